This is an optimization exercise on Yosys and OpenROAD, whose aim is a short achievable clock period and few clock cycles per item, not a production implementation. Where RTL was checked, it was by simulation tests only, not by an equivalence proof against the original. Runs are listed by start time; runs that overlapped did not see each other's results, and the first one shown may already differ from the original design. The series may have gaps, and a smaller design here may also do less where the tests do not look. For runs 3, 6, 7, 10, 11, 13 and 14, only the layout was checked, not whether the RTL still works. Power and IR drop assume default switching activity.

<file path="flow/design.v">
module rlc_decoder (
    input  wire        clk,
    input  wire        rst,           
    input  wire        arm,
    input  wire [5:0]  cfg_dw,        
    input  wire [4:0]  cfg_c,         
    input  wire [15:0] cfg_limit,     
    input  wire [6:0]  cfg_ratio,     
    output wire        idle,
    input  wire        rx_valid,
    input  wire [7:0]  rx_data,
    output wire        rx_ready,
    output wire        out_valid,
    input  wire        out_ready,
    output wire [31:0] out_data,
    output wire        out_pre,
    output wire        done,
    output wire        done_err,
    output wire [31:0] total_samples,
    output wire [31:0] delay_value
);
    localparam DEPTH = 8;
    localparam AW    = 3;
    reg         idle_q;
    reg         done_q;
    reg         err_q;
    reg         rx_ready_q;
    reg         rx_active_q;      
    reg  [5:0]  dw_q;
    reg  [4:0]  c_q;
    reg  [15:0] lim_q;
    reg  [6:0]  ratio_q;
    wire take = arm & idle_q;
    wire cfg_ok = (cfg_dw != 6'd0) && (cfg_dw <= 6'd32) && (cfg_c <= 5'd16) &&
                  (cfg_limit != 16'd0) && (cfg_ratio <= 7'd100);
    wire [6:0]  sum_w      = {1'b0, dw_q} + {2'b00, c_q} + 7'd7;
    wire [2:0]  rb         = sum_w[5:3];                  
    wire [6:0]  dsum_w     = {1'b0, dw_q} + 7'd7;
    wire [2:0]  db         = dsum_w[5:3];                 
    wire        rb_is1     = (rb == 3'd1);
    wire [5:0]  rl_sh      = 6'd1 << (rb - 3'd2);
    reg  [31:0] pmask_q;      
    reg  [15:0] cmask_q;      
    integer j;
    always @(posedge clk) begin
        for (j = 0; j < 32; j = j + 1)
            pmask_q[j] <= (j < {db, 3'b000}) && (j + c_q < {rb, 3'b000});
        for (j = 0; j < 16; j = j + 1)
            cmask_q[j] <= (j < c_q);
    end
    reg  [19:0] mul_a_q;      
    reg  [18:0] mul_b_q;      
    reg  [22:0] m_q;
    reg         mv1_q, mv2_q, m_valid_q;
    always @(posedge clk) begin
        mul_a_q <= lim_q * ratio_q[3:0];
        mul_b_q <= lim_q * ratio_q[6:4];
        m_q     <= {3'b000, mul_a_q} + {mul_b_q, 4'b0000} - {16'd0, ratio_q};
    end
    reg  [5:0]  lane_q;       
    reg         first_q;      
    reg         lastb_q;      
    reg         lasts_q;      
    reg  [15:0] scnt_q;       
    reg  [47:0] w_q;
    wire lastb  = first_q ? rb_is1 : lastb_q;
    wire accept = rx_valid & rx_ready_q;
    wire compl  = accept & lastb;
    reg         cmpl_q;       
    reg         cmpl_last_q;  
    wire [47:0] w_sh    = w_q >> c_q;
    wire [31:0] x_data  = w_sh[31:0] & pmask_q;
    wire [15:0] x_code  = w_q[15:0] & cmask_q;
    wire        x_zero  = (x_code == 16'd0);
    reg  [31:0] f_data [0:DEPTH-1];
    reg  [15:0] f_code [0:DEPTH-1];
    reg         f_zero [0:DEPTH-1];
    reg         f_last [0:DEPTH-1];
    reg  [AW-1:0] wptr_q, rptr_q;
    reg  [AW:0]   cnt_q;
    wire        f_ne   = (cnt_q != 0);
    wire        h_v    = f_ne | cmpl_q;
    wire [31:0] h_data = f_ne ? f_data[rptr_q] : x_data;
    wire [15:0] h_code = f_ne ? f_code[rptr_q] : x_code;
    wire        h_zero = f_ne ? f_zero[rptr_q] : x_zero;
    wire        h_last = f_ne ? f_last[rptr_q] : cmpl_last_q;
    wire [AW+1:0] pend = {1'b0, cnt_q} + {{AW+1{1'b0}}, cmpl_q} +
                         {{AW+1{1'b0}}, (rx_ready_q & lastb)};
    wire room = (pend <= DEPTH - 1);
    reg         ov_q;
    reg  [31:0] od_q;
    reg         opre_q;
    reg  [15:0] rem_q;
    reg         olast_q;      
    reg         olsamp_q;     
    reg  [22:0] y_q;          
    reg         ld_q;
    reg  [15:0] lcode_q;
    reg         lpre_q;
    reg  [31:0] total_q, delay_q;
    wire pre_next = (y_q <= m_q);
    wire fire     = ov_q & out_ready;
    wire load     = ~ov_q | (out_ready & olast_q);
    wire ld       = load & h_v & m_valid_q;
    wire pop      = ld;         
    wire push     = cmpl_q;
    assign idle          = idle_q;
    assign rx_ready      = rx_ready_q;
    assign out_valid     = ov_q;
    assign out_data      = od_q;
    assign out_pre       = opre_q;
    assign done          = done_q;
    assign done_err      = err_q;
    assign total_samples = total_q;
    assign delay_value   = delay_q;
    always @(posedge clk) begin
        if (push) begin
            f_data[wptr_q] <= x_data;
            f_code[wptr_q] <= x_code;
            f_zero[wptr_q] <= x_zero;
            f_last[wptr_q] <= cmpl_last_q;
        end
    end
    always @(posedge clk) begin
        if (take) begin
            dw_q    <= cfg_dw;
            c_q     <= cfg_c;
            lim_q   <= cfg_limit;
            ratio_q <= cfg_ratio;
        end
        if (accept) begin
            if (lane_q[0]) w_q[7:0]   <= rx_data;
            if (lane_q[1]) w_q[15:8]  <= rx_data;
            if (lane_q[2]) w_q[23:16] <= rx_data;
            if (lane_q[3]) w_q[31:24] <= rx_data;
            if (lane_q[4]) w_q[39:32] <= rx_data;
            if (lane_q[5]) w_q[47:40] <= rx_data;
        end
        if (ld) begin
            od_q     <= h_data;
            opre_q   <= pre_next;
            lcode_q  <= h_code;
        end
        lpre_q <= pre_next;
        if (ld) begin
            rem_q    <= h_code;
            olast_q  <= h_zero;
            olsamp_q <= h_last;
        end else if (fire) begin
            rem_q    <= rem_q - 16'd1;
            olast_q  <= (rem_q == 16'd1);
        end
    end
    always @(posedge clk) begin
        if (rst) begin
            idle_q      <= 1'b1;
            done_q      <= 1'b0;
            err_q       <= 1'b0;
            rx_ready_q  <= 1'b0;
            rx_active_q <= 1'b0;
            lane_q      <= 6'd1;
            first_q     <= 1'b0;
            lastb_q     <= 1'b0;
            lasts_q     <= 1'b0;
            scnt_q      <= 16'd0;
            cmpl_q      <= 1'b0;
            cmpl_last_q <= 1'b0;
            wptr_q      <= {AW{1'b0}};
            rptr_q      <= {AW{1'b0}};
            cnt_q       <= {(AW+1){1'b0}};
            ov_q        <= 1'b0;
            mv1_q       <= 1'b0;
            mv2_q       <= 1'b0;
            m_valid_q   <= 1'b0;
            y_q         <= 23'd0;
            ld_q        <= 1'b0;
            total_q     <= 32'd0;
            delay_q     <= 32'd0;
        end else begin
            mv1_q     <= take & cfg_ok;
            mv2_q     <= mv1_q;
            m_valid_q <= take ? 1'b0 : (m_valid_q | mv2_q);
            if (take) begin
                idle_q      <= 1'b0;
                err_q       <= ~cfg_ok;
                done_q      <= ~cfg_ok;
                rx_ready_q  <= cfg_ok;
                rx_active_q <= cfg_ok;
                lane_q      <= 6'd1;
                first_q     <= 1'b1;
                lastb_q     <= 1'b0;
                lasts_q     <= (cfg_limit == 16'd1);
                scnt_q      <= cfg_limit;
                y_q         <= 23'd100;
                total_q     <= 32'd0;
                delay_q     <= 32'd0;
            end else begin
                if (accept) begin
                    first_q <= 1'b0;
                    if (lastb) begin
                        lane_q  <= 6'd1;
                        lastb_q <= rb_is1;
                        scnt_q  <= scnt_q - 16'd1;
                        lasts_q <= (scnt_q == 16'd2);
                    end else begin
                        lane_q  <= {lane_q[4:0], 1'b0};
                        lastb_q <= |(lane_q & rl_sh);
                    end
                end
                if (accept & lastb & lasts_q)
                    rx_active_q <= 1'b0;
                rx_ready_q <= rx_active_q & ~(accept & lastb & lasts_q) & room;
                if (ld)
                    y_q <= y_q + 23'd100;
                if (ld)
                    ov_q <= 1'b1;
                else if (fire & olast_q)
                    ov_q <= 1'b0;
                done_q <= fire & olast_q & olsamp_q;
                if (done_q)
                    idle_q <= 1'b1;
                if (ld_q) begin
                    total_q <= total_q + {16'd0, lcode_q} + 32'd1;
                    if (lpre_q)
                        delay_q <= delay_q + {16'd0, lcode_q} + 32'd1;
                end
            end
            ld_q        <= ld;
            cmpl_q      <= compl;
            cmpl_last_q <= compl & lasts_q;
            if (push)
                wptr_q <= wptr_q + 1'b1;
            if (pop)
                rptr_q <= rptr_q + 1'b1;
            cnt_q <= cnt_q + {{AW{1'b0}}, push} - {{AW{1'b0}}, pop};
        end
    end
endmodule
</file>
<file path="flow/run.sh">
#!/bin/bash
# synth_recipe.tcl (not shown) runs the flow's synth.tcl, then flattens the netlist and writes it again
# the make line also repeats each setting of config.mk as NAME=value (left out here)
make -C /OpenROAD-flow-scripts/flow DESIGN_CONFIG=/design/flow/config.mk WORK_HOME=/design/flow/orfs CLKGATE_MAP_FILE= SYNTH_SCRIPT=/design/flow/synth_recipe.tcl finish
</file>
<file path="flow/config.mk">
export PLATFORM = sky130hd
export DESIGN_NAME = rlc_decoder
export DESIGN_NICKNAME = rlc_decoder
export VERILOG_FILES = /design/flow/design.v
export SDC_FILE = /design/flow/constraint.sdc
export NUM_CORES = 4
export LEC_CHECK = 0
export CAP_MARGIN = 20
export CORE_MARGIN = 2
export CORE_UTILIZATION = 40
export SLEW_MARGIN = 20
</file>
<file path="flow/constraint.sdc">
create_clock -name core_clock -period 8.0 [get_ports {clk}]
set_input_delay 1.6000 -clock core_clock [delete_from_list [all_inputs] [get_ports {clk}]]
set_output_delay 1.6000 -clock core_clock [all_outputs]
set_load 0.01 [all_outputs]
</file>
==> flow_summary.json, run 1 <==
{
  "multi_input_area_mm2": 0.0178,
  "cts_tree": "built",
  "die_w_um": 322,
  "postCtsSetupBuffers": 0,
  "cts-hold-fix-buffers": 0,
  "r2r_cells": 16,
  "overflow": 0,
  "fillers": 9063,
  "cts_made_buffers": 85,
  "finalWorstSetupSlack_ns": 3.80,
  "dp_hpwl_um": 66000,
  "synth-seq-cells": 795,
  "fin_worst_skew_ns": 0.0370,
  "fmax_mhz": 238,
  "reg2reg_slack_ns": 3.80,
  "start_util_pct": 40.4,
  "clock_sinks": 795,
  "maxSlewHeadroom_pct": 30.9,
  "grtUsageTotal_pct": 19.1,
  "tightest_slew_ns": 1.03,
  "crit_required_ns": 8.60,
  "synth_area_mm2": 0.0405,
  "synth_top_flop_cell": "edfxtp_1",
  "cp-end-kind": "flop",
  "powerDensity_mw_per_mm2": 243,
  "final-hold-violation-count": 0,
  "clk_pin_slew_ns": 0.06,
  "drtIter0Drc": 2129,
  "rsz0062_at_grt": "false",
  "hold_path_depth": 2,
  "grt_pass1_wl_um": 153000,
  "path_class": "reg -> reg",
  "postSynthCellCount": 3342,
  "yosysSeqAreaShare_pct": 52.8,
  "power_w": 0.0113,
  "wl_um": 98300,
  "die_h_um": 322,
  "grt_max_degree": 82,
  "insertion_delay_ns": 0.67,
  "hold_start": "mv2_q",
  "worstHoldPathType": "reg -> reg",
  "max-vdd-ir-drop_mv": 0.208,
  "rows": 116,
  "syn_avg_cell_area_um2": 12.1,
  "synth.net_count": 3667,
  "synth_warnings": 1,
  "htree_levels": 3,
  "fin_crit_ns": 4.20,
  "cp-start-kind": "flop",
  "drive_gt1_share_pct": 10.2,
  "ys_async_sr_fraction_pct": 0,
  "clock-root-buffer": "clkbuf_16",
  "via_per_inst": 5.35,
  "antenna_left": 0,
  "design.die.area_mm2": 0.104,
  "drc": 0,
  "preCtsSetupSlack_ns": 3.88,
  "holdPathEnd": "m_valid_q",
  "crit_arrival_ns": 4.80,
  "synth_edf_count": 549,
  "place.gp.congestion": 0.876,
  "drv_slew": 0,
  "reg2reg_to": "rx_ready_q",
  "syn_to_final_growth_pct": 14.4,
  "vias": 26221,
  "critPathMaxFanout": 72,
  "antenna_found_initial": 3,
  "io_pins": 149,
  "tns_ns": 0,
  "ctsResizeCount": 0,
  "timing.rr.start": "c_q[2]",
  "nets": 3798,
  "first_global_vias": 26085,
  "routedWlPerCell_um": 20.0,
  "port_buffers": 148,
  "status": "finished clean",
  "core_area_mm2": 0.100,
  "finalSetupViolCount": 0,
  "timing.final.crit_share_pct": 52.4,
  "synth_cell_types": 84,
  "leakage_nw": 17.2,
  "firstDrtPassIters": 7,
  "regArea_mm2": 0.0214,
  "cap_violations": 0,
  "clock_path_buffers": 3
}
==> logic make-up after synthesis <==
logic type	after synthesis	synth area share (%)
simple gates	909	10.7
flops	795	52.8
compound gates	608	9.68
buf+inv	351	3.44
fa+ha+maj	278	9.53
mux	250	10.5
xor+xnor	151	3.30
==> power breakdown <==
part / leakage [nW] / switching (W) / total [W] / internal (W)
registers: 7.04 / 0.000120 / 0.00484 / 0.00472
logic: 8.78 / 0.00139 / 0.00238 / 0.000985
clock network: 1.39 / 0.00170 / 0.00405 / 0.00235
==> per-stage QoR <==
| stage | instance area, um2 | hold slack [ns] | instances | utilization [%] |
|---|---|---|---|---|
| 2_1_floorplan | 40500 | 0.411 | 3342 | - |
| 3_3_place_gp | 43500 | 0.420 | 4743 | 43.3 |
| 3_5_place_dp | 43500 | 0.426 | 4743 | 43.3 |
| 4_1_cts | 46400 | 0.444 | 4903 | 46.2 |
| 5_1_grt | 46400 | 0.458 | 4905 | 46.2 |
| 6_report | 46400 | 0.446 | 4905 | 46.2 |
==> final cells by class <==
| cell class | instances | share of cell area (%) |
|---|---|---|
| antenna | 2 | 0.0108 |
| clock buffer | 115 | 5.00 |
| clock inverter | 45 | 1.26 |
| inverter | 214 | 1.74 |
| multi-input combinational | 2196 | 38.4 |
| sequential | 795 | 46.2 |
| tap | 1357 | 3.66 |
| timing repair buffer | 181 | 3.73 |
==> how the worst max path moves through the flow <==
stage                     startpoint         end  slack, ns  depth (start not counted)
after floorplan            out_ready    cnt_q[2]       2.93                         12
after global placement        c_q[2]  rx_ready_q       3.94                         16
after detailed placement      c_q[2]  rx_ready_q       3.88                         16
after CTS                     c_q[2]  rx_ready_q       3.85                         16
after global routing          c_q[2]  rx_ready_q       3.52                         16
final                         c_q[2]  rx_ready_q       3.80                         16
==> metal layers <==
| layer | track usage [%] | wire, um | vias up | share of wire [%] |
|---|---|---|---|---|
| met5 | 0 | 0 | - | 0 |
| met4 | 6.06 | 2590 | 0 | 2.6 |
| met3 | 2.71 | 4710 | 124 | 4.8 |
| met2 | 30.4 | 44900 | 637 | 46 |
| met1 | 26.9 | 46100 | 12903 | 47 |
| li1 | - | - | 12557 | - |
==> worst max-delay path, stage by stage, from the launching register on <==
cell and delay, ns:
edfxtp_1 0.32, buf_4 0.58, inv_1 0.09, buf_4 0.33
ha_1 0.36, inv_1 0.04, ha_1 0.26, nand2b_1 0.09
o21bai_4 0.21, xor2_1 0.09, buf_4 0.21, a31oi_2 0.45
nor2b_1 0.16, fa_1 0.41, ha_1 0.19, a21oi_1 0.13
a31o_2 0.16
==> cells in the mapped netlist, types with 75 or more instances <==
cell type	count	area, um2
nand3_1	94	470
nor2_1	189	709
and2_1	92	576
mux4_2	131	2950
clkbuf_1	75	282
xnor2_1	82	718
mux2i_1	99	991
nand2_1	327	1230
a21oi_1	156	781
dfxtp_1	246	4920
ha_1	227	2840
inv_1	211	792
o21ai_0	137	686
edfxtp_1	549	16500
a21o_1	76	571
==> sequential cells by signal, summed over array words and instances (netlist names), 8 cells and up, named ones only <==
name and flops:
cmask_q 16, delay_q 32, f_code 128, f_data 256, f_last 8, f_zero 8, lcode_q 16, lim_q 16
m_q 23, mul_a_q 20, mul_b_q 19, od_q 32, pmask_q 32, rem_q 16, scnt_q 16, total_q 32
w_q 48, y_q 21
==> cells in the final DEF (no fill, tap or decap), drive strengths merged, types with 13 or more instances in the layout <==
master and instances:
nor3 30, mux4 137, or3 21, nor2b 22
mux2 14, xor2 67, clkinv 31, and2 92
nor2 193, o21a 33, nand4 16, clkdlybuf4s50 147
nand2 327, a31oi 15, or2 13, nand3 94
fa 51, and3 33, clkbuf 115, a21oi 156
buf 34, o211ai 22, a211oi 67, mux2i 99
o22ai 13, xnor2 84, or4 15, ha 227
edfxtp 549, dfxtp 246, a21o 76, o21ai 145
nand2b 18, inv 213
Testbench counts, summed over its fixed seeds: cycles 33,159, items 24,455.
==> run 2: changes to the inputs <==
--- a/flow/config.mk
+++ b/flow/config.mk
@@ -5,7 +5,9 @@
 export SDC_FILE = /design/flow/constraint.sdc
 export NUM_CORES = 4
 export LEC_CHECK = 0
+export ABC_CLOCK_PERIOD_IN_PS = 2500
 export CAP_MARGIN = 20
 export CORE_MARGIN = 2
 export CORE_UTILIZATION = 40
+export SETUP_SLACK_MARGIN = 5
 export SLEW_MARGIN = 20
==> run 2 against run 1 <==
  * Still clean on timing, DRC and antenna
  * Highest routed layer is now met5
  * Synthesized cell count is the same
  * Routed wire length up 4.6%
  * Total power grew 3.9%
  * First-iteration DRC count increased by 1.2%
  * Largest power group unchanged
  * Clock skew decreased by 0.012 ns
  * Design area up 4.1%
==> flow_summary.json, run 2 <==
{
  "status": "finished clean",
  "grt_max_degree": 73,
  "fin_crit_ns": 3.38,
  "cts_made_buffers": 87,
  "grtUsageTotal_pct": 19.5,
  "nets": 3895,
  "die_w_um": 322,
  "cp-end-kind": "flop",
  "yosysMostFrequentCell": "edfxtp_1",
  "postSynthCellCount": 3342,
  "grt_pass1_wl_um": 157000,
  "clock_sinks": 795,
  "synth_top_area_share_pct": 40.7,
  "path_class": "reg -> reg",
  "first_global_vias": 26479,
  "syn_avg_cell_area_um2": 12.1,
  "regMostFlops": "f_data",
  "clockPowerShare_pct": 34.9,
  "die_h_um": 322,
  "cts-hold-fix-buffers": 0,
  "timing.final.crit_share_pct": 42.2,
  "final_common_cell": "edfxtp_1",
  "place.gp.congestion": 0.884,
  "worstPathCellList": "buf_6, nand2_4, fa_1, inv_2, fa_1, ha_4, a21o_1, a21o_1, a41o_1, a41o_1, nor4bb_1, a21oi_1, o311ai_1",
  "synth_common_cells": "edfxtp_1, nand2_1, dfxtp_1",
  "antenna_left": 0,
  "worstHoldPathType": "reg -> reg",
  "p_switching_w": 0.00336,
  "synth_edf_count": 549,
  "clock_path_buffers": 3,
  "power.share.sequential_pct": 41.4,
  "via_per_inst": 5.36,
  "preCtsSetupSlack_ns": 3.59,
  "start_util_pct": 40.4,
  "maxSlewHeadroom_pct": 35.0,
  "synth_area_leaders": "edfxtp_1, dfxtp_1, mux4_2",
  "reg_top3": "f_data: 256 flops, f_code: 128 flops, w_q: 48 flops",
  "cp-start-kind": "flop",
  "antenna_found_initial": 2,
  "design.die.area_mm2": 0.104,
  "most-common-layout-cells": "edfxtp_1, nand2_1, dfxtp_1",
  "p_int_w": 0.00835,
  "wl_um": 103000,
  "io_pins": 149,
  "htree_levels": 3,
  "synth_top_flop_cell": "edfxtp_1",
  "vias": 26808,
  "finalWorstSetupSlack_ns": 4.62,
  "rsz0062_at_grt": "true",
  "synth_warnings": 1,
  "clk_pin_slew_ns": 0.06,
  "syn_to_final_growth_pct": 19.2,
  "leakage_nw": 18.3,
  "crit_required_ns": 8.56,
  "switching_share_pct": 28.7,
  "firstDrtPassIters": 6,
  "diodes": 0,
  "synth-seq-cells": 795,
  "fin_worst_skew_ns": 0.0250,
  "port_buffers": 148,
  "drtIter0Drc": 2155,
  "dp_hpwl_um": 66700,
  "clock-root-buffer": "clkbuf_16",
  "yosysTopAreaCell": "edfxtp_1",
  "synth_cell_types": 84,
  "largest_reg_flops": 256,
  "fmax_mhz": 296,
  "synth.net_count": 3667,
  "rows": 116,
  "max_stage_delay_ns": 0.55,
  "power.share.combinational_pct": 23.7,
  "cts_tree": "built",
  "finalSetupViolCount": 0,
  "tightest_slew_ns": 0.975,
  "final-hold-violation-count": 0,
  "overflow": 0,
  "drc": 0,
  "drv_slew": 0,
  "fillers": 8873,
  "routedWlPerCell_um": 20.6,
  "ys_async_sr_fraction_pct": 0,
  "synth_area_mm2": 0.0405,
  "yosysSeqAreaShare_pct": 52.8,
  "drive_gt1_share_pct": 16.7,
  "critPathMaxFanout": 7,
  "cap_violations": 0,
  "powerDensity_mw_per_mm2": 242,
  "insertion_delay_ns": 0.67,
  "slowest_stage": "fa_1",
  "tns_ns": 0,
  "max-vdd-ir-drop_mv": 0.188,
  "crit_arrival_ns": 3.94,
  "core_area_mm2": 0.100
}
## run 2: cell counts after synthesis
No cell type changed its count.
## run 2: metal layers
metal  part of all wire (%)  GRT usage [%]
met1                     46           27.3
met2                     46           31.3
met3                    5.2           2.83
met4                    3.0           5.70
met5                 0.0068              0
## run 2: cells by family (layout without fill, tap and decap cells)
family / after synthesis / after routing / share of synthesized area [%]
xor+xnor: 151 / 151 / 3.30
flops: 795 / 795 / 52.8
fa+ha+maj: 278 / 278 / 9.53
compound gates: 608 / 608 / 9.68
simple gates: 909 / 911 / 10.7
buf+inv: 351 / 647 / 3.44
mux: 250 / 250 / 10.5
## run 2: critical path, delay by kind of cell, from the launching register on
family	cells	cell delay (ns)
AO/OA/AOI/OAI	6	0.97
adder cells (fa/ha/maj)	3	1.32
buffers and inverters	2	0.21
flip-flops	1	0.39
AND/OR/NAND/NOR	2	0.37
## run 2: cell type report
cell class	count	area [um2]	area share, %
Clock buffer	109	2360	4.88
Clock inverter	50	562	1.16
Inverter	214	856	1.77
Multi-Input combinational cell	2198	18600	38.6
Sequential cell	795	21500	44.4
Tap cell	1357	1700	3.52
Timing Repair Buffer	271	2690	5.57
Timing Repair inverter	3	26.3	0.0544
## run 2: power groups by stage
stage / clock [W] / combinational, W / sequential [W]
after floorplan: 0 / 0.00183 / 0.00487
after global routing: 0.00434 / 0.00313 / 0.00487
final: 0.00408 / 0.00277 / 0.00485
after CTS: 0.00416 / 0.00253 / 0.00485
after global placement: 0 / 0.00233 / 0.00495
after detailed placement: 0 / 0.00236 / 0.00495
## run 2: repair_timing
action | CTS | global route
endpoints found under the setup margin | 568 | 198
endpoints found under the hold margin | 0 | 0
pin swaps | 22 | 49
cloned | 7 | 8
gates resized for setup | 226 | 106
setup buffers | 50 | 32
## run 2: path summary, 6_finish.rpt
check	start	cells past startpoint	slack, ns	end
setup / recovery	ratio_q[3]	13	4.62	mul_a_q[19]
hold / removal	mv1_q	1	0.45	mv2_q
setup reg to reg	ratio_q[3]	13	4.62	mul_a_q[19]
hold reg to reg	mv1_q	1	0.45	mv2_q
## run 2: metrics by stage
stage          hold slack, ns  utilization [%]  total power [W]  cell area (um2)  instances
2_1_floorplan           0.411                -          0.00670            40900       3342
3_3_place_gp            0.452             43.5          0.00728            43700       4741
3_5_place_dp            0.433             43.6          0.00730            43700       4741
4_1_cts                 0.447             47.2           0.0115            47400       4957
5_1_grt                 0.456             48.1           0.0123            48300       4997
6_report                0.450             48.1           0.0117            48300       4997
==> run 3: changes to the inputs <==
--- a/flow/design.v
+++ b/flow/design.v
@@ -33,43 +33,64 @@
     wire take = arm & idle_q;
     wire cfg_ok = (cfg_dw != 6'd0) && (cfg_dw <= 6'd32) && (cfg_c <= 5'd16) &&
                   (cfg_limit != 16'd0) && (cfg_ratio <= 7'd100);
+    wire [6:0]  cfg_sum    = {1'b0, cfg_dw} + {2'b00, cfg_c};
+    reg         rb1_q;        
+    reg         rb2_q;        
+    reg  [15:0] cmask_q;      
+    integer j;
+    always @(posedge clk) begin
+        if (take) begin
+            rb1_q <= (cfg_sum <= 7'd8);
+            rb2_q <= (cfg_sum > 7'd8) && (cfg_sum <= 7'd16);
+            for (j = 0; j < 16; j = j + 1)
+                cmask_q[j] <= (j < cfg_c);
+        end
+    end
     wire [6:0]  sum_w      = {1'b0, dw_q} + {2'b00, c_q} + 7'd7;
     wire [2:0]  rb         = sum_w[5:3];                  
     wire [6:0]  dsum_w     = {1'b0, dw_q} + 7'd7;
     wire [2:0]  db         = dsum_w[5:3];                 
-    wire        rb_is1     = (rb == 3'd1);
-    wire [5:0]  rl_sh      = 6'd1 << (rb - 3'd2);
-    reg  [31:0] pmask_q;      
-    reg  [15:0] cmask_q;      
-    integer j;
-    always @(posedge clk) begin
+    wire [6:0]  rtop       = {1'b0, rb, 3'b000} - {2'b00, c_q};
+    wire [6:0]  dtop       = {1'b0, db, 3'b000};
+    reg  [5:0]  rl_sh_q;      
+    reg  [6:0]  ptop_q;       
+    reg  [31:0] pmask_q;
+    always @(posedge clk) begin
+        rl_sh_q <= 6'd1 << (rb - 3'd2);
+        ptop_q  <= (rtop < dtop) ? rtop : dtop;
         for (j = 0; j < 32; j = j + 1)
-            pmask_q[j] <= (j < {db, 3'b000}) && (j + c_q < {rb, 3'b000});
-        for (j = 0; j < 16; j = j + 1)
-            cmask_q[j] <= (j < c_q);
-    end
-    reg  [19:0] mul_a_q;      
-    reg  [18:0] mul_b_q;      
-    reg  [22:0] m_q;
-    reg         mv1_q, mv2_q, m_valid_q;
-    always @(posedge clk) begin
-        mul_a_q <= lim_q * ratio_q[3:0];
-        mul_b_q <= lim_q * ratio_q[6:4];
-        m_q     <= {3'b000, mul_a_q} + {mul_b_q, 4'b0000} - {16'd0, ratio_q};
+            pmask_q[j] <= (j < ptop_q);
+    end
+    reg  [17:0] pp0_q, pp1_q, pp2_q;    
+    reg  [15:0] pp3_q;                  
+    reg  [7:0]  rat_q;                  
+    reg  [19:0] q0_q;
+    reg  [18:0] q1_q;
+    reg  [7:0]  rat2_q;
+    wire [23:0] dinit = {4'd0, q0_q} + {1'b0, q1_q, 4'd0} - {16'd0, rat2_q};
+    reg         mv1_q, mv2_q, mv3_q, m_valid_q;
+    always @(posedge clk) begin
+        pp0_q   <= lim_q * ratio_q[1:0];
+        pp1_q   <= lim_q * ratio_q[3:2];
+        pp2_q   <= lim_q * ratio_q[5:4];
+        pp3_q   <= ratio_q[6] ? lim_q : 16'd0;
+        rat_q   <= {1'b0, ratio_q} + 8'd100;
+        q0_q    <= {2'b00, pp0_q} + {pp1_q, 2'b00};
+        q1_q    <= {1'b0, pp2_q} + {1'b0, pp3_q, 2'b00};
+        rat2_q  <= rat_q;
     end
     reg  [5:0]  lane_q;       
-    reg         first_q;      
     reg         lastb_q;      
     reg         lasts_q;      
     reg  [15:0] scnt_q;       
     reg  [47:0] w_q;
-    wire lastb  = first_q ? rb_is1 : lastb_q;
+    wire lastb  = lastb_q;
     wire accept = rx_valid & rx_ready_q;
     wire compl  = accept & lastb;
     reg         cmpl_q;       
     reg         cmpl_last_q;  
     wire [47:0] w_sh    = w_q >> c_q;
-    wire [31:0] x_data  = w_sh[31:0] & pmask_q;
+    wire [31:0] x_data  = w_sh[31:0];            
     wire [15:0] x_code  = w_q[15:0] & cmask_q;
     wire        x_zero  = (x_code == 16'd0);
     reg  [31:0] f_data [0:DEPTH-1];
@@ -93,12 +114,12 @@
     reg  [15:0] rem_q;
     reg         olast_q;      
     reg         olsamp_q;     
-    reg  [22:0] y_q;          
+    reg  [23:0] d_q;          
     reg         ld_q;
     reg  [15:0] lcode_q;
     reg         lpre_q;
     reg  [31:0] total_q, delay_q;
-    wire pre_next = (y_q <= m_q);
+    wire pre_next = ~d_q[23];
     wire fire     = ov_q & out_ready;
     wire load     = ~ov_q | (out_ready & olast_q);
     wire ld       = load & h_v & m_valid_q;
@@ -137,7 +158,7 @@
             if (lane_q[5]) w_q[47:40] <= rx_data;
         end
         if (ld) begin
-            od_q     <= h_data;
+            od_q     <= h_data & pmask_q;
             opre_q   <= pre_next;
             lcode_q  <= h_code;
         end
@@ -159,7 +180,6 @@
             rx_ready_q  <= 1'b0;
             rx_active_q <= 1'b0;
             lane_q      <= 6'd1;
-            first_q     <= 1'b0;
             lastb_q     <= 1'b0;
             lasts_q     <= 1'b0;
             scnt_q      <= 16'd0;
@@ -171,15 +191,16 @@
             ov_q        <= 1'b0;
             mv1_q       <= 1'b0;
             mv2_q       <= 1'b0;
+            mv3_q       <= 1'b0;
             m_valid_q   <= 1'b0;
-            y_q         <= 23'd0;
             ld_q        <= 1'b0;
             total_q     <= 32'd0;
             delay_q     <= 32'd0;
         end else begin
             mv1_q     <= take & cfg_ok;
             mv2_q     <= mv1_q;
-            m_valid_q <= take ? 1'b0 : (m_valid_q | mv2_q);
+            mv3_q     <= mv2_q;
+            m_valid_q <= take ? 1'b0 : (m_valid_q | mv3_q);
             if (take) begin
                 idle_q      <= 1'b0;
                 err_q       <= ~cfg_ok;
@@ -187,31 +208,30 @@
                 rx_ready_q  <= cfg_ok;
                 rx_active_q <= cfg_ok;
                 lane_q      <= 6'd1;
-                first_q     <= 1'b1;
-                lastb_q     <= 1'b0;
+                lastb_q     <= (cfg_sum <= 7'd8);
                 lasts_q     <= (cfg_limit == 16'd1);
                 scnt_q      <= cfg_limit;
-                y_q         <= 23'd100;
                 total_q     <= 32'd0;
                 delay_q     <= 32'd0;
             end else begin
                 if (accept) begin
-                    first_q <= 1'b0;
                     if (lastb) begin
                         lane_q  <= 6'd1;
-                        lastb_q <= rb_is1;
+                        lastb_q <= rb1_q;
                         scnt_q  <= scnt_q - 16'd1;
                         lasts_q <= (scnt_q == 16'd2);
                     end else begin
                         lane_q  <= {lane_q[4:0], 1'b0};
-                        lastb_q <= |(lane_q & rl_sh);
+                        lastb_q <= lane_q[0] ? rb2_q : |(lane_q[5:1] & rl_sh_q[5:1]);
                     end
                 end
                 if (accept & lastb & lasts_q)
                     rx_active_q <= 1'b0;
                 rx_ready_q <= rx_active_q & ~(accept & lastb & lasts_q) & room;
-                if (ld)
-                    y_q <= y_q + 23'd100;
+                if (mv3_q)
+                    d_q <= dinit;
+                else if (ld)
+                    d_q <= d_q - 24'd100;
                 if (ld)
                     ov_q <= 1'b1;
                 else if (fire & olast_q)
==> run 3 against run 2 <==
  * Sequential share of layout area grew 3.3 points
  * Critical path depth grew 3
  * Combinational power is 12% lower
  * Clock power rose by about 10%
  * Core utilization fell by 0.069 points
  * Die area increased by 1.9%
  * Maximum frequency shrank 0.61%
  * Non-clock buffer count shrank 19
  * Largest power group unchanged
==> flow_summary.json, run 3 <==
{
  "reg2reg_slack_ns": 4.60,
  "grt_pass1_wl_um": 159000,
  "timing.rr.start": "c_q[2]",
  "die_w_um": 325,
  "power.share.combinational_pct": 20.0,
  "synth_cell_types": 85,
  "fin_crit_ns": 3.40,
  "drive_gt1_share_pct": 16.7,
  "die_h_um": 325,
  "postSynthCellCount": 3361,
  "regMostFlops": "f_data",
  "cts_made_buffers": 94,
  "maxSlewHeadroom_pct": 34.0,
  "largest_reg_flops": 256,
  "reg2reg_to": "ptop_q[5]",
  "design.die.area_mm2": 0.106,
  "p_int_w": 0.00878,
  "crit_required_ns": 8.54,
  "switching_share_pct": 27.7,
  "synth_top_flop_cell": "edfxtp_1",
  "reg_top3": "f_data: 256 flops, f_code: 128 flops, w_q: 48 flops",
  "dp_hpwl_um": 66400,
  "yosysTopAreaCell": "edfxtp_1",
  "synth_common_cells": "edfxtp_1, nand2_1, dfxtp_1",
  "path_class": "reg -> reg",
  "fin_worst_skew_ns": 0.0660,
  "synth_warnings": 1,
  "tns_ns": 0,
  "nets": 3824,
  "rows": 117,
  "p_switching_w": 0.00336,
  "port_buffers": 148,
  "clock-root-buffer": "clkbuf_16",
  "final-hold-violation-count": 0,
  "tightest_slew_ns": 0.963,
  "crit_arrival_ns": 3.94,
  "clk_pin_slew_ns": 0.06,
  "critPathMaxFanout": 6,
  "cts-hold-fix-buffers": 0,
  "cap_violations": 0,
  "start_util_pct": 40.5,
  "cp-startpoint": "c_q[2]",
  "htree_levels": 3,
  "fillers": 9122,
  "r2r_cells": 16,
  "core_area_mm2": 0.102,
  "hold_path_depth": 0,
  "crit_end": "ptop_q[5]",
  "drv_slew": 0,
  "clock_path_buffers": 3,
  "via_per_inst": 5.36,
  "first_global_vias": 26409,
  "synth_edf_count": 588,
  "yosysSeqAreaShare_pct": 56.5,
  "most-common-layout-cells": "edfxtp_1, nand2_1, dfxtp_1",
  "leakage_nw": 18.1,
  "syn_avg_cell_area_um2": 12.3,
  "powerDensity_mw_per_mm2": 247,
  "timing.final.crit_share_pct": 42.4,
  "synth-seq-cells": 872,
  "routedWlPerCell_um": 21.0,
  "max-vdd-ir-drop_mv": 0.180,
  "place.gp.congestion": 0.837,
  "drtIter0Drc": 1932,
  "insertion_delay_ns": 0.69,
  "cp-end-kind": "flop",
  "status": "finished clean",
  "overflow": 0,
  "power.share.sequential_pct": 43.0,
  "clockPowerShare_pct": 37.0,
  "antenna_left": 0,
  "clock_sinks": 872,
  "finalSetupViolCount": 0,
  "grtUsageTotal_pct": 19.6,
  "syn_to_final_growth_pct": 18.8,
  "synth_top_area_share_pct": 42.8,
  "cp-start-kind": "flop",
  "cts_tree": "built",
  "worstHoldPathType": "reg -> reg",
  "final_common_cell": "edfxtp_1",
  "antenna_found_initial": 5,
  "ys_async_sr_fraction_pct": 0,
  "wl_um": 106000,
  "synth_area_leaders": "edfxtp_1, dfxtp_1, mux4_2",
  "finish.utilization_pct": 48.1,
  "drc": 0,
  "synth_area_mm2": 0.0413,
  "io_pins": 149,
  "grt_max_degree": 64,
  "fmax_mhz": 294,
  "firstDrtPassIters": 7,
  "synth.net_count": 3603,
  "yosysMostFrequentCell": "edfxtp_1",
  "rsz0062_at_grt": "true",
  "vias": 26987
}
-- run 3: cell count changes in the layout (fill, tap and decap cells not counted), moves of 26 or more --
cell,delta
and2_1,+42
fa_1,-32
dfxtp_1,+40
ha_1,-37
dlygate4sd2_1,-46
o211a_1,+31
a21o_1,-26
nor2_1,+52
a21oi_1,+42
edfxtp_1,+39
nand3_1,-46
inv_1,-48
nand2_1,-34
-- run 3: power groups by stage --
stage / logic (W) / registers, W / clock network, W
after global routing: 0.00268 / 0.00524 / 0.00477
after CTS: 0.00226 / 0.00522 / 0.00460
after floorplan: 0.00161 / 0.00522 / 0
final: 0.00243 / 0.00522 / 0.00449
after global placement: 0.00205 / 0.00532 / 0
after detailed placement: 0.00205 / 0.00532 / 0
-- run 3: cells by family (layout without fill, tap and decap cells) --
logic type                 Yosys count  after routing  share of synthesized area (%)
other                                1              2                        0.00908
adders and majority gates          195            195                           6.18
DFF                                872            872                           56.5
muxes                              234            234                           9.64
buffers and inverters              302            601                           2.88
AOI/OAI and AO/OA                  631            631                           9.88
xor gates and xnor gates           190            190                           4.03
and+or+nand+nor                    936            938                           10.8
-- run 3: area by class of cell --
class	instances	area [um2]	area share, %
Antenna cell	1	2.50	0.00510
Sequential cell	872	23400	47.7
Multi-Input combinational cell	2189	17600	35.9
Timing Repair Buffer	252	2330	4.75
Timing Repair inverter	5	71.3	0.145
Clock inverter	45	586	1.19
Clock buffer	131	2660	5.41
Tap cell	1368	1710	3.49
Inverter	168	712	1.45
-- run 3: worst max-delay path, stage by stage (launching register included) --
cell	delay, ns
edfxtp_1	0.41
buf_12	0.15
clkinv_16	0.05
ha_4	0.25
inv_2	0.04
ha_4	0.21
a31oi_4	0.21
nor2b_2	0.08
o21a_1	0.21
nor2_4	0.11
ha_4	0.22
a21o_1	0.19
xnor2_1	0.19
inv_1	0.09
ha_4	0.22
a221o_2	0.47
mux2i_1	0.15
-- run 3: per-layer routing --
metal	track usage [%]	wire length [um]
met1	25.6	46300
met2	33.4	51200
met3	2.91	5050
met4	6.15	3160
met5	0	0
-- run 3: per-stage QoR --
| stage | cells | setup slack (ns) | total power, W | area [um2] | hold WS, ns |
|---|---|---|---|---|---|
| 2_1_floorplan | 3361 | 4.27 | 0.00683 | 41600 | 0.310 |
| 3_3_place_gp | 4781 | 3.33 | 0.00736 | 44500 | 0.313 |
| 3_5_place_dp | 4781 | 3.30 | 0.00737 | 44500 | 0.312 |
| 4_1_cts | 5009 | 4.53 | 0.0121 | 48700 | 0.321 |
| 5_1_grt | 5030 | 4.51 | 0.0127 | 49100 | 0.321 |
| 6_report | 5031 | 4.60 | 0.0121 | 49100 | 0.321 |
-- run 3: worst min-delay path by stage --
| stage | startpoint | endpoint | slack, ns |
|---|---|---|---|
| after floorplan | pp0_q[0] | q0_q[0] | 0.31 |
| after global placement | rat_q[5] | rat2_q[5] | 0.31 |
| after detailed placement | rat_q[0] | rat2_q[0] | 0.31 |
| after CTS | rat_q[5] | rat2_q[5] | 0.32 |
| after global routing | rat_q[5] | rat2_q[5] | 0.32 |
| final | rat_q[5] | rat2_q[5] | 0.32 |
-- run 3: timing repair --
item | CTS | global route
resized for setup | 290 | 117
pin swaps | 29 | 44
setup endpoints to repair | 383 | 169
gates cloned | 10 | 2
setup buffers | 42 | 19
==> run 4: changes to the inputs <==
--- a/flow/design.v
+++ b/flow/design.v
@@ -53,11 +53,14 @@
     wire [6:0]  rtop       = {1'b0, rb, 3'b000} - {2'b00, c_q};
     wire [6:0]  dtop       = {1'b0, db, 3'b000};
     reg  [5:0]  rl_sh_q;      
+    reg  [6:0]  rtop_q, dtop_q;
     reg  [6:0]  ptop_q;       
     reg  [31:0] pmask_q;
     always @(posedge clk) begin
         rl_sh_q <= 6'd1 << (rb - 3'd2);
-        ptop_q  <= (rtop < dtop) ? rtop : dtop;
+        rtop_q  <= rtop;
+        dtop_q  <= dtop;
+        ptop_q  <= (rtop_q < dtop_q) ? rtop_q : dtop_q;
         for (j = 0; j < 32; j = j + 1)
             pmask_q[j] <= (j < ptop_q);
     end
==> flow/flow/run.sh (new file) <==
#!/bin/bash
set -euo pipefail
bash standard.sh SETUP_SLACK_MARGIN=5.6 finish > orfs_make.log 2>&1
==> flow/standard.sh (new file) <==
#!/bin/bash
# synth_recipe.tcl (not shown) runs the flow's synth.tcl, then flattens the netlist and writes it again
# the make line also repeats each setting of config.mk as NAME=value (left out here)
make -C /OpenROAD-flow-scripts/flow DESIGN_CONFIG=/design/flow/config.mk WORK_HOME=/design/flow/orfs CLKGATE_MAP_FILE= SYNTH_SCRIPT=/design/flow/synth_recipe.tcl "${@:-finish}"
removed: flow/run.sh
==> run 4 against run 3 <==
  * Count of clock-buffer cells in the layout is 8 lower
  * Worst hold slack lost 0.0045 ns
  * Still clean
  * Critical endpoint is now d_q[22]
  * Non-clock buffer count is 311 higher
  * Design area rose by 12%
==> flow_summary.json, run 4 <==
{
  "maxSlewHeadroom_pct": 32.1,
  "tightest_slew_ns": 1.02,
  "wl_um": 116000,
  "clock_sinks": 882,
  "regMostFlops": "f_data",
  "port_buffers": 148,
  "dp_hpwl_um": 66100,
  "htree_levels": 3,
  "stdcell_count": 5389,
  "yosysMostFrequentCell": "edfxtp_1",
  "worstHoldPathType": "reg -> reg",
  "via_per_inst": 5.41,
  "worst_path_most_repeated_cell": "inv_2",
  "synth_edf_count": 588,
  "cp-end-kind": "flop",
  "most-common-layout-cells": "edfxtp_1, buf_4, nand2_1",
  "fin_crit_ns": 2.96,
  "reg_top3": "f_data: 256 flops, f_code: 128 flops, w_q: 48 flops",
  "grt_max_degree": 67,
  "ys_async_sr_fraction_pct": 0,
  "routedWlPerCell_um": 21.6,
  "synth_area_leaders": "edfxtp_1, dfxtp_1, mux4_2",
  "fin_worst_skew_ns": 0.0580,
  "die_h_um": 327,
  "postSynthCellCount": 3393,
  "clock_path_buffers": 3,
  "dp.cells": 4810,
  "synth-seq-cells": 882,
  "cp-start-kind": "flop",
  "drv_slew": 0,
  "synth_warnings": 1,
  "leakage_nw": 20.4,
  "synth.net_count": 3635,
  "syn_to_final_growth_pct": 32.4,
  "timing.final.crit_share_pct": 37.0,
  "clock-root-buffer": "clkbuf_16",
  "nets": 4174,
  "largest_reg_flops": 256,
  "powerDensity_mw_per_mm2": 229,
  "synth_area_mm2": 0.0417,
  "yosysSeqAreaShare_pct": 56.5,
  "insertion_delay_ns": 0.69,
  "vias": 29157,
  "cts_tree": "built",
  "cts_made_buffers": 94,
  "syn_avg_cell_area_um2": 12.3,
  "clk_pin_slew_ns": 0.06,
  "overflow": 0,
  "finalSetupViolCount": 0,
  "antenna_left": 0,
  "fmax_mhz": 338,
  "place.gp.congestion": 0.833,
  "drtIter0Drc": 2378,
  "antenna_found_initial": 0,
  "start_util_pct": 40.3,
  "slowest_stage": "fa_1",
  "drive_gt1_share_pct": 34.8,
  "grt_pass1_wl_um": 172000,
  "cts-hold-fix-buffers": 0,
  "critPathMaxFanout": 4,
  "worstPathCellList": "inv_2, fa_1, inv_2, ha_4, buf_4, buf_6, o211ai_1, o21ai_2, o211a_1, o21a_2, a221oi_2, xor2_1, mux2i_1",
  "max_stage_delay_ns": 0.49,
  "first_global_vias": 28459,
  "final_common_cell": "edfxtp_1",
  "tns_ns": 0,
  "core_area_mm2": 0.103,
  "synth_cell_types": 88,
  "crit_required_ns": 8.40,
  "io_pins": 149,
  "final-hold-violation-count": 0,
  "crit_arrival_ns": 3.36,
  "design.die.area_mm2": 0.107,
  "path_class": "reg -> reg",
  "cap_violations": 0,
  "firstDrtPassIters": 5,
  "die_w_um": 327,
  "status": "finished clean",
  "max-vdd-ir-drop_mv": 0.195,
  "grtUsageTotal_pct": 21.0,
  "drc": 0,
  "rsz0062_at_grt": "true",
  "diodes": 0,
  "yosysTopAreaCell": "edfxtp_1",
  "synth_top_flop_cell": "edfxtp_1",
  "rows": 118,
  "synth_top_area_share_pct": 42.4,
  "synth_common_cells": "edfxtp_1, dfxtp_1, nand2_1"
}
==> run 4: changes by cell type in the layout (fill, tap and decap cells not counted), moves of 43 or more <==
cell and delta:
buf_4 +160, a21oi_2 +58, nand2_1 -46, a21oi_1 -45, o21ai_0 -43, buf_6 +175
==> run 4: cells by family (layout without fill, tap and decap cells) <==
kind of cell	Yosys count	count (layout)	synth area share, %
AOI/OAI and AO/OA	660	661	10.1
xor gates and xnor gates	181	181	3.81
adders and majority gates	195	195	6.13
buffers and inverters	302	902	2.93
DFF	882	882	56.5
muxes	241	242	9.73
other	1	1	0.00900
and+or+nand+nor	931	945	10.8
==> run 4: power by group <==
group	switching [W]	internal, W	leakage [nW]
Clock	0.00189	0.00264	1.55
Sequential	0.000142	0.00513	7.81
Combinational	0.00156	0.00127	11.1
Total	0.00359	0.00904	20.4
==> run 4: metrics by stage <==
step           hold WS, ns  power, W  setup slack [ns]  util, %  instance area, um2
6_report             0.316    0.0126              5.04     53.3               55100
5_1_grt              0.323    0.0132              4.91     53.3               55100
4_1_cts              0.314    0.0125              5.06     51.2               52900
3_5_place_dp         0.312   0.00753              3.21     43.6               45100
3_3_place_gp         0.310   0.00752              3.29     43.6               45100
2_1_floorplan        0.310   0.00695              4.27        -               42500
==> run 4: final timing paths <==
path,startpoint,to,slack [ns],cells past startpoint
worst max-delay path,q0_q[5],d_q[22],5.04,13
worst min-delay path,rat_q[5],rat2_q[5],0.32,0
worst max register to register,q0_q[5],d_q[22],5.04,13
worst min register to register,rat_q[5],rat2_q[5],0.32,0
==> run 4: repair_timing <==
| item | CTS | global route |
|---|---|---|
| setup endpoints to repair | 946 | 650 |
| setup buffers | 257 | 110 |
| gates cloned | 36 | 3 |
| pin swaps | 195 | 218 |
| gates resized for setup | 1064 | 335 |
==> run 4: layout make-up <==
| class | count | area [um2] |
|---|---|---|
| well taps | 1380 | 1730 |
| repair inverters | 5 | 73.8 |
| repair buffers | 563 | 5730 |
| multi-input cells | 2225 | 20000 |
| inverters | 161 | 704 |
| fillers | 8662 | 48200 |
| clock inverters | 50 | 656 |
| clock buffers | 123 | 2600 |
| flip-flops and latches | 882 | 23700 |
==> run 4: critical path, delay by kind of cell (launching register included) <==
family	cells	cell delay (ns)
AO/OA/AOI/OAI	5	0.99
adder cells (fa/ha/maj)	2	0.72
flip-flops	1	0.32
buffers and inverters	4	0.31
XOR/XNOR	1	0.21
multiplexers	1	0.11
==> run 4: layer usage <==
metal  vias up  wire, um  global-route usage (%)
met5         -         0                       0
met4         0      4080                    7.62
met3       199      5560                    2.79
met2       815     57600                    36.0
met1     14527     49300                    27.1
li1      13616         -                       -
Testbench counts for the RTL of run 4, summed over its fixed seeds: cycles 33,214, items 24,455.
==> run 5: changes to the inputs <==
==> flow/run.sh (new file) <==
#!/bin/bash
# synth_recipe.tcl (not shown) runs the flow's synth.tcl, then flattens the netlist and writes it again
# the make line also repeats each setting of config.mk as NAME=value (left out here)
make -C /OpenROAD-flow-scripts/flow DESIGN_CONFIG=/design/flow/config.mk WORK_HOME=/design/flow/orfs CLKGATE_MAP_FILE= SYNTH_SCRIPT=/design/flow/synth_recipe.tcl finish
removed: flow/flow/run.sh
removed: flow/standard.sh
==> run 5 against run 4 <==
  * Largest power group unchanged
  * Global-route usage down 2.2 points
  * Critical endpoint is now d_q[19]
  * Worst hold slack better by 0.0020 ns
  * Register-to-register slack got worse by 0.03 ns
  * Combinational power decreased by 17%
  * Routed wire length shrank 12%
  * Critical path depth decreased by 1
  * Worst setup slack worse by 0.033 ns
  * Total power fell by 4.8%
==> flow_summary.json, run 5 <==
{
  "status": "finished clean",
  "antenna_left": 0,
  "design.die.area_mm2": 0.107,
  "timing.final.crit_share_pct": 37.4,
  "port_buffers": 148,
  "synth_area_leaders": "edfxtp_1, dfxtp_1, mux4_2",
  "powerDensity_mw_per_mm2": 246,
  "dp.cells": 4813,
  "first_global_vias": 26274,
  "grt_pass1_wl_um": 156000,
  "die_w_um": 327,
  "fin_worst_skew_ns": 0.0391,
  "worstPathCellList": "inv_2, fa_1, inv_2, ha_4, a211oi_4, o21ai_2, a221oi_2, o21ai_2, a21oi_2, nor2_1, or3_1, a31o_1",
  "tns_ns": 0,
  "die_h_um": 327,
  "yosysMostFrequentCell": "edfxtp_1",
  "cts_made_buffers": 94,
  "syn_to_final_growth_pct": 17.4,
  "routedWlPerCell_um": 20.3,
  "drive_gt1_share_pct": 15.3,
  "synth_area_mm2": 0.0417,
  "cp-end-kind": "flop",
  "max-vdd-ir-drop_mv": 0.187,
  "fin_crit_ns": 2.99,
  "fmax_mhz": 334,
  "clk_pin_slew_ns": 0.06,
  "io_pins": 149,
  "cp_top_family": "compound AO/OA/AOI/OAI gates",
  "tightest_slew_ns": 1.09,
  "grtUsageTotal_pct": 18.8,
  "regMostFlops": "f_data",
  "postSynthCellCount": 3393,
  "final-hold-violation-count": 0,
  "dp_hpwl_um": 65800,
  "clock_path_buffers": 3,
  "largest_reg_flops": 256,
  "overflow": 0,
  "yosysSeqAreaShare_pct": 56.5,
  "insertion_delay_ns": 0.68,
  "drc": 0,
  "synth_edf_count": 588,
  "drv_slew": 0,
  "start_util_pct": 40.3,
  "reg_top3": "f_data: 256 flops, f_code: 128 flops, w_q: 48 flops",
  "crit_buf_inv": 2,
  "synth_common_cells": "edfxtp_1, dfxtp_1, nand2_1",
  "htree_levels": 3,
  "grt_max_degree": 68,
  "vias": 26768,
  "rsz0062_at_grt": "true",
  "ys_async_sr_fraction_pct": 0,
  "synth_top_flop_cell": "edfxtp_1",
  "via_per_inst": 5.30,
  "nets": 3831,
  "yosysTopAreaCell": "edfxtp_1",
  "wl_um": 103000,
  "antenna_found_initial": 8,
  "worstHoldPathType": "reg -> reg",
  "synth_top_area_share_pct": 42.4,
  "synth_cell_types": 88,
  "synth-seq-cells": 882,
  "crit_arrival_ns": 3.42,
  "synth.net_count": 3635,
  "final_common_cell": "edfxtp_1",
  "leakage_nw": 18.0,
  "drtIter0Drc": 2064,
  "finish.utilization_pct": 47.3,
  "syn_avg_cell_area_um2": 12.3,
  "whs_ns": 0.318,
  "rows": 118,
  "finalSetupViolCount": 0,
  "core_area_mm2": 0.103,
  "cts_tree": "built",
  "firstDrtPassIters": 5,
  "max_stage_delay_ns": 0.51,
  "cp-start-kind": "flop",
  "place.gp.congestion": 0.818,
  "clock_sinks": 882,
  "stdcell_count": 5048,
  "maxSlewHeadroom_pct": 25.0,
  "path_class": "reg -> reg",
  "critPathMaxFanout": 3,
  "clock-root-buffer": "clkbuf_16",
  "cap_violations": 0,
  "most-common-layout-cells": "edfxtp_1, nand2_1, dfxtp_1",
  "synth_warnings": 1,
  "crit_required_ns": 8.42,
  "slowest_stage": "fa_1"
}
## run 5: cell counts after synthesis
No cell type changed its count.
## run 5: cells by family after synthesis
| family | count (synthesis) | share of synthesized area, % |
|---|---|---|
| AND/OR/NAND/NOR | 931 | 10.8 |
| flip-flops | 882 | 56.5 |
| AO/OA/AOI/OAI | 660 | 10.1 |
| buffers and inverters | 302 | 2.93 |
| multiplexers | 241 | 9.73 |
| adder cells (fa/ha/maj) | 195 | 6.13 |
| XOR/XNOR | 181 | 3.81 |
| other | 1 | 0.00900 |
## run 5: stage by stage
step / worst slack (ns) / power, W / area [um2]
2_1_floorplan: 4.27 / 0.00685 / 41800
3_5_place_dp: 3.28 / 0.00742 / 44700
4_1_cts: 4.98 / 0.0120 / 48500
5_1_grt: 4.84 / 0.0126 / 48900
6_report: 5.01 / 0.0120 / 48900
3_3_place_gp: 3.33 / 0.00741 / 44700
## run 5: layout make-up
type                            instances  area, um2
Clock inverter                         40        464
Tap cell                             1380       1730
Sequential cell                       882      23600
Clock buffer                          133       2700
Fill cell                            9370      54400
Timing Repair inverter                  2       27.5
Inverter                              161        672
Timing Repair Buffer                  236       2260
Multi-Input combinational cell       2212      17500
Antenna cell                            2       5.00
## run 5: timing repair
action / CTS / global route
pin swaps: 22 / 28
resized for setup: 280 / 68
endpoints found under the setup margin: 407 / 105
cloned: 5 / 5
hold buffers: 0 / 0
setup buffers: 34 / 16
## run 5: layer usage
layer / vias up / GRT usage (%) / wire length, um
li1: 12880 / - / -
met1: 13072 / 25.1 / 45000
met4: 2 / 5.76 / 2930
met3: 158 / 3.04 / 5560
met2: 656 / 31.5 / 49000
met5: - / 0 / 10
## run 5: where the power goes
group	leakage (nW)	switching (W)	internal (W)
sequential	7.79	0.000142	0.00513
clock	1.55	0.00184	0.00256
combinational	8.71	0.00135	0.000989
total	18.0	0.00333	0.00869
## run 5: path summary, 6_finish.rpt
kind / from / to / slack (ns) / cells after the start
max: q1_q[1] / d_q[19] / 5.01 / 12
min: rat_q[6] / rat2_q[6] / 0.32 / 0
max reg2reg: q1_q[1] / d_q[19] / 5.01 / 12
min reg2reg: rat_q[6] / rat2_q[6] / 0.32 / 0
## run 5: worst reg2reg max path, stage by stage, from the launching register on
cell and delay (ns):
dfxtp_2 0.32, inv_2 0.03, fa_1 0.51, inv_2 0.05
ha_4 0.25, a211oi_4 0.25, o21ai_2 0.13, a221oi_2 0.33
o21ai_2 0.15, a21oi_2 0.16, nor2_1 0.07, or3_1 0.30
a31o_1 0.21
==> run 6: changes to the inputs <==
--- a/flow/design.v
+++ b/flow/design.v
@@ -66,21 +66,19 @@
     end
     reg  [17:0] pp0_q, pp1_q, pp2_q;    
     reg  [15:0] pp3_q;                  
-    reg  [7:0]  rat_q;                  
-    reg  [19:0] q0_q;
+    reg  [23:0] nrat_q;                 
+    reg  [23:0] q0_q;
     reg  [18:0] q1_q;
-    reg  [7:0]  rat2_q;
-    wire [23:0] dinit = {4'd0, q0_q} + {1'b0, q1_q, 4'd0} - {16'd0, rat2_q};
+    wire [23:0] dinit = q0_q + {1'b0, q1_q, 4'd0};
     reg         mv1_q, mv2_q, mv3_q, m_valid_q;
     always @(posedge clk) begin
         pp0_q   <= lim_q * ratio_q[1:0];
         pp1_q   <= lim_q * ratio_q[3:2];
         pp2_q   <= lim_q * ratio_q[5:4];
         pp3_q   <= ratio_q[6] ? lim_q : 16'd0;
-        rat_q   <= {1'b0, ratio_q} + 8'd100;
-        q0_q    <= {2'b00, pp0_q} + {pp1_q, 2'b00};
+        nrat_q  <= 24'd0 - {17'd0, ratio_q} - 24'd100;
+        q0_q    <= {6'd0, pp0_q} + {4'd0, pp1_q, 2'b00} + nrat_q;
         q1_q    <= {1'b0, pp2_q} + {1'b0, pp3_q, 2'b00};
-        rat2_q  <= rat_q;
     end
     reg  [5:0]  lane_q;       
     reg         lastb_q;      
==> flow/flow/run.sh (new file) <==
#!/bin/bash
set -euo pipefail
bash standard.sh SETUP_SLACK_MARGIN=5.6 finish > orfs_make.log 2>&1
==> flow/standard.sh (new file) <==
#!/bin/bash
# synth_recipe.tcl (not shown) runs the flow's synth.tcl, then flattens the netlist and writes it again
# the make line also repeats each setting of config.mk as NAME=value (left out here)
make -C /OpenROAD-flow-scripts/flow DESIGN_CONFIG=/design/flow/config.mk WORK_HOME=/design/flow/orfs CLKGATE_MAP_FILE= SYNTH_SCRIPT=/design/flow/synth_recipe.tcl "${@:-finish}"
removed: flow/run.sh
==> run 6 against run 5 <==
  * Flip-flop and latch count is 5 lower
  * Routed wire length is 13% higher
  * Final cell count is 4.6% higher
  * Maximum frequency is 2.6% higher
  * Critical path depth is 11 lower
  * Largest power group unchanged
  * Largest cell class unchanged
==> flow_summary.json, run 6 <==
{
  "ys_async_sr_fraction_pct": 0,
  "synth_adder_area_share_pct": 6.44,
  "cts_tree": "built",
  "die_h_um": 326,
  "vias": 29110,
  "nets": 4067,
  "synth_top_flop_cell": "edfxtp_1",
  "most-common-layout-cells": "edfxtp_1, nand2_1, buf_4",
  "fin_worst_skew_ns": 0.0569,
  "fillers": 8521,
  "routedWlPerCell_um": 22.0,
  "clock_path_buffers": 3,
  "maxSlewHeadroom_pct": 24.7,
  "synth-seq-cells": 877,
  "synth_common_cells": "edfxtp_1, dfxtp_1, nand2_1",
  "synth_top_area_share_pct": 42.4,
  "finalSetupViolCount": 0,
  "first_global_vias": 28709,
  "firstDrtPassIters": 5,
  "fin_crit_ns": 2.92,
  "synthMuxAreaShare_pct": 10.3,
  "cp-end-kind": "output pin",
  "leakage_nw": 20.0,
  "worstPathCellList": "buf_2",
  "cp_top_family": "flip-flops",
  "synth_warnings": 1,
  "antenna_found_initial": 0,
  "drv_slew": 0,
  "synth_area_leaders": "edfxtp_1, dfxtp_1, mux4_2",
  "fmax_mhz": 342,
  "synth.net_count": 3570,
  "synth_compound_area_share_pct": 9.53,
  "insertion_delay_ns": 0.72,
  "synthXorXnorAreaFrac_pct": 3.89,
  "die_w_um": 326,
  "timing.final.crit_share_pct": 36.5,
  "wl_um": 116000,
  "drc": 0,
  "powerDensity_mw_per_mm2": 224,
  "clock_sinks": 877,
  "diodes": 0,
  "clock-root-buffer": "clkbuf_16",
  "rows": 118,
  "cts_made_buffers": 94,
  "regMostFlops": "f_data",
  "path_class": "reg -> out",
  "crit_arrival_ns": 1.32,
  "largest_reg_flops": 256,
  "slowest_stage": "edfxtp_1",
  "stdcell_count": 5281,
  "max-vdd-ir-drop_mv": 0.182,
  "final_common_cell": "edfxtp_1",
  "dp.cells": 4741,
  "synth-simple-area-share_pct": 11.2,
  "grt_max_degree": 68,
  "syn_avg_cell_area_um2": 12.5,
  "grtUsageTotal_pct": 20.6,
  "clk_pin_slew_ns": 0.07,
  "cap_violations": 0,
  "htree_levels": 3,
  "synth_cell_types": 87,
  "dp_hpwl_um": 66800,
  "regArea_mm2": 0.0236,
  "io_pins": 149,
  "postSynthCellCount": 3325,
  "tns_ns": 0,
  "reg_top3": "f_data: 256 flops, f_code: 128 flops, w_q: 48 flops",
  "rsz0062_at_grt": "true",
  "yosysTopAreaCell": "edfxtp_1",
  "crit_required_ns": 6.40,
  "critPathMaxFanout": 1,
  "final_area_mm2": 0.0552,
  "tightest_slew_ns": 1.13,
  "cp-start-kind": "flop",
  "place.gp.congestion": 0.837,
  "drive_gt1_share_pct": 36.1,
  "crit_buf_inv": 1,
  "multi_input_area_mm2": 0.0209,
  "synth_area_mm2": 0.0416,
  "status": "finished clean",
  "grt_pass1_wl_um": 170000,
  "cts-hold-fix-buffers": 0,
  "place_area_mm2": 0.0450,
  "via_per_inst": 5.51,
  "antenna_left": 0,
  "worstHoldPathType": "reg -> reg",
  "synth_comb_area_leader": "simple AND/OR/NAND/NOR gates",
  "yosysMostFrequentCell": "edfxtp_1",
  "core_area_mm2": 0.103,
  "port_buffers": 148,
  "synth_edf_count": 588,
  "overflow": 0,
  "final-hold-violation-count": 0,
  "start_util_pct": 40.3,
  "design.die.area_mm2": 0.107,
  "max_stage_delay_ns": 0.44,
  "syn_to_final_growth_pct": 32.8,
  "yosysSeqAreaShare_pct": 56.4,
  "drtIter0Drc": 2490
}
-- run 6: cell count changes after synthesis, moves of 14 or more --
cell | before | now
xnor2_1 | 113 | 127
inv_1 | 157 | 104
o21ai_0 | 127 | 104
o211ai_1 | 24 | 9
a21oi_1 | 226 | 204
nor2_1 | 239 | 213
-- run 6: cells by family after synthesis --
| family | count (synthesis) |
|---|---|
| AO/OA/AOI/OAI | 623 |
| buffers and inverters | 246 |
| other | 2 |
| multiplexers | 249 |
| adder cells (fa/ha/maj) | 198 |
| AND/OR/NAND/NOR | 945 |
| XOR/XNOR | 185 |
| flip-flops | 877 |
-- run 6: stage by stage --
stage / total power [W] / setup WS (ns) / hold slack, ns / util (%)
floorplan: 0.00676 / 4.03 / 0.310 / -
global placement: 0.00728 / 3.85 / 0.318 / 43.5
detailed placement: 0.00729 / 3.81 / 0.313 / 43.5
CTS: 0.0121 / 5.05 / 0.329 / 50.8
global route: 0.0129 / 5.04 / 0.339 / 53.4
finish: 0.0124 / 5.08 / 0.333 / 53.4
-- run 6: worst paths after layout --
check                           cells after the start      from            to  slack [ns]
worst max-delay path                                1  od_q[26]  out_data[26]        5.08
worst min-delay path                                0  pp2_q[0]       q1_q[0]        0.33
worst max register to register                     11  pp0_q[2]      q0_q[22]        5.14
worst min register to register                      0  pp2_q[0]       q1_q[0]        0.33
-- run 6: power breakdown --
part,switching [W],leakage [nW],internal (W)
clock,0.00187,1.53,0.00250
combinational,0.00147,10.7,0.00124
sequential,0.000164,7.77,0.00512
-- run 6: final cells by class --
cell class                 count  area share [%]
sequential                   877            42.7
multi-input combinational   2208            37.9
timing repair buffer         533            9.80
clock buffer                 132            4.72
tap                         1380            3.13
clock inverter                43           0.933
inverter                     106           0.782
timing repair inverter         2          0.0317
-- run 6: timing repair --
| action | CTS | global route |
|---|---|---|
| pin swaps | 158 | 234 |
| setup buffers | 241 | 99 |
| endpoints found under the setup margin | 780 | 796 |
| resized for setup | 1080 | 417 |
| gates cloned | 20 | 5 |
-- run 6: routing by layer --
layer  wire, um  track usage, %  vias up
li1           -               -    13396
met3       6240            3.03      262
met4       3980            6.69        0
met2      58500            36.0      973
met5          0               0        -
met1      47500            26.3    14479
==> run 7: changes to the inputs <==
--- a/flow/config.mk
+++ b/flow/config.mk
@@ -8,6 +8,8 @@
 export ABC_CLOCK_PERIOD_IN_PS = 2500
 export CAP_MARGIN = 20
 export CORE_MARGIN = 2
-export CORE_UTILIZATION = 40
+export CORE_UTILIZATION = 55
+export CTS_CLUSTER_DIAMETER = 60
+export CTS_CLUSTER_SIZE = 30
 export SETUP_SLACK_MARGIN = 5
 export SLEW_MARGIN = 20
==> run 7 against run 6 <==
  * Register-to-register slack hardly changed
  * Flip-flop and latch count unchanged
  * Sequential power is essentially flat
  * Synthesized cell count unchanged
  * Worst setup slack worse by 0.012 ns
  * Maximum frequency fell by 0.41%
  * Via count grew 1.8%
  * Die area fell by 27%
  * Total power down 7.4%
  * Final cell count is 8.4% lower
  * Clock power fell by 21%
  * Non-clock buffer count up 21
  * Critical path type unchanged
  * Largest cell class unchanged
  * Largest power group unchanged
==> flow_summary.json, run 7 <==
{
  "drive_gt1_share_pct": 36.7,
  "grt_pass1_wl_um": 173000,
  "synth-seq-cells": 877,
  "htree_levels": 2,
  "tightest_slew_ns": 0.852,
  "rows": 100,
  "fin_worst_skew_ns": 0.0452,
  "final_area_mm2": 0.0542,
  "die_h_um": 279,
  "crit_required_ns": 6.40,
  "synth.net_count": 3570,
  "r2r_cells": 13,
  "holdPathEnd": "q1_q[0]",
  "die_w_um": 279,
  "port_buffers": 148,
  "overflow": 0,
  "synth_common_cells": "edfxtp_1, dfxtp_1, nand2_1",
  "drv_slew": 0,
  "cts_made_buffers": 61,
  "wl_um": 119000,
  "cts_tree": "built",
  "yosysMostFrequentCell": "edfxtp_1",
  "drc": 0,
  "power.share.sequential_pct": 46.2,
  "clock_sinks": 877,
  "leakage_nw": 19.6,
  "first_global_vias": 29519,
  "core_area_mm2": 0.0747,
  "slowest_stage": "edfxtp_1",
  "synth_cell_types": 87,
  "grt_max_degree": 64,
  "largest_reg_flops": 256,
  "timing.final.crit_share_pct": 36.7,
  "worstHoldPathType": "reg -> reg",
  "reg2reg_slack_ns": 5.15,
  "crit_arrival_ns": 1.33,
  "syn_to_final_growth_pct": 30.2,
  "power.share.combinational_pct": 23.7,
  "crit_buf_inv": 1,
  "path_class": "reg -> out",
  "firstDrtPassIters": 7,
  "nets": 4058,
  "synth_top_flop_cell": "edfxtp_1",
  "place.gp.congestion": 0.892,
  "synth_warnings": 1,
  "clk_pin_slew_ns": 0.10,
  "synth_area_leaders": "edfxtp_1, dfxtp_1, mux4_2",
  "final-hold-violation-count": 0,
  "hold_path_depth": 0,
  "place_area_mm2": 0.0445,
  "postSynthCellCount": 3325,
  "finalSetupViolCount": 0,
  "fin_crit_ns": 2.93,
  "switching_share_pct": 30.9,
  "reg2reg_to": "q0_q[15]",
  "yosysSeqAreaShare_pct": 56.4,
  "status": "finished clean",
  "hold_start": "pp2_q[0]",
  "synth_top_area_share_pct": 42.4,
  "drtIter0Drc": 2358,
  "cp_top_family": "flip-flops",
  "clock_path_buffers": 3,
  "fmax_mhz": 341,
  "grtUsageTotal_pct": 29.2,
  "ys_async_sr_fraction_pct": 0,
  "finish.utilization_pct": 72.5,
  "start_util_pct": 55.7,
  "reg_top3": "f_data: 256 flops, f_code: 128 flops, w_q: 48 flops",
  "vias": 29631,
  "powerDensity_mw_per_mm2": 211,
  "cts-hold-fix-buffers": 0,
  "worstPathCellList": "buf_2",
  "max_stage_delay_ns": 0.47,
  "timing.rr.start": "pp0_q[2]",
  "p_switching_w": 0.00353,
  "clockPowerShare_pct": 30.1,
  "synth_area_mm2": 0.0416,
  "max-vdd-ir-drop_mv": 0.232,
  "most-common-layout-cells": "edfxtp_1, nand2_1, buf_4",
  "cp-start-kind": "flop",
  "cp-end-kind": "output pin",
  "rsz0062_at_grt": "true",
  "via_per_inst": 6.12,
  "yosysTopAreaCell": "edfxtp_1",
  "dp_hpwl_um": 70100,
  "routedWlPerCell_um": 24.5,
  "critPathMaxFanout": 1,
  "design.die.area_mm2": 0.0779,
  "antenna_found_initial": 4,
  "clock-root-buffer": "clkbuf_16",
  "regMostFlops": "f_data",
  "final_common_cell": "edfxtp_1",
  "insertion_delay_ns": 0.70,
  "cap_violations": 0,
  "synth_edf_count": 588,
  "tns_ns": 0,
  "syn_avg_cell_area_um2": 12.5,
  "maxSlewHeadroom_pct": 42.8,
  "io_pins": 149,
  "p_int_w": 0.00791,
  "antenna_left": 0
}
-- run 7: cell counts after synthesis --
Identical to the previous run, type by type.
-- run 7: kinds of logic after synthesis --
logic type / share of synthesized area, %
and+or+nand+nor: 11.2
DFF: 56.4
AOI/OAI and AO/OA: 9.53
muxes: 10.3
buffers and inverters: 2.30
adders and majority gates: 6.44
xor gates and xnor gates: 3.89
other: 0.0181
-- run 7: repair_timing --
item                                     CTS  global route
cloned                                    24             6
setup buffers                            252           105
gates resized for setup                 1105           391
pin swaps                                177           242
endpoints found under the setup margin   958           555
-- run 7: cell type report --
type,count,area [um2]
well taps,969,1210
flip-flops and latches,877,23600
repair buffers,554,5610
multi-input cells,2211,21000
inverters,106,439
clock inverters,53,707
fillers,4911,20500
diodes,4,10.0
clock buffers,63,1530
repair inverters,2,17.5
-- run 7: power by group through the flow --
stage | Combinational, W | Sequential (W) | Clock, W
after floorplan | 0.00146 | 0.00529 | 0
after global placement | 0.00190 | 0.00539 | 0
after detailed placement | 0.00194 | 0.00539 | 0
after CTS | 0.00240 | 0.00528 | 0.00350
after global routing | 0.00293 | 0.00531 | 0.00366
final | 0.00271 | 0.00529 | 0.00344
-- run 7: worst max path at each step --
stage | from | end | slack, ns | cells after the start
6_report | od_q[16] | out_data[16] | 5.07 | 1
5_1_grt | pp0_q[2] | q0_q[22] | 5.04 | 12
4_1_cts | rx_ready_q | rx_ready | 5.02 | 1
3_5_place_dp | out_ready | cnt_q[1] | 3.79 | 12
3_3_place_gp | out_ready | cnt_q[1] | 3.86 | 12
2_1_floorplan | out_ready | cnt_q[1] | 4.03 | 10
-- run 7: through the flow --
stage | setup slack [ns] | total power (W) | instances | hold WS (ns)
after floorplan | 4.03 | 0.00676 | 3325 | 0.310
after detailed placement | 3.79 | 0.00733 | 4332 | 0.323
after CTS | 5.02 | 0.0112 | 4724 | 0.344
after global placement | 3.86 | 0.00729 | 4332 | 0.313
after global routing | 5.04 | 0.0119 | 4835 | 0.341
final | 5.07 | 0.0114 | 4839 | 0.340
-- run 7: layer usage --
layer,global-route usage [%],wire length (um),vias to the layer above
met2,49.9,58800,1101
met3,4.21,7730,275
li1,-,-,13365
met4,12.6,5540,2
met1,37.2,46700,14888
met5,0,13,-
==> run 8: changes to the inputs <==
--- a/flow/design.v
+++ b/flow/design.v
@@ -66,18 +66,18 @@
     end
     reg  [17:0] pp0_q, pp1_q, pp2_q;    
     reg  [15:0] pp3_q;                  
-    reg  [23:0] nrat_q;                 
-    reg  [23:0] q0_q;
+    reg  [7:0]  rat_q;                  
+    reg  [19:0] q0_q;
     reg  [18:0] q1_q;
-    wire [23:0] dinit = q0_q + {1'b0, q1_q, 4'd0};
+    wire [23:0] dinit = {4'd0, q0_q} + {1'b0, q1_q, 4'd0};
     reg         mv1_q, mv2_q, mv3_q, m_valid_q;
     always @(posedge clk) begin
         pp0_q   <= lim_q * ratio_q[1:0];
         pp1_q   <= lim_q * ratio_q[3:2];
         pp2_q   <= lim_q * ratio_q[5:4];
         pp3_q   <= ratio_q[6] ? lim_q : 16'd0;
-        nrat_q  <= 24'd0 - {17'd0, ratio_q} - 24'd100;
-        q0_q    <= {6'd0, pp0_q} + {4'd0, pp1_q, 2'b00} + nrat_q;
+        rat_q   <= {1'b0, ratio_q} + 8'd100;
+        q0_q    <= {2'd0, pp0_q} + {pp1_q, 2'b00};
         q1_q    <= {1'b0, pp2_q} + {1'b0, pp3_q, 2'b00};
     end
     reg  [5:0]  lane_q;       
@@ -110,8 +110,10 @@
                          {{AW+1{1'b0}}, (rx_ready_q & lastb)};
     wire room = (pend <= DEPTH - 1);
     reg         ov_q;
-    reg  [31:0] od_q;
-    reg         opre_q;
+    reg  [31:0] od_q;         
+    reg         opre_q;       
+    reg  [31:0] od2_q;        
+    reg         opre2_q;      
     reg  [15:0] rem_q;
     reg         olast_q;      
     reg         olsamp_q;     
@@ -120,7 +122,7 @@
     reg  [15:0] lcode_q;
     reg         lpre_q;
     reg  [31:0] total_q, delay_q;
-    wire pre_next = ~d_q[23];
+    wire pre_next = ~d_q[23] & (d_q[22:0] >= {15'd0, rat_q});   
     wire fire     = ov_q & out_ready;
     wire load     = ~ov_q | (out_ready & olast_q);
     wire ld       = load & h_v & m_valid_q;
@@ -159,11 +161,17 @@
             if (lane_q[5]) w_q[47:40] <= rx_data;
         end
         if (ld) begin
-            od_q     <= h_data & pmask_q;
-            opre_q   <= pre_next;
+            od2_q    <= h_data & pmask_q;
+            opre2_q  <= pre_next;
             lcode_q  <= h_code;
         end
         lpre_q <= pre_next;
+        od_q   <= ld ? (h_data & pmask_q) : od2_q;
+        opre_q <= ld ? pre_next : opre2_q;
+        if (!ld) begin
+            od2_q   <= od_q;
+            opre2_q <= opre_q;
+        end
         if (ld) begin
             rem_q    <= h_code;
             olast_q  <= h_zero;
==> flow/flow/run.sh (replaced) <==
#!/bin/bash
set -euo pipefail
bash standard.sh SETUP_SLACK_MARGIN=5.9 finish > orfs_make.log 2>&1
--- a/flow/config.mk
+++ b/flow/config.mk
@@ -8,8 +8,6 @@
 export ABC_CLOCK_PERIOD_IN_PS = 2500
 export CAP_MARGIN = 20
 export CORE_MARGIN = 2
-export CORE_UTILIZATION = 55
-export CTS_CLUSTER_DIAMETER = 60
-export CTS_CLUSTER_SIZE = 30
+export CORE_UTILIZATION = 40
 export SETUP_SLACK_MARGIN = 5
 export SLEW_MARGIN = 20
==> run 8 against run 7 <==
  * Synthesized area up 2.0%
  * Sequential power is 3% higher
  * Register-to-register slack worse by 0.02 ns
  * First-iteration DRC count decreased by 4.2%
  * Critical endpoint is now od_q[11]
  * Largest cell class unchanged
==> flow_summary.json, run 8 <==
{
  "synth_warnings": 1,
  "synth_top_area_share_pct": 39.4,
  "drtIter0Drc": 2258,
  "reg_top3": "f_data: 256 flops, f_code: 128 flops, w_q: 48 flops",
  "ys_async_sr_fraction_pct": 0,
  "timing.rr.start": "c_q[0]",
  "final_area_mm2": 0.0588,
  "synth_area_leaders": "edfxtp_1, dfxtp_1, mux4_2",
  "cap_violations": 0,
  "critPathMaxFanout": 7,
  "tns_ns": 0,
  "reg2reg_to": "od_q[11]",
  "crit_arrival_ns": 3.45,
  "grtUsageMet1_pct": 29.1,
  "io_pins": 149,
  "postSynthCellCount": 3444,
  "synth_area_mm2": 0.0424,
  "htree_levels": 3,
  "yosysTopAreaCell": "edfxtp_1",
  "crit_end": "od_q[11]",
  "regMostFlops": "f_data",
  "cts_tree": "built",
  "final_common_cell": "edfxtp_1",
  "first_global_vias": 30400,
  "grt_max_degree": 51,
  "die_w_um": 330,
  "largest_reg_flops": 256,
  "switching_share_pct": 27.6,
  "port_buffers": 148,
  "synth_top_flop_cell": "edfxtp_1",
  "fillers": 8320,
  "yosysMostFrequentCell": "edfxtp_1",
  "grt_pass1_wl_um": 187000,
  "path_class": "reg -> reg",
  "max-vdd-ir-drop_mv": 0.183,
  "r2r_cells": 10,
  "p_int_w": 0.00887,
  "reg2reg_slack_ns": 5.13,
  "maxSlewHeadroom_pct": 27.4,
  "antenna_left": 0,
  "core_area_mm2": 0.105,
  "start_util_pct": 40.3,
  "yosysSeqAreaShare_pct": 56.0,
  "drive_gt1_share_pct": 40.9,
  "clk_pin_slew_ns": 0.06,
  "p_switching_w": 0.00339,
  "routedWlPerCell_um": 23.2,
  "clockPowerShare_pct": 36.5,
  "final-hold-violation-count": 0,
  "firstDrtPassIters": 8,
  "finalSetupViolCount": 0,
  "synth_cell_types": 84,
  "clock_sinks": 909,
  "insertion_delay_ns": 0.70,
  "tightest_slew_ns": 1.09,
  "cts_made_buffers": 96,
  "rows": 119,
  "place.gp.congestion": 0.849,
  "syn_to_final_growth_pct": 38.6,
  "syn_avg_cell_area_um2": 12.3,
  "die_h_um": 330,
  "vias": 31035,
  "cp-end-kind": "flop",
  "antenna_found_initial": 1,
  "synth_edf_count": 557,
  "timing.final.crit_share_pct": 35.8,
  "design.die.area_mm2": 0.109,
  "drc": 0,
  "status": "finished clean",
  "power.share.combinational_pct": 19.0,
  "nets": 4294,
  "synth_common_cells": "edfxtp_1, dfxtp_1, nand2_1",
  "crit_required_ns": 8.58,
  "fmax_mhz": 349,
  "diodes": 0,
  "via_per_inst": 5.60,
  "clock-root-buffer": "clkbuf_16",
  "cp-startpoint": "c_q[0]",
  "fin_crit_ns": 2.87,
  "powerDensity_mw_per_mm2": 208,
  "leakage_nw": 21.9,
  "overflow": 0,
  "worstHoldPathType": "reg -> reg",
  "power.share.sequential_pct": 44.5,
  "clock_path_buffers": 3,
  "most-common-layout-cells": "edfxtp_1, buf_4, nand2_1, buf_6, dfxtp_1",
  "place_area_mm2": 0.0463,
  "dp_hpwl_um": 70700,
  "met3_usage_pct": 3.15,
  "stdcell_count": 5539,
  "rsz0062_at_grt": "true",
  "synth.net_count": 3670,
  "dp.cells": 4870,
  "drv_slew": 0,
  "fin_worst_skew_ns": 0.0570,
  "grtUsageTotal_pct": 22.7,
  "use_met2_pct": 38.8,
  "synth-seq-cells": 909,
  "wl_um": 128000,
  "cp-start-kind": "flop",
  "busiest_layer": "met2"
}
run 8: cell count changes in the layout (fill, tap and decap cells not counted), sizes merged, moves of 20 or more:
cell / delta
a211o: +36
a21oi: -54
and3: +23
buf: +118
clkbuf: +66
dfxtp: +63
edfxtp: -31
inv: -33
nand2: +36
nor2: -20
o211a: -30
run 8: cells by family after synthesis:
logic type	Yosys count	share of synthesized area [%]
muxes	274	10.7
AOI/OAI and AO/OA	641	9.97
xor gates and xnor gates	167	3.45
other	1	0.00884
and+or+nand+nor	1026	12.0
adders and majority gates	179	5.47
buffers and inverters	247	2.30
DFF	909	56.0
run 8: how the worst min path moves through the flow:
stage	from	endpoint	slack, ns	depth (start not counted)
5_1_grt	pp2_q[0]	q1_q[0]	0.34	0
6_report	pp2_q[1]	q1_q[1]	0.33	0
4_1_cts	pp2_q[1]	q1_q[1]	0.33	0
3_3_place_gp	pp0_q[0]	q0_q[0]	0.31	0
2_1_floorplan	pp2_q[1]	q1_q[1]	0.31	0
3_5_place_dp	pp0_q[0]	q0_q[0]	0.31	0
run 8: worst max-delay path, stage by stage (launching register included):
cell and delay [ns]:
edfxtp_1 0.42, buf_6 0.16, buf_12 0.12, buf_16 0.14, mux4_2 0.50, mux2_4 0.34
nor2_4 0.11, a21oi_2 0.06, a221o_2 0.48, and3_4 0.19, a211o_1 0.22
run 8: power by group through the flow:
stage	combinational [W]	sequential (W)	clock [W]
finish	0.00233	0.00546	0.00447
global route	0.00250	0.00548	0.00471
CTS	0.00200	0.00544	0.00454
detailed placement	0.00153	0.00554	0
global placement	0.00151	0.00554	0
floorplan	0.00118	0.00544	0
run 8: per-layer routing:
| layer | wire [um] | vias up |
|---|---|---|
| li1 | - | 14185 |
| met1 | 52300 | 15569 |
| met2 | 62800 | 1000 |
| met3 | 7370 | 281 |
| met4 | 5820 | 0 |
| met5 | 0 | - |
run 8: repair_timing:
action | CTS | global route
hold buffers | 0 | 0
gates resized for setup | 1390 | 396
pin swaps | 220 | 261
endpoints found under the setup margin | 1067 | 713
gates cloned | 43 | 4
setup buffers | 311 | 133
run 8: area by class of cell:
type	count	area (um2)	share of cell area [%]
inverter	98	442	0.751
clock buffer	134	2710	4.60
sequential	909	24100	40.9
clock inverter	44	482	0.819
timing repair inverter	3	41.3	0.0702
multi-input combinational	2299	22100	37.5
tap	1391	1740	2.96
timing repair buffer	661	7280	12.4
run 8: through the flow:
step	total power, W	utilization [%]	setup WS, ns	hold slack [ns]
global route	0.0127	55.9	5.07	0.337
CTS	0.0120	53.1	5.16	0.329
detailed placement	0.00707	44.0	3.41	0.315
finish	0.0123	55.9	5.13	0.329
floorplan	0.00661	-	4.66	0.310
global placement	0.00705	44.0	3.48	0.311
Testbench counts for the RTL of run 8, summed over its fixed seeds: cycles 33,214, items 24,455.
==> run 9: changes to the inputs <==
==> flow/flow/run.sh (replaced) <==
#!/bin/bash
set -euo pipefail
bash standard.sh SETUP_SLACK_MARGIN=5.6 finish > orfs_make.log 2>&1
==> run 9 against run 8 <==
  * Global-route usage decreased by 1.2 points
  * Register-to-register slack about the same
  * Sequential share of layout area increased by 1.6 points
  * Die area unchanged
  * Non-clock buffer count decreased by 94
  * Routed wire length decreased by 4.9%
  * First-iteration DRC count increased by 7.1%
  * Combinational power decreased by about 10%
  * Synthesized area unchanged
  * Total power decreased by 0.86%
  * Critical endpoint is now f_data[4][11]
==> flow_summary.json, run 9 <==
{
  "overflow": 0,
  "rsz0062_at_grt": "true",
  "yosysSeqAreaShare_pct": 56.0,
  "fin_worst_skew_ns": 0.0634,
  "yosysTopAreaCell": "edfxtp_1",
  "synth_warnings": 1,
  "clock_sinks": 909,
  "via_per_inst": 5.57,
  "syn_avg_cell_area_um2": 12.3,
  "regMostFlops": "f_data",
  "fmax_mhz": 349,
  "nets": 4199,
  "cp-startpoint": "c_q[0]",
  "synth.net_count": 3670,
  "r2r_cells": 10,
  "clockPowerShare_pct": 37.9,
  "most-common-layout-cells": "edfxtp_1, nand2_1, buf_4",
  "powerDensity_mw_per_mm2": 215,
  "leakage_nw": 20.9,
  "path_class": "reg -> reg",
  "crit_end": "f_data[4][11]",
  "synth_common_cells": "edfxtp_1, dfxtp_1, nand2_1",
  "crit_buf_inv": 6,
  "clk_pin_slew_ns": 0.07,
  "place.gp.congestion": 0.863,
  "cp_top_family": "multiplexers",
  "tns_ns": 0,
  "htree_levels": 3,
  "worstPathCellList": "buf_6, buf_8, buf_16, buf_6, mux4_2, mux2i_4, a21oi_4, a221o_2, buf_6, buf_6",
  "crit_required_ns": 8.43,
  "routedWlPerCell_um": 22.4,
  "port_buffers": 148,
  "drive_gt1_share_pct": 35.2,
  "final_common_cell": "edfxtp_1",
  "core_area_mm2": 0.105,
  "timing.final.crit_share_pct": 35.8,
  "clock-root-buffer": "clkbuf_16",
  "grt_max_degree": 65,
  "cts_made_buffers": 98,
  "worst_path_most_repeated_cell": "buf_6",
  "critPathMaxFanout": 8,
  "syn_to_final_growth_pct": 33.2,
  "design.die.area_mm2": 0.109,
  "max_stage_delay_ns": 0.50,
  "finalSetupViolCount": 0,
  "whs_ns": 0.330,
  "first_global_vias": 29517,
  "power.share.sequential_pct": 44.9,
  "synth_area_leaders": "edfxtp_1, dfxtp_1, mux4_2",
  "status": "finished clean",
  "grt_pass1_wl_um": 178000,
  "maxSlewHeadroom_pct": 32.4,
  "dp_hpwl_um": 69400,
  "p_int_w": 0.00885,
  "reg_top3": "f_data: 256 flops, f_code: 128 flops, w_q: 48 flops",
  "synth_area_mm2": 0.0424,
  "wl_um": 122000,
  "reg2reg_slack_ns": 5.14,
  "drv_slew": 0,
  "vias": 30385,
  "antenna_left": 0,
  "ys_async_sr_fraction_pct": 0,
  "io_pins": 149,
  "antenna_found_initial": 3,
  "worst-path-stages": 10,
  "drc": 0,
  "start_util_pct": 40.3,
  "synth_edf_count": 557,
  "synth_top_area_share_pct": 39.4,
  "insertion_delay_ns": 0.73,
  "tightest_slew_ns": 1.01,
  "slowest_stage": "mux4_2",
  "final-hold-violation-count": 0,
  "yosysMostFrequentCell": "edfxtp_1",
  "max-vdd-ir-drop_mv": 0.189,
  "rows": 119,
  "hold_path_depth": 0,
  "firstDrtPassIters": 8,
  "finish.utilization_pct": 53.7,
  "fillers": 8676,
  "p_switching_w": 0.00331,
  "crit_arrival_ns": 3.30,
  "timing.rr.start": "c_q[0]",
  "cap_violations": 0,
  "die_h_um": 330,
  "worstHoldPathType": "reg -> reg",
  "largest_reg_flops": 256,
  "drtIter0Drc": 2418,
  "postSynthCellCount": 3444,
  "cts_tree": "built",
  "synth-seq-cells": 909,
  "grtUsageTotal_pct": 21.5,
  "cp-start-kind": "flop",
  "cts-hold-fix-buffers": 0,
  "synth_cell_types": 84,
  "clock_path_buffers": 3,
  "fin_crit_ns": 2.86,
  "reg2reg_to": "f_data[4][11]",
  "cp-end-kind": "flop",
  "switching_share_pct": 27.2,
  "power.share.combinational_pct": 17.2,
  "synth_top_flop_cell": "edfxtp_1",
  "die_w_um": 330
}
-- run 9: kinds of logic after synthesis --
logic type	count (synthesis)	synth area share (%)
AND/OR/NAND/NOR	1026	12.0
XOR/XNOR	167	3.45
multiplexers	274	10.7
flip-flops	909	56.0
AO/OA/AOI/OAI	641	9.97
adder cells (fa/ha/maj)	179	5.47
other	1	0.00884
buffers and inverters	247	2.30
-- run 9: power groups by stage --
stage | clock network (W) | registers [W] | logic [W]
final | 0.00460 | 0.00546 | 0.00209
after CTS | 0.00468 | 0.00544 | 0.00179
after global routing | 0.00488 | 0.00548 | 0.00226
after floorplan | 0 | 0.00544 | 0.00112
after global placement | 0 | 0.00555 | 0.00144
after detailed placement | 0 | 0.00555 | 0.00146
-- run 9: timing repair --
item,CTS,global route
setup buffers,218,136
cloned,27,8
pin swaps,127,212
resized for setup,1117,375
endpoints found under the setup margin,884,556
-- run 9: final cells by class --
| cell class | count | area [um2] | share of cell area (%) |
|---|---|---|---|
| Sequential cell | 909 | 24000 | 42.5 |
| Multi-Input combinational cell | 2296 | 21000 | 37.1 |
| Timing Repair Buffer | 567 | 5930 | 10.5 |
| Clock buffer | 153 | 2970 | 5.25 |
| Tap cell | 1391 | 1740 | 3.08 |
| Inverter | 98 | 435 | 0.771 |
| Clock inverter | 33 | 387 | 0.684 |
| Timing Repair inverter | 3 | 41.3 | 0.0731 |
| Antenna cell | 1 | 2.50 | 0.00443 |
-- run 9: per-stage QoR --
stage,worst slack (ns),cells,power [W],cell area (um2)
global placement,3.82,4874,0.00699,45900
global route,5.13,5451,0.0126,56500
floorplan,4.65,3444,0.00655,43300
CTS,5.13,5306,0.0119,53500
detailed placement,3.79,4875,0.00701,45900
finish,5.14,5451,0.0122,56500
-- run 9: routing by layer --
layer | share of wire (%) | vias to the layer above | track usage [%]
li1 | - | 13992 | -
met1 | 43 | 15168 | 28.5
met2 | 49 | 977 | 36.3
met3 | 5.5 | 248 | 3.12
met4 | 3.2 | 0 | 7.08
met5 | 0 | - | 0
-- run 9: how the worst min path moves through the flow --
stage | endpoint | startpoint | slack, ns
floorplan | q0_q[0] | pp0_q[0] | 0.31
global placement | q1_q[0] | pp2_q[0] | 0.31
detailed placement | q1_q[1] | pp2_q[1] | 0.32
CTS | q1_q[1] | pp2_q[1] | 0.32
global route | q1_q[1] | pp2_q[1] | 0.34
finish | q1_q[1] | pp2_q[1] | 0.33
==> run 10: changes to the inputs <==
--- a/flow/design.v
+++ b/flow/design.v
@@ -28,8 +28,6 @@
     reg         rx_active_q;      
     reg  [5:0]  dw_q;
     reg  [4:0]  c_q;
-    reg  [15:0] lim_q;
-    reg  [6:0]  ratio_q;
     wire take = arm & idle_q;
     wire cfg_ok = (cfg_dw != 6'd0) && (cfg_dw <= 6'd32) && (cfg_c <= 5'd16) &&
                   (cfg_limit != 16'd0) && (cfg_ratio <= 7'd100);
@@ -54,15 +52,13 @@
     wire [6:0]  dtop       = {1'b0, db, 3'b000};
     reg  [5:0]  rl_sh_q;      
     reg  [6:0]  rtop_q, dtop_q;
-    reg  [6:0]  ptop_q;       
     reg  [31:0] pmask_q;
     always @(posedge clk) begin
         rl_sh_q <= 6'd1 << (rb - 3'd2);
         rtop_q  <= rtop;
         dtop_q  <= dtop;
-        ptop_q  <= (rtop_q < dtop_q) ? rtop_q : dtop_q;
         for (j = 0; j < 32; j = j + 1)
-            pmask_q[j] <= (j < ptop_q);
+            pmask_q[j] <= (j < rtop_q) && (j < dtop_q);
     end
     reg  [17:0] pp0_q, pp1_q, pp2_q;    
     reg  [15:0] pp3_q;                  
@@ -70,13 +66,15 @@
     reg  [19:0] q0_q;
     reg  [18:0] q1_q;
     wire [23:0] dinit = {4'd0, q0_q} + {1'b0, q1_q, 4'd0};
-    reg         mv1_q, mv2_q, mv3_q, m_valid_q;
-    always @(posedge clk) begin
-        pp0_q   <= lim_q * ratio_q[1:0];
-        pp1_q   <= lim_q * ratio_q[3:2];
-        pp2_q   <= lim_q * ratio_q[5:4];
-        pp3_q   <= ratio_q[6] ? lim_q : 16'd0;
-        rat_q   <= {1'b0, ratio_q} + 8'd100;
+    reg         mv1_q, mv2_q, m_valid_q;
+    always @(posedge clk) begin
+        if (take) begin
+            pp0_q   <= cfg_limit * cfg_ratio[1:0];
+            pp1_q   <= cfg_limit * cfg_ratio[3:2];
+            pp2_q   <= cfg_limit * cfg_ratio[5:4];
+            pp3_q   <= cfg_ratio[6] ? cfg_limit : 16'd0;
+            rat_q   <= {1'b0, cfg_ratio} + 8'd100;
+        end
         q0_q    <= {2'd0, pp0_q} + {pp1_q, 2'b00};
         q1_q    <= {1'b0, pp2_q} + {1'b0, pp3_q, 2'b00};
     end
@@ -84,15 +82,32 @@
     reg         lastb_q;      
     reg         lasts_q;      
     reg  [15:0] scnt_q;       
-    reg  [47:0] w_q;
+    reg  [15:0] w_q;          
+    reg  [31:0] p_q;          
+    reg  [47:0] v_q;          
+    reg  [47:0] v0_q;         
+    reg  [7:0]  co_q;         
+    wire [47:0] cfg_v0 = 48'h0000FF << (5'd16 - cfg_c);
+    reg  [7:0]  rot;
+    integer b, k;
+    always @(*) begin
+        for (b = 0; b < 8; b = b + 1) begin
+            rot[b] = 1'b0;
+            for (k = 0; k < 8; k = k + 1)
+                rot[b] = rot[b] | (co_q[k] & rx_data[(b + k) % 8]);
+        end
+    end
     wire lastb  = lastb_q;
     wire accept = rx_valid & rx_ready_q;
     wire compl  = accept & lastb;
-    reg         cmpl_q;       
-    reg         cmpl_last_q;  
-    wire [47:0] w_sh    = w_q >> c_q;
-    wire [31:0] x_data  = w_sh[31:0];            
-    wire [15:0] x_code  = w_q[15:0] & cmask_q;
+    reg  [31:0] p_next;
+    always @(*)
+        for (j = 0; j < 32; j = j + 1)
+            p_next[j] = (accept & v_q[j + 16]) ? rot[j % 8] : p_q[j];
+    wire [15:0] w_next  = {(accept & lane_q[1]) ? rx_data : w_q[15:8],
+                           (accept & lane_q[0]) ? rx_data : w_q[7:0]};
+    wire [31:0] x_data  = p_next;                
+    wire [15:0] x_code  = w_next & cmask_q;
     wire        x_zero  = (x_code == 16'd0);
     reg  [31:0] f_data [0:DEPTH-1];
     reg  [15:0] f_code [0:DEPTH-1];
@@ -101,13 +116,12 @@
     reg  [AW-1:0] wptr_q, rptr_q;
     reg  [AW:0]   cnt_q;
     wire        f_ne   = (cnt_q != 0);
-    wire        h_v    = f_ne | cmpl_q;
+    wire        h_v    = f_ne | compl;
     wire [31:0] h_data = f_ne ? f_data[rptr_q] : x_data;
     wire [15:0] h_code = f_ne ? f_code[rptr_q] : x_code;
     wire        h_zero = f_ne ? f_zero[rptr_q] : x_zero;
-    wire        h_last = f_ne ? f_last[rptr_q] : cmpl_last_q;
-    wire [AW+1:0] pend = {1'b0, cnt_q} + {{AW+1{1'b0}}, cmpl_q} +
-                         {{AW+1{1'b0}}, (rx_ready_q & lastb)};
+    wire        h_last = f_ne ? f_last[rptr_q] : lasts_q;
+    wire [AW+1:0] pend = {1'b0, cnt_q} + {{AW+1{1'b0}}, (rx_ready_q & lastb)};
     wire room = (pend <= DEPTH - 1);
     reg         ov_q;
     reg  [31:0] od_q;         
@@ -127,7 +141,7 @@
     wire load     = ~ov_q | (out_ready & olast_q);
     wire ld       = load & h_v & m_valid_q;
     wire pop      = ld;         
-    wire push     = cmpl_q;
+    wire push     = compl;
     assign idle          = idle_q;
     assign rx_ready      = rx_ready_q;
     assign out_valid     = ov_q;
@@ -142,23 +156,24 @@
             f_data[wptr_q] <= x_data;
             f_code[wptr_q] <= x_code;
             f_zero[wptr_q] <= x_zero;
-            f_last[wptr_q] <= cmpl_last_q;
+            f_last[wptr_q] <= lasts_q;
         end
     end
     always @(posedge clk) begin
         if (take) begin
             dw_q    <= cfg_dw;
             c_q     <= cfg_c;
-            lim_q   <= cfg_limit;
-            ratio_q <= cfg_ratio;
-        end
+        end
+        w_q <= w_next;
+        p_q <= p_next;
         if (accept) begin
-            if (lane_q[0]) w_q[7:0]   <= rx_data;
-            if (lane_q[1]) w_q[15:8]  <= rx_data;
-            if (lane_q[2]) w_q[23:16] <= rx_data;
-            if (lane_q[3]) w_q[31:24] <= rx_data;
-            if (lane_q[4]) w_q[39:32] <= rx_data;
-            if (lane_q[5]) w_q[47:40] <= rx_data;
+            v_q <= lastb ? v0_q : {v_q[39:0], 8'd0};
+        end
+        if (take) begin
+            v_q  <= cfg_v0;
+            v0_q <= cfg_v0;
+            for (j = 0; j < 8; j = j + 1)
+                co_q[j] <= (cfg_c[2:0] == j);
         end
         if (ld) begin
             od2_q    <= h_data & pmask_q;
@@ -192,15 +207,12 @@
             lastb_q     <= 1'b0;
             lasts_q     <= 1'b0;
             scnt_q      <= 16'd0;
-            cmpl_q      <= 1'b0;
-            cmpl_last_q <= 1'b0;
             wptr_q      <= {AW{1'b0}};
             rptr_q      <= {AW{1'b0}};
             cnt_q       <= {(AW+1){1'b0}};
             ov_q        <= 1'b0;
             mv1_q       <= 1'b0;
             mv2_q       <= 1'b0;
-            mv3_q       <= 1'b0;
             m_valid_q   <= 1'b0;
             ld_q        <= 1'b0;
             total_q     <= 32'd0;
@@ -208,8 +220,7 @@
         end else begin
             mv1_q     <= take & cfg_ok;
             mv2_q     <= mv1_q;
-            mv3_q     <= mv2_q;
-            m_valid_q <= take ? 1'b0 : (m_valid_q | mv3_q);
+            m_valid_q <= take ? 1'b0 : (m_valid_q | mv2_q);
             if (take) begin
                 idle_q      <= 1'b0;
                 err_q       <= ~cfg_ok;
@@ -237,7 +248,7 @@
                 if (accept & lastb & lasts_q)
                     rx_active_q <= 1'b0;
                 rx_ready_q <= rx_active_q & ~(accept & lastb & lasts_q) & room;
-                if (mv3_q)
+                if (mv2_q)
                     d_q <= dinit;
                 else if (ld)
                     d_q <= d_q - 24'd100;
@@ -255,8 +266,6 @@
                 end
             end
             ld_q        <= ld;
-            cmpl_q      <= compl;
-            cmpl_last_q <= compl & lasts_q;
             if (push)
                 wptr_q <= wptr_q + 1'b1;
             if (pop)
==> run 10 against run 9 <==
  * Critical path depth increased by 2
  * Sequential share of layout area decreased by 2.3 points
  * Global-route usage increased by 2.6 points
  * Routed wire length increased by 22%
  * Synthesized cell count increased by 2.5%
  * Critical path type is now in -> reg
  * Count of clock-buffer cells in the layout decreased by 19
  * Via count increased by 9.8%
  * Highest routed layer is now met5
  * Die area increased by 3.1%
  * Combinational power increased by 48%
  * Sequential power increased by 13%
  * Design area increased by 16%
  * Still clean
  * Maximum frequency decreased by 16%
  * Largest power group unchanged
==> flow_summary.json, run 10 <==
{
  "most-common-layout-cells": "edfxtp_1, buf_6, nand2_1",
  "reg_top3": "f_data: 256 flops, f_code: 128 flops, v_q: 48 flops",
  "cp-end-kind": "flop",
  "max-vdd-ir-drop_mv": 0.166,
  "grtUsageTotal_pct": 24.1,
  "fin_crit_ns": 3.39,
  "overflow": 0,
  "syn_avg_cell_area_um2": 12.4,
  "synth_common_cells": "edfxtp_1, nand2_1, dfxtp_1",
  "cp-startpoint": "cfg_limit[1]",
  "slowest_stage": "or4b_4",
  "htree_levels": 3,
  "drc": 0,
  "port_buffers": 148,
  "clock_path_buffers": 3,
  "p_int_w": 0.0101,
  "finalSetupViolCount": 0,
  "rows": 121,
  "antenna_found_initial": 2,
  "design.die.area_mm2": 0.112,
  "ys_async_sr_fraction_pct": 0,
  "synth_cell_types": 78,
  "timing.rr.start": "lcode_q[0]",
  "clock_sinks": 971,
  "drv_slew": 0,
  "synth-seq-cells": 971,
  "power.share.sequential_pct": 43.8,
  "tns_ns": 0,
  "drive_gt1_share_pct": 43.3,
  "postSynthCellCount": 3531,
  "regMostFlops": "f_data",
  "clockPowerShare_pct": 34.4,
  "drtIter0Drc": 3298,
  "synth_edf_count": 659,
  "reg2reg_to": "total_q[24]",
  "synth_top_area_share_pct": 45.2,
  "tightest_slew_ns": 1.07,
  "fmax_mhz": 295,
  "insertion_delay_ns": 0.71,
  "diodes": 0,
  "syn_to_final_growth_pct": 49.1,
  "grt_pass1_wl_um": 203000,
  "worstHoldPathType": "reg -> reg",
  "fin_worst_skew_ns": 0.0301,
  "largest_reg_flops": 256,
  "status": "finished clean",
  "crit_arrival_ns": 3.82,
  "synth_warnings": 1,
  "dp_hpwl_um": 68100,
  "synth_area_mm2": 0.0438,
  "synth.net_count": 3767,
  "r2r_cells": 12,
  "clk_pin_slew_ns": 0.06,
  "powerDensity_mw_per_mm2": 217,
  "timing.final.crit_share_pct": 42.4,
  "antenna_left": 0,
  "yosysSeqAreaShare_pct": 59.5,
  "switching_share_pct": 28.5,
  "path_class": "in -> reg",
  "start_util_pct": 40.3,
  "cp-start-kind": "input pin",
  "rsz0062_at_grt": "true",
  "nets": 4595,
  "wl_um": 148000,
  "leakage_nw": 24.2,
  "crit_end": "pp1_q[15]",
  "firstDrtPassIters": 6,
  "first_global_vias": 31702,
  "io_pins": 149,
  "power.share.combinational_pct": 21.9,
  "crit_required_ns": 8.43,
  "die_h_um": 335,
  "p_switching_w": 0.00403,
  "yosysTopAreaCell": "edfxtp_1",
  "cts_made_buffers": 102,
  "via_per_inst": 5.69,
  "final_common_cell": "edfxtp_1",
  "yosysMostFrequentCell": "edfxtp_1",
  "synth_area_leaders": "edfxtp_1, dfxtp_1, mux4_2",
  "clock-root-buffer": "clkbuf_16",
  "routedWlPerCell_um": 25.3,
  "cts_tree": "built",
  "maxSlewHeadroom_pct": 28.1,
  "core_area_mm2": 0.109,
  "max_stage_delay_ns": 0.51,
  "final-hold-violation-count": 0,
  "synth_top_flop_cell": "edfxtp_1",
  "grt_max_degree": 65,
  "place.gp.congestion": 0.803,
  "reg2reg_slack_ns": 5.24,
  "cap_violations": 0,
  "finalWorstSetupSlack_ns": 4.61,
  "die_w_um": 335,
  "vias": 33361,
  "critPathMaxFanout": 4,
  "preCtsSetupSlack_ns": 2.71,
  "worstPathCellList": "buf_12, and2_4, ha_4, fa_2, a21o_1, a21oi_2, o21a_1, nor3_2, or4b_4, a31oi_4, o21bai_1, xor2_1"
}
==> run 10: kinds of logic (layout without fill, tap and decap cells) <==
logic type / Yosys count / in the layout / synth area share, %
AOI/OAI and AO/OA: 663 / 679 / 9.56
buffers and inverters: 259 / 1152 / 2.26
muxes: 208 / 208 / 7.63
and+or+nand+nor: 1041 / 1047 / 11.5
xor gates and xnor gates: 200 / 200 / 4.00
DFF: 971 / 971 / 59.5
adders and majority gates: 189 / 189 / 5.57
==> run 10: worst max-delay path: cells and delay by family <==
family	cells	cell delay (ns)
xor gates and xnor gates	1	0.16
adders and majority gates	2	0.49
buffers and inverters	1	0.10
and+or+nand+nor	3	0.71
AOI/OAI and AO/OA	5	0.75
==> run 10: timing repair <==
item,4_1_cts,5_1_grt
pin swaps,265,297
setup buffers,384,201
cloned,82,25
setup endpoints to repair,1596,1264
hold buffers,0,0
resized for setup,1603,447
==> run 10: power groups by stage <==
| stage | clock (W) | combinational, W | sequential, W |
|---|---|---|---|
| floorplan | 0 | 0.00126 | 0.00611 |
| global placement | 0 | 0.00171 | 0.00618 |
| detailed placement | 0 | 0.00172 | 0.00618 |
| CTS | 0.00488 | 0.00253 | 0.00615 |
| global route | 0.00509 | 0.00326 | 0.00621 |
| finish | 0.00487 | 0.00309 | 0.00619 |
==> run 10: stage by stage <==
stage | instance area (um2) | util [%] | hold slack (ns) | power (W) | std cells
floorplan | 45900 | - | 0.323 | 0.00737 | 3531
global placement | 48400 | 44.6 | 0.328 | 0.00788 | 4977
detailed placement | 48400 | 44.6 | 0.327 | 0.00790 | 4977
CTS | 61100 | 56.2 | 0.340 | 0.0136 | 5634
global route | 65300 | 60.0 | 0.353 | 0.0146 | 5860
finish | 65300 | 60.0 | 0.340 | 0.0142 | 5860
==> run 10: area by class of cell <==
cell class | count | area (um2)
well taps | 1414 | 1770
multi-input cells | 2323 | 22400
fillers | 7893 | 43400
clock buffers | 134 | 2900
flip-flops and latches | 971 | 26300
repair inverters | 5 | 61.3
inverters | 110 | 509
repair buffers | 846 | 10900
clock inverters | 57 | 512
==> run 10: worst min-delay path by stage <==
stage	from	endpoint	depth (start not counted)
2_1_floorplan	pp0_q[0]	q0_q[0]	0
3_3_place_gp	pp2_q[1]	q1_q[1]	0
3_5_place_dp	pp2_q[1]	q1_q[1]	0
4_1_cts	pp2_q[1]	q1_q[1]	0
5_1_grt	pp2_q[1]	q1_q[1]	0
6_report	pp2_q[1]	q1_q[1]	0
==> run 10: metal layers <==
metal  part of all wire [%]  wire length, um  track usage, %  up-vias
met4                    5.3             7890            9.66        4
li1                       -                -               -    14823
met2                     46            67500            37.9     1533
met3                    9.0            13400            4.26      439
met5                  0.016               24               0        -
met1                     40            59400            33.2    16562
==> run 11: changes to the inputs <==
--- a/flow/design.v
+++ b/flow/design.v
@@ -28,6 +28,8 @@
     reg         rx_active_q;      
     reg  [5:0]  dw_q;
     reg  [4:0]  c_q;
+    reg  [15:0] lim_q;
+    reg  [6:0]  ratio_q;
     wire take = arm & idle_q;
     wire cfg_ok = (cfg_dw != 6'd0) && (cfg_dw <= 6'd32) && (cfg_c <= 5'd16) &&
                   (cfg_limit != 16'd0) && (cfg_ratio <= 7'd100);
@@ -52,13 +54,15 @@
     wire [6:0]  dtop       = {1'b0, db, 3'b000};
     reg  [5:0]  rl_sh_q;      
     reg  [6:0]  rtop_q, dtop_q;
+    reg  [6:0]  ptop_q;       
     reg  [31:0] pmask_q;
     always @(posedge clk) begin
         rl_sh_q <= 6'd1 << (rb - 3'd2);
         rtop_q  <= rtop;
         dtop_q  <= dtop;
+        ptop_q  <= (rtop_q < dtop_q) ? rtop_q : dtop_q;
         for (j = 0; j < 32; j = j + 1)
-            pmask_q[j] <= (j < rtop_q) && (j < dtop_q);
+            pmask_q[j] <= (j < ptop_q);
     end
     reg  [17:0] pp0_q, pp1_q, pp2_q;    
     reg  [15:0] pp3_q;                  
@@ -66,15 +70,13 @@
     reg  [19:0] q0_q;
     reg  [18:0] q1_q;
     wire [23:0] dinit = {4'd0, q0_q} + {1'b0, q1_q, 4'd0};
-    reg         mv1_q, mv2_q, m_valid_q;
-    always @(posedge clk) begin
-        if (take) begin
-            pp0_q   <= cfg_limit * cfg_ratio[1:0];
-            pp1_q   <= cfg_limit * cfg_ratio[3:2];
-            pp2_q   <= cfg_limit * cfg_ratio[5:4];
-            pp3_q   <= cfg_ratio[6] ? cfg_limit : 16'd0;
-            rat_q   <= {1'b0, cfg_ratio} + 8'd100;
-        end
+    reg         mv1_q, mv2_q, mv3_q, m_valid_q;
+    always @(posedge clk) begin
+        pp0_q   <= lim_q * ratio_q[1:0];
+        pp1_q   <= lim_q * ratio_q[3:2];
+        pp2_q   <= lim_q * ratio_q[5:4];
+        pp3_q   <= ratio_q[6] ? lim_q : 16'd0;
+        rat_q   <= {1'b0, ratio_q} + 8'd100;
         q0_q    <= {2'd0, pp0_q} + {pp1_q, 2'b00};
         q1_q    <= {1'b0, pp2_q} + {1'b0, pp3_q, 2'b00};
     end
@@ -100,14 +102,10 @@
     wire lastb  = lastb_q;
     wire accept = rx_valid & rx_ready_q;
     wire compl  = accept & lastb;
-    reg  [31:0] p_next;
-    always @(*)
-        for (j = 0; j < 32; j = j + 1)
-            p_next[j] = (accept & v_q[j + 16]) ? rot[j % 8] : p_q[j];
-    wire [15:0] w_next  = {(accept & lane_q[1]) ? rx_data : w_q[15:8],
-                           (accept & lane_q[0]) ? rx_data : w_q[7:0]};
-    wire [31:0] x_data  = p_next;                
-    wire [15:0] x_code  = w_next & cmask_q;
+    reg         cmpl_q;       
+    reg         cmpl_last_q;  
+    wire [31:0] x_data  = p_q;                   
+    wire [15:0] x_code  = w_q[15:0] & cmask_q;
     wire        x_zero  = (x_code == 16'd0);
     reg  [31:0] f_data [0:DEPTH-1];
     reg  [15:0] f_code [0:DEPTH-1];
@@ -116,12 +114,13 @@
     reg  [AW-1:0] wptr_q, rptr_q;
     reg  [AW:0]   cnt_q;
     wire        f_ne   = (cnt_q != 0);
-    wire        h_v    = f_ne | compl;
+    wire        h_v    = f_ne | cmpl_q;
     wire [31:0] h_data = f_ne ? f_data[rptr_q] : x_data;
     wire [15:0] h_code = f_ne ? f_code[rptr_q] : x_code;
     wire        h_zero = f_ne ? f_zero[rptr_q] : x_zero;
-    wire        h_last = f_ne ? f_last[rptr_q] : lasts_q;
-    wire [AW+1:0] pend = {1'b0, cnt_q} + {{AW+1{1'b0}}, (rx_ready_q & lastb)};
+    wire        h_last = f_ne ? f_last[rptr_q] : cmpl_last_q;
+    wire [AW+1:0] pend = {1'b0, cnt_q} + {{AW+1{1'b0}}, cmpl_q} +
+                         {{AW+1{1'b0}}, (rx_ready_q & lastb)};
     wire room = (pend <= DEPTH - 1);
     reg         ov_q;
     reg  [31:0] od_q;         
@@ -136,37 +135,45 @@
     reg  [15:0] lcode_q;
     reg         lpre_q;
     reg  [31:0] total_q, delay_q;
+    wire [31:0] total_inc = total_q + {16'd0, lcode_q} + 32'd1;
+    wire [31:0] delay_inc = delay_q + {16'd0, lcode_q} + 32'd1;
+    reg         idle_p, done_p, rx_ready_p, ov_p;
+    reg  [31:0] total_p, delay_p;
     wire pre_next = ~d_q[23] & (d_q[22:0] >= {15'd0, rat_q});   
     wire fire     = ov_q & out_ready;
     wire load     = ~ov_q | (out_ready & olast_q);
     wire ld       = load & h_v & m_valid_q;
     wire pop      = ld;         
-    wire push     = compl;
-    assign idle          = idle_q;
-    assign rx_ready      = rx_ready_q;
-    assign out_valid     = ov_q;
+    wire push     = cmpl_q;
+    assign idle          = idle_p;
+    assign rx_ready      = rx_ready_p;
+    assign out_valid     = ov_p;
     assign out_data      = od_q;
     assign out_pre       = opre_q;
-    assign done          = done_q;
+    assign done          = done_p;
     assign done_err      = err_q;
-    assign total_samples = total_q;
-    assign delay_value   = delay_q;
+    assign total_samples = total_p;
+    assign delay_value   = delay_p;
     always @(posedge clk) begin
         if (push) begin
             f_data[wptr_q] <= x_data;
             f_code[wptr_q] <= x_code;
             f_zero[wptr_q] <= x_zero;
-            f_last[wptr_q] <= lasts_q;
+            f_last[wptr_q] <= cmpl_last_q;
         end
     end
     always @(posedge clk) begin
         if (take) begin
             dw_q    <= cfg_dw;
             c_q     <= cfg_c;
-        end
-        w_q <= w_next;
-        p_q <= p_next;
+            lim_q   <= cfg_limit;
+            ratio_q <= cfg_ratio;
+        end
         if (accept) begin
+            if (lane_q[0]) w_q[7:0]   <= rx_data;
+            if (lane_q[1]) w_q[15:8]  <= rx_data;
+            for (j = 0; j < 32; j = j + 1)
+                if (v_q[j + 16]) p_q[j] <= rot[j % 8];
             v_q <= lastb ? v0_q : {v_q[39:0], 8'd0};
         end
         if (take) begin
@@ -194,6 +201,30 @@
         end else if (fire) begin
             rem_q    <= rem_q - 16'd1;
             olast_q  <= (rem_q == 16'd1);
+        end
+    end
+    always @(posedge clk) begin
+        if (rst) begin
+            idle_p     <= 1'b1;
+            done_p     <= 1'b0;
+            rx_ready_p <= 1'b0;
+            ov_p       <= 1'b0;
+            total_p    <= 32'd0;
+            delay_p    <= 32'd0;
+        end else if (take) begin
+            idle_p     <= 1'b0;
+            done_p     <= ~cfg_ok;
+            rx_ready_p <= cfg_ok;
+            ov_p       <= ov_q;
+            total_p    <= 32'd0;
+            delay_p    <= 32'd0;
+        end else begin
+            idle_p     <= done_q | idle_q;
+            done_p     <= out_ready & olsamp_q & ov_p & olast_q;
+            rx_ready_p <= rx_active_q & room & ~(rx_valid & rx_ready_p & lastb & lasts_q);
+            ov_p       <= ld | (ov_q & ~(out_ready & olast_q));
+            total_p    <= ld_q ? total_inc : total_q;
+            delay_p    <= (ld_q & lpre_q) ? delay_inc : delay_q;
         end
     end
     always @(posedge clk) begin
@@ -207,12 +238,15 @@
             lastb_q     <= 1'b0;
             lasts_q     <= 1'b0;
             scnt_q      <= 16'd0;
+            cmpl_q      <= 1'b0;
+            cmpl_last_q <= 1'b0;
             wptr_q      <= {AW{1'b0}};
             rptr_q      <= {AW{1'b0}};
             cnt_q       <= {(AW+1){1'b0}};
             ov_q        <= 1'b0;
             mv1_q       <= 1'b0;
             mv2_q       <= 1'b0;
+            mv3_q       <= 1'b0;
             m_valid_q   <= 1'b0;
             ld_q        <= 1'b0;
             total_q     <= 32'd0;
@@ -220,7 +254,8 @@
         end else begin
             mv1_q     <= take & cfg_ok;
             mv2_q     <= mv1_q;
-            m_valid_q <= take ? 1'b0 : (m_valid_q | mv2_q);
+            mv3_q     <= mv2_q;
+            m_valid_q <= take ? 1'b0 : (m_valid_q | mv3_q);
             if (take) begin
                 idle_q      <= 1'b0;
                 err_q       <= ~cfg_ok;
@@ -248,24 +283,19 @@
                 if (accept & lastb & lasts_q)
                     rx_active_q <= 1'b0;
                 rx_ready_q <= rx_active_q & ~(accept & lastb & lasts_q) & room;
-                if (mv2_q)
+                if (mv3_q)
                     d_q <= dinit;
                 else if (ld)
                     d_q <= d_q - 24'd100;
-                if (ld)
-                    ov_q <= 1'b1;
-                else if (fire & olast_q)
-                    ov_q <= 1'b0;
+                ov_q   <= ld | (ov_p & ~(fire & olast_q));
                 done_q <= fire & olast_q & olsamp_q;
-                if (done_q)
-                    idle_q <= 1'b1;
-                if (ld_q) begin
-                    total_q <= total_q + {16'd0, lcode_q} + 32'd1;
-                    if (lpre_q)
-                        delay_q <= delay_q + {16'd0, lcode_q} + 32'd1;
-                end
+                idle_q <= done_q | idle_p;
+                total_q <= ld_q ? total_inc : total_p;
+                delay_q <= (ld_q & lpre_q) ? delay_inc : delay_p;
             end
             ld_q        <= ld;
+            cmpl_q      <= compl;
+            cmpl_last_q <= compl & lasts_q;
             if (push)
                 wptr_q <= wptr_q + 1'b1;
             if (pop)
==> run 11 against run 10 <==
  * Clock power up 16%
  * Critical endpoint is now rx_ready
  * Largest power group unchanged
  * Total power shrank 1.9%
  * Highest routed layer is now met4
  * Final cell count is 0.17% higher
  * First-iteration DRC count decreased by 19%
  * Die area up 7.3%
  * Synthesized cell count is 7.8% higher
  * Clock skew shrank 0.0092 ns
  * Worst hold slack worse by 0.013 ns
==> flow_summary.json, run 11 <==
{
  "status": "finished clean",
  "cts_made_buffers": 114,
  "firstDrtPassIters": 6,
  "design.die.area_mm2": 0.120,
  "p_switching_w": 0.00349,
  "synth.net_count": 4046,
  "dp_hpwl_um": 70600,
  "max-vdd-ir-drop_mv": 0.186,
  "yosysSeqAreaShare_pct": 59.5,
  "switching_share_pct": 25.1,
  "final_common_cell": "edfxtp_1",
  "ys_async_sr_fraction_pct": 0,
  "tns_ns": 0,
  "synth_cell_types": 88,
  "power.share.combinational_pct": 13.8,
  "drive_gt1_share_pct": 30.0,
  "maxSlewHeadroom_pct": 33.8,
  "cp-end-kind": "output pin",
  "crit_buf_inv": 1,
  "whs_ns": 0.328,
  "regArea_mm2": 0.0281,
  "port_buffers": 148,
  "max_stage_delay_ns": 0.39,
  "postSynthCellCount": 3807,
  "routedWlPerCell_um": 20.9,
  "powerDensity_mw_per_mm2": 229,
  "worstHoldPathType": "reg -> reg",
  "rows": 125,
  "die_w_um": 347,
  "grt_pass1_wl_um": 185000,
  "fin_crit_ns": 2.80,
  "wl_um": 123000,
  "antenna_found_initial": 9,
  "reg_top3": "f_data: 256 flops, f_code: 128 flops, v_q: 48 flops",
  "fillers": 9877,
  "fmax_mhz": 357,
  "clockPowerShare_pct": 40.6,
  "drc": 0,
  "synth_top_flop_cell": "edfxtp_1",
  "most-common-layout-cells": "edfxtp_1, dfxtp_1, nor2_1",
  "place.gp.congestion": 0.814,
  "synth_warnings": 1,
  "clock_sinks": 1072,
  "slowest_stage": "dfxtp_4",
  "vias": 31570,
  "cap_violations": 0,
  "synth_top_area_share_pct": 41.6,
  "tightest_slew_ns": 0.983,
  "yosysTopAreaCell": "edfxtp_1",
  "antenna_left": 0,
  "yosysMostFrequentCell": "edfxtp_1",
  "cp_top_family": "flip-flops",
  "synth-seq-cells": 1072,
  "synth_common_cells": "edfxtp_1, dfxtp_1, nor2_1",
  "die_h_um": 347,
  "syn_to_final_growth_pct": 29.1,
  "cts_tree": "built",
  "multi_input_area_mm2": 0.0208,
  "final-hold-violation-count": 0,
  "htree_levels": 3,
  "synth_edf_count": 652,
  "drtIter0Drc": 2660,
  "critPathMaxFanout": 2,
  "drv_slew": 0,
  "crit_arrival_ns": 1.20,
  "worstPathCellList": "buf_6",
  "nets": 4479,
  "io_pins": 149,
  "synth_area_leaders": "edfxtp_1, dfxtp_1, ha_1",
  "cts-hold-fix-buffers": 0,
  "leakage_nw": 22.9,
  "grtUsageTotal_pct": 19.7,
  "clock-root-buffer": "clkbuf_16",
  "fin_worst_skew_ns": 0.0208,
  "first_global_vias": 30653,
  "clk_pin_slew_ns": 0.06,
  "start_util_pct": 40.4,
  "largest_reg_flops": 256,
  "path_class": "reg -> out",
  "p_int_w": 0.0104,
  "regMostFlops": "f_data",
  "rsz0062_at_grt": "true",
  "synth_area_mm2": 0.0470,
  "syn_avg_cell_area_um2": 12.4,
  "insertion_delay_ns": 0.70,
  "core_area_mm2": 0.116,
  "via_per_inst": 5.38,
  "cp-start-kind": "flop",
  "clock_path_buffers": 3,
  "crit_required_ns": 6.40,
  "power.share.sequential_pct": 45.6,
  "overflow": 0,
  "timing.final.crit_share_pct": 35.0,
  "finalSetupViolCount": 0,
  "grt_max_degree": 63
}
## run 11: changes by cell type in the layout (fill, tap and decap cells not counted), moves of 70 or more
cell / change
nand2_1: -72
and3_1: +70
a21o_1: +76
buf_12: -86
buf_6: -138
a21oi_1: +85
dfxtp_1: +105
## run 11: cell type report
class | instances | share of cell area (%)
Antenna cell | 5 | 0.0206
Clock buffer | 146 | 5.25
Clock inverter | 71 | 1.41
Inverter | 100 | 0.744
Multi-Input combinational cell | 2464 | 34.3
Sequential cell | 1072 | 46.4
Tap cell | 1524 | 3.14
Timing Repair Buffer | 484 | 8.65
Timing Repair inverter | 4 | 0.0660
## run 11: power by group through the flow
stage | Sequential (W) | Combinational, W | Clock [W]
global placement | 0.00645 | 0.00149 | 0
global route | 0.00636 | 0.00211 | 0.00595
floorplan | 0.00635 | 0.00117 | 0
CTS | 0.00633 | 0.00175 | 0.00572
detailed placement | 0.00645 | 0.00150 | 0
finish | 0.00634 | 0.00191 | 0.00563
## run 11: per-layer routing
layer  vias up  GRT usage [%]  wire (um)
li1      14914              -          -
met2       818           31.6      57100
met4         0           5.42       2620
met3       162           2.68       7260
met5         -              0          0
met1     15676           28.0      55700
## run 11: final timing paths
path	startpoint	to	slack (ns)	cells after the start
hold reg to reg	pp0_q[1]	q0_q[1]	0.33	0
setup reg to reg	lcode_q[0]	delay_p[25]	5.24	14
setup / recovery	rx_ready_p	rx_ready	5.20	1
hold / removal	pp0_q[1]	q0_q[1]	0.33	0
## run 11: timing repair
action / CTS / global route
gates cloned: 28 / 3
resized for setup: 1068 / 252
setup buffers: 213 / 76
endpoints found under the setup margin: 928 / 693
pin swaps: 202 / 173
## run 11: stage by stage
stage	cell area, um2	total power [W]	worst slack [ns]	util (%)	std cells
global route	60700	0.0144	5.12	52.2	5865
detailed placement	50700	0.00796	2.81	43.6	5328
finish	60700	0.0139	5.20	52.2	5870
global placement	50700	0.00794	2.91	43.6	5328
floorplan	48100	0.00753	4.64	-	3807
CTS	58900	0.0138	5.17	50.6	5786
## run 11: cell families after synthesis
logic type                 share of synthesized area [%]
DFF                                                 59.5
and+or+nand+nor                                     11.4
AOI/OAI and AO/OA                                   10.4
buffers and inverters                               2.31
xor gates and xnor gates                            4.23
adders and majority gates                           5.28
muxes                                               6.76
other                                            0.00797
==> run 12: changes to the inputs <==
--- a/flow/design.v
+++ b/flow/design.v
@@ -135,25 +135,21 @@
     reg  [15:0] lcode_q;
     reg         lpre_q;
     reg  [31:0] total_q, delay_q;
-    wire [31:0] total_inc = total_q + {16'd0, lcode_q} + 32'd1;
-    wire [31:0] delay_inc = delay_q + {16'd0, lcode_q} + 32'd1;
-    reg         idle_p, done_p, rx_ready_p, ov_p;
-    reg  [31:0] total_p, delay_p;
     wire pre_next = ~d_q[23] & (d_q[22:0] >= {15'd0, rat_q});   
     wire fire     = ov_q & out_ready;
     wire load     = ~ov_q | (out_ready & olast_q);
     wire ld       = load & h_v & m_valid_q;
     wire pop      = ld;         
     wire push     = cmpl_q;
-    assign idle          = idle_p;
-    assign rx_ready      = rx_ready_p;
-    assign out_valid     = ov_p;
+    assign idle          = idle_q;
+    assign rx_ready      = rx_ready_q;
+    assign out_valid     = ov_q;
     assign out_data      = od_q;
     assign out_pre       = opre_q;
-    assign done          = done_p;
+    assign done          = done_q;
     assign done_err      = err_q;
-    assign total_samples = total_p;
-    assign delay_value   = delay_p;
+    assign total_samples = total_q;
+    assign delay_value   = delay_q;
     always @(posedge clk) begin
         if (push) begin
             f_data[wptr_q] <= x_data;
@@ -201,30 +197,6 @@
         end else if (fire) begin
             rem_q    <= rem_q - 16'd1;
             olast_q  <= (rem_q == 16'd1);
-        end
-    end
-    always @(posedge clk) begin
-        if (rst) begin
-            idle_p     <= 1'b1;
-            done_p     <= 1'b0;
-            rx_ready_p <= 1'b0;
-            ov_p       <= 1'b0;
-            total_p    <= 32'd0;
-            delay_p    <= 32'd0;
-        end else if (take) begin
-            idle_p     <= 1'b0;
-            done_p     <= ~cfg_ok;
-            rx_ready_p <= cfg_ok;
-            ov_p       <= ov_q;
-            total_p    <= 32'd0;
-            delay_p    <= 32'd0;
-        end else begin
-            idle_p     <= done_q | idle_q;
-            done_p     <= out_ready & olsamp_q & ov_p & olast_q;
-            rx_ready_p <= rx_active_q & room & ~(rx_valid & rx_ready_p & lastb & lasts_q);
-            ov_p       <= ld | (ov_q & ~(out_ready & olast_q));
-            total_p    <= ld_q ? total_inc : total_q;
-            delay_p    <= (ld_q & lpre_q) ? delay_inc : delay_q;
         end
     end
     always @(posedge clk) begin
@@ -287,11 +259,18 @@
                     d_q <= dinit;
                 else if (ld)
                     d_q <= d_q - 24'd100;
-                ov_q   <= ld | (ov_p & ~(fire & olast_q));
+                if (ld)
+                    ov_q <= 1'b1;
+                else if (fire & olast_q)
+                    ov_q <= 1'b0;
                 done_q <= fire & olast_q & olsamp_q;
-                idle_q <= done_q | idle_p;
-                total_q <= ld_q ? total_inc : total_p;
-                delay_q <= (ld_q & lpre_q) ? delay_inc : delay_p;
+                if (done_q)
+                    idle_q <= 1'b1;
+                if (ld_q) begin
+                    total_q <= total_q + {16'd0, lcode_q} + 32'd1;
+                    if (lpre_q)
+                        delay_q <= delay_q + {16'd0, lcode_q} + 32'd1;
+                end
             end
             ld_q        <= ld;
             cmpl_q      <= compl;
==> run 12 against run 11 <==
  * Final cell count fell by 4.7%
  * Maximum frequency rose by 0.24%
  * Count of clock-buffer cells in the layout rose by 2
  * Global-route usage barely moved
  * Flip-flop and latch count fell by 68
  * Critical path type unchanged
==> flow_summary.json, run 12 <==
{
  "status": "finished clean",
  "dp_hpwl_um": 68200,
  "fin_worst_skew_ns": 0.0565,
  "fin_crit_ns": 2.79,
  "drc": 0,
  "maxSlewHeadroom_pct": 44.4,
  "cp_top_family": "flip-flops",
  "synth_warnings": 1,
  "crit_buf_inv": 1,
  "postSynthCellCount": 3536,
  "rsz0062_at_grt": "true",
  "port_buffers": 148,
  "crit_arrival_ns": 1.19,
  "die_w_um": 338,
  "drv_slew": 0,
  "power.share.combinational_pct": 14.4,
  "synth.net_count": 3775,
  "clockPowerShare_pct": 38.2,
  "finalSetupViolCount": 0,
  "multi_input_area_mm2": 0.0194,
  "synth_cell_types": 87,
  "largest_reg_flops": 256,
  "grt_max_degree": 83,
  "cts-hold-fix-buffers": 0,
  "place.gp.congestion": 0.817,
  "powerDensity_mw_per_mm2": 220,
  "tns_ns": 0,
  "crit_required_ns": 6.40,
  "timing.final.crit_share_pct": 34.9,
  "synth_area_mm2": 0.0447,
  "leakage_nw": 21.6,
  "yosysTopAreaCell": "edfxtp_1",
  "synth-seq-cells": 1004,
  "slowest_stage": "dfxtp_4",
  "stdcell_count": 5595,
  "fmax_mhz": 358,
  "drive_gt1_share_pct": 30.5,
  "synthXorXnorAreaFrac_pct": 3.35,
  "p_switching_w": 0.00326,
  "cap_violations": 0,
  "switching_share_pct": 25.7,
  "insertion_delay_ns": 0.69,
  "final-hold-violation-count": 0,
  "die_h_um": 338,
  "reg_top3": "f_data: 256 flops, f_code: 128 flops, v_q: 48 flops",
  "drtIter0Drc": 1964,
  "max-vdd-ir-drop_mv": 0.201,
  "via_per_inst": 5.37,
  "synth-simple-area-share_pct": 11.4,
  "clk_pin_slew_ns": 0.07,
  "first_global_vias": 29154,
  "synth_adder_area_share_pct": 5.56,
  "rows": 122,
  "power.share.sequential_pct": 47.4,
  "ys_async_sr_fraction_pct": 0,
  "antenna_left": 0,
  "wl_um": 118000,
  "synth_top_flop_cell": "edfxtp_1",
  "final_common_cell": "edfxtp_1",
  "core_area_mm2": 0.111,
  "syn_to_final_growth_pct": 29.4,
  "io_pins": 149,
  "grt_pass1_wl_um": 176000,
  "synth_comb_area_leader": "simple AND/OR/NAND/NOR gates",
  "synth_compound_area_share_pct": 10.4,
  "start_util_pct": 40.4,
  "cp-start-kind": "flop",
  "routedWlPerCell_um": 21.0,
  "yosysSeqAreaShare_pct": 59.6,
  "critPathMaxFanout": 2,
  "yosysMostFrequentCell": "edfxtp_1",
  "synth_top_area_share_pct": 43.8,
  "synthMuxAreaShare_pct": 7.40,
  "syn_avg_cell_area_um2": 12.6,
  "max_stage_delay_ns": 0.38,
  "worstPathCellList": "buf_6",
  "dp.cells": 5040,
  "regArea_mm2": 0.0269,
  "antenna_found_initial": 9,
  "synth_common_cells": "edfxtp_1, dfxtp_1, nand2_1",
  "grtUsageTotal_pct": 19.7,
  "synth_area_leaders": "edfxtp_1, dfxtp_1, ha_1",
  "htree_levels": 3,
  "cts_tree": "built",
  "clock_sinks": 1004,
  "vias": 30023,
  "design.die.area_mm2": 0.114,
  "tightest_slew_ns": 0.825,
  "regMostFlops": "f_data",
  "overflow": 0,
  "clock_path_buffers": 3,
  "path_class": "reg -> out",
  "cp-end-kind": "output pin",
  "most-common-layout-cells": "edfxtp_1, dfxtp_1, buf_4",
  "synth_edf_count": 652,
  "fillers": 9210,
  "cts_made_buffers": 101,
  "firstDrtPassIters": 5,
  "p_int_w": 0.00944,
  "clock-root-buffer": "clkbuf_16",
  "nets": 4253,
  "worstHoldPathType": "reg -> reg"
}
==> run 12: worst paths after layout <==
kind,startpoint,to,slack (ns),cells after the start
setup / recovery,od_q[6],out_data[6],5.21,1
setup reg to reg,lcode_q[0],delay_q[30],5.37,12
hold reg to reg,pp0_q[0],q0_q[0],0.32,0
hold / removal,pp0_q[0],q0_q[0],0.32,0
==> run 12: kinds of logic (layout without fill, tap and decap cells) <==
kind of cell / Yosys count / after routing
AOI/OAI and AO/OA: 693 / 695
xor gates and xnor gates: 171 / 171
adders and majority gates: 192 / 192
buffers and inverters: 260 / 818
DFF: 1004 / 1004
muxes: 205 / 205
other: 1 / 5
and+or+nand+nor: 1010 / 1017
==> run 12: through the flow <==
step / setup WS, ns / hold WS, ns / power, W / cell area (um2) / util, %
6_report: 5.21 / 0.321 / 0.0127 / 57800 / 52.2
3_3_place_gp: 2.77 / 0.313 / 0.00760 / 48300 / 43.6
3_5_place_dp: 2.77 / 0.312 / 0.00761 / 48300 / 43.6
4_1_cts: 5.15 / 0.323 / 0.0127 / 56200 / 50.7
2_1_floorplan: 4.63 / 0.310 / 0.00718 / 45700 / -
5_1_grt: 5.16 / 0.329 / 0.0132 / 57800 / 52.2
==> run 12: what timing repair did <==
item / CTS / global route
endpoints found under the setup margin: 816 / 713
endpoints found under the hold margin: 0 / 0
cloned: 33 / 6
setup buffers: 241 / 78
pin swaps: 171 / 164
gates resized for setup: 1068 / 218
==> run 12: power groups by stage <==
stage / combinational (W) / sequential (W) / clock [W]
finish: 0.00183 / 0.00602 / 0.00486
global route: 0.00201 / 0.00604 / 0.00515
CTS: 0.00171 / 0.00601 / 0.00495
detailed placement: 0.00147 / 0.00614 / 0
global placement: 0.00146 / 0.00614 / 0
floorplan: 0.00116 / 0.00602 / 0
==> run 12: cell type report <==
| type | instances | share of cell area (%) |
|---|---|---|
| sequential | 1004 | 46.5 |
| multi-input combinational | 2281 | 33.6 |
| timing repair buffer | 521 | 9.82 |
| clock buffer | 148 | 4.97 |
| tap | 1488 | 3.22 |
| clock inverter | 44 | 0.991 |
| inverter | 101 | 0.805 |
| timing repair inverter | 4 | 0.113 |
| antenna | 4 | 0.0173 |
==> run 12: metal layers <==
metal | wire [um] | global-route usage [%] | vias to the layer above
li1 | - | - | 14152
met1 | 51300 | 26.7 | 14934
met2 | 56900 | 32.8 | 754
met3 | 6330 | 3.02 | 173
met4 | 3020 | 5.59 | 10
met5 | 57 | 0 | -
Testbench counts for the RTL of run 12, summed over its fixed seeds: cycles 33,214, items 24,455.
==> run 13: changes to the inputs <==
--- a/flow/design.v
+++ b/flow/design.v
@@ -33,19 +33,17 @@
     wire take = arm & idle_q;
     wire cfg_ok = (cfg_dw != 6'd0) && (cfg_dw <= 6'd32) && (cfg_c <= 5'd16) &&
                   (cfg_limit != 16'd0) && (cfg_ratio <= 7'd100);
-    wire [6:0]  cfg_sum    = {1'b0, cfg_dw} + {2'b00, cfg_c};
-    reg         rb1_q;        
-    reg         rb2_q;        
     reg  [15:0] cmask_q;      
     integer j;
     always @(posedge clk) begin
         if (take) begin
-            rb1_q <= (cfg_sum <= 7'd8);
-            rb2_q <= (cfg_sum > 7'd8) && (cfg_sum <= 7'd16);
             for (j = 0; j < 16; j = j + 1)
                 cmask_q[j] <= (j < cfg_c);
         end
     end
+    wire [6:0]  dc_sum     = {1'b0, dw_q} + {2'b00, c_q};
+    wire        rb1        = (dc_sum <= 7'd8);                    
+    wire        rb2        = (dc_sum > 7'd8) && (dc_sum <= 7'd16);  
     wire [6:0]  sum_w      = {1'b0, dw_q} + {2'b00, c_q} + 7'd7;
     wire [2:0]  rb         = sum_w[5:3];                  
     wire [6:0]  dsum_w     = {1'b0, dw_q} + 7'd7;
@@ -82,6 +80,7 @@
     end
     reg  [5:0]  lane_q;       
     reg         lastb_q;      
+    reg         first_q;      
     reg         lasts_q;      
     reg  [15:0] scnt_q;       
     reg  [15:0] w_q;          
@@ -99,7 +98,7 @@
                 rot[b] = rot[b] | (co_q[k] & rx_data[(b + k) % 8]);
         end
     end
-    wire lastb  = lastb_q;
+    wire lastb  = first_q ? rb1 : lastb_q;
     wire accept = rx_valid & rx_ready_q;
     wire compl  = accept & lastb;
     reg         cmpl_q;       
@@ -119,9 +118,8 @@
     wire [15:0] h_code = f_ne ? f_code[rptr_q] : x_code;
     wire        h_zero = f_ne ? f_zero[rptr_q] : x_zero;
     wire        h_last = f_ne ? f_last[rptr_q] : cmpl_last_q;
-    wire [AW+1:0] pend = {1'b0, cnt_q} + {{AW+1{1'b0}}, cmpl_q} +
-                         {{AW+1{1'b0}}, (rx_ready_q & lastb)};
-    wire room = (pend <= DEPTH - 1);
+    wire [AW:0] pend = cnt_q + {{AW{1'b0}}, cmpl_q};
+    wire room = (pend <= DEPTH - 2);
     reg         ov_q;
     reg  [31:0] od_q;         
     reg         opre_q;       
@@ -132,24 +130,28 @@
     reg         olsamp_q;     
     reg  [23:0] d_q;          
     reg         ld_q;
-    reg  [15:0] lcode_q;
     reg         lpre_q;
     reg  [31:0] total_q, delay_q;
+    reg  [16:0] lcp1_q;       
+    wire [31:0] total_inc = total_q + {15'd0, lcp1_q};
+    wire [31:0] delay_inc = delay_q + {15'd0, lcp1_q};
+    reg         idle_p, done_p, rx_ready_p, ov_p;
+    reg  [31:0] total_p, delay_p;
     wire pre_next = ~d_q[23] & (d_q[22:0] >= {15'd0, rat_q});   
     wire fire     = ov_q & out_ready;
     wire load     = ~ov_q | (out_ready & olast_q);
     wire ld       = load & h_v & m_valid_q;
     wire pop      = ld;         
     wire push     = cmpl_q;
-    assign idle          = idle_q;
-    assign rx_ready      = rx_ready_q;
-    assign out_valid     = ov_q;
+    assign idle          = idle_p;
+    assign rx_ready      = rx_ready_p;
+    assign out_valid     = ov_p;
     assign out_data      = od_q;
     assign out_pre       = opre_q;
-    assign done          = done_q;
+    assign done          = done_p;
     assign done_err      = err_q;
-    assign total_samples = total_q;
-    assign delay_value   = delay_q;
+    assign total_samples = total_p;
+    assign delay_value   = delay_p;
     always @(posedge clk) begin
         if (push) begin
             f_data[wptr_q] <= x_data;
@@ -181,7 +183,7 @@
         if (ld) begin
             od2_q    <= h_data & pmask_q;
             opre2_q  <= pre_next;
-            lcode_q  <= h_code;
+            lcp1_q   <= {1'b0, h_code} + 17'd1;
         end
         lpre_q <= pre_next;
         od_q   <= ld ? (h_data & pmask_q) : od2_q;
@@ -197,6 +199,30 @@
         end else if (fire) begin
             rem_q    <= rem_q - 16'd1;
             olast_q  <= (rem_q == 16'd1);
+        end
+    end
+    always @(posedge clk) begin
+        if (rst) begin
+            idle_p     <= 1'b1;
+            done_p     <= 1'b0;
+            rx_ready_p <= 1'b0;
+            ov_p       <= 1'b0;
+            total_p    <= 32'd0;
+            delay_p    <= 32'd0;
+        end else if (take) begin
+            idle_p     <= 1'b0;
+            done_p     <= ~cfg_ok;
+            rx_ready_p <= cfg_ok;
+            ov_p       <= ov_q;
+            total_p    <= 32'd0;
+            delay_p    <= 32'd0;
+        end else begin
+            idle_p     <= done_q | idle_q;
+            done_p     <= out_ready & olsamp_q & ov_p & olast_q;
+            rx_ready_p <= rx_active_q & room & ~(rx_valid & rx_ready_p & lastb & lasts_q);
+            ov_p       <= ld | (ov_q & ~(out_ready & olast_q));
+            total_p    <= ld_q ? total_inc : total_q;
+            delay_p    <= (ld_q & lpre_q) ? delay_inc : delay_q;
         end
     end
     always @(posedge clk) begin
@@ -208,6 +234,7 @@
             rx_active_q <= 1'b0;
             lane_q      <= 6'd1;
             lastb_q     <= 1'b0;
+            first_q     <= 1'b0;
             lasts_q     <= 1'b0;
             scnt_q      <= 16'd0;
             cmpl_q      <= 1'b0;
@@ -235,21 +262,23 @@
                 rx_ready_q  <= cfg_ok;
                 rx_active_q <= cfg_ok;
                 lane_q      <= 6'd1;
-                lastb_q     <= (cfg_sum <= 7'd8);
+                lastb_q     <= 1'b0;
+                first_q     <= 1'b1;
                 lasts_q     <= (cfg_limit == 16'd1);
                 scnt_q      <= cfg_limit;
                 total_q     <= 32'd0;
                 delay_q     <= 32'd0;
             end else begin
                 if (accept) begin
+                    first_q <= 1'b0;
                     if (lastb) begin
                         lane_q  <= 6'd1;
-                        lastb_q <= rb1_q;
+                        lastb_q <= rb1;
                         scnt_q  <= scnt_q - 16'd1;
                         lasts_q <= (scnt_q == 16'd2);
                     end else begin
                         lane_q  <= {lane_q[4:0], 1'b0};
-                        lastb_q <= lane_q[0] ? rb2_q : |(lane_q[5:1] & rl_sh_q[5:1]);
+                        lastb_q <= lane_q[0] ? rb2 : |(lane_q[5:1] & rl_sh_q[5:1]);
                     end
                 end
                 if (accept & lastb & lasts_q)
@@ -259,18 +288,11 @@
                     d_q <= dinit;
                 else if (ld)
                     d_q <= d_q - 24'd100;
-                if (ld)
-                    ov_q <= 1'b1;
-                else if (fire & olast_q)
-                    ov_q <= 1'b0;
+                ov_q   <= ld | (ov_p & ~(fire & olast_q));
                 done_q <= fire & olast_q & olsamp_q;
-                if (done_q)
-                    idle_q <= 1'b1;
-                if (ld_q) begin
-                    total_q <= total_q + {16'd0, lcode_q} + 32'd1;
-                    if (lpre_q)
-                        delay_q <= delay_q + {16'd0, lcode_q} + 32'd1;
-                end
+                idle_q <= done_q | idle_p;
+                total_q <= ld_q ? total_inc : total_p;
+                delay_q <= (ld_q & lpre_q) ? delay_inc : delay_p;
             end
             ld_q        <= ld;
             cmpl_q      <= compl;
--- a/flow/config.mk
+++ b/flow/config.mk
@@ -5,7 +5,7 @@
 export SDC_FILE = /design/flow/constraint.sdc
 export NUM_CORES = 4
 export LEC_CHECK = 0
-export ABC_CLOCK_PERIOD_IN_PS = 2500
+export ABC_CLOCK_PERIOD_IN_PS = 1800
 export CAP_MARGIN = 20
 export CORE_MARGIN = 2
 export CORE_UTILIZATION = 40
==> run 13 against run 12 <==
  * Still clean on timing, DRC and antenna
  * Synthesized area is 5.4% higher
  * Core utilization is 0.81 points higher
  * Design area is 6.9% higher
  * Total power is 4.2% higher
  * Clock power is 5.6% higher
  * Sequential power is 5.3% higher
  * Via count is 8.3% higher
  * Combinational power is 3% lower
  * Count of clock-buffer cells in the layout is 9 higher
  * First-iteration DRC count is 26% higher
  * Largest cell class unchanged
  * Largest power group unchanged
==> flow_summary.json, run 13 <==
{
  "insertion_delay_ns": 0.72,
  "synth_area_mm2": 0.0471,
  "worstPathCellList": "ha_2, inv_2, fa_2, nor2b_1, o21a_1, or4b_1, o31a_1, o41a_4, buf_8, buf_12, buf_16, and3_1",
  "fillers": 9584,
  "synth.net_count": 4131,
  "synth_warnings": 1,
  "max_stage_delay_ns": 0.54,
  "r2r_cells": 12,
  "most-common-layout-cells": "edfxtp_1, dfxtp_1, nand2_1",
  "diodes": 0,
  "dp_hpwl_um": 73500,
  "design.die.area_mm2": 0.120,
  "die_h_um": 347,
  "synth_top_area_share_pct": 41.5,
  "io_pins": 149,
  "cap_violations": 0,
  "fin_worst_skew_ns": 0.0412,
  "drive_gt1_share_pct": 32.9,
  "clock_path_buffers": 3,
  "worstHoldPathType": "reg -> reg",
  "yosysSeqAreaShare_pct": 59.4,
  "first_global_vias": 31607,
  "clock_sinks": 1072,
  "timing.rr.start": "dw_q[0]",
  "grt_pass1_wl_um": 190000,
  "final-hold-violation-count": 0,
  "synth-seq-cells": 1072,
  "cp-end-kind": "flop",
  "final_common_cell": "edfxtp_1",
  "tightest_slew_ns": 1.05,
  "overflow": 0,
  "place.gp.congestion": 0.848,
  "drv_slew": 0,
  "via_per_inst": 5.41,
  "regMostFlops": "f_data",
  "holdPathEnd": "q1_q[1]",
  "maxSlewHeadroom_pct": 29.0,
  "yosysMostFrequentCell": "edfxtp_1",
  "grt_max_degree": 96,
  "htree_levels": 3,
  "drtIter0Drc": 2471,
  "powerDensity_mw_per_mm2": 214,
  "cp-startpoint": "dw_q[0]",
  "drc": 0,
  "clk_pin_slew_ns": 0.06,
  "max-vdd-ir-drop_mv": 0.183,
  "finalSetupViolCount": 0,
  "path_class": "reg -> reg",
  "rsz0062_at_grt": "true",
  "reg2reg_to": "v_q[47]",
  "reg_top3": "f_data: 256 flops, f_code: 128 flops, v_q: 48 flops",
  "clock-root-buffer": "clkbuf_16",
  "synth_top_flop_cell": "edfxtp_1",
  "synth_area_leaders": "edfxtp_1, dfxtp_1, ha_1",
  "largest_reg_flops": 256,
  "fin_crit_ns": 3.16,
  "cp_top_family": "compound AO/OA/AOI/OAI gates",
  "slowest_stage": "o41a_4",
  "ys_async_sr_fraction_pct": 0,
  "antenna_left": 0,
  "antenna_found_initial": 3,
  "timing.final.crit_share_pct": 39.5,
  "reg2reg_slack_ns": 4.84,
  "crit_required_ns": 8.47,
  "die_w_um": 347,
  "synth_cell_types": 77,
  "nets": 4612,
  "place_area_mm2": 0.0509,
  "syn_to_final_growth_pct": 31.3,
  "synth_edf_count": 651,
  "start_util_pct": 40.4,
  "syn_avg_cell_area_um2": 12.1,
  "hold_start": "pp2_q[1]",
  "cts_made_buffers": 113,
  "final_area_mm2": 0.0618,
  "hold_path_depth": 0,
  "postSynthCellCount": 3902,
  "cts_tree": "built",
  "tns_ns": 0,
  "port_buffers": 148,
  "status": "finished clean",
  "vias": 32507,
  "finish.utilization_pct": 53.1,
  "fmax_mhz": 317,
  "rows": 125,
  "critPathMaxFanout": 6,
  "core_area_mm2": 0.117,
  "synth_common_cells": "edfxtp_1, dfxtp_1, nor2_1",
  "leakage_nw": 23.2,
  "grtUsageTotal_pct": 20.4,
  "routedWlPerCell_um": 21.5,
  "cp-start-kind": "flop",
  "crit_arrival_ns": 3.63,
  "crit_buf_inv": 4,
  "firstDrtPassIters": 6,
  "yosysTopAreaCell": "edfxtp_1",
  "wl_um": 129000
}
## run 13: per-stage QoR
stage / total power (W) / cells / hold slack (ns) / worst slack, ns
floorplan: 0.00744 / 3902 / 0.310 / 4.82
global placement: 0.00784 / 5426 / 0.313 / 3.46
detailed placement: 0.00786 / 5426 / 0.315 / 3.41
CTS: 0.0131 / 5901 / 0.328 / 4.87
global route: 0.0137 / 6004 / 0.334 / 4.77
finish: 0.0132 / 6004 / 0.326 / 4.84
## run 13: logic make-up (layout without fill, tap and decap cells)
kind of cell / Yosys count / in the layout / share of synthesized area (%)
flip-flops: 1072 / 1072 / 59.4
multiplexers: 201 / 201 / 6.63
AND/OR/NAND/NOR: 1169 / 1179 / 12.3
AO/OA/AOI/OAI: 782 / 786 / 10.4
other: 1 / 1 / 0.00797
XOR/XNOR: 215 / 215 / 4.00
buffers and inverters: 280 / 844 / 2.29
adder cells (fa/ha/maj): 182 / 182 / 4.98
## run 13: worst max-delay path by stage
stage                      to  slack, ns  depth (start not counted)
floorplan             v_q[19]       4.82                          8
global placement       v_q[0]       3.46                         11
detailed placement     v_q[0]       3.41                         11
CTS                   v_q[23]       4.87                         12
global route        scnt_q[0]       4.77                         12
finish                v_q[47]       4.84                         12
## run 13: what timing repair did
| action | CTS | global route |
|---|---|---|
| pin swaps | 186 | 227 |
| setup endpoints to repair | 825 | 624 |
| setup buffers | 234 | 93 |
| hold buffers | 0 | 0 |
| gates resized for setup | 1135 | 367 |
| gates cloned | 29 | 10 |
## run 13: where the power goes
| group | internal, W | switching (W) |
|---|---|---|
| Combinational | 0.000788 | 0.000982 |
| Clock | 0.00289 | 0.00224 |
| Sequential | 0.00614 | 0.000197 |
## run 13: routing by layer
layer / global-route usage (%) / vias up / part of all wire [%]
met1: 28.7 / 16144 / 45
met3: 3.01 / 177 / 5.7
met5: 0 / - / 0
met4: 5.85 / 0 / 2.6
met2: 32.9 / 900 / 47
li1: - / 15286 / -
## run 13: cell type report
class,count,area (um2),share of cell area [%]
repair inverters,6,72.6,0.117
multi-input cells,2564,22000,35.6
repair buffers,520,5510,8.91
flip-flops and latches,1072,28200,45.5
clock buffers,157,3210,5.20
inverters,106,477,0.771
well taps,1524,1910,3.08
clock inverters,55,470,0.761
==> run 14: changes to the inputs <==
--- a/flow/config.mk
+++ b/flow/config.mk
@@ -5,7 +5,7 @@
 export SDC_FILE = /design/flow/constraint.sdc
 export NUM_CORES = 4
 export LEC_CHECK = 0
-export ABC_CLOCK_PERIOD_IN_PS = 1800
+export ABC_CLOCK_PERIOD_IN_PS = 2500
 export CAP_MARGIN = 20
 export CORE_MARGIN = 2
 export CORE_UTILIZATION = 40
==> run 14 against run 13 <==
  * Non-clock buffer count stayed put
  * Sequential share of layout area unchanged
  * Critical endpoint unchanged
  * Flip-flop and latch count unchanged
  * Final cell count unchanged
  * Die area unchanged
  * Clock skew unchanged
  * First-iteration DRC count unchanged
  * Synthesized area unchanged
  * Critical path type unchanged
  * Combinational power is essentially flat
  * Sequential power about the same
  * Critical path depth is the same
  * Design area did not move
  * Still clean on timing, DRC and antenna
==> flow_summary.json, run 14 <==
{
  "synth_warnings": 1,
  "nets": 4612,
  "crit_arrival_ns": 3.63,
  "insertion_delay_ns": 0.72,
  "first_global_vias": 31607,
  "die_h_um": 347,
  "final-hold-violation-count": 0,
  "synth_area_leaders": "edfxtp_1, dfxtp_1, ha_1",
  "grtUsageTotal_pct": 20.4,
  "postSynthCellCount": 3902,
  "worstPathCellList": "ha_2, inv_2, fa_2, nor2b_1, o21a_1, or4b_1, o31a_1, o41a_4, buf_8, buf_12, buf_16, and3_1",
  "drtIter0Drc": 2471,
  "clock_path_buffers": 3,
  "synth_top_flop_cell": "edfxtp_1",
  "fillers": 9584,
  "wl_um": 129000,
  "hold_start": "pp2_q[1]",
  "fmax_mhz": 317,
  "cts-hold-fix-buffers": 0,
  "crit_required_ns": 8.47,
  "clock-root-buffer": "clkbuf_16",
  "power_w": 0.0132,
  "core_area_mm2": 0.117,
  "place.gp.congestion": 0.848,
  "start_util_pct": 40.4,
  "vias": 32507,
  "cap_violations": 0,
  "yosysSeqAreaShare_pct": 59.4,
  "antenna_found_initial": 3,
  "crit_buf_inv": 4,
  "synth_edf_count": 651,
  "clock_sinks": 1072,
  "final_area_mm2": 0.0618,
  "design.die.area_mm2": 0.120,
  "cts_tree": "built",
  "syn_avg_cell_area_um2": 12.1,
  "yosysTopAreaCell": "edfxtp_1",
  "via_per_inst": 5.41,
  "rsz0062_at_grt": "true",
  "status": "finished clean",
  "cp-start-kind": "flop",
  "synth_cell_types": 77,
  "synth_top_area_share_pct": 41.5,
  "critPathMaxFanout": 6,
  "tns_ns": 0,
  "cp-end-kind": "flop",
  "fin_worst_skew_ns": 0.0412,
  "fin_crit_ns": 3.16,
  "leakage_nw": 23.2,
  "synth_common_cells": "edfxtp_1, dfxtp_1, nor2_1",
  "timing.rr.start": "dw_q[0]",
  "max_stage_delay_ns": 0.54,
  "drc": 0,
  "worst-path-stages": 12,
  "cp-startpoint": "dw_q[0]",
  "firstDrtPassIters": 6,
  "worstHoldPathType": "reg -> reg",
  "syn_to_final_growth_pct": 31.3,
  "tightest_slew_ns": 1.05,
  "finish.utilization_pct": 53.1,
  "whs_ns": 0.326,
  "crit_end": "v_q[47]",
  "grt_max_degree": 96,
  "htree_levels": 3,
  "drive_gt1_share_pct": 32.9,
  "drv_slew": 0,
  "overflow": 0,
  "rows": 125,
  "reg2reg_slack_ns": 4.84,
  "r2r_cells": 12,
  "regMostFlops": "f_data",
  "synth-seq-cells": 1072,
  "final_common_cell": "edfxtp_1",
  "most-common-layout-cells": "edfxtp_1, dfxtp_1, nand2_1",
  "grt_pass1_wl_um": 190000,
  "timing.final.crit_share_pct": 39.5,
  "io_pins": 149,
  "port_buffers": 148,
  "synth.net_count": 4131,
  "cp_top_family": "compound AO/OA/AOI/OAI gates",
  "synth_area_mm2": 0.0471,
  "yosysMostFrequentCell": "edfxtp_1",
  "die_w_um": 347,
  "largest_reg_flops": 256,
  "path_class": "reg -> reg",
  "antenna_left": 0,
  "diodes": 0,
  "powerDensity_mw_per_mm2": 214,
  "finalSetupViolCount": 0,
  "slowest_stage": "o41a_4",
  "reg2reg_to": "v_q[47]",
  "ys_async_sr_fraction_pct": 0,
  "reg_top3": "f_data: 256 flops, f_code: 128 flops, v_q: 48 flops",
  "maxSlewHeadroom_pct": 29.0,
  "place_area_mm2": 0.0509,
  "max-vdd-ir-drop_mv": 0.183,
  "cts_made_buffers": 113,
  "dp_hpwl_um": 73500,
  "clk_pin_slew_ns": 0.06,
  "routedWlPerCell_um": 21.5
}
==> run 14: report_power, final <==
part           switching (W)  internal (W)  total, W
logic               0.000982      0.000788   0.00177
clock network        0.00224       0.00289   0.00513
registers           0.000197       0.00614   0.00634
==> run 14: what timing repair did <==
item                                    in CTS  in global routing
gates resized for setup                   1135                367
setup buffers                              234                 93
endpoints found under the setup margin     825                624
pin swaps                                  186                227
gates cloned                                29                 10
==> run 14: layout make-up <==
type | count | area (um2) | area share (%)
multi-input combinational | 2564 | 22000 | 35.6
sequential | 1072 | 28200 | 45.5
timing repair buffer | 520 | 5510 | 8.91
clock inverter | 55 | 470 | 0.761
clock buffer | 157 | 3210 | 5.20
inverter | 106 | 477 | 0.771
tap | 1524 | 1910 | 3.08
timing repair inverter | 6 | 72.6 | 0.117
==> run 14: worst min-delay path by stage <==
stage               endpoint  slack [ns]  depth (start not counted)
floorplan            q0_q[0]        0.31                          0
global placement     q1_q[0]        0.31                          0
CTS                  q1_q[0]        0.33                          0
detailed placement   q1_q[0]        0.32                          0
finish               q1_q[1]        0.33                          0
global route         q1_q[0]        0.33                          0
==> run 14: metal layers <==
metal,GRT usage [%],share of wire [%],vias to the layer above
met3,3.01,5.7,177
met4,5.85,2.6,0
met1,28.7,45,16144
li1,-,-,15286
met5,0,0,-
met2,32.9,47,900
==> run 14: kinds of logic after synthesis <==
family,count (synthesis),share of synthesized area (%)
and+or+nand+nor,1169,12.3
DFF,1072,59.4
AOI/OAI and AO/OA,782,10.4
buffers and inverters,280,2.29
xor gates and xnor gates,215,4.00
muxes,201,6.63
adders and majority gates,182,4.98
other,1,0.00797
==> run 14: through the flow <==
step,instances,setup WS (ns)
3_3_place_gp,5426,3.46
2_1_floorplan,3902,4.82
3_5_place_dp,5426,3.41
4_1_cts,5901,4.87
5_1_grt,6004,4.77
6_report,6004,4.84
==> run 14: worst reg2reg max path, stage by stage (launching register included) <==
cell and delay [ns]:
edfxtp_1 0.40, ha_2 0.22, inv_2 0.06, fa_2 0.19, nor2b_1 0.05, o21a_1 0.18, or4b_1 0.51, o31a_1 0.18
o41a_4 0.54, buf_8 0.17, buf_12 0.14, buf_16 0.14, and3_1 0.14
==> run 15: changes to the inputs <==
--- a/flow/design.v
+++ b/flow/design.v
@@ -33,17 +33,29 @@
     wire take = arm & idle_q;
     wire cfg_ok = (cfg_dw != 6'd0) && (cfg_dw <= 6'd32) && (cfg_c <= 5'd16) &&
                   (cfg_limit != 16'd0) && (cfg_ratio <= 7'd100);
-    reg  [15:0] cmask_q;      
     integer j;
+    reg         cfg_rb1, cfg_rb2;
+    always @(*) begin
+        cfg_rb1 = 1'b0;
+        cfg_rb2 = 1'b0;
+        for (j = 0; j <= 16; j = j + 1)
+            if (cfg_c == j) begin
+                cfg_rb1 = (j <= 8) && ({26'd0, cfg_dw} <= 8 - j);
+                cfg_rb2 = ((j > 8) || ({26'd0, cfg_dw} > 8 - j)) &&
+                          ({26'd0, cfg_dw} <= 16 - j);
+            end
+    end
+    reg         rb1_q;        
+    reg         rb2_q;        
+    reg  [15:0] cmask_q;      
     always @(posedge clk) begin
         if (take) begin
+            rb1_q <= cfg_rb1;
+            rb2_q <= cfg_rb2;
             for (j = 0; j < 16; j = j + 1)
                 cmask_q[j] <= (j < cfg_c);
         end
     end
-    wire [6:0]  dc_sum     = {1'b0, dw_q} + {2'b00, c_q};
-    wire        rb1        = (dc_sum <= 7'd8);                    
-    wire        rb2        = (dc_sum > 7'd8) && (dc_sum <= 7'd16);  
     wire [6:0]  sum_w      = {1'b0, dw_q} + {2'b00, c_q} + 7'd7;
     wire [2:0]  rb         = sum_w[5:3];                  
     wire [6:0]  dsum_w     = {1'b0, dw_q} + 7'd7;
@@ -80,7 +92,6 @@
     end
     reg  [5:0]  lane_q;       
     reg         lastb_q;      
-    reg         first_q;      
     reg         lasts_q;      
     reg  [15:0] scnt_q;       
     reg  [15:0] w_q;          
@@ -98,7 +109,7 @@
                 rot[b] = rot[b] | (co_q[k] & rx_data[(b + k) % 8]);
         end
     end
-    wire lastb  = first_q ? rb1 : lastb_q;
+    wire lastb  = lastb_q;
     wire accept = rx_valid & rx_ready_q;
     wire compl  = accept & lastb;
     reg         cmpl_q;       
@@ -118,8 +129,9 @@
     wire [15:0] h_code = f_ne ? f_code[rptr_q] : x_code;
     wire        h_zero = f_ne ? f_zero[rptr_q] : x_zero;
     wire        h_last = f_ne ? f_last[rptr_q] : cmpl_last_q;
-    wire [AW:0] pend = cnt_q + {{AW{1'b0}}, cmpl_q};
-    wire room = (pend <= DEPTH - 2);
+    wire [AW+1:0] pend = {1'b0, cnt_q} + {{AW+1{1'b0}}, cmpl_q} +
+                         {{AW+1{1'b0}}, (rx_ready_q & lastb)};
+    wire room = (pend <= DEPTH - 1);
     reg         ov_q;
     reg  [31:0] od_q;         
     reg         opre_q;       
@@ -234,7 +246,6 @@
             rx_active_q <= 1'b0;
             lane_q      <= 6'd1;
             lastb_q     <= 1'b0;
-            first_q     <= 1'b0;
             lasts_q     <= 1'b0;
             scnt_q      <= 16'd0;
             cmpl_q      <= 1'b0;
@@ -262,23 +273,21 @@
                 rx_ready_q  <= cfg_ok;
                 rx_active_q <= cfg_ok;
                 lane_q      <= 6'd1;
-                lastb_q     <= 1'b0;
-                first_q     <= 1'b1;
+                lastb_q     <= cfg_rb1;
                 lasts_q     <= (cfg_limit == 16'd1);
                 scnt_q      <= cfg_limit;
                 total_q     <= 32'd0;
                 delay_q     <= 32'd0;
             end else begin
                 if (accept) begin
-                    first_q <= 1'b0;
                     if (lastb) begin
                         lane_q  <= 6'd1;
-                        lastb_q <= rb1;
+                        lastb_q <= rb1_q;
                         scnt_q  <= scnt_q - 16'd1;
                         lasts_q <= (scnt_q == 16'd2);
                     end else begin
                         lane_q  <= {lane_q[4:0], 1'b0};
-                        lastb_q <= lane_q[0] ? rb2 : |(lane_q[5:1] & rl_sh_q[5:1]);
+                        lastb_q <= lane_q[0] ? rb2_q : |(lane_q[5:1] & rl_sh_q[5:1]);
                     end
                 end
                 if (accept & lastb & lasts_q)
==> run 15 against run 14 <==
  * Still clean on timing, DRC and antenna
  * Worst setup slack improved by 0.27 ns
  * Sequential power barely moved
  * Critical path depth rose by 2
  * Total power rose by 2.8%
  * Final cell count rose by 0.28%
  * Design area rose by 0.67%
  * Critical path type unchanged
==> flow_summary.json, run 15 <==
{
  "vias": 32043,
  "dp_hpwl_um": 70400,
  "die_h_um": 349,
  "core_area_mm2": 0.118,
  "status": "finished clean",
  "reg2reg_to": "total_p[24]",
  "synth_warnings": 1,
  "fin_worst_skew_ns": 0.0278,
  "drv_slew": 0,
  "fmax_mhz": 346,
  "fin_crit_ns": 2.89,
  "overflow": 0,
  "crit_arrival_ns": 3.49,
  "antenna_found_initial": 9,
  "whs_ns": 0.325,
  "die_w_um": 349,
  "design.die.area_mm2": 0.122,
  "power_w": 0.0136,
  "timing.final.crit_share_pct": 36.1,
  "yosysSeqAreaShare_pct": 58.9,
  "reg_top3": "f_data: 256 flops, f_code: 128 flops, v_q: 48 flops",
  "yosysTopAreaCell": "edfxtp_1",
  "fillers": 9722,
  "synth-seq-cells": 1073,
  "drive_gt1_share_pct": 32.9,
  "rsz0062_at_grt": "true",
  "synth_common_cells": "edfxtp_1, dfxtp_1, nand2_1",
  "ys_async_sr_fraction_pct": 0,
  "worstPathCellList": "buf_4, buf_6, ha_4, inv_2, fa_2, nor2b_4, o31ai_4, a21o_4, a31oi_4, a211oi_4, nor2_2, nand3_4, or3_1, a21oi_1",
  "synth_cell_types": 102,
  "clock_path_buffers": 3,
  "slowest_stage": "edfxtp_1",
  "worstHoldPathType": "reg -> reg",
  "finalSetupViolCount": 0,
  "clk_pin_slew_ns": 0.06,
  "synth_edf_count": 653,
  "grt_max_degree": 86,
  "powerDensity_mw_per_mm2": 219,
  "port_buffers": 148,
  "syn_to_final_growth_pct": 30.8,
  "drc": 0,
  "cts_tree": "built",
  "drtIter0Drc": 2562,
  "wl_um": 124000,
  "place.gp.congestion": 0.826,
  "grtUsageTotal_pct": 19.7,
  "htree_levels": 3,
  "synth.net_count": 4122,
  "critPathMaxFanout": 8,
  "clock-root-buffer": "clkbuf_16",
  "timing.rr.start": "lcp1_q[0]",
  "max_stage_delay_ns": 0.41,
  "clock_sinks": 1073,
  "regMostFlops": "f_data",
  "grt_pass1_wl_um": 187000,
  "r2r_cells": 14,
  "final-hold-violation-count": 0,
  "postSynthCellCount": 3887,
  "synth_area_mm2": 0.0476,
  "path_class": "reg -> reg",
  "tightest_slew_ns": 1.14,
  "crit_required_ns": 8.60,
  "most-common-layout-cells": "edfxtp_1, dfxtp_1, buf_4",
  "antenna_left": 0,
  "rows": 126,
  "first_global_vias": 31452,
  "synth_top_area_share_pct": 41.2,
  "insertion_delay_ns": 0.68,
  "final_common_cell": "edfxtp_1",
  "nets": 4623,
  "io_pins": 149,
  "holdPathEnd": "q1_q[1]",
  "yosysMostFrequentCell": "edfxtp_1",
  "hold_path_depth": 0,
  "max-vdd-ir-drop_mv": 0.190,
  "reg2reg_slack_ns": 5.11,
  "hold_start": "pp2_q[1]",
  "leakage_nw": 23.4,
  "cp-start-kind": "flop",
  "tns_ns": 0,
  "routedWlPerCell_um": 20.5,
  "synth_top_flop_cell": "edfxtp_1",
  "cts_made_buffers": 110,
  "firstDrtPassIters": 5,
  "largest_reg_flops": 256,
  "start_util_pct": 40.3,
  "cap_violations": 0,
  "cp-end-kind": "flop",
  "maxSlewHeadroom_pct": 23.5,
  "via_per_inst": 5.32,
  "synth_area_leaders": "edfxtp_1, dfxtp_1, ha_1",
  "syn_avg_cell_area_um2": 12.2
}
[run 15: layout make-up]
type | count | area [um2] | share of cell area (%)
Tap cell | 1536 | 1920 | 3.09
Antenna cell | 4 | 10.0 | 0.0161
Timing Repair Buffer | 551 | 5920 | 9.52
Multi-Input combinational cell | 2537 | 21900 | 35.2
Clock inverter | 35 | 362 | 0.581
Clock buffer | 170 | 3340 | 5.37
Inverter | 110 | 508 | 0.816
Sequential cell | 1073 | 28200 | 45.3
Timing Repair inverter | 5 | 75.1 | 0.121
[run 15: worst max path at each step]
stage / from / slack, ns / endpoint
global route: lcp1_q[0] / 4.99 / total_p[24]
detailed placement: arm / 3.09 / delay_q[13]
global placement: arm / 3.12 / delay_q[13]
floorplan: out_ready / 4.61 / cnt_q[1]
finish: lcp1_q[0] / 5.11 / total_p[24]
CTS: lcp1_q[0] / 5.05 / delay_q[20]
[run 15: metal layers]
layer,up-vias,GRT usage [%],routed length (um)
li1,15223,-,-
met1,15827,27.1,54600
met2,792,31.8,58100
met3,195,3.29,7080
met4,6,6.25,3740
met5,-,0,41
[run 15: what timing repair did]
item | 4_1_cts | 5_1_grt
hold buffers | 0 | 0
setup buffers | 260 | 100
resized for setup | 1258 | 302
pin swaps | 270 | 208
cloned | 26 | 4
setup endpoints to repair | 805 | 716
[run 15: kinds of logic after synthesis]
kind of cell	synth area share (%)
AND/OR/NAND/NOR	12.3
flip-flops	58.9
AO/OA/AOI/OAI	10.0
buffers and inverters	2.54
XOR/XNOR	4.31
multiplexers	6.83
adder cells (fa/ha/maj)	5.10
other	0.00788
[run 15: report_power, final]
group	internal [W]	switching [W]
Combinational	0.000964	0.00109
Sequential	0.00615	0.000182
Clock	0.00306	0.00215
Total	0.0102	0.00343
[run 15: through the flow]
step / cell area, um2 / worst slack (ns) / utilization [%] / cells
3_5_place_dp: 51200 / 3.09 / 43.4 / 5422
4_1_cts: 60100 / 5.05 / 50.9 / 5913
5_1_grt: 62200 / 4.99 / 52.7 / 6017
3_3_place_gp: 51200 / 3.12 / 43.4 / 5422
6_report: 62200 / 5.11 / 52.7 / 6021
2_1_floorplan: 48800 / 4.61 / - / 3887
[run 15: critical path: cells and delay by family, from the launching register on]
kind                       cells  cell delay (ns)
AOI/OAI and AO/OA              5             0.86
adders and majority gates      2             0.49
buffers and inverters          3             0.25
DFF                            1             0.41
and+or+nand+nor                4             0.80
Testbench counts for the RTL of run 15, summed over its fixed seeds: cycles 33,214, items 24,455.
==> run 16: changes to the inputs <==
--- a/flow/config.mk
+++ b/flow/config.mk
@@ -8,6 +8,7 @@
 export ABC_CLOCK_PERIOD_IN_PS = 2500
 export CAP_MARGIN = 20
 export CORE_MARGIN = 2
-export CORE_UTILIZATION = 40
+export CORE_UTILIZATION = 60
+export PLACE_DENSITY = 0.7
 export SETUP_SLACK_MARGIN = 5
 export SLEW_MARGIN = 20
==> run 16 against run 15 <==
  * Still clean on timing, DRC and antenna
  * Final cell count down 8.8%
  * Count of clock-buffer cells in the layout is 27 lower
  * Clock power shrank 0.8%
  * Worst hold slack better by 0.0027 ns
  * Worst setup slack worse by 0.019 ns
  * Global-route usage is 9.3 points higher
  * Synthesized area did not move
  * Highest routed layer unchanged
==> flow_summary.json, run 16 <==
{
  "place.gp.congestion": 0.894,
  "cts-hold-fix-buffers": 0,
  "hold_path_depth": 0,
  "clock_path_buffers": 3,
  "overflow": 0,
  "drtIter0Drc": 3041,
  "ys_async_sr_fraction_pct": 0,
  "holdPathEnd": "q1_q[1]",
  "cts_made_buffers": 106,
  "cap_violations": 0,
  "die_h_um": 286,
  "worstHoldPathType": "reg -> reg",
  "reg2reg_slack_ns": 5.14,
  "synth_area_mm2": 0.0476,
  "regMostFlops": "f_data",
  "io_pins": 149,
  "antenna_found_initial": 9,
  "clk_pin_slew_ns": 0.06,
  "fin_worst_skew_ns": 0.0281,
  "clock-root-buffer": "clkbuf_16",
  "start_util_pct": 60.4,
  "powerDensity_mw_per_mm2": 221,
  "drive_gt1_share_pct": 32.2,
  "p_int_w": 0.0101,
  "crit_arrival_ns": 3.41,
  "leakage_nw": 23.2,
  "reg2reg_to": "delay_q[20]",
  "insertion_delay_ns": 0.68,
  "port_buffers": 148,
  "rows": 103,
  "grtUsageTotal_pct": 29.0,
  "fillers": 4683,
  "worstPathCellList": "buf_12, clkinv_8, ha_4, buf_6, buf_6, ha_4, clkinvlp_4, buf_4, buf_6, nor3_4, nor2_1, a21oi_1",
  "critPathMaxFanout": 5,
  "maxSlewHeadroom_pct": 37.0,
  "cts_tree": "built",
  "clockPowerShare_pct": 38.3,
  "fin_crit_ns": 2.91,
  "slowest_stage": "ha_4",
  "wl_um": 124000,
  "synth_top_area_share_pct": 41.2,
  "synth_cell_types": 102,
  "tightest_slew_ns": 0.945,
  "syn_to_final_growth_pct": 28.3,
  "drv_slew": 0,
  "rsz0062_at_grt": "true",
  "r2r_cells": 13,
  "switching_share_pct": 25.2,
  "first_global_vias": 31657,
  "path_class": "in -> reg",
  "synth.net_count": 4122,
  "yosysSeqAreaShare_pct": 58.9,
  "cp-start-kind": "input pin",
  "cp-end-kind": "flop",
  "tns_ns": 0,
  "grt_pass1_wl_um": 183000,
  "design.die.area_mm2": 0.0816,
  "yosysMostFrequentCell": "edfxtp_1",
  "cp_top_family": "buffers and inverters",
  "most-common-layout-cells": "edfxtp_1, dfxtp_1, nand2_1, buf_4, nor2_1",
  "fmax_mhz": 344,
  "synth_top_flop_cell": "edfxtp_1",
  "synth_area_leaders": "edfxtp_1, dfxtp_1, ha_1",
  "antenna_left": 0,
  "yosysTopAreaCell": "edfxtp_1",
  "power.share.combinational_pct": 14.8,
  "crit_required_ns": 8.50,
  "finalSetupViolCount": 0,
  "firstDrtPassIters": 6,
  "core_area_mm2": 0.0787,
  "whs_ns": 0.328,
  "clock_sinks": 1073,
  "die_w_um": 286,
  "regArea_mm2": 0.0282,
  "timing.rr.start": "lcp1_q[0]",
  "vias": 32851,
  "p_switching_w": 0.00341,
  "routedWlPerCell_um": 22.5,
  "drc": 0,
  "reg_top3": "f_data: 256 flops, f_code: 128 flops, v_q: 48 flops",
  "final-hold-violation-count": 0,
  "worst_path_most_repeated_cell": "buf_6",
  "dp_hpwl_um": 67200,
  "power.share.sequential_pct": 46.9,
  "nets": 4584,
  "synth_common_cells": "edfxtp_1, dfxtp_1, nand2_1",
  "status": "finished clean",
  "synth-seq-cells": 1073,
  "max-vdd-ir-drop_mv": 0.188,
  "worst-path-stages": 12,
  "multi_input_area_mm2": 0.0217,
  "max_stage_delay_ns": 0.33,
  "via_per_inst": 5.98,
  "timing.final.crit_share_pct": 36.4,
  "postSynthCellCount": 3887,
  "htree_levels": 3,
  "grt_max_degree": 86,
  "crit_buf_inv": 7,
  "synth_edf_count": 653,
  "final_common_cell": "edfxtp_1",
  "syn_avg_cell_area_um2": 12.2,
  "hold_start": "pp2_q[1]",
  "largest_reg_flops": 256,
  "synth_warnings": 1
}
[run 16: final cells by class]
class	count	area share (%)
Antenna cell	3	0.0123
Inverter	110	0.824
Clock inverter	56	1.00
Timing Repair inverter	5	0.119
Multi-Input combinational cell	2536	35.5
Tap cell	1050	2.15
Sequential cell	1073	46.2
Clock buffer	143	5.01
Timing Repair Buffer	517	9.19
[run 16: what timing repair did]
action                     4_1_cts  5_1_grt
pin swaps                      201      205
gates cloned                    32        4
resized for setup             1123      308
setup endpoints to repair      756      411
setup buffers                  220       94
[run 16: worst max-delay path by stage]
| stage | start | endpoint | slack (ns) |
|---|---|---|---|
| after global placement | out_ready | cnt_q[1] | 3.14 |
| final | cfg_c[0] | v_q[36] | 5.09 |
| after detailed placement | out_ready | cnt_q[2] | 3.08 |
| after global routing | lcp1_q[0] | total_q[30] | 5.05 |
| after CTS | lcp1_q[0] | total_p[24] | 5.16 |
| after floorplan | out_ready | cnt_q[1] | 4.61 |
[run 16: logic make-up after synthesis]
group	share of synthesized area, %
AOI/OAI and AO/OA	10.0
xor gates and xnor gates	4.31
adders and majority gates	5.10
buffers and inverters	2.54
DFF	58.9
muxes	6.83
other	0.00788
and+or+nand+nor	12.3
[run 16: metrics by stage]
stage / area, um2 / cells / total power, W / util, % / setup slack, ns
finish: 61000 / 5493 / 0.0135 / 77.5 / 5.09
floorplan: 48800 / 3887 / 0.00754 / - / 4.61
global placement: 50700 / 4941 / 0.00789 / 64.3 / 3.14
global route: 61000 / 5491 / 0.0139 / 77.5 / 5.05
CTS: 58800 / 5392 / 0.0133 / 74.7 / 5.16
detailed placement: 50700 / 4941 / 0.00792 / 64.3 / 3.08
[run 16: power groups by stage]
stage	logic (W)	registers (W)	clock network, W
3_3_place_gp	0.00146	0.00644	0
5_1_grt	0.00216	0.00635	0.00543
3_5_place_dp	0.00147	0.00644	0
2_1_floorplan	0.00119	0.00635	0
4_1_cts	0.00179	0.00632	0.00520
6_report	0.00199	0.00633	0.00517
[run 16: per-layer routing]
layer / wire [um] / vias to the layer above / global-route usage, %
li1: - / 15132 / -
met1: 51600 / 16214 / 40.7
met2: 60100 / 1269 / 47.6
met3: 8950 / 228 / 4.61
met4: 3080 / 8 / 7.19
met5: 54 / - / 0
==> run 17: changes to the inputs <==
--- a/flow/design.v
+++ b/flow/design.v
@@ -145,8 +145,11 @@
     reg         lpre_q;
     reg  [31:0] total_q, delay_q;
     reg  [16:0] lcp1_q;       
-    wire [31:0] total_inc = total_q + {15'd0, lcp1_q};
-    wire [31:0] delay_inc = delay_q + {15'd0, lcp1_q};
+    reg  [14:0] thi1_q, dhi1_q;           
+    wire [17:0] tlo = {1'b0, total_q[16:0]} + {1'b0, lcp1_q};
+    wire [17:0] dlo = {1'b0, delay_q[16:0]} + {1'b0, lcp1_q};
+    wire [31:0] total_inc = {tlo[17] ? thi1_q : total_q[31:17], tlo[16:0]};
+    wire [31:0] delay_inc = {dlo[17] ? dhi1_q : delay_q[31:17], dlo[16:0]};
     reg         idle_p, done_p, rx_ready_p, ov_p;
     reg  [31:0] total_p, delay_p;
     wire pre_next = ~d_q[23] & (d_q[22:0] >= {15'd0, rat_q});   
@@ -261,6 +264,8 @@
             ld_q        <= 1'b0;
             total_q     <= 32'd0;
             delay_q     <= 32'd0;
+            thi1_q      <= 15'd1;
+            dhi1_q      <= 15'd1;
         end else begin
             mv1_q     <= take & cfg_ok;
             mv2_q     <= mv1_q;
@@ -278,6 +283,8 @@
                 scnt_q      <= cfg_limit;
                 total_q     <= 32'd0;
                 delay_q     <= 32'd0;
+                thi1_q      <= 15'd1;
+                dhi1_q      <= 15'd1;
             end else begin
                 if (accept) begin
                     if (lastb) begin
@@ -302,6 +309,10 @@
                 idle_q <= done_q | idle_p;
                 total_q <= ld_q ? total_inc : total_p;
                 delay_q <= (ld_q & lpre_q) ? delay_inc : delay_p;
+                if (ld_q & tlo[17])
+                    thi1_q <= thi1_q + 15'd1;
+                if (ld_q & lpre_q & dlo[17])
+                    dhi1_q <= dhi1_q + 15'd1;
             end
             ld_q        <= ld;
             cmpl_q      <= compl;
--- a/flow/config.mk
+++ b/flow/config.mk
@@ -8,7 +8,6 @@
 export ABC_CLOCK_PERIOD_IN_PS = 2500
 export CAP_MARGIN = 20
 export CORE_MARGIN = 2
-export CORE_UTILIZATION = 60
-export PLACE_DENSITY = 0.7
+export CORE_UTILIZATION = 40
 export SETUP_SLACK_MARGIN = 5
 export SLEW_MARGIN = 20
==> run 17 against run 16 <==
  * Sequential power rose by 3%
  * First-iteration DRC count fell by 16%
  * Routed wire length rose by 6.7%
  * Synthesized area rose by 1.7%
  * Combinational power fell by 2%
  * Critical endpoint is now pp1_q[16]
  * Highest routed layer unchanged
==> flow_summary.json, run 17 <==
{
  "timing.rr.start": "ratio_q[2]",
  "status": "finished clean",
  "regArea_mm2": 0.0288,
  "port_buffers": 148,
  "cts_tree": "built",
  "r2r_cells": 9,
  "synth_common_cells": "edfxtp_1, dfxtp_1, nand2_1",
  "die_w_um": 352,
  "cap_violations": 0,
  "most-common-layout-cells": "edfxtp_1, dfxtp_1, nand2_1",
  "overflow": 0,
  "wl_um": 132000,
  "fin_worst_skew_ns": 0.0232,
  "rsz0062_at_grt": "true",
  "antenna_found_initial": 9,
  "insertion_delay_ns": 0.70,
  "path_class": "reg -> reg",
  "hold_start": "pp0_q[1]",
  "cts_made_buffers": 114,
  "clock_sinks": 1103,
  "drc": 0,
  "crit_required_ns": 8.58,
  "fmax_mhz": 355,
  "grt_pass1_wl_um": 195000,
  "finalSetupViolCount": 0,
  "synth_top_flop_cell": "edfxtp_1",
  "preCtsSetupSlack_ns": 3.09,
  "tns_ns": 0,
  "final-hold-violation-count": 0,
  "regMostFlops": "f_data",
  "vias": 33614,
  "rows": 127,
  "power.share.combinational_pct": 14.1,
  "stdcell_count": 6231,
  "multi_input_area_mm2": 0.0227,
  "grtUsageTotal_pct": 20.5,
  "dp.cells": 5624,
  "design.die.area_mm2": 0.124,
  "clk_pin_slew_ns": 0.06,
  "largest_reg_flops": 256,
  "routed-wl-met2_um": 63200,
  "fin_crit_ns": 2.82,
  "worstHoldPathType": "reg -> reg",
  "core_area_mm2": 0.120,
  "grt_max_degree": 64,
  "top_layer": "met5",
  "timing.final.crit_share_pct": 35.3,
  "hold_path_depth": 0,
  "reg2reg_to": "pp1_q[16]",
  "synth_cell_types": 85,
  "maxSlewHeadroom_pct": 41.2,
  "slowest_stage": "edfxtp_1",
  "final_common_cell": "edfxtp_1",
  "holdPathEnd": "q0_q[1]",
  "place.gp.congestion": 0.823,
  "max_stage_delay_ns": 0.55,
  "ys_async_sr_fraction_pct": 0,
  "synth_area_leaders": "edfxtp_1, dfxtp_1, ha_1",
  "clock_path_buffers": 3,
  "clockPowerShare_pct": 38.8,
  "synth_warnings": 1,
  "io_pins": 149,
  "clock-root-buffer": "clkbuf_16",
  "first_global_vias": 32711,
  "synth-seq-cells": 1103,
  "crit_arrival_ns": 3.40,
  "wl_met1_um": 58200,
  "reg_top3": "f_data: 256 flops, f_code: 128 flops, v_q: 48 flops",
  "p_int_w": 0.0103,
  "synth.net_count": 4258,
  "synth_area_mm2": 0.0484,
  "cp-end-kind": "flop",
  "worstPathCellList": "and2_1, ha_4, and2_1, a311o_1, o311ai_2, a311oi_2, o21a_1, o21a_1, a311o_1",
  "p_switching_w": 0.00354,
  "route.met3.wl_um": 7360,
  "reg2reg_slack_ns": 5.18,
  "whs_ns": 0.324,
  "powerDensity_mw_per_mm2": 216,
  "yosysMostFrequentCell": "edfxtp_1",
  "synth_top_area_share_pct": 40.5,
  "critPathMaxFanout": 6,
  "cts-hold-fix-buffers": 0,
  "syn_to_final_growth_pct": 32.2,
  "switching_share_pct": 25.6,
  "finalWorstSetupSlack_ns": 5.18,
  "postSynthCellCount": 4021,
  "power.share.sequential_pct": 47.1,
  "leakage_nw": 24.0,
  "via_per_inst": 5.39,
  "drv_slew": 0,
  "start_util_pct": 40.3,
  "cp-start-kind": "flop",
  "dp_hpwl_um": 72700,
  "htree_levels": 3,
  "drive_gt1_share_pct": 34.4,
  "max-vdd-ir-drop_mv": 0.170,
  "antenna_left": 0,
  "synth_edf_count": 653,
  "fillers": 9882,
  "tightest_slew_ns": 0.882,
  "syn_avg_cell_area_um2": 12.0,
  "nets": 4754,
  "yosysTopAreaCell": "edfxtp_1",
  "drtIter0Drc": 2562,
  "die_h_um": 352,
  "yosysSeqAreaShare_pct": 59.1,
  "routedWlPerCell_um": 21.2,
  "firstDrtPassIters": 5
}
-- run 17: cell count changes after synthesis, sizes merged, moves of 13 or more --
| cell | before | now |
|---|---|---|
| xnor2 | 155 | 114 |
| nand2b | 57 | 25 |
| o21ai | 237 | 214 |
| dfxtp | 420 | 450 |
| mux2i | 86 | 102 |
| nor2 | 279 | 266 |
| nand2 | 283 | 362 |
| a21oi | 198 | 228 |
| o221ai | 1 | 15 |
-- run 17: timing repair --
item,CTS,global route
setup buffers,233,115
cloned,33,8
setup endpoints to repair,860,815
pin swaps,268,235
gates resized for setup,1281,397
-- run 17: power by group through the flow --
stage	logic [W]	clock network, W	registers, W
final	0.00195	0.00537	0.00652
after global routing	0.00213	0.00570	0.00654
after CTS	0.00176	0.00546	0.00651
after detailed placement	0.00146	0	0.00663
after global placement	0.00145	0	0.00663
after floorplan	0.00114	0	0.00652
-- run 17: metal layers --
metal / GRT usage [%] / vias up
li1: - / 15797
met1: 28.4 / 16702
met2: 33.6 / 911
met3: 2.89 / 198
met4: 6.09 / 6
met5: 0 / -
-- run 17: worst max path at each step --
stage               start         to  slack (ns)  cells past startpoint
2_1_floorplan    cfg_c[1]      rb2_q        4.51                     13
3_3_place_gp     cfg_c[2]    v_q[12]        3.08                      9
3_5_place_dp     cfg_c[2]    v_q[12]        3.09                      9
4_1_cts            done_p       done        5.13                      1
5_1_grt        ratio_q[2]  pp1_q[16]        5.02                     11
6_report       ratio_q[2]  pp1_q[16]        5.18                      9
-- run 17: final cells by class --
cell class                 count  area share [%]
tap                         1612            3.15
timing repair inverter         4          0.0704
multi-input combinational   2632            35.5
antenna                        2         0.00783
clock inverter                65            1.02
inverter                     116           0.849
sequential                  1103            45.0
clock buffer                 151            4.91
timing repair buffer         546            9.47
-- run 17: worst max-delay path, delay by kind of cell (launching register included) --
kind            cells  cell delay (ns)
flops               1             0.55
compound gates      6             1.52
fa+ha+maj           1             0.23
simple gates        2             0.41
-- run 17: kinds of logic (layout without fill, tap and decap cells) --
| kind of cell | count (synthesis) | after routing | synth area share, % |
|---|---|---|---|
| compound gates | 798 | 802 | 10.4 |
| xor+xnor | 191 | 191 | 3.46 |
| fa+ha+maj | 190 | 190 | 5.07 |
| buf+inv | 303 | 882 | 2.54 |
| flops | 1103 | 1103 | 59.1 |
| mux | 207 | 207 | 6.88 |
| other cells | 1 | 3 | 0.00775 |
| simple gates | 1228 | 1241 | 12.4 |
-- run 17: through the flow --
stage	area [um2]	power (W)	util (%)
2_1_floorplan	49700	0.00765	-
3_3_place_gp	52200	0.00808	43.5
3_5_place_dp	52200	0.00809	43.5
4_1_cts	61200	0.0137	51.0
5_1_grt	63900	0.0144	53.3
6_report	63900	0.0138	53.3
Testbench counts for the RTL of run 17, summed over its fixed seeds: cycles 33,214, items 24,455.

## re-timing with driven ports
Ports are ideal in the flow. The routed layouts listed here were re-timed in OpenROAD.
Step 1, drivers: a clkbuf_16 drives clk and a buf_2 each remaining input, both assumed.
Step 2 also shifts input and output timing later by t, the mid clock arrival at the registers, as if the neighbouring blocks saw the same clock.
Slacks: ideal ports / drivers / drivers and shift; pairs: ideal ports / drivers.
run | shift t [ns] | setup slack, ns | cell pins on the clock port's net
run 1 | 0.722 | 3.804 / 3.804 / 3.804 | 1
run 2 | 0.726 | 4.625 / 4.625 / 4.327 | 1
run 3 | 0.724 | 4.604 / 4.604 / 4.310 | 1
run 4 | 0.742 | 5.038 / 5.026 / 4.506 | 1
run 5 | 0.730 | 5.005 / 4.962 / 4.343 | 1
run 6 | 0.758 | 5.080 / 5.005 / 4.586 | 1
run 7 | 0.744 | 5.068 / 4.999 / 4.604 | 1
run 8 | 0.744 | 5.134 / 5.111 / 4.669 | 1
run 9 | 0.768 | 5.138 / 5.107 / 4.629 | 1
run 10 | 0.754 | 4.611 / 4.632 / 3.878 | 1
run 11 | 0.763 | 5.200 / 5.132 / 4.439 | 1
run 12 | 0.736 | 5.207 / 5.141 / 4.569 | 1
run 13 | 0.766 | 4.842 / 4.842 / 4.320 | 1
run 14 | 0.766 | 4.842 / 4.842 / 4.320 | 1
run 15 | 0.734 | 5.110 / 5.110 / 4.484 | 1
run 16 | 0.738 | 5.091 / 5.101 / 4.363 | 1
run 17 | 0.752 | 5.180 / 5.119 / 4.490 | 1
After both steps setup and hold are still met in every run listed. The setup slack of run 11, which loses most, moves by -0.068 ns with the drivers and by -0.761 ns with both steps.
